This is an optimization exercise on Yosys and OpenROAD, whose aim is small area and a short achievable clock period, not a production implementation. RTL that was checked went through simulation tests only; none was proved equivalent to the original. The runs stand in the order in which they began. Some may have run side by side, so a run need not build on the results above it, and the first need not be the original design. The series may have gaps, and a smaller design here may also do less where the tests do not look. Only the layout flow was run in runs 3 to 6, 8 to 10 and 14; the RTL was not checked for function there. Power is estimated from default activity; no workload was simulated.

**design/flow/config.mk**
```make
export PLATFORM = sky130hd
export DESIGN_NAME = lc2k_pipe
export DESIGN_NICKNAME = lc2k_pipe
export VERILOG_FILES = /design/flow/design.v
export SDC_FILE = /design/flow/constraint.sdc
export NUM_CORES = 4
export LEC_CHECK = 0
export CAP_MARGIN = 20
export CORE_MARGIN = 2
export CORE_UTILIZATION = 40
export PLACE_DENSITY = 0.6
export SLEW_MARGIN = 20
```
**design/flow/run.sh**
```bash
#!/bin/bash
# synth_recipe.tcl (not shown) runs the flow's synth.tcl, then flattens the netlist and writes it again
# the make line also repeats each setting of config.mk as NAME=value (left out here)
make -C /OpenROAD-flow-scripts/flow DESIGN_CONFIG=/design/flow/config.mk WORK_HOME=/design/flow/orfs CLKGATE_MAP_FILE= SYNTH_SCRIPT=/design/flow/synth_recipe.tcl finish
```
**design/flow/constraint.sdc**
```tcl
create_clock -name core_clock -period 4.5 [get_ports {clk}]
set_input_delay 0.9000 -clock core_clock [delete_from_list [all_inputs] [get_ports {clk}]]
set_output_delay 0.9000 -clock core_clock [all_outputs]
set_load 0.01 [all_outputs]
```
**design/flow/design.v**
```verilog
module lc2k_pipe (
    input  wire        clk,
    input  wire        rst,             
    output wire [15:0] imem_addr,
    input  wire [31:0] imem_rdata,
    output wire [15:0] dmem_addr,
    output wire [31:0] dmem_wdata,
    output wire        dmem_we,
    input  wire [31:0] dmem_rdata,
    input  wire [2:0]  dbg_sel,
    output wire [31:0] dbg_reg,
    output wire        halted,
    output wire        faulted,
    output wire [1:0]  fault_cause,
    output wire [31:0] fault_value,
    output wire [31:0] fault_instr,
    output wire [31:0] pc,
    output wire [31:0] cnt_cycles,
    output wire [31:0] cnt_fetched,
    output wire [31:0] cnt_retired,
    output wire [31:0] cnt_branches
);
    localparam [2:0] OP_ADD  = 3'd0,
                     OP_NAND = 3'd1,
                     OP_LW   = 3'd2,
                     OP_SW   = 3'd3,
                     OP_BEQ  = 3'd4,
                     OP_JALR = 3'd5,
                     OP_HALT = 3'd6,
                     OP_NOOP = 3'd7;
    localparam [31:0] NOOP_WORD = 32'h01C0_0000;
    localparam [1:0] FC_FETCH = 2'd1,
                     FC_DATA  = 2'd2,
                     FC_REG   = 2'd3;
    function automatic is_op(input [31:0] w, input [2:0] k);
        is_op = (w[31:25] == 7'd0) && (w[24:22] == k);
    endfunction
    reg [31:0] pc_r;
    reg [31:0] regfile [0:7];
    reg [31:0] ifid_instr, ifid_pc1;
    reg [31:0] idex_instr, idex_pc1, idex_rega, idex_regb, idex_offset;
    reg [31:0] exmem_instr, exmem_target, exmem_alu, exmem_readreg;
    reg [31:0] memwb_instr, memwb_data;
    reg [31:0] cycles_r, fetched_r, retired_r, branches_r;
    reg        halted_r, faulted_r;
    reg [1:0]  fcause_r;
    reg [31:0] fvalue_r, finstr_r;
    wire running = !halted_r && !faulted_r;
    wire        fetch_oob = (pc_r[31:16] != 16'd0);
    wire [31:0] pc_plus1  = pc_r + 32'd1;
    wire        halt_in_pipe = is_op(ifid_instr, OP_HALT) || is_op(idex_instr, OP_HALT) ||
                               is_op(exmem_instr, OP_HALT) || is_op(memwb_instr, OP_HALT);
    wire [31:0] dec_rega   = regfile[ifid_instr[21:19]];
    wire [31:0] dec_regb   = regfile[ifid_instr[18:16]];
    wire [31:0] dec_offset = {{16{ifid_instr[15]}}, ifid_instr[15:0]};
    wire [31:0] ex_target = idex_pc1 + idex_offset;
    reg  [31:0] ex_alu;
    always @(*) begin
        if (is_op(idex_instr, OP_ADD))
            ex_alu = idex_rega + idex_regb;
        else if (is_op(idex_instr, OP_NAND))
            ex_alu = ~(idex_rega & idex_regb);
        else if (is_op(idex_instr, OP_LW) || is_op(idex_instr, OP_SW))
            ex_alu = idex_regb + idex_offset;
        else if (is_op(idex_instr, OP_BEQ))
            ex_alu = (idex_rega == idex_regb) ? 32'd1 : 32'd0;
        else
            ex_alu = 32'd0;
    end
    wire mem_is_lw  = is_op(exmem_instr, OP_LW);
    wire mem_is_sw  = is_op(exmem_instr, OP_SW);
    wire mem_is_beq = is_op(exmem_instr, OP_BEQ);
    wire data_oob   = (mem_is_lw || mem_is_sw) && (exmem_alu[31:16] != 16'd0);
    wire br_taken   = mem_is_beq && (exmem_alu != 32'd0);
    reg [31:0] mem_wdata;
    always @(*) begin
        if (is_op(exmem_instr, OP_ADD) || is_op(exmem_instr, OP_NAND))
            mem_wdata = exmem_alu;
        else if (mem_is_lw)
            mem_wdata = dmem_rdata;
        else if (mem_is_sw || mem_is_beq)
            mem_wdata = memwb_data;
        else
            mem_wdata = 32'd0;
    end
    wire wb_is_alu = is_op(memwb_instr, OP_ADD) || is_op(memwb_instr, OP_NAND);
    wire wb_is_lw  = is_op(memwb_instr, OP_LW);
    wire wb_retire = wb_is_alu || wb_is_lw || is_op(memwb_instr, OP_SW) ||
                     is_op(memwb_instr, OP_BEQ);
    wire reg_oob   = wb_is_alu && (memwb_instr[15:3] != 13'd0);
    wire [2:0] wb_dest = wb_is_lw ? memwb_instr[21:19] : memwb_instr[2:0];
    wire wb_we     = wb_is_alu || wb_is_lw;
    wire halt_now = running && is_op(memwb_instr, OP_HALT);
    wire any_fault = reg_oob || data_oob || fetch_oob;
    wire commit   = running && !halt_now && !any_fault;
    wire fault_now = running && !halt_now && any_fault;
    integer i;
    always @(posedge clk) begin
        if (rst) begin
            pc_r          <= 32'd0;
            for (i = 0; i < 8; i = i + 1)
                regfile[i] <= 32'd0;
            ifid_instr    <= NOOP_WORD;
            ifid_pc1      <= 32'd0;
            idex_instr    <= NOOP_WORD;
            idex_pc1      <= 32'd0;
            idex_rega     <= 32'd0;
            idex_regb     <= 32'd0;
            idex_offset   <= 32'd0;
            exmem_instr   <= NOOP_WORD;
            exmem_target  <= 32'd0;
            exmem_alu     <= 32'd0;
            exmem_readreg <= 32'd0;
            memwb_instr   <= NOOP_WORD;
            memwb_data    <= 32'd0;
            cycles_r      <= 32'd0;
            fetched_r     <= 32'd0;
            retired_r     <= 32'd0;
            branches_r    <= 32'd0;
            halted_r      <= 1'b0;
            faulted_r     <= 1'b0;
            fcause_r      <= 2'd0;
            fvalue_r      <= 32'd0;
            finstr_r      <= 32'd0;
        end else if (halt_now) begin
            retired_r <= retired_r + 32'd1;
            halted_r  <= 1'b1;
        end else if (fault_now) begin
            faulted_r <= 1'b1;
            if (reg_oob) begin
                fcause_r <= FC_REG;
                fvalue_r <= {16'd0, memwb_instr[15:0]};
                finstr_r <= memwb_instr;
            end else if (data_oob) begin
                fcause_r <= FC_DATA;
                fvalue_r <= exmem_alu;
                finstr_r <= exmem_instr;
            end else begin
                fcause_r <= FC_FETCH;
                fvalue_r <= pc_r;
                finstr_r <= 32'd0;
            end
        end else if (commit) begin
            cycles_r <= cycles_r + 32'd1;
            ifid_instr <= imem_rdata;
            ifid_pc1   <= pc_plus1;
            pc_r       <= br_taken ? exmem_target : pc_plus1;
            if (!halt_in_pipe)
                fetched_r <= fetched_r + 32'd1;
            idex_instr  <= ifid_instr;
            idex_pc1    <= ifid_pc1;
            idex_rega   <= dec_rega;
            idex_regb   <= dec_regb;
            idex_offset <= dec_offset;
            exmem_instr   <= idex_instr;
            exmem_target  <= ex_target;
            exmem_alu     <= ex_alu;
            exmem_readreg <= idex_rega;
            memwb_instr <= exmem_instr;
            memwb_data  <= mem_wdata;
            if (br_taken)
                branches_r <= branches_r + 32'd1;
            if (wb_we)
                regfile[wb_dest] <= memwb_data;
            if (wb_retire)
                retired_r <= retired_r + 32'd1;
        end
    end
    assign imem_addr    = pc_r[15:0];
    assign dmem_addr    = exmem_alu[15:0];
    assign dmem_wdata   = exmem_readreg;
    assign dmem_we      = commit && mem_is_sw;
    assign dbg_reg      = regfile[dbg_sel];
    assign halted       = halted_r;
    assign faulted      = faulted_r;
    assign fault_cause  = fcause_r;
    assign fault_value  = fvalue_r;
    assign fault_instr  = finstr_r;
    assign pc           = pc_r;
    assign cnt_cycles   = cycles_r;
    assign cnt_fetched  = fetched_r;
    assign cnt_retired  = retired_r;
    assign cnt_branches = branches_r;
endmodule
```
==> results of run 1 <==
stage by stage:
stage	utilization (%)	worst slack, ps	setup TNS (ps)	cells
detailed placement	45.3	749	0	6032
global placement	45.3	799	0	6032
finish	48.3	285	0	6213
global route	48.3	108	0	6212
CTS	48.3	267	0	6212
floorplan	-	-254	-64070	4461
cell type report:
cell class | count | area (um2) | area share [%]
antenna | 1 | 2.50 | 0.00476
clock buffer | 137 | 2830 | 5.39
clock inverter | 43 | 480 | 0.914
inverter | 38 | 143 | 0.271
multi-input combinational | 3215 | 22400 | 42.6
sequential | 868 | 20000 | 38.0
tap | 1414 | 1770 | 3.37
timing repair buffer | 497 | 4960 | 9.43
critical path, cell delays in order (launching register included):
cell	delay, ps
sky130_fd_sc_hd__dfxtp_1	330
sky130_fd_sc_hd__nor4_1	560
sky130_fd_sc_hd__nand4_1	260
sky130_fd_sc_hd__a221o_1	470
sky130_fd_sc_hd__nor2_4	130
sky130_fd_sc_hd__and3_1	290
sky130_fd_sc_hd__clkdlybuf4s50_1	580
logic make-up (layout without fill, tap and decap cells):
logic type / Yosys count / count (layout) / synth area share, %
adders and majority gates: 102 / 102 / 2.97
xor gates and xnor gates: 194 / 194 / 3.88
AOI/OAI and AO/OA: 912 / 912 / 12.8
other: 0 / 1 / 0
and+or+nand+nor: 1680 / 1680 / 18.1
muxes: 327 / 327 / 13.1
buffers and inverters: 378 / 715 / 3.60
DFF: 868 / 868 / 45.5
where the power goes:
group          switching [mW]  total, mW  internal, mW  leakage, nW
Combinational            8.66       13.7          5.03         10.2
Clock                    3.41       8.27          4.86         1.63
Sequential               1.74       11.1          9.35         7.63
synth_stat cells, types with 12 or more instances:
library cell               number  share of area (%)
sky130_fd_sc_hd__a22oi_1       33               0.57
sky130_fd_sc_hd__clkbuf_1     250                2.1
sky130_fd_sc_hd__nand4_1       37               0.53
sky130_fd_sc_hd__xor2_1       112                2.2
sky130_fd_sc_hd__and4_1        18               0.36
sky130_fd_sc_hd__a21o_1        58               0.99
sky130_fd_sc_hd__nor2_1       423                3.6
sky130_fd_sc_hd__a21oi_1      421                4.8
sky130_fd_sc_hd__mux4_2       192                9.9
sky130_fd_sc_hd__and2_1       270                3.9
sky130_fd_sc_hd__nor3_1        89                1.0
sky130_fd_sc_hd__mux2i_1      102                2.3
sky130_fd_sc_hd__inv_1         38               0.33
sky130_fd_sc_hd__a221oi_1      28               0.56
sky130_fd_sc_hd__nand3_1       76               0.87
sky130_fd_sc_hd__xnor2_1       82                1.6
sky130_fd_sc_hd__nand2_1      583                5.0
sky130_fd_sc_hd__buf_2         28               0.32
sky130_fd_sc_hd__and3_1        59               0.84
sky130_fd_sc_hd__edfxtp_1     256                 18
sky130_fd_sc_hd__buf_1         29               0.25
sky130_fd_sc_hd__nor4_1        30               0.43
sky130_fd_sc_hd__ha_1          99                2.8
sky130_fd_sc_hd__o21ai_0      118                1.3
sky130_fd_sc_hd__a211oi_1     131                2.2
sky130_fd_sc_hd__buf_4         33               0.57
sky130_fd_sc_hd__dfxtp_1      612                 28
sky130_fd_sc_hd__a31oi_1       23               0.33
sky130_fd_sc_hd__mux2_2        33               0.85
sky130_fd_sc_hd__nor3b_1       12               0.21
sky130_fd_sc_hd__nor2b_1       14               0.20
sky130_fd_sc_hd__or3_1         30               0.43
path summary, 6_finish.rpt:
path | from | to | slack (ps) | depth (start not counted)
worst max-delay path | memwb_instr[9] | dmem_we | 290 | 6
worst min-delay path | ifid_pc1[27] | idex_pc1[27] | 440 | 2
worst max register to register | memwb_instr[9] | regfile[5][10] | 670 | 10
worst min register to register | ifid_pc1[27] | idex_pc1[27] | 440 | 2
layer usage:
layer | GRT usage (%) | part of all wire (%)
met4 | 10.7 | 4.1
met5 | 0 | 0
met1 | 35.6 | 42
met3 | 5.23 | 8.7
met2 | 41.4 | 45
==> reports/metrics.cfg, run 1 <==
[cells_and_area]
layout.cells.most_common = sky130_fd_sc_hd__dfxtp_1
final_cell_area_um2 = 52500
top_register = regfile
layout_common_cells = 605 x sky130_fd_sc_hd__dfxtp_1, 581 x sky130_fd_sc_hd__nand2_1, 421 x sky130_fd_sc_hd__a21oi_1
num-fill-cells = 10000
finalNetCount = 4889
flow.area_growth_from_synthesis_pct = 20.0
post_route_cells_drive_above_1_share_pct = 11.4
largest_reg_flops = 256

[critical_path]
crit_fanout = 5
cp.arrival_ps = 3310
timing.setup.critical_path_class = flop to primary output
endpoint_kind = primary output
required_time_of_the_critical_path_ps = 3600
critical_path.startpoint_type = flop

[detailed_routing]
first_iter_violations = 3320
routed-via-count = 36000
routed_wire_length_per_instance_um = 24.5
number_of_nets_with_antenna_violations_after_routing = 0
route.final.wire_length_um = 152000
number_of_search_and_repair_iterations_in_the_first_detailed_routing_pass = 6
drt-vias-per-instance = 5.80
drc_errors = 0

[sta]
hold_viol_final = 0
final-setup-viol-count = 0
slew-limit-headroom_pct = 22.9
holdWs_ps = 444
slew_violations = 0
fmax_ghz = 0.237
final.min_clock_period_ps = 4210
grt_setup_unrepaired = no
layout_worst_path_cycle_share_pct = 93.7
timing.clock.skew_ps = 40.8
slew_at_the_pin_with_the_worst_max_slew_slack_ps = 1150

[clock_tree]
cts_resized = 0
clkTransAtPathRegs_ps = 60
postCtsSetupRepairBufs = 0
cts-buffers-inserted = 98
tritoncts_clock_tree = built
insertion_delay_to_the_later_sink_of_the_worst_skew_pair_ps = 700
clock_sinks = 868
hold_fix_buffers_cts = 0
cts-root-to-sink-buffers = 3
cts_htree_levels = 3
root_buffer = sky130_fd_sc_hd__clkbuf_16

[grt]
grt_pass1_wl_um = 223000
grt_max_degree = 204
grt_usage_pct = 26.3
first_global_vias = 33600
grt_overflow = 0
grt_antenna_before_repair = 1

[synthesis]
synth-async-reset-ratio_pct = 0
synthesis.yosys.warnings = 1
synth-seq-area-share_pct = 45.5
synth.distinct_cells = 77
netlist_instances = 4461
netlist_area_um2 = 43800
synth_edf_count = 256
synthesized_area_per_cell_um2 = 9.81
ys_dominant_reg_cell = sky130_fd_sc_hd__dfxtp_1
synth-seq-cells = 868

[floorplanning]
floorplan.initialDensity_pct = 40.3
area_of_the_placeable_core_um2 = 109000
io_pins = 394
die_height_um = 335
core.rowCount = 121
die_w_um = 335
floorplan.die_area_um2 = 112000

[placement]
placedInstanceArea_um2 = 49200
place.detailed.hpwl_um = 104000
placement.io_buffers = 393
place_congestion = 0.952

[run]
maxCapViolCount = 0

[status]
status = complete, no violations

[power_and_ir_drop]
p_total_mw = 33.0
leakage_nw = 19.5
ratio_of_total_power_to_cell_area_nw_per_um2 = 629
vdd_drop_max_mv = 1.23

[hold_path]
hold_path_class = flop to flop

==> inputs of run 2 (changes only) <==
==> design/flow/design.v (replaced) <==
module lc2k_pipe (
    input  wire        clk,
    input  wire        rst,             
    output wire [15:0] imem_addr,
    input  wire [31:0] imem_rdata,
    output wire [15:0] dmem_addr,
    output wire [31:0] dmem_wdata,
    output wire        dmem_we,
    input  wire [31:0] dmem_rdata,
    input  wire [2:0]  dbg_sel,
    output wire [31:0] dbg_reg,
    output wire        halted,
    output wire        faulted,
    output wire [1:0]  fault_cause,
    output wire [31:0] fault_value,
    output wire [31:0] fault_instr,
    output wire [31:0] pc,
    output wire [31:0] cnt_cycles,
    output wire [31:0] cnt_fetched,
    output wire [31:0] cnt_retired,
    output wire [31:0] cnt_branches
);
    localparam [2:0] OP_ADD  = 3'd0,
                     OP_NAND = 3'd1,
                     OP_LW   = 3'd2,
                     OP_SW   = 3'd3,
                     OP_BEQ  = 3'd4,
                     OP_HALT = 3'd6,
                     OP_NOOP = 3'd7;
    reg [17:0]  pc_r;
    reg [255:0] rf;
    reg [2:0]  ifid_op;
    reg [23:0] ifid_f;
    reg [2:0]  idex_op;
    reg [23:0] idex_f;
    reg [31:0] idex_rega, idex_regb;
    reg [2:0]  exmem_op;
    reg [23:0] exmem_f;
    reg [31:0] exmem_alu, exmem_readreg;
    reg        exmem_doob;              
    reg [2:0]  memwb_op;
    reg [21:0] memwb_f;
    reg [31:0] memwb_data;
    reg        memwb_bad;               
    reg [31:0] cycles_r, retired_r, branches_r;
    reg [1:0]  hold_r;                  
    reg        halted_r, faulted_r;
    reg [1:0]  fcause_r;
    wire        if_valid = (imem_rdata[31:25] == 7'd0);
    wire [2:0]  if_raw   = imem_rdata[24:22];
    wire [2:0]  if_op    = (if_valid && if_raw != 3'd5) ? if_raw : OP_NOOP;
    wire [17:0] if_target = pc_r + 18'd1 + {{2{imem_rdata[15]}}, imem_rdata[15:0]};
    wire [17:0] if_x     = (if_op == OP_BEQ) ? if_target : {2'b00, imem_rdata[15:0]};
    wire        fetch_oob = (pc_r[17:16] != 2'd0);
    wire [2:0]  id_a = ifid_f[23:21];
    wire [2:0]  id_b = ifid_f[20:18];
    wire [31:0] dec_rega = rf[id_a*32 +: 32];
    wire [31:0] dec_regb = rf[id_b*32 +: 32];
    wire        ex_mem  = (idex_op == OP_LW) || (idex_op == OP_SW);
    wire        ex_nand = (idex_op == OP_NAND);
    wire        ex_beq  = (idex_op == OP_BEQ);
    wire [31:0] ex_opb  = ex_mem ? {{16{idex_f[15]}}, idex_f[15:0]} : idex_rega;
    wire [31:0] ex_sum  = idex_regb + ex_opb;
    wire [31:0] ex_nandv = ~(idex_rega & idex_regb);
    wire        ex_eq   = (idex_rega == idex_regb);
    wire [31:0] ex_alu;
    assign ex_alu[31:1] = ex_nand ? ex_nandv[31:1] : ex_sum[31:1];
    assign ex_alu[0]    = ex_nand ? ex_nandv[0] : ex_beq ? ex_eq : ex_sum[0];
    wire        ex_doob = ex_mem && (ex_sum[31:16] != 16'd0);
    wire mem_lw  = (exmem_op == OP_LW);
    wire mem_sw  = (exmem_op == OP_SW);
    wire br_taken = (exmem_op == OP_BEQ) && exmem_alu[0];
    wire mem_bad = ((exmem_op == OP_ADD) || (exmem_op == OP_NAND)) &&
                   (exmem_f[15:3] != 13'd0);
    wire [31:0] mem_data = (mem_lw && !exmem_doob) ? dmem_rdata : exmem_alu;
    wire wb_alu  = (memwb_op == OP_ADD) || (memwb_op == OP_NAND);
    wire wb_lw   = (memwb_op == OP_LW);
    wire wb_halt = (memwb_op == OP_HALT);
    wire wb_retire = (memwb_op[2] == 1'b0) || (memwb_op == OP_BEQ);
    wire [2:0] wb_dest = wb_lw ? memwb_f[21:19] : memwb_f[2:0];
    wire wb_we   = wb_alu || wb_lw;
    wire running   = !halted_r && !faulted_r;
    wire halt_now  = running && wb_halt;
    wire any_fault = memwb_bad || exmem_doob || fetch_oob;
    wire commit    = running && !wb_halt && !any_fault;
    wire fault_now = running && !wb_halt && any_fault;
    wire memwb_en  = running && !wb_halt && !memwb_bad;
    wire halt_in_pipe = (ifid_op == OP_HALT) || (idex_op == OP_HALT) ||
                        (exmem_op == OP_HALT);
    wire [31:0] wbus = rst ? 32'd0 : memwb_data;
    genvar g;
    generate
        for (g = 0; g < 8; g = g + 1) begin : gen_rf
            wire en = rst || (commit && wb_we && wb_dest == g);
            always @(posedge clk)
                if (en) rf[g*32 +: 32] <= wbus;
        end
    endgenerate
    always @(posedge clk) begin
        ifid_op    <= rst ? OP_NOOP : if_op;
        ifid_f     <= {imem_rdata[21:16], if_x};
        idex_op    <= rst ? OP_NOOP : ifid_op;
        idex_f     <= ifid_f;
        idex_rega  <= dec_rega;
        idex_regb  <= dec_regb;
        exmem_op   <= rst ? OP_NOOP : idex_op;
        exmem_f    <= idex_f;
        exmem_alu  <= ex_alu;
        exmem_readreg <= idex_rega;
        exmem_doob <= !rst && ex_doob;
        if (rst) begin
            memwb_op  <= OP_NOOP;
            memwb_bad <= 1'b0;
        end else if (memwb_en) begin
            memwb_op   <= exmem_op;
            memwb_f    <= {exmem_f[23:18], exmem_f[15:0]};
            memwb_data <= mem_data;
            memwb_bad  <= mem_bad;
        end
        if (rst || commit) begin
            pc_r <= rst ? 18'd0 : br_taken ? exmem_f[17:0] : pc_r + 18'd1;
        end
        cycles_r   <= rst ? 32'd0 : cycles_r + {31'd0, commit};
        hold_r     <= rst ? 2'd0  : hold_r + {1'b0, commit && halt_in_pipe};
        retired_r  <= rst ? 32'd0 : retired_r + {31'd0, (commit && wb_retire) || halt_now};
        branches_r <= rst ? 32'd0 : branches_r + {31'd0, commit && br_taken};
        halted_r   <= !rst && (halted_r || halt_now);
        faulted_r  <= !rst && (faulted_r || fault_now);
        if (fault_now)
            fcause_r <= memwb_bad ? 2'd3 : exmem_doob ? 2'd2 : 2'd1;
    end
    assign imem_addr    = pc_r[15:0];
    assign dmem_addr    = exmem_alu[15:0];
    assign dmem_wdata   = exmem_readreg;
    assign dmem_we      = commit && mem_sw;
    assign dbg_reg      = rf[dbg_sel*32 +: 32];
    assign halted       = halted_r;
    assign faulted      = faulted_r;
    assign fault_cause  = fcause_r;
    assign fault_value  = fcause_r[0] ? (fcause_r[1] ? {16'd0, memwb_f[15:0]}
                                                     : {{14{pc_r[17]}}, pc_r})
                                      : memwb_data;
    assign fault_instr  = (fcause_r == 2'd1) ? 32'd0 : {7'd0, memwb_op, memwb_f};
    assign pc           = {{14{pc_r[17]}}, pc_r};
    assign cnt_cycles   = cycles_r;
    assign cnt_fetched  = cycles_r - {30'd0, hold_r};
    assign cnt_retired  = retired_r;
    assign cnt_branches = branches_r;
endmodule
==> reports/metrics.cfg, run 2 <==
[clock_tree]
clock_sinks = 644
cts-root-to-sink-buffers = 3
insertion_delay_to_the_later_sink_of_the_worst_skew_pair_ps = 620
tritoncts_clock_tree = built
root_buffer = sky130_fd_sc_hd__clkbuf_16
cts-buffers-inserted = 70
cts_htree_levels = 3
clkTransAtPathRegs_ps = 70

[detailed_routing]
number_of_search_and_repair_iterations_in_the_first_detailed_routing_pass = 5
drt-vias-per-instance = 5.43
route.final.wire_length_um = 90500
routed_wire_length_per_instance_um = 23.4
number_of_nets_with_antenna_violations_after_routing = 0
first_iter_violations = 1514
routed-via-count = 21000
drc_errors = 0

[synthesis]
ys_dominant_reg_cell = sky130_fd_sc_hd__edfxtp_1
netlist_instances = 2423
synth_edf_count = 330
synth.top_cells.by_area = sky130_fd_sc_hd__edfxtp_1 32%, sky130_fd_sc_hd__dfxtp_1 20%, sky130_fd_sc_hd__mux4_2 14%
count_leader_synth = sky130_fd_sc_hd__edfxtp_1
synth.distinct_cells = 72
ys_top_cells_by_count = 330 x sky130_fd_sc_hd__edfxtp_1, 314 x sky130_fd_sc_hd__dfxtp_1, 213 x sky130_fd_sc_hd__nand2_1
synthesized_area_per_cell_um2 = 12.7
synth-async-reset-ratio_pct = 0
post-synth-top-area-cell = sky130_fd_sc_hd__edfxtp_1
synth-seq-area-share_pct = 52.6
netlist_area_um2 = 30800
synthesis.yosys.warnings = 1
synth-seq-cells = 644
yosys.area.top_type_share_pct = 32.2

[cells_and_area]
largest_reg_flops = 256
finalNetCount = 2940
num-fill-cells = 6542
layout_common_cells = 369 x sky130_fd_sc_hd__clkdlybuf4s50_1, 330 x sky130_fd_sc_hd__edfxtp_1, 307 x sky130_fd_sc_hd__dfxtp_1
final_cell_area_um2 = 38100
flow.area_growth_from_synthesis_pct = 23.9
top_register = rf
layout.cells.most_common = sky130_fd_sc_hd__clkdlybuf4s50_1
post_route_cells_drive_above_1_share_pct = 19.6

[power_and_ir_drop]
ratio_of_total_power_to_cell_area_nw_per_um2 = 530
leakage_nw = 14.6
vdd_drop_max_mv = 0.304
p_total_mw = 20.2

[sta]
layout_worst_path_cycle_share_pct = 98.0
hold_viol_final = 0
fmax_ghz = 0.227
grt_setup_unrepaired = yes
timing.setup.tns_ps = 0
final.min_clock_period_ps = 4410
slew_at_the_pin_with_the_worst_max_slew_slack_ps = 1110
final-setup-viol-count = 0
slew-limit-headroom_pct = 26.1
slew_violations = 0
timing.clock.skew_ps = 22.6
final_critical_path_setup_slack_ps = 89.6

[critical_path]
required_time_of_the_critical_path_ps = 3600
reg_to_reg_startpoint = idex_op[1]
crit_fanout = 3
worst_setup_path_startpoint = cycles_r[6]
r2r_setup_slack_ps = 330
critical_path.max_stage_delay_ps = 540
crit_buf_inv = 3
timing.setup.critical_path_class = flop to primary output
critical_path.reg2reg.endpoint = exmem_doob
crit_path_cell_trace = or4_4 -> nor4b_4 -> nand2_1 -> or3_4 -> or2_4 -> nor4_4 -> nand2_2 -> nor4_4 -> buf_4 -> buf_6 -> nand2_2 -> xnor2_1 -> buf_2
critical-path-top-delay-family = simple AND/OR/NAND/NOR gates
worstSetupPathDepth = 13
timing.critical_path.to = cnt_fetched[31]
critical_path.startpoint_type = flop
timing.critical_path.slowest_stage_cell = sky130_fd_sc_hd__or4_4
cp.arrival_ps = 3510
endpoint_kind = primary output
reg2reg_depth = 16

[placement]
placedInstanceArea_um2 = 35600
placement.io_buffers = 386
place.detailed.hpwl_um = 64300
placement.setup.worst_slack_ps = 214
place_congestion = 0.877

[floorplanning]
die_height_um = 281
die_w_um = 281
floorplan.die_area_um2 = 79200
core.rowCount = 101
io_pins = 394
area_of_the_placeable_core_um2 = 76100
floorplan.initialDensity_pct = 40.5

[grt]
grt_max_degree = 94
grt_usage_pct = 22.5
grt_pass1_wl_um = 132000
grt_overflow = 0
grt_antenna_before_repair = 8
first_global_vias = 20800

[run]
maxCapViolCount = 0

[hold_path]
hold_path_class = flop to flop

[status]
status = complete, no violations

run 2: changes by cell type after synthesis, moves of 34 or more:
cell	change
sky130_fd_sc_hd__nand2_1	-370
sky130_fd_sc_hd__a21oi_1	-351
sky130_fd_sc_hd__dfxtp_1	-298
sky130_fd_sc_hd__and2_1	-243
sky130_fd_sc_hd__nor2_1	-215
sky130_fd_sc_hd__clkbuf_1	-153
sky130_fd_sc_hd__a211oi_1	-123
sky130_fd_sc_hd__mux2_2	+97
sky130_fd_sc_hd__edfxtp_1	+74
sky130_fd_sc_hd__nor3_1	-65
sky130_fd_sc_hd__mux2i_1	-60
sky130_fd_sc_hd__a21o_1	-41
sky130_fd_sc_hd__and3_1	-34
run 2: through the flow:
stage	cells	hold slack [ps]	util, %
detailed placement	3714	312	46.7
CTS	3860	325	50.0
global placement	3714	311	46.7
finish	3867	325	50.1
global route	3866	333	50.1
floorplan	2429	310	-
run 2: cell type report:
cell class	count	area [um2]	share of cell area [%]
clock inverters	44	475	1.25
inverters	43	161	0.423
clock buffers	86	1860	4.89
repair buffers	456	4440	11.6
flip-flops and latches	644	16200	42.5
multi-input cells	1560	13700	35.9
well taps	1030	1290	3.38
diodes	4	10.0	0.0263
run 2: how the worst min path moves through the flow:
stage	from	cells past startpoint	slack, ps	endpoint
6_report	idex_f[23]	0	330	exmem_f[23]
5_1_grt	idex_f[21]	0	330	exmem_f[21]
4_1_cts	idex_f[23]	0	320	exmem_f[23]
3_5_place_dp	idex_f[23]	0	310	exmem_f[23]
3_3_place_gp	idex_f[23]	0	310	exmem_f[23]
2_1_floorplan	idex_f[16]	0	310	exmem_f[16]
run 2: cell families (layout without fill, tap and decap cells):
kind of cell / after synthesis / after routing / synth area share [%]
simple gates: 695 / 695 / 10.7
flops: 644 / 644 / 52.6
mux: 364 / 364 / 20.2
compound gates: 243 / 243 / 4.67
buf+inv: 225 / 629 / 3.44
xor+xnor: 155 / 155 / 4.41
fa+ha+maj: 96 / 96 / 3.98
other cells: 1 / 11 / 0.0122
run 2: report_power, final:
part / switching, mW / internal [mW] / leakage (nW)
Sequential: 0.887 / 7.45 / 5.93
Combinational: 3.02 / 3.03 / 7.55
Clock: 2.43 / 3.39 / 1.14
Total: 6.34 / 13.9 / 14.6
run 2: routing by layer:
layer | GRT usage (%) | share of wire (%)
met5 | 0 | 0.031
met4 | 7.56 | 2.5
met3 | 4.33 | 7.5
met2 | 37.7 | 48
met1 | 29.2 | 41
run 2: timing repair:
| item | in CTS | in global routing |
|---|---|---|
| pin swaps | 4 | 3 |
| setup endpoints to repair | 12 | 10 |
| setup buffers | 16 | 2 |
| cloned | 0 | 0 |
| gates resized for setup | 30 | 14 |
| hold buffers | 0 | 0 |
==> inputs of run 3 (changes only) <==
--- a/design/flow/design.v
+++ b/design/flow/design.v
@@ -29,2 +29,13 @@
                      OP_NOOP = 3'd7;
+    function automatic [7:0] dec8(input [2:0] s);
+        dec8 = 8'd1 << s;
+    endfunction
+    function automatic [31:0] rd8(input [255:0] r, input [7:0] oh);
+        integer k;
+        begin
+            rd8 = 32'd0;
+            for (k = 0; k < 8; k = k + 1)
+                rd8 = rd8 | (r[k*32 +: 32] & {32{oh[k]}});
+        end
+    endfunction
     reg [17:0]  pc_r;
@@ -56,4 +67,4 @@
     wire [2:0]  id_b = ifid_f[20:18];
-    wire [31:0] dec_rega = rf[id_a*32 +: 32];
-    wire [31:0] dec_regb = rf[id_b*32 +: 32];
+    wire [31:0] dec_rega = rd8(rf, dec8(id_a));
+    wire [31:0] dec_regb = rd8(rf, dec8(id_b));
     wire        ex_mem  = (idex_op == OP_LW) || (idex_op == OP_SW);
@@ -135,3 +146,3 @@
     assign dmem_we      = commit && mem_sw;
-    assign dbg_reg      = rf[dbg_sel*32 +: 32];
+    assign dbg_reg      = rd8(rf, dec8(dbg_sel));
     assign halted       = halted_r;
--- a/design/flow/config.mk
+++ b/design/flow/config.mk
@@ -9,4 +9,5 @@
 export CORE_MARGIN = 2
-export CORE_UTILIZATION = 40
-export PLACE_DENSITY = 0.6
+export CORE_UTILIZATION = 50
+export PLACE_DENSITY = 0.65
+export SETUP_SLACK_MARGIN = 1.0
 export SLEW_MARGIN = 20
==> reports/metrics.cfg, run 3 <==
[status]
status = complete, no violations

[sta]
final-setup-viol-count = 0
timing.clock.skew_ps = 30.1
fmax_ghz = 0.253
timing.setup.tns_ps = 0
hold_viol_final = 0
holdWs_ps = 326
final_critical_path_setup_slack_ps = 543
final.min_clock_period_ps = 3960
grt_setup_unrepaired = yes
slew-limit-headroom_pct = 24.3
slew_violations = 0
layout_worst_path_cycle_share_pct = 87.9
slew_at_the_pin_with_the_worst_max_slew_slack_ps = 1140

[cells_and_area]
final_cells = 3884
largest_reg_flops = 256
flow.area_growth_from_synthesis_pct = 28.1
final-seq-area_um2 = 16200
layout_common_cells = 384 x sky130_fd_sc_hd__a22oi_1, 330 x sky130_fd_sc_hd__edfxtp_1, 326 x sky130_fd_sc_hd__clkdlybuf4s50_1
final_core_utilization_pct = 64.9
multi_input_combinational_cell_area_um2 = 12800
layout.cells.most_common = sky130_fd_sc_hd__a22oi_1
top_register = rf
finalNetCount = 3230
num-fill-cells = 4483
post_route_cells_drive_above_1_share_pct = 14.4
final_cell_area_um2 = 37600
insertedDiodeCount = 0

[critical_path]
cp.arrival_ps = 3060
critical_path.reg2reg.endpoint = exmem_doob
critical_path.startpoint_type = flop
critical_path.max_stage_delay_ps = 320
critical-path-top-delay-family = simple AND/OR/NAND/NOR gates
timing.setup.critical_path_class = flop to primary output
reg2reg_depth = 16
required_time_of_the_critical_path_ps = 3600
crit_buf_inv = 6
timing.critical_path.slowest_stage_cell = sky130_fd_sc_hd__dfxtp_2
worstSetupPathDepth = 14
crit_fanout = 5
reg_to_reg_startpoint = idex_op[2]
endpoint_kind = primary output
r2r_setup_slack_ps = 920
crit_path_cell_trace = inv_2 -> ha_4 -> buf_4 -> buf_6 -> buf_6 -> inv_2 -> a211oi_4 -> nand3_2 -> or2_4 -> nand2b_4 -> or2_4 -> nor4_4 -> xor2_1 -> buf_2
timing.critical_path.to = cnt_fetched[29]
worst_setup_path_startpoint = cycles_r[0]

[synthesis]
yosys.area.top_type_share_pct = 33.8
post-synth-top-area-cell = sky130_fd_sc_hd__edfxtp_1
synth.top_cells.by_area = sky130_fd_sc_hd__edfxtp_1 34%, sky130_fd_sc_hd__dfxtp_1 21%, sky130_fd_sc_hd__a22oi_1 9.8%
ys_dominant_reg_cell = sky130_fd_sc_hd__edfxtp_1
synthesized_area_per_cell_um2 = 10.9
post_synth_fa_ha_maj_area_fraction_pct = 4.17
netlist_area_um2 = 29400
count_leader_synth = sky130_fd_sc_hd__a22oi_1
ys_top_cells_by_count = 385 x sky130_fd_sc_hd__a22oi_1, 330 x sky130_fd_sc_hd__edfxtp_1, 314 x sky130_fd_sc_hd__dfxtp_1
synth-seq-area-share_pct = 55.2
synth_comb_area_leader = compound AO/OA/AOI/OAI gates
netlist_instances = 2686
post_synth_xor_area_fraction_pct = 4.80
yosys.area_share.simple_pct = 13.9
synth.distinct_cells = 78
synth-seq-cells = 644
muxShareOfSynthArea_pct = 2.63
synthesis.yosys.warnings = 1
synth-async-reset-ratio_pct = 0
synth_compound_gate_area_share_pct = 15.3
synth_edf_count = 330

[floorplanning]
die_height_um = 246
floorplan.die_area_um2 = 60700
io_pins = 394
area_of_the_placeable_core_um2 = 57900
die_w_um = 246
floorplan.initialDensity_pct = 50.7
core.rowCount = 88

[grt]
grt_usage_pct = 34.4
grt_overflow = 0
grt_pass1_wl_um = 155000
first_global_vias = 24200
gr-usage-met1_pct = 43.2
grt_met3_use_pct = 7.31
globalRoute.busiestLayer = met2
grt_util_met2_pct = 54.6
grt_max_degree = 79
grt_antenna_before_repair = 2

[detailed_routing]
number_of_search_and_repair_iterations_in_the_first_detailed_routing_pass = 7
number_of_nets_with_antenna_violations_after_routing = 0
routed_wire_length_per_instance_um = 27.7
routed-via-count = 24900
drc_errors = 0
drt-vias-per-instance = 6.40
first_iter_violations = 3077
route.final.wire_length_um = 108000

[power_and_ir_drop]
power_frac_seq_pct = 41.6
leakage_nw = 14.5
sw_frac_of_total_pct = 32.3
ratio_of_total_power_to_cell_area_nw_per_um2 = 537
p_total_mw = 20.2
internal_power_mw = 13.7
vdd_drop_max_mv = 0.413
p_switching_mw = 6.52
power_frac_comb_pct = 29.1
clock_power_share_pct = 29.3

[placement]
place.detailed.hpwl_um = 68700
placement.setup.worst_slack_ps = 390
placement.io_buffers = 386
placedCellCount = 3691
place_congestion = 0.962
placedInstanceArea_um2 = 33900

[run]
maxCapViolCount = 0

[clock_tree]
tritoncts_clock_tree = built
cts-buffers-inserted = 69
clock_sinks = 644
root_buffer = sky130_fd_sc_hd__clkbuf_16
cts-root-to-sink-buffers = 3
hold_fix_buffers_cts = 0
insertion_delay_to_the_later_sink_of_the_worst_skew_pair_ps = 620
clkTransAtPathRegs_ps = 60
cts_htree_levels = 3

[hold_path]
hold_path_class = flop to flop
hold-path-cell-count = 0

[run 3: cell types whose count changed after synthesis, sizes merged, moves of 21 or more]
cell / delta
a22oi: +384
buf: -21
clkbuf: +44
mux2: -98
mux4: -192
nand4: +105
[run 3: final cells by class]
type / count / share of cell area, %
timing repair buffer: 507 / 13.4
sequential: 644 / 43.1
multi-input combinational: 1796 / 34.1
clock inverter: 29 / 0.805
inverter: 47 / 0.469
clock buffer: 96 / 5.56
tap: 765 / 2.55
[run 3: power groups by stage]
| stage | clock network, mW | logic, mW | registers (mW) |
|---|---|---|---|
| after floorplan | 0 | 3.19 | 8.10 |
| after global placement | 0 | 5.46 | 8.44 |
| after detailed placement | 0 | 5.50 | 8.47 |
| after CTS | 5.98 | 5.68 | 8.37 |
| after global routing | 6.21 | 6.29 | 8.47 |
| final | 5.92 | 5.87 | 8.40 |
[run 3: timing repair]
action	in CTS	in global routing
setup endpoints to repair	85	63
resized for setup	239	62
endpoints found under the hold margin	0	0
pin swaps	39	26
gates cloned	9	0
setup buffers	45	14
[run 3: worst min path at each step]
stage	from	to	slack [ps]
floorplan	idex_f[16]	exmem_f[16]	310
global placement	idex_f[18]	exmem_f[18]	310
detailed placement	ifid_f[8]	idex_f[8]	310
CTS	ifid_f[8]	idex_f[8]	330
global route	ifid_f[13]	idex_f[13]	330
finish	idex_f[17]	exmem_f[17]	330
[run 3: worst register-to-register path, stage by stage (launching register included)]
cell and delay [ps]:
sky130_fd_sc_hd__dfxtp_4 360, sky130_fd_sc_hd__nand2b_4 170, sky130_fd_sc_hd__buf_12 150, sky130_fd_sc_hd__buf_16 140
sky130_fd_sc_hd__nand2_1 60, sky130_fd_sc_hd__nand2_1 60, sky130_fd_sc_hd__ha_2 290, sky130_fd_sc_hd__o211ai_1 150
sky130_fd_sc_hd__a21oi_4 70, sky130_fd_sc_hd__o41ai_4 410, sky130_fd_sc_hd__a31oi_2 180, sky130_fd_sc_hd__or3_4 360
sky130_fd_sc_hd__a22oi_2 140, sky130_fd_sc_hd__or4b_4 500, sky130_fd_sc_hd__nor4_4 130, sky130_fd_sc_hd__buf_4 140
sky130_fd_sc_hd__a41oi_1 120
[run 3: routing by layer]
metal / share of wire [%] / vias up
li1: - / 10800
met4: 6.9 / 2
met2: 46 / 1756
met1: 37 / 11900
met3: 10 / 431
met5: 0.012 / -
[run 3: kinds of logic after synthesis]
logic type	after synthesis
DFF	644
other	1
and+or+nand+nor	817
muxes	73
xor gates and xnor gates	161
AOI/OAI and AO/OA	642
adders and majority gates	96
buffers and inverters	252
==> inputs of run 4 (changes only) <==
--- a/design/flow/config.mk
+++ b/design/flow/config.mk
@@ -7,2 +7,3 @@
 export LEC_CHECK = 0
+export ABC_CLOCK_PERIOD_IN_PS = 2800
 export CAP_MARGIN = 20
@@ -11,3 +12,3 @@
 export PLACE_DENSITY = 0.65
-export SETUP_SLACK_MARGIN = 1.0
+export SETUP_SLACK_MARGIN = 1.5
 export SLEW_MARGIN = 20
==> reports/metrics.cfg, run 4 <==
[detailed_routing]
drc_errors = 0
drt-vias-per-instance = 6.40
first_iter_violations = 3548
number_of_nets_with_antenna_violations_after_routing = 0
routed_wire_length_per_instance_um = 27.4
route.final.wire_length_um = 109000
routed-via-count = 25500
number_of_search_and_repair_iterations_in_the_first_detailed_routing_pass = 6

[hold_path]
hold_path_end = exmem_f[22]
worst_hold_startpoint = idex_f[22]
hold_path_class = flop to flop
hold-path-cell-count = 0

[sta]
slew-limit-headroom_pct = 25.3
hold_viol_final = 0
timing.setup.tns_ps = 0
final.min_clock_period_ps = 3970
slew_at_the_pin_with_the_worst_max_slew_slack_ps = 1120
fmax_ghz = 0.252
final_critical_path_setup_slack_ps = 530
layout_worst_path_cycle_share_pct = 88.2
slew_violations = 0
timing.clock.skew_ps = 25.2
grt_setup_unrepaired = yes
final-setup-viol-count = 0

[floorplanning]
floorplan.initialDensity_pct = 50.7
die_w_um = 246
area_of_the_placeable_core_um2 = 57900
die_height_um = 246
io_pins = 394
core.rowCount = 88
floorplan.die_area_um2 = 60700

[clock_tree]
clkTransAtPathRegs_ps = 60
clock_sinks = 644
insertion_delay_to_the_later_sink_of_the_worst_skew_pair_ps = 620
cts_htree_levels = 3
cts-root-to-sink-buffers = 3
root_buffer = sky130_fd_sc_hd__clkbuf_16
tritoncts_clock_tree = built
cts-buffers-inserted = 67
hold_fix_buffers_cts = 0

[critical_path]
crit_path_cell_trace = inv_2 -> ha_4 -> fa_2 -> nand2b_1 -> or3_4 -> nor4_4 -> nand2b_1 -> or2_4 -> nor3b_4 -> buf_6 -> nand2_2 -> xnor2_2 -> buf_2
r2r_setup_slack_ps = 1090
endpoint_kind = primary output
worst_path_most_repeated_cell = sky130_fd_sc_hd__nand2b_1
cp.arrival_ps = 3070
critical_path.max_stage_delay_ps = 360
critical_path.startpoint_type = flop
crit_fanout = 5
reg2reg_depth = 16
critical_path.reg2reg.endpoint = exmem_doob
required_time_of_the_critical_path_ps = 3600
timing.critical_path.slowest_stage_cell = sky130_fd_sc_hd__or3_4
timing.setup.critical_path_class = flop to primary output
crit_buf_inv = 3
reg_to_reg_startpoint = idex_op[1]
critical-path-top-delay-family = simple AND/OR/NAND/NOR gates

[synthesis]
synth_edf_count = 330
netlist_area_um2 = 29400
synth-async-reset-ratio_pct = 0
yosys.area.top_type_share_pct = 33.8
ys_top_cells_by_count = 385 x sky130_fd_sc_hd__a22oi_1, 330 x sky130_fd_sc_hd__edfxtp_1, 314 x sky130_fd_sc_hd__dfxtp_1
netlist_instances = 2686
synth-seq-area-share_pct = 55.2
synth.distinct_cells = 78
synthesis.yosys.warnings = 1
post-synth-top-area-cell = sky130_fd_sc_hd__edfxtp_1
ys_dominant_reg_cell = sky130_fd_sc_hd__edfxtp_1
synthesized_area_per_cell_um2 = 10.9
synth-seq-cells = 644
count_leader_synth = sky130_fd_sc_hd__a22oi_1
synth.top_cells.by_area = sky130_fd_sc_hd__edfxtp_1 34%, sky130_fd_sc_hd__dfxtp_1 21%, sky130_fd_sc_hd__a22oi_1 9.8%

[power_and_ir_drop]
ratio_of_total_power_to_cell_area_nw_per_um2 = 526
leakage_nw = 15.5
vdd_drop_max_mv = 0.377

[placement]
place_congestion = 0.914
placement.setup.worst_slack_ps = 465
place.detailed.hpwl_um = 67500
placement.io_buffers = 386

[cells_and_area]
post_route_cells_drive_above_1_share_pct = 24.8
layout_common_cells = 339 x sky130_fd_sc_hd__a22oi_1, 330 x sky130_fd_sc_hd__edfxtp_1, 301 x sky130_fd_sc_hd__dfxtp_1
largest_reg_flops = 256
finalNetCount = 3326
layout.cells.most_common = sky130_fd_sc_hd__a22oi_1
flow.area_growth_from_synthesis_pct = 34.4
num-fill-cells = 4288
top_register = rf

[grt]
grt_antenna_before_repair = 1
grt_max_degree = 83
grt_overflow = 0
grt_pass1_wl_um = 153000
grt_usage_pct = 33.9
first_global_vias = 24000

[status]
status = complete, no violations

[run]
maxCapViolCount = 0

run 4: final cells by class:
class / count / area (um2) / area share [%]
Clock inverter: 34 / 272 / 0.688
Clock buffer: 87 / 1890 / 4.78
Timing Repair Buffer: 601 / 5710 / 14.5
Inverter: 47 / 176 / 0.447
Sequential cell: 644 / 16200 / 41.1
Tap cell: 765 / 957 / 2.43
Antenna cell: 1 / 2.50 / 0.00634
Multi-Input combinational cell: 1800 / 14200 / 36.0
run 4: how the worst max path moves through the flow:
| stage | from | to | slack, ps | cells after the start |
|---|---|---|---|---|
| global placement | hold_r[0] | cnt_fetched[26] | 540 | 11 |
| global route | cycles_r[0] | cnt_fetched[30] | 360 | 13 |
| detailed placement | hold_r[0] | cnt_fetched[28] | 470 | 11 |
| CTS | cycles_r[0] | cnt_fetched[30] | 570 | 13 |
| finish | cycles_r[0] | cnt_fetched[30] | 530 | 13 |
| floorplan | cycles_r[0] | cnt_fetched[30] | 1150 | 12 |
run 4: routing by layer:
layer,GRT usage [%],vias to the layer above,wire [um]
met5,0,-,0
li1,-,11000,-
met4,20.4,0,7210
met3,6.66,379,11100
met1,43.4,12300,40700
met2,53.2,1810,50100
run 4: repair_timing:
item	in CTS	in global routing
setup buffers	86	68
endpoints found under the hold margin	0	0
pin swaps	76	137
setup endpoints to repair	235	250
gates cloned	12	6
resized for setup	562	321
run 4: logic make-up after synthesis:
family | count (synthesis) | synth area share (%)
adders and majority gates | 96 | 4.17
other | 1 | 0.0128
AOI/OAI and AO/OA | 642 | 15.3
xor gates and xnor gates | 161 | 4.80
muxes | 73 | 2.63
and+or+nand+nor | 817 | 13.9
buffers and inverters | 252 | 3.99
DFF | 644 | 55.2
run 4: power by group:
group	total, mW	internal, mW	switching, mW	leakage, nW
registers	8.42	7.45	0.972	5.93
clock network	5.44	3.10	2.35	1.06
logic	6.87	3.17	3.69	8.49
total	20.7	13.7	7.01	15.5
run 4: worst register-to-register path, stage by stage, from the launching register on:
cell and delay [ps]:
sky130_fd_sc_hd__dfxtp_4 350, sky130_fd_sc_hd__nor2b_4 150, sky130_fd_sc_hd__buf_6 130, sky130_fd_sc_hd__buf_6 130, sky130_fd_sc_hd__nand2_4 80, sky130_fd_sc_hd__nand2_4 70, sky130_fd_sc_hd__ha_4 320, sky130_fd_sc_hd__nand3_4 100
sky130_fd_sc_hd__nor4_4 330, sky130_fd_sc_hd__a21oi_2 70, sky130_fd_sc_hd__buf_4 150, sky130_fd_sc_hd__a21oi_4 160, sky130_fd_sc_hd__a211oi_1 120, sky130_fd_sc_hd__o21ai_0 450, sky130_fd_sc_hd__nand4_1 240, sky130_fd_sc_hd__nor4_4 310
sky130_fd_sc_hd__a41oi_1 130
run 4: through the flow:
stage	instance area [um2]	util (%)	power, mW	instances	hold slack, ps
after detailed placement	34000	58.7	14.0	3685	312
after CTS	37500	64.8	19.9	3904	327
after floorplan	29700	-	11.3	2692	310
after global placement	34000	58.7	13.9	3685	311
final	39500	68.1	20.7	3979	326
after global routing	39500	68.1	21.5	3978	334
==> inputs of run 5 (changes only) <==
--- a/design/flow/design.v
+++ b/design/flow/design.v
@@ -56,3 +56,3 @@
     reg [31:0] cycles_r, retired_r, branches_r;
-    reg [1:0]  hold_r;                  
+    reg [31:0] fetched_r;
     reg        halted_r, faulted_r;
@@ -100,2 +100,3 @@
                         (exmem_op == OP_HALT);
+    wire [31:0] cycles_next = rst ? 32'd0 : cycles_r + {31'd0, commit};
     wire [31:0] wbus = rst ? 32'd0 : memwb_data;
@@ -133,4 +134,5 @@
         end
-        cycles_r   <= rst ? 32'd0 : cycles_r + {31'd0, commit};
-        hold_r     <= rst ? 2'd0  : hold_r + {1'b0, commit && halt_in_pipe};
+        cycles_r   <= cycles_next;
+        if (rst || (commit && !halt_in_pipe))
+            fetched_r <= cycles_next;
         retired_r  <= rst ? 32'd0 : retired_r + {31'd0, (commit && wb_retire) || halt_now};
@@ -156,3 +158,3 @@
     assign cnt_cycles   = cycles_r;
-    assign cnt_fetched  = cycles_r - {30'd0, hold_r};
+    assign cnt_fetched  = fetched_r;
     assign cnt_retired  = retired_r;
==> design/flow/config.mk (replaced) <==
export PLATFORM = sky130hd
export DESIGN_NAME = lc2k_pipe
export DESIGN_NICKNAME = lc2k_pipe
export VERILOG_FILES = /design/flow/design.v
export SDC_FILE = /design/flow/constraint.sdc
export NUM_CORES = 4
export LEC_CHECK = 0
export ABC_CLOCK_PERIOD_IN_PS = 3000
export CAP_MARGIN = 20
export CORE_MARGIN = 2
export CORE_UTILIZATION = 45
export PLACE_DENSITY = 0.6
export SETUP_SLACK_MARGIN = 1.6
export SLEW_MARGIN = 20
==> reports/metrics.cfg, run 5 <==
[grt]
grt_max_degree = 71
grt_pass1_wl_um = 161000
grt_antenna_before_repair = 6
grt_overflow = 0
first_global_vias = 24600
grt_usage_pct = 32.3

[critical_path]
critical_path.startpoint_type = flop
required_time_of_the_critical_path_ps = 4970
timing.setup.critical_path_class = flop to flop
timing.critical_path.slowest_stage_cell = sky130_fd_sc_hd__or4b_4
reg_to_reg_startpoint = idex_op[1]
endpoint_kind = flop
crit_fanout = 7
cp.arrival_ps = 4180
critical_path.max_stage_delay_ps = 510
worst_setup_path_startpoint = idex_op[1]
crit_path_cell_trace = inv_4 -> nor2_4 -> buf_6 -> nand2_1 -> nand2_2 -> ha_2 -> nand4_1 -> o21ai_1 -> a31oi_1 -> o21ai_4 -> and4bb_2 -> or4b_4 -> o211ai_1 -> nand4b_1 -> nor4_4 -> a41oi_2

[synthesis]
synthesis.yosys.warnings = 1
synthesized_area_per_cell_um2 = 11.4
synth.distinct_cells = 67
synth_edf_count = 362
netlist_instances = 2586
synth-async-reset-ratio_pct = 0
synth-seq-area-share_pct = 58.1
yosys.area.top_type_share_pct = 36.9
synth.top_cells.by_area = sky130_fd_sc_hd__edfxtp_1 37%, sky130_fd_sc_hd__dfxtp_1 21%, sky130_fd_sc_hd__a22oi_1 9.8%
post-synth-top-area-cell = sky130_fd_sc_hd__edfxtp_1
count_leader_synth = sky130_fd_sc_hd__a22oi_1
ys_top_cells_by_count = 384 x sky130_fd_sc_hd__a22oi_1, 362 x sky130_fd_sc_hd__edfxtp_1, 312 x sky130_fd_sc_hd__dfxtp_1
synth-seq-cells = 674
netlist_area_um2 = 29400
ys_dominant_reg_cell = sky130_fd_sc_hd__edfxtp_1

[clock_tree]
cts-root-to-sink-buffers = 3
root_buffer = sky130_fd_sc_hd__clkbuf_16
insertion_delay_to_the_later_sink_of_the_worst_skew_pair_ps = 630
tritoncts_clock_tree = built
clock_sinks = 674
cts_htree_levels = 3
clkTransAtPathRegs_ps = 60
hold_fix_buffers_cts = 0
cts-buffers-inserted = 74

[cells_and_area]
num-fill-cells = 4946
largest_reg_flops = 256
finalNetCount = 3339
layout.cells.most_common = sky130_fd_sc_hd__edfxtp_1
post_route_cells_drive_above_1_share_pct = 28.7
multi_input_combinational_cell_area_um2 = 13400
final_cells = 4096
final_cell_area_um2 = 41400
flow.area_growth_from_synthesis_pct = 40.7
layout_common_cells = 362 x sky130_fd_sc_hd__edfxtp_1, 313 x sky130_fd_sc_hd__a22oi_1, 306 x sky130_fd_sc_hd__dfxtp_1
final-seq-area_um2 = 17100
top_register = rf
final_core_utilization_pct = 64.1

[sta]
final.min_clock_period_ps = 3700
holdWs_ps = 326
timing.clock.skew_ps = 27.5
timing.setup.tns_ps = 0
slew_violations = 0
slew_at_the_pin_with_the_worst_max_slew_slack_ps = 1120
fmax_ghz = 0.270
final-setup-viol-count = 0
slew-limit-headroom_pct = 25.3
hold_viol_final = 0
grt_setup_unrepaired = yes
final_critical_path_setup_slack_ps = 796
layout_worst_path_cycle_share_pct = 82.3

[status]
status = complete, no violations

[detailed_routing]
number_of_nets_with_antenna_violations_after_routing = 0
routed_wire_length_per_instance_um = 27.9
route.final.wire_length_um = 114000
routed-via-count = 25400
first_iter_violations = 3520
drt-vias-per-instance = 6.21
drc_errors = 0
number_of_search_and_repair_iterations_in_the_first_detailed_routing_pass = 7

[floorplanning]
area_of_the_placeable_core_um2 = 64600
io_pins = 394
floorplan.die_area_um2 = 67500
floorplan.initialDensity_pct = 45.6
die_w_um = 260
die_height_um = 260
core.rowCount = 93

[power_and_ir_drop]
p_total_mw = 22.5
leakage_nw = 15.8
ratio_of_total_power_to_cell_area_nw_per_um2 = 542
vdd_drop_max_mv = 0.493

[placement]
place_congestion = 0.939
placedCellCount = 3693
place.detailed.hpwl_um = 68600
placement.io_buffers = 386
placedInstanceArea_um2 = 34400
placement.setup.worst_slack_ps = 446

[hold_path]
hold_path_class = flop to flop
worst_hold_startpoint = idex_f[19]

[run]
maxCapViolCount = 0

run 5: changes by cell type after synthesis, sizes merged, moves of 5 or more:
cell,change
nand2,-21
nand2b,-5
nor3,-15
inv,-5
and3,+8
xnor2,-5
o21ai,+5
clkbuf,-15
a21oi,-6
edfxtp,+32
nand3,-9
xor2,-28
nor4,-13
run 5: worst paths after layout:
check	to	depth (start not counted)	slack (ps)
setup / recovery	exmem_doob	16	800
hold / removal	exmem_f[19]	0	330
setup reg to reg	exmem_doob	16	800
hold reg to reg	exmem_f[19]	0	330
run 5: layout make-up:
| cell class | count | share of cell area (%) |
|---|---|---|
| sequential | 674 | 41.4 |
| multi-input combinational | 1692 | 32.4 |
| timing repair buffer | 694 | 17.1 |
| clock buffer | 98 | 5.14 |
| tap | 855 | 2.58 |
| clock inverter | 40 | 0.933 |
| inverter | 42 | 0.405 |
| antenna | 1 | 0.00604 |
run 5: repair_timing:
item | 4_1_cts | 5_1_grt
pin swaps | 104 | 138
setup buffers | 140 | 98
endpoints found under the setup margin | 212 | 216
gates cloned | 18 | 7
hold endpoints to repair | 0 | 0
resized for setup | 585 | 353
run 5: cells by family after synthesis:
| kind of cell | synth area share (%) |
|---|---|
| and+or+nand+nor | 12.6 |
| DFF | 58.1 |
| AOI/OAI and AO/OA | 15.0 |
| buffers and inverters | 3.66 |
| xor gates and xnor gates | 3.81 |
| adders and majority gates | 3.96 |
| muxes | 2.73 |
| other | 0.0127 |
run 5: routing by layer:
| layer | GRT usage (%) | routed length [um] |
|---|---|---|
| met1 | 40.9 | 42900 |
| met2 | 51.5 | 52600 |
| met3 | 6.97 | 11500 |
| met4 | 17.8 | 7370 |
| met5 | 0 | 11 |
run 5: power breakdown:
part           internal (mW)  total, mW  switching, mW  leakage (nW)
combinational           3.60       7.35           3.75          8.31
sequential              7.88       8.90           1.03          6.26
clock                   3.65       6.20           2.55          1.24
run 5: worst max-delay path, delay by kind of cell, from the launching register on:
family / cells / cell delay [ps]
AOI/OAI and AO/OA: 5 / 770
and+or+nand+nor: 8 / 1910
adders and majority gates: 1 / 300
buffers and inverters: 2 / 210
DFF: 1 / 370
==> inputs of run 6 (changes only) <==
==> design/flow/flow/run.sh (new file) <==
#!/bin/bash
# Layout flow: the standard ORFS flow, with every port buffered by the
# smallest buffer (sky130_fd_sc_hd__buf_1) instead of ORFS's default choice.
# The resizer may still upsize these buffers where timing needs it.
set -euo pipefail
export BUFFER_PORTS_ARGS="-buffer_cell sky130_fd_sc_hd__buf_1"
bash standard.sh finish > standard_flow.log 2>&1
==> design/flow/standard.sh (new file) <==
#!/bin/bash
# synth_recipe.tcl (not shown) runs the flow's synth.tcl, then flattens the netlist and writes it again
# the make line also repeats each setting of config.mk as NAME=value (left out here)
make -C /OpenROAD-flow-scripts/flow DESIGN_CONFIG=/design/flow/config.mk WORK_HOME=/design/flow/orfs CLKGATE_MAP_FILE= SYNTH_SCRIPT=/design/flow/synth_recipe.tcl "${@:-finish}"
--- a/design/flow/config.mk
+++ b/design/flow/config.mk
@@ -7,3 +7,2 @@
 export LEC_CHECK = 0
-export ABC_CLOCK_PERIOD_IN_PS = 3000
 export CAP_MARGIN = 20
removed: design/flow/run.sh
==> reports/metrics.cfg, run 6 <==
[detailed_routing]
number_of_search_and_repair_iterations_in_the_first_detailed_routing_pass = 7
drc_errors = 0
drt-vias-per-instance = 6.16
first_iter_violations = 3140
routed-via-count = 24600
number_of_nets_with_antenna_violations_after_routing = 0
routed_wire_length_per_instance_um = 27.5
route.final.wire_length_um = 110000

[cells_and_area]
layout_common_cells = 362 x sky130_fd_sc_hd__edfxtp_1, 330 x sky130_fd_sc_hd__buf_1, 320 x sky130_fd_sc_hd__a22oi_1
top_register = rf
largest_reg_flops = 256
post_route_cells_drive_above_1_share_pct = 23.8
finalNetCount = 3234
layout.cells.most_common = sky130_fd_sc_hd__edfxtp_1
num-fill-cells = 5298
flow.area_growth_from_synthesis_pct = 28.2
insertedDiodeCount = 0

[sta]
slew-limit-headroom_pct = 24.2
final.min_clock_period_ps = 3550
layout_worst_path_cycle_share_pct = 78.8
hold_viol_final = 0
slew_at_the_pin_with_the_worst_max_slew_slack_ps = 1140
timing.clock.skew_ps = 17.9
final-setup-viol-count = 0
fmax_ghz = 0.282
timing.setup.tns_ps = 0
grt_setup_unrepaired = yes
slew_violations = 0

[synthesis]
netlist_instances = 2586
synth-seq-cells = 674
synthesis.yosys.warnings = 1
yosys.area.top_type_share_pct = 36.9
synth-async-reset-ratio_pct = 0
post-synth-top-area-cell = sky130_fd_sc_hd__edfxtp_1
count_leader_synth = sky130_fd_sc_hd__a22oi_1
netlist_area_um2 = 29400
synth-seq-area-share_pct = 58.1
ys_top_cells_by_count = 384 x sky130_fd_sc_hd__a22oi_1, 362 x sky130_fd_sc_hd__edfxtp_1, 312 x sky130_fd_sc_hd__dfxtp_1
synthesized_area_per_cell_um2 = 11.4
ys_dominant_reg_cell = sky130_fd_sc_hd__edfxtp_1
synth_edf_count = 362
synth.distinct_cells = 67
synth.top_cells.by_area = sky130_fd_sc_hd__edfxtp_1 37%, sky130_fd_sc_hd__dfxtp_1 21%, sky130_fd_sc_hd__a22oi_1 9.8%

[critical_path]
endpoint_kind = flop
cp.arrival_ps = 4020
timing.critical_path.to = exmem_doob
r2r_setup_slack_ps = 950
critical_path.startpoint_type = flop
reg_to_reg_startpoint = idex_op[1]
timing.setup.critical_path_class = flop to flop
required_time_of_the_critical_path_ps = 4980
reg2reg_depth = 17
crit_fanout = 6
worst_setup_path_startpoint = idex_op[1]
critical_path.reg2reg.endpoint = exmem_doob

[placement]
placement.io_buffers = 386
place.detailed.hpwl_um = 66900
place_congestion = 0.912

[grt]
globalRoute.busiestLayer = met2
grt_usage_pct = 31.2
grt_overflow = 0
grt_antenna_before_repair = 4
grt_max_degree = 93
gr-usage-met1_pct = 39.1
grt_util_met2_pct = 50.4
grt_met3_use_pct = 6.84
first_global_vias = 24300
grt_pass1_wl_um = 156000

[clock_tree]
clkTransAtPathRegs_ps = 60
insertion_delay_to_the_later_sink_of_the_worst_skew_pair_ps = 620
cts_htree_levels = 3
tritoncts_clock_tree = built
root_buffer = sky130_fd_sc_hd__clkbuf_16
clock_sinks = 674
cts-root-to-sink-buffers = 3
cts-buffers-inserted = 72
hold_fix_buffers_cts = 0

[power_and_ir_drop]
clock_power_share_pct = 28.2
power_frac_seq_pct = 43.1
internal_power_mw = 13.7
p_switching_mw = 6.99
sw_frac_of_total_pct = 33.9
power_frac_comb_pct = 28.7
p_total_mw = 20.7
vdd_drop_max_mv = 0.323
ratio_of_total_power_to_cell_area_nw_per_um2 = 547
leakage_nw = 14.1

[floorplanning]
core.rowCount = 93
die_w_um = 260
io_pins = 394
floorplan.initialDensity_pct = 45.6
area_of_the_placeable_core_um2 = 64600
die_height_um = 260
floorplan.die_area_um2 = 67500

[hold_path]
hold_path_class = flop to flop

[status]
status = complete, no violations

[run]
maxCapViolCount = 0

## run 6: cell counts after synthesis
Identical to the previous run, type by type.
## run 6: worst max-delay path, cell delays in order, from the launching register on
cell	delay, ps
sky130_fd_sc_hd__dfxtp_4	360
sky130_fd_sc_hd__buf_12	140
sky130_fd_sc_hd__nand2b_4	130
sky130_fd_sc_hd__nand2_1	70
sky130_fd_sc_hd__nand2_1	70
sky130_fd_sc_hd__ha_2	190
sky130_fd_sc_hd__inv_2	50
sky130_fd_sc_hd__fa_2	360
sky130_fd_sc_hd__nand2b_4	170
sky130_fd_sc_hd__a21oi_4	170
sky130_fd_sc_hd__o21ai_4	100
sky130_fd_sc_hd__o21ai_4	200
sky130_fd_sc_hd__a31oi_4	120
sky130_fd_sc_hd__o2111ai_1	210
sky130_fd_sc_hd__nand3_1	140
sky130_fd_sc_hd__or4_4	520
sky130_fd_sc_hd__nor4_4	260
sky130_fd_sc_hd__a41oi_2	150
## run 6: layout make-up
type                    count  area (um2)  share of cell area [%]
clock buffers              98        2040                    5.41
repair buffers            590        3850                    10.2
well taps                 855        1070                    2.83
multi-input cells        1693       13200                    35.0
flip-flops and latches    674       17100                    45.4
inverters                  42         165                   0.438
clock inverters            36         284                   0.752
## run 6: cell families after synthesis
family | synth area share, %
AO/OA/AOI/OAI | 15.0
XOR/XNOR | 3.81
adder cells (fa/ha/maj) | 3.96
buffers and inverters | 3.66
flip-flops | 58.1
multiplexers | 2.73
other | 0.0127
AND/OR/NAND/NOR | 12.6
## run 6: metal layers
layer / vias to the layer above / wire length (um)
li1: 10700 / -
met1: 11900 / 41400
met2: 1632 / 51400
met3: 358 / 10600
met4: 6 / 6210
met5: - / 23
## run 6: what timing repair did
item / 4_1_cts / 5_1_grt
endpoints found under the hold margin: 0 / 0
gates cloned: 18 / 2
pin swaps: 152 / 72
endpoints found under the setup margin: 185 / 140
setup buffers: 107 / 38
resized for setup: 344 / 163
## run 6: power groups by stage
stage	clock, mW	combinational [mW]	sequential [mW]
2_1_floorplan	0	3.18	8.61
3_3_place_gp	0	4.70	8.90
3_5_place_dp	0	4.74	8.92
4_1_cts	5.90	5.56	8.85
5_1_grt	6.14	6.38	8.98
6_report	5.82	5.94	8.90
## run 6: how the worst min path moves through the flow
stage,startpoint,endpoint,slack [ps],depth (start not counted)
3_3_place_gp,ifid_f[16],idex_f[16],310,0
4_1_cts,idex_f[18],exmem_f[18],320,0
3_5_place_dp,idex_f[18],exmem_f[18],310,0
2_1_floorplan,idex_f[16],exmem_f[16],310,0
6_report,ifid_f[4],idex_f[4],320,0
5_1_grt,ifid_f[4],idex_f[4],330,0
## run 6: stage by stage
step                setup WS, ps  hold WS (ps)  cells  utilization, %  instance area (um2)
global placement             653           313   3689            49.3                31800
floorplan                   1090           310   2592               -                29900
detailed placement           565           312   3689            49.3                31800
finish                       954           321   3988            58.5                37800
CTS                         1040           316   3948            57.1                36800
global route                 813           328   3988            58.5                37800
==> inputs of run 7 (changes only) <==
--- a/design/flow/design.v
+++ b/design/flow/design.v
@@ -79,3 +79,10 @@
     assign ex_alu[0]    = ex_nand ? ex_nandv[0] : ex_beq ? ex_eq : ex_sum[0];
-    wire        ex_doob = ex_mem && (ex_sum[31:16] != 16'd0);
+    wire [16:0] ex_lo   = {1'b0, idex_regb[15:0]} + {1'b0, idex_f[15:0]};
+    wire        ex_cy   = ex_lo[16];
+    wire        hi_zero = (idex_regb[31:16] == 16'h0000);
+    wire        hi_ones = (idex_regb[31:16] == 16'hffff);
+    wire        hi_one  = (idex_regb[31:16] == 16'h0001);
+    wire        ex_hi_ok = idex_f[15] ? (ex_cy ? hi_zero : hi_one)
+                                      : (ex_cy ? hi_ones : hi_zero);
+    wire        ex_doob = ex_mem && !ex_hi_ok;
     wire mem_lw  = (exmem_op == OP_LW);
--- a/design/flow/config.mk
+++ b/design/flow/config.mk
@@ -11,3 +11,3 @@
 export PLACE_DENSITY = 0.6
-export SETUP_SLACK_MARGIN = 1.6
+export SETUP_SLACK_MARGIN = 1.8
 export SLEW_MARGIN = 20
==> reports/metrics.cfg, run 7 <==
[status]
status = complete, no violations

[detailed_routing]
number_of_nets_with_antenna_violations_after_routing = 0
drt-vias-per-instance = 6.33
number_of_search_and_repair_iterations_in_the_first_detailed_routing_pass = 7
routed-via-count = 25800
drc_errors = 0
routed_wire_length_per_instance_um = 28.2
first_iter_violations = 3421
route.final.wire_length_um = 115000

[grt]
grt_pass1_wl_um = 164000
grt_met3_use_pct = 7.37
globalRoute.busiestLayer = met2
grt_max_degree = 80
grt_usage_pct = 31.5
first_global_vias = 25000
gr-usage-met1_pct = 40.9
grt_util_met2_pct = 50.0
grt_antenna_before_repair = 10
grt_overflow = 0

[critical_path]
cp.arrival_ps = 2220
worst_setup_path_startpoint = dbg_sel[0]
endpoint_kind = primary output
critical_path.startpoint_type = primary input
timing.setup.critical_path_class = primary input to primary output
required_time_of_the_critical_path_ps = 3600
reg_to_reg_startpoint = idex_op[2]
crit_fanout = 8

[sta]
slew_at_the_pin_with_the_worst_max_slew_slack_ps = 1100
fmax_ghz = 0.320
slew-limit-headroom_pct = 26.3
final-setup-viol-count = 0
timing.clock.skew_ps = 29.9
layout_worst_path_cycle_share_pct = 69.3
grt_setup_unrepaired = yes
final.min_clock_period_ps = 3120
hold_viol_final = 0
slew_violations = 0
timing.setup.tns_ps = 0

[clock_tree]
clkTransAtPathRegs_ps = 60
tritoncts_clock_tree = built
cts_htree_levels = 3
clock_sinks = 674
insertion_delay_to_the_later_sink_of_the_worst_skew_pair_ps = 620
cts-buffers-inserted = 73
hold_fix_buffers_cts = 0
root_buffer = sky130_fd_sc_hd__clkbuf_16
cts-root-to-sink-buffers = 3

[synthesis]
synth.top_cells.by_area = sky130_fd_sc_hd__edfxtp_1 36%, sky130_fd_sc_hd__dfxtp_1 21%, sky130_fd_sc_hd__a22oi_1 9.6%
synthesized_area_per_cell_um2 = 11.5
synth-async-reset-ratio_pct = 0
ys_dominant_reg_cell = sky130_fd_sc_hd__edfxtp_1
synth-seq-cells = 674
synthesis.yosys.warnings = 1
yosys.area.top_type_share_pct = 36.2
synth.distinct_cells = 70
ys_top_cells_by_count = 384 x sky130_fd_sc_hd__a22oi_1, 362 x sky130_fd_sc_hd__edfxtp_1, 312 x sky130_fd_sc_hd__dfxtp_1
netlist_area_um2 = 30000
netlist_instances = 2615
synth-seq-area-share_pct = 57.0
count_leader_synth = sky130_fd_sc_hd__a22oi_1
synth_edf_count = 362
post-synth-top-area-cell = sky130_fd_sc_hd__edfxtp_1

[placement]
place.detailed.hpwl_um = 69300
placement.io_buffers = 386
place_congestion = 0.903

[power_and_ir_drop]
p_total_mw = 18.5
vdd_drop_max_mv = 0.280
leakage_nw = 15.3
ratio_of_total_power_to_cell_area_nw_per_um2 = 463

[hold_path]
hold_path_class = flop to flop
worst_hold_startpoint = ifid_f[4]

[cells_and_area]
flow.area_growth_from_synthesis_pct = 33.2
finalNetCount = 3333
layout_common_cells = 362 x sky130_fd_sc_hd__edfxtp_1, 315 x sky130_fd_sc_hd__a22oi_1, 305 x sky130_fd_sc_hd__dfxtp_1
largest_reg_flops = 256
post_route_cells_drive_above_1_share_pct = 28.7
top_register = rf
layout.cells.most_common = sky130_fd_sc_hd__edfxtp_1
num-fill-cells = 5141

[floorplanning]
floorplan.die_area_um2 = 68800
die_w_um = 262
core.rowCount = 94
floorplan.initialDensity_pct = 45.6
area_of_the_placeable_core_um2 = 65900
io_pins = 394
die_height_um = 262

[run]
maxCapViolCount = 0

==> run 7: logic make-up (layout without fill, tap and decap cells) <==
kind of cell / after synthesis / count (layout) / synth area share (%)
other: 1 / 8 / 0.0125
and+or+nand+nor: 724 / 729 / 12.2
muxes: 96 / 96 / 3.40
adders and majority gates: 107 / 107 / 4.51
buffers and inverters: 231 / 823 / 3.55
DFF: 674 / 674 / 57.0
xor gates and xnor gates: 133 / 133 / 3.88
AOI/OAI and AO/OA: 649 / 649 / 15.4
==> run 7: timing repair <==
action	in CTS	in global routing
setup buffers	121	67
gates resized for setup	512	223
gates cloned	28	4
endpoints found under the setup margin	320	350
pin swaps	145	142
==> run 7: critical path: stages <==
cell and delay [ps]:
sky130_fd_sc_hd__buf_12 120, sky130_fd_sc_hd__buf_12 120, sky130_fd_sc_hd__nor3b_4 220, sky130_fd_sc_hd__buf_4 140, sky130_fd_sc_hd__buf_6 120, sky130_fd_sc_hd__buf_16 170
sky130_fd_sc_hd__a22oi_2 80, sky130_fd_sc_hd__nand4_1 160, sky130_fd_sc_hd__buf_2 170
==> run 7: final timing paths <==
check                                     end  slack (ps)  cells after the start
worst min register to register      idex_f[4]         330                      0
worst max register to register  exmem_alu[31]        1390                     11
worst min-delay path                idex_f[4]         330                      0
worst max-delay path              dbg_reg[18]        1380                      9
==> run 7: area by class of cell <==
type	count	area, um2	area share (%)
clock inverters	31	260	0.651
diodes	1	2.50	0.00625
clock buffers	105	2110	5.28
flip-flops and latches	674	17100	42.8
multi-input cells	1721	14300	35.7
well taps	864	1080	2.70
inverters	45	174	0.435
repair buffers	642	4960	12.4
==> run 7: metal layers <==
layer  vias to the layer above  share of wire [%]
li1                      11000                  -
met1                     12500                 39
met2                      1842                 46
met3                       430                 11
met4                         8                5.0
met5                         -              0.049
==> run 7: power by group <==
group	internal, mW	switching (mW)	total, mW
logic	1.92	2.47	4.39
registers	7.43	0.754	8.19
clock network	3.42	2.53	5.95
==> run 7: metrics by stage <==
step           hold WS (ps)  setup slack, ps  utilization, %  cells  area (um2)
3_3_place_gp            311              949            49.3   3726       32500
5_1_grt                 332             1300            60.7   4082       40000
4_1_cts                 326             1400            58.1   4011       38300
2_1_floorplan           310             1490               -   2621       30500
3_5_place_dp            312              879            49.3   3726       32500
6_report                327             1380            60.7   4083       40000
==> inputs of run 8 (changes only) <==
--- a/design/flow/design.v
+++ b/design/flow/design.v
@@ -40,2 +40,14 @@
     endfunction
+    function automatic [31:0] pinc(input [31:0] q, input c);
+        reg [31:0] p;
+        integer l, i;
+        begin
+            p = q;
+            for (l = 0; l < 5; l = l + 1)
+                for (i = 0; i < 32; i = i + 1)
+                    if (((i >> l) & 1) == 1)
+                        p[i] = p[i] & p[((i >> l) << l) - 1];
+            pinc = q ^ ({p[30:0], 1'b1} & {32{c}});
+        end
+    endfunction
     reg [17:0]  pc_r;
@@ -49,3 +61,6 @@
     reg [23:0] exmem_f;
-    reg [31:0] exmem_alu, exmem_readreg;
+    reg [15:0] exmem_alu;               
+    reg        exmem_cy;                
+    reg [15:0] exmem_regbh;             
+    reg [31:0] exmem_readreg;
     reg        exmem_doob;              
@@ -65,2 +80,4 @@
     wire        fetch_oob = (pc_r[17:16] != 2'd0);
+    wire [31:0] pc_inc    = pinc({14'd0, pc_r}, 1'b1);
+    wire [17:0] pc_next   = pc_inc[17:0];
     wire [2:0]  id_a = ifid_f[23:21];
@@ -73,10 +90,9 @@
     wire [31:0] ex_opb  = ex_mem ? {{16{idex_f[15]}}, idex_f[15:0]} : idex_rega;
-    wire [31:0] ex_sum  = idex_regb + ex_opb;
-    wire [31:0] ex_nandv = ~(idex_rega & idex_regb);
+    wire [16:0] ex_lo   = {1'b0, idex_regb[15:0]} + {1'b0, ex_opb[15:0]};
+    wire        ex_cy   = ex_lo[16];
+    wire [15:0] ex_nandv = ~(idex_rega[15:0] & idex_regb[15:0]);
     wire        ex_eq   = (idex_rega == idex_regb);
-    wire [31:0] ex_alu;
-    assign ex_alu[31:1] = ex_nand ? ex_nandv[31:1] : ex_sum[31:1];
-    assign ex_alu[0]    = ex_nand ? ex_nandv[0] : ex_beq ? ex_eq : ex_sum[0];
-    wire [16:0] ex_lo   = {1'b0, idex_regb[15:0]} + {1'b0, idex_f[15:0]};
-    wire        ex_cy   = ex_lo[16];
+    wire [15:0] ex_alu;
+    assign ex_alu[15:1] = ex_nand ? ex_nandv[15:1] : ex_lo[15:1];
+    assign ex_alu[0]    = ex_nand ? ex_nandv[0] : ex_beq ? ex_eq : ex_lo[0];
     wire        hi_zero = (idex_regb[31:16] == 16'h0000);
@@ -87,2 +103,8 @@
     wire        ex_doob = ex_mem && !ex_hi_ok;
+    wire mem_lsw = (exmem_op == OP_LW) || (exmem_op == OP_SW);
+    wire [15:0] mem_opbh = mem_lsw ? {16{exmem_f[15]}} : exmem_readreg[31:16];
+    wire [15:0] mem_sumh = exmem_regbh + mem_opbh + {15'd0, exmem_cy};
+    wire [15:0] mem_alh  = (exmem_op == OP_NAND) ? ~(exmem_readreg[31:16] & exmem_regbh)
+                                                 : mem_sumh;
+    wire [31:0] mem_alu  = {mem_alh, exmem_alu};
     wire mem_lw  = (exmem_op == OP_LW);
@@ -92,3 +114,3 @@
                    (exmem_f[15:3] != 13'd0);
-    wire [31:0] mem_data = (mem_lw && !exmem_doob) ? dmem_rdata : exmem_alu;
+    wire [31:0] mem_data = (mem_lw && !exmem_doob) ? dmem_rdata : mem_alu;
     wire wb_alu  = (memwb_op == OP_ADD) || (memwb_op == OP_NAND);
@@ -107,3 +129,3 @@
                         (exmem_op == OP_HALT);
-    wire [31:0] cycles_next = rst ? 32'd0 : cycles_r + {31'd0, commit};
+    wire [31:0] cycles_next = rst ? 32'd0 : pinc(cycles_r, commit);
     wire [31:0] wbus = rst ? 32'd0 : memwb_data;
@@ -127,2 +149,4 @@
         exmem_alu  <= ex_alu;
+        exmem_cy   <= ex_cy;
+        exmem_regbh <= idex_regb[31:16];
         exmem_readreg <= idex_rega;
@@ -139,3 +163,3 @@
         if (rst || commit) begin
-            pc_r <= rst ? 18'd0 : br_taken ? exmem_f[17:0] : pc_r + 18'd1;
+            pc_r <= rst ? 18'd0 : br_taken ? exmem_f[17:0] : pc_next;
         end
@@ -144,4 +168,4 @@
             fetched_r <= cycles_next;
-        retired_r  <= rst ? 32'd0 : retired_r + {31'd0, (commit && wb_retire) || halt_now};
-        branches_r <= rst ? 32'd0 : branches_r + {31'd0, commit && br_taken};
+        retired_r  <= rst ? 32'd0 : pinc(retired_r, (commit && wb_retire) || halt_now);
+        branches_r <= rst ? 32'd0 : pinc(branches_r, commit && br_taken);
         halted_r   <= !rst && (halted_r || halt_now);
==> reports/metrics.cfg, run 8 <==
[detailed_routing]
drt-vias-per-instance = 6.24
routed_wire_length_per_instance_um = 27.0
number_of_nets_with_antenna_violations_after_routing = 0
number_of_search_and_repair_iterations_in_the_first_detailed_routing_pass = 7
drc_errors = 0
routed-via-count = 24700
first_iter_violations = 3690
route.final.wire_length_um = 107000

[synthesis]
ys_top_cells_by_count = 385 x sky130_fd_sc_hd__a22oi_1, 362 x sky130_fd_sc_hd__edfxtp_1, 313 x sky130_fd_sc_hd__dfxtp_1
yosys.area_share.simple_pct = 13.6
synth-seq-cells = 675
netlist_area_um2 = 29200
synth_edf_count = 362
yosys.area.top_type_share_pct = 37.3
count_leader_synth = sky130_fd_sc_hd__a22oi_1
synthesis.yosys.warnings = 1
ys_dominant_reg_cell = sky130_fd_sc_hd__edfxtp_1
synth_comb_area_leader = compound AO/OA/AOI/OAI gates
synth.top_cells.by_area = sky130_fd_sc_hd__edfxtp_1 37%, sky130_fd_sc_hd__dfxtp_1 21%, sky130_fd_sc_hd__a22oi_1 9.9%
synthesized_area_per_cell_um2 = 11.4
synth.distinct_cells = 74
synth-seq-area-share_pct = 58.7
synth-async-reset-ratio_pct = 0
post_synth_fa_ha_maj_area_fraction_pct = 3.32
post_synth_xor_area_fraction_pct = 4.38
netlist_instances = 2554
post-synth-top-area-cell = sky130_fd_sc_hd__edfxtp_1
synth_compound_gate_area_share_pct = 14.9
muxShareOfSynthArea_pct = 1.72

[cells_and_area]
flow.area_growth_from_synthesis_pct = 28.6
post_route_cells_drive_above_1_share_pct = 23.5
num-fill-cells = 5247
top_register = rf
finalNetCount = 3183
layout.cells.most_common = sky130_fd_sc_hd__edfxtp_1
layout_common_cells = 362 x sky130_fd_sc_hd__edfxtp_1, 323 x sky130_fd_sc_hd__a22oi_1, 306 x sky130_fd_sc_hd__dfxtp_1
largest_reg_flops = 256

[power_and_ir_drop]
internal_power_mw = 14.0
sw_frac_of_total_pct = 33.1
p_total_mw = 20.9
power_frac_comb_pct = 28.3
leakage_nw = 14.1
vdd_drop_max_mv = 0.244
clock_power_share_pct = 28.7
ratio_of_total_power_to_cell_area_nw_per_um2 = 557
p_switching_mw = 6.91
power_frac_seq_pct = 43.0

[clock_tree]
cts-buffers-inserted = 70
tritoncts_clock_tree = built
cts-root-to-sink-buffers = 3
clock_sinks = 675
root_buffer = sky130_fd_sc_hd__clkbuf_16
cts_htree_levels = 3
clkTransAtPathRegs_ps = 60
insertion_delay_to_the_later_sink_of_the_worst_skew_pair_ps = 610
hold_fix_buffers_cts = 0

[grt]
grt_antenna_before_repair = 4
grt_overflow = 0
first_global_vias = 23700
grt_pass1_wl_um = 152000
grt_max_degree = 73
grt_usage_pct = 30.5

[floorplanning]
area_of_the_placeable_core_um2 = 64200
die_height_um = 259
floorplan.die_area_um2 = 66900
die_w_um = 259
core.rowCount = 93
io_pins = 394
floorplan.initialDensity_pct = 45.4

[status]
status = complete, no violations

[sta]
slew-limit-headroom_pct = 26.5
holdWs_ps = 311
timing.clock.skew_ps = 28.9
final.min_clock_period_ps = 3170
grt_setup_unrepaired = yes
fmax_ghz = 0.316
timing.setup.tns_ps = 0
hold_viol_final = 0
layout_worst_path_cycle_share_pct = 70.4
final-setup-viol-count = 0
slew_at_the_pin_with_the_worst_max_slew_slack_ps = 1100
slew_violations = 0

[hold_path]
hold_path_class = flop to flop

[placement]
place_congestion = 0.916
place.detailed.hpwl_um = 64700
placement.io_buffers = 386

[critical_path]
critical_path.startpoint_type = flop
crit_fanout = 4
cp.arrival_ps = 3620
r2r_setup_slack_ps = 1330
timing.setup.critical_path_class = flop to flop
endpoint_kind = flop
required_time_of_the_critical_path_ps = 4950

[run]
maxCapViolCount = 0

run 8: cell count changes after synthesis, sizes merged, moves of 14 or more:
cell	change
a21oi	-29
nand3	+17
a21o	-17
o21ai	+14
mux2	-31
mux2i	-17
buf	-18
xnor2	+17
nand2	+40
ha	-34
run 8: area by class of cell:
type	count	area, um2	area share, %
antenna	1	2.50	0.00667
clock buffer	102	2110	5.63
clock inverter	27	289	0.770
inverter	47	199	0.530
multi-input combinational	1671	12700	33.9
sequential	675	17200	45.7
tap	855	1070	2.85
timing repair buffer	574	3980	10.6
run 8: critical path, stage by stage (launching register included):
cell and delay (ps):
sky130_fd_sc_hd__dfxtp_4 360, sky130_fd_sc_hd__inv_4 40, sky130_fd_sc_hd__nor2_4 140, sky130_fd_sc_hd__buf_12 130, sky130_fd_sc_hd__buf_16 110, sky130_fd_sc_hd__mux2_4 320, sky130_fd_sc_hd__ha_4 210, sky130_fd_sc_hd__a21o_1 180
sky130_fd_sc_hd__a21oi_2 180, sky130_fd_sc_hd__o21bai_2 110, sky130_fd_sc_hd__a21boi_2 220, sky130_fd_sc_hd__o31ai_4 100, sky130_fd_sc_hd__or4_4 450, sky130_fd_sc_hd__a31oi_4 190, sky130_fd_sc_hd__xor2_1 190, sky130_fd_sc_hd__mux2i_1 100
run 8: final timing paths:
kind | startpoint | to | cells past startpoint
worst max-delay path | idex_op[1] | exmem_alu[13] | 15
worst min-delay path | ifid_f[13] | idex_f[13] | 0
worst min register to register | ifid_f[13] | idex_f[13] | 0
worst max register to register | idex_op[1] | exmem_alu[13] | 15
run 8: power groups by stage:
| stage | combinational [mW] | sequential, mW | clock (mW) |
|---|---|---|---|
| after floorplan | 2.88 | 8.70 | 0 |
| after global placement | 4.36 | 9.00 | 0 |
| after detailed placement | 4.41 | 9.03 | 0 |
| after CTS | 5.33 | 8.90 | 6.08 |
| after global routing | 6.32 | 9.05 | 6.32 |
| final | 5.91 | 8.98 | 6.00 |
run 8: layer usage:
layer | wire length (um) | GRT usage, % | vias up
li1 | - | - | 10600
met1 | 40700 | 39.0 | 11900
met2 | 48700 | 48.2 | 1729
met3 | 11200 | 6.73 | 413
met4 | 6000 | 16.9 | 6
met5 | 41 | 0 | -
run 8: through the flow:
| step | std cells | instance area (um2) | utilization (%) | setup slack (ps) |
|---|---|---|---|---|
| global route | 3951 | 37500 | 58.4 | 1220 |
| finish | 3952 | 37500 | 58.4 | 1330 |
| global placement | 3669 | 31700 | 49.3 | 864 |
| CTS | 3898 | 36400 | 56.6 | 1370 |
| detailed placement | 3669 | 31700 | 49.3 | 805 |
| floorplan | 2560 | 29600 | - | 1330 |
run 8: what timing repair did:
item,CTS,global route
endpoints found under the setup margin,440,357
hold endpoints to repair,0,0
pin swaps,129,105
resized for setup,345,202
setup buffers,78,50
gates cloned,22,3
run 8: kinds of logic (layout without fill, tap and decap cells):
kind of cell	count (synthesis)	in the layout
xor gates and xnor gates	146	146
buffers and inverters	219	750
and+or+nand+nor	771	776
muxes	48	48
adders and majority gates	75	75
DFF	675	675
AOI/OAI and AO/OA	619	619
other	1	8
==> inputs of run 9 (changes only) <==
--- a/design/flow/design.v
+++ b/design/flow/design.v
@@ -89,4 +89,5 @@
     wire        ex_beq  = (idex_op == OP_BEQ);
-    wire [31:0] ex_opb  = ex_mem ? {{16{idex_f[15]}}, idex_f[15:0]} : idex_rega;
-    wire [16:0] ex_lo   = {1'b0, idex_regb[15:0]} + {1'b0, ex_opb[15:0]};
+    wire [16:0] ex_lo_m = {1'b0, idex_regb[15:0]} + {1'b0, idex_f[15:0]};
+    wire [16:0] ex_lo_a = {1'b0, idex_regb[15:0]} + {1'b0, idex_rega[15:0]};
+    wire [16:0] ex_lo   = ex_mem ? ex_lo_m : ex_lo_a;
     wire        ex_cy   = ex_lo[16];
@@ -100,8 +101,9 @@
     wire        hi_one  = (idex_regb[31:16] == 16'h0001);
-    wire        ex_hi_ok = idex_f[15] ? (ex_cy ? hi_zero : hi_one)
-                                      : (ex_cy ? hi_ones : hi_zero);
+    wire        ex_hi_ok = idex_f[15] ? (ex_lo_m[16] ? hi_zero : hi_one)
+                                      : (ex_lo_m[16] ? hi_ones : hi_zero);
     wire        ex_doob = ex_mem && !ex_hi_ok;
     wire mem_lsw = (exmem_op == OP_LW) || (exmem_op == OP_SW);
-    wire [15:0] mem_opbh = mem_lsw ? {16{exmem_f[15]}} : exmem_readreg[31:16];
-    wire [15:0] mem_sumh = exmem_regbh + mem_opbh + {15'd0, exmem_cy};
+    wire [15:0] mem_sumh_m = exmem_regbh + {16{exmem_f[15]}} + {15'd0, exmem_cy};
+    wire [15:0] mem_sumh_a = exmem_regbh + exmem_readreg[31:16] + {15'd0, exmem_cy};
+    wire [15:0] mem_sumh = mem_lsw ? mem_sumh_m : mem_sumh_a;
     wire [15:0] mem_alh  = (exmem_op == OP_NAND) ? ~(exmem_readreg[31:16] & exmem_regbh)
==> reports/metrics.cfg, run 9 <==
[critical_path]
endpoint_kind = primary output
timing.setup.critical_path_class = primary input to primary output
worst_path_most_repeated_cell = sky130_fd_sc_hd__buf_12
timing.critical_path.slowest_stage_cell = sky130_fd_sc_hd__nand4_1
critical_path.reg2reg.endpoint = branches_r[29]
critical_path.max_stage_delay_ps = 290
crit_path_cell_trace = buf_12 -> and3b_2 -> buf_12 -> buf_12 -> a22oi_2 -> nand4_1 -> buf_2
critical_path.startpoint_type = primary input
reg_to_reg_startpoint = pc_r[17]
r2r_setup_slack_ps = 1520
cp.arrival_ps = 2300
crit_fanout = 8
required_time_of_the_critical_path_ps = 3600
reg2reg_depth = 11

[sta]
final-setup-viol-count = 0
fmax_ghz = 0.312
timing.setup.tns_ps = 0
final.min_clock_period_ps = 3200
timing.clock.skew_ps = 13.7
grt_setup_unrepaired = yes
layout_worst_path_cycle_share_pct = 71.1
hold_viol_final = 0
slew-limit-headroom_pct = 23.9
slew_at_the_pin_with_the_worst_max_slew_slack_ps = 1140
final_critical_path_setup_slack_ps = 1300
slew_violations = 0

[power_and_ir_drop]
vdd_drop_max_mv = 0.272
p_switching_mw = 5.69
sw_frac_of_total_pct = 30.9
power_frac_seq_pct = 44.4
leakage_nw = 14.8
power_frac_comb_pct = 22.8
internal_power_mw = 12.7
ratio_of_total_power_to_cell_area_nw_per_um2 = 465
clock_power_share_pct = 32.8

[clock_tree]
clock_sinks = 675
tritoncts_clock_tree = built
hold_fix_buffers_cts = 0
cts-root-to-sink-buffers = 3
cts_htree_levels = 3
insertion_delay_to_the_later_sink_of_the_worst_skew_pair_ps = 620
clkTransAtPathRegs_ps = 60
cts-buffers-inserted = 73
root_buffer = sky130_fd_sc_hd__clkbuf_16

[synthesis]
post-synth-top-area-cell = sky130_fd_sc_hd__edfxtp_1
synth.distinct_cells = 77
synth-async-reset-ratio_pct = 0
synthesized_area_per_cell_um2 = 11.3
synthesis.yosys.warnings = 1
yosys.area.top_type_share_pct = 36.2
synth_edf_count = 362
synth.top_cells.by_area = sky130_fd_sc_hd__edfxtp_1 36%, sky130_fd_sc_hd__dfxtp_1 21%, sky130_fd_sc_hd__a22oi_1 9.6%
netlist_area_um2 = 30000
ys_dominant_reg_cell = sky130_fd_sc_hd__edfxtp_1
ys_top_cells_by_count = 384 x sky130_fd_sc_hd__a22oi_1, 362 x sky130_fd_sc_hd__edfxtp_1, 313 x sky130_fd_sc_hd__dfxtp_1
netlist_instances = 2654
count_leader_synth = sky130_fd_sc_hd__a22oi_1
synth-seq-area-share_pct = 57.0
synth-seq-cells = 675

[placement]
place.detailed.hpwl_um = 68400
place_congestion = 0.930
placement.setup.worst_slack_ps = 1000
placement.io_buffers = 386

[grt]
grt_overflow = 0
grt_max_degree = 165
grt_antenna_before_repair = 3
grt_pass1_wl_um = 161000
grt_usage_pct = 31.2
first_global_vias = 25000

[hold_path]
hold_path_end = idex_f[2]
hold-path-cell-count = 0
hold_path_class = flop to flop
worst_hold_startpoint = ifid_f[2]

[cells_and_area]
layout.cells.most_common = sky130_fd_sc_hd__edfxtp_1
flow.area_growth_from_synthesis_pct = 31.9
top_register = rf
layout_common_cells = 362 x sky130_fd_sc_hd__edfxtp_1, 304 x sky130_fd_sc_hd__dfxtp_1, 300 x sky130_fd_sc_hd__a22oi_1
finalNetCount = 3351
largest_reg_flops = 256
post_route_cells_drive_above_1_share_pct = 24.8

[floorplanning]
die_w_um = 262
core.rowCount = 94
area_of_the_placeable_core_um2 = 66000
floorplan.die_area_um2 = 68800
die_height_um = 262
io_pins = 394
floorplan.initialDensity_pct = 45.5

[detailed_routing]
drt-vias-per-instance = 6.37
number_of_search_and_repair_iterations_in_the_first_detailed_routing_pass = 7
routed_wire_length_per_instance_um = 28.2
drc_errors = 0
first_iter_violations = 3852
routed-via-count = 26200
route.final.wire_length_um = 116000
number_of_nets_with_antenna_violations_after_routing = 0

[run]
maxCapViolCount = 0

[status]
status = complete, no violations

[run 9: cell count changes after synthesis, sizes merged, moves of 8 or more]
cell	delta
a211oi	+11
a21oi	+36
and2	-8
ha	+16
inv	+13
nand2	-27
nand3	-16
o21a	+13
o31ai	+9
xnor2	+13
xor2	+12
[run 9: layout make-up]
class | count | area [um2]
Timing Repair Buffer | 620 | 4950
Multi-Input combinational cell | 1757 | 13700
Clock inverter | 32 | 211
Tap cell | 864 | 1080
Sequential cell | 675 | 17200
Antenna cell | 2 | 5.00
Clock buffer | 104 | 2230
Fill cell | 5200 | 26400
Inverter | 61 | 258
[run 9: worst max-delay path by stage]
stage | start | endpoint | slack [ps] | cells after the start
2_1_floorplan | pc_r[17] | rf[32] | 1390 | 6
3_3_place_gp | pc_r[16] | rf[157] | 1040 | 5
3_5_place_dp | pc_r[16] | rf[158] | 1000 | 5
4_1_cts | pc_r[17] | dmem_we | 1290 | 5
5_1_grt | pc_r[17] | dmem_we | 1290 | 5
6_report | dbg_sel[0] | dbg_reg[1] | 1300 | 7
[run 9: timing repair]
item,4_1_cts,5_1_grt
pin swaps,142,122
gates resized for setup,438,194
gates cloned,22,17
setup buffers,78,79
endpoints found under the setup margin,442,416
[run 9: routing by layer]
layer  part of all wire [%]  vias to the layer above  global-route usage (%)
met4                    5.4                        2                    13.9
li1                       -                    11200                       -
met1                     38                    12700                    40.0
met5                  0.011                        -                       0
met2                     46                     1937                    49.8
met3                     11                      454                    7.95
[run 9: metrics by stage]
stage               power [mW]  area, um2  utilization (%)  std cells  hold slack (ps)
floorplan                 10.1      30400                -       2660              310
global placement          11.4      32500             49.3       3779              312
detailed placement        11.5      32600             49.4       3781              312
CTS                       18.0      37800             57.3       4017              322
global route              19.0      39600             60.0       4114              330
finish                    18.4      39600             60.0       4115              323
[run 9: cell families after synthesis]
logic type	Yosys count	synth area share, %
AOI/OAI and AO/OA	703	16.3
xor gates and xnor gates	171	4.99
adders and majority gates	94	4.09
buffers and inverters	234	3.43
DFF	675	57.0
muxes	41	1.44
other	1	0.0125
and+or+nand+nor	735	12.7
[run 9: critical path, delay by kind of cell]
family                 cells  cell delay, ps
and+or+nand+nor            2             530
buffers and inverters      4             670
AOI/OAI and AO/OA          1             180
[run 9: power groups by stage]
stage	clock network (mW)	registers [mW]	logic, mW
finish	6.04	8.17	4.21
global route	6.35	8.21	4.47
CTS	6.10	8.12	3.81
detailed placement	0	8.22	3.25
global placement	0	8.21	3.20
floorplan	0	8.00	2.13
==> inputs of run 10 (changes only) <==
--- a/design/flow/design.v
+++ b/design/flow/design.v
@@ -57,2 +57,3 @@
     reg [2:0]  idex_op;
+    reg        idex_mem;                
     reg [23:0] idex_f;
@@ -86,8 +87,7 @@
     wire [31:0] dec_regb = rd8(rf, dec8(id_b));
-    wire        ex_mem  = (idex_op == OP_LW) || (idex_op == OP_SW);
+    wire        ex_mem  = idex_mem;
     wire        ex_nand = (idex_op == OP_NAND);
     wire        ex_beq  = (idex_op == OP_BEQ);
-    wire [16:0] ex_lo_m = {1'b0, idex_regb[15:0]} + {1'b0, idex_f[15:0]};
-    wire [16:0] ex_lo_a = {1'b0, idex_regb[15:0]} + {1'b0, idex_rega[15:0]};
-    wire [16:0] ex_lo   = ex_mem ? ex_lo_m : ex_lo_a;
+    wire [31:0] ex_opb  = ex_mem ? {{16{idex_f[15]}}, idex_f[15:0]} : idex_rega;
+    wire [16:0] ex_lo   = {1'b0, idex_regb[15:0]} + {1'b0, ex_opb[15:0]};
     wire        ex_cy   = ex_lo[16];
@@ -101,9 +101,8 @@
     wire        hi_one  = (idex_regb[31:16] == 16'h0001);
-    wire        ex_hi_ok = idex_f[15] ? (ex_lo_m[16] ? hi_zero : hi_one)
-                                      : (ex_lo_m[16] ? hi_ones : hi_zero);
+    wire        ex_hi_ok = idex_f[15] ? (ex_cy ? hi_zero : hi_one)
+                                      : (ex_cy ? hi_ones : hi_zero);
     wire        ex_doob = ex_mem && !ex_hi_ok;
     wire mem_lsw = (exmem_op == OP_LW) || (exmem_op == OP_SW);
-    wire [15:0] mem_sumh_m = exmem_regbh + {16{exmem_f[15]}} + {15'd0, exmem_cy};
-    wire [15:0] mem_sumh_a = exmem_regbh + exmem_readreg[31:16] + {15'd0, exmem_cy};
-    wire [15:0] mem_sumh = mem_lsw ? mem_sumh_m : mem_sumh_a;
+    wire [15:0] mem_opbh = mem_lsw ? {16{exmem_f[15]}} : exmem_readreg[31:16];
+    wire [15:0] mem_sumh = exmem_regbh + mem_opbh + {15'd0, exmem_cy};
     wire [15:0] mem_alh  = (exmem_op == OP_NAND) ? ~(exmem_readreg[31:16] & exmem_regbh)
@@ -145,2 +144,3 @@
         idex_op    <= rst ? OP_NOOP : ifid_op;
+        idex_mem   <= !rst && (ifid_op == OP_LW || ifid_op == OP_SW);
         idex_f     <= ifid_f;
--- a/design/flow/config.mk
+++ b/design/flow/config.mk
@@ -10,2 +10,4 @@
 export CORE_UTILIZATION = 45
+export CTS_CLUSTER_DIAMETER = 150
+export CTS_CLUSTER_SIZE = 30
 export PLACE_DENSITY = 0.6
==> reports/metrics.cfg, run 10 <==
[critical_path]
critical_path.max_stage_delay_ps = 380
endpoint_kind = flop
required_time_of_the_critical_path_ps = 4880
crit_buf_inv = 1
cp.arrival_ps = 3590
timing.setup.critical_path_class = flop to flop
crit_fanout = 4
crit_path_cell_trace = nor2b_4 -> nand2_4 -> a21boi_2 -> fa_2 -> inv_2 -> fa_2 -> a21o_1 -> a21oi_2 -> o21bai_1 -> a21oi_2 -> o21bai_2 -> a221o_1 -> o41ai_2 -> xor2_1 -> a21oi_1
timing.critical_path.slowest_stage_cell = sky130_fd_sc_hd__dfxtp_4
critical-path-top-delay-family = compound AO/OA/AOI/OAI gates
critical_path.startpoint_type = flop
reg_to_reg_startpoint = exmem_op[1]
worst_setup_path_startpoint = exmem_op[1]

[synthesis]
synth.distinct_cells = 69
synth-seq-cells = 676
ys_top_cells_by_count = 385 x sky130_fd_sc_hd__a22oi_1, 362 x sky130_fd_sc_hd__edfxtp_1, 314 x sky130_fd_sc_hd__dfxtp_1
synth-async-reset-ratio_pct = 0
count_leader_synth = sky130_fd_sc_hd__a22oi_1
synthesized_area_per_cell_um2 = 11.4
post-synth-top-area-cell = sky130_fd_sc_hd__edfxtp_1
netlist_instances = 2547
synthesis.yosys.warnings = 1
synth-seq-area-share_pct = 59.0
synth.top_cells.by_area = sky130_fd_sc_hd__edfxtp_1 37%, sky130_fd_sc_hd__dfxtp_1 22%, sky130_fd_sc_hd__a22oi_1 9.9%
ys_dominant_reg_cell = sky130_fd_sc_hd__edfxtp_1
synth_edf_count = 362
netlist_area_um2 = 29100
yosys.area.top_type_share_pct = 37.4

[clock_tree]
cts_htree_levels = 1
tritoncts_clock_tree = built
cts-buffers-inserted = 26
clock_sinks = 676
root_buffer = sky130_fd_sc_hd__clkbuf_16
clkTransAtPathRegs_ps = 120
hold_fix_buffers_cts = 0
insertion_delay_to_the_later_sink_of_the_worst_skew_pair_ps = 630
cts-root-to-sink-buffers = 3

[floorplanning]
area_of_the_placeable_core_um2 = 64100
floorplan.initialDensity_pct = 45.3
die_height_um = 258
die_w_um = 258
floorplan.die_area_um2 = 66600
io_pins = 394
core.rowCount = 93

[placement]
placement.io_buffers = 386
placedInstanceArea_um2 = 31600
place_congestion = 0.911
place.detailed.hpwl_um = 65000
placedCellCount = 3661

[grt]
grt_overflow = 0
grt_max_degree = 57
first_global_vias = 23100
grt_usage_pct = 30.1
grt_pass1_wl_um = 151000
grt_antenna_before_repair = 1

[detailed_routing]
routed-via-count = 24100
routed_wire_length_per_instance_um = 27.5
first_iter_violations = 3379
drc_errors = 0
number_of_nets_with_antenna_violations_after_routing = 0
drt-vias-per-instance = 6.24
number_of_search_and_repair_iterations_in_the_first_detailed_routing_pass = 7
route.final.wire_length_um = 106000

[run]
maxCapViolCount = 0

[sta]
hold_viol_final = 0
timing.clock.skew_ps = 32.1
layout_worst_path_cycle_share_pct = 71.4
slew-limit-headroom_pct = 26.1
grt_setup_unrepaired = yes
holdWs_ps = 333
final.min_clock_period_ps = 3210
slew_at_the_pin_with_the_worst_max_slew_slack_ps = 1110
fmax_ghz = 0.311
timing.setup.tns_ps = 0
final-setup-viol-count = 0
slew_violations = 0

[hold_path]
hold_path_class = flop to flop
worst_hold_startpoint = idex_f[17]

[cells_and_area]
layout.cells.most_common = sky130_fd_sc_hd__edfxtp_1
num-fill-cells = 5351
top_register = rf
final_cells = 3868
final_cell_area_um2 = 35900
layout_common_cells = 362 x sky130_fd_sc_hd__edfxtp_1, 328 x sky130_fd_sc_hd__a22oi_1, 306 x sky130_fd_sc_hd__dfxtp_1
insertedDiodeCount = 0
largest_reg_flops = 256
post_route_cells_drive_above_1_share_pct = 21.2
flow.area_growth_from_synthesis_pct = 23.5
multi_input_combinational_cell_area_um2 = 12600
finalNetCount = 3137
final-seq-area_um2 = 17200

[status]
status = complete, no violations

[power_and_ir_drop]
leakage_nw = 13.3
ratio_of_total_power_to_cell_area_nw_per_um2 = 415
vdd_drop_max_mv = 0.290

[run 10: cell types whose count changed after synthesis, moves of 8 or more]
cell / before / now
sky130_fd_sc_hd__a21oi_1: 93 / 51
sky130_fd_sc_hd__ha_1: 87 / 71
sky130_fd_sc_hd__inv_1: 60 / 44
sky130_fd_sc_hd__nand2_1: 141 / 199
sky130_fd_sc_hd__nand4_1: 125 / 117
sky130_fd_sc_hd__nor2b_1: 39 / 24
sky130_fd_sc_hd__nor3_1: 36 / 26
sky130_fd_sc_hd__o31ai_1: 16 / 6
sky130_fd_sc_hd__xnor2_1: 89 / 76
[run 10: layer usage]
| metal | wire, um | track usage (%) | up-vias | part of all wire, % |
|---|---|---|---|---|
| met1 | 41700 | 40.6 | 11800 | 39 |
| met4 | 4710 | 12.9 | 4 | 4.4 |
| met3 | 11000 | 5.26 | 311 | 10 |
| met2 | 48700 | 48.0 | 1643 | 46 |
| met5 | 29 | 0 | - | 0.027 |
| li1 | - | - | 10400 | - |
[run 10: worst paths after layout]
path,endpoint,slack [ps],depth (start not counted)
worst max-delay path,memwb_data[28],1290,15
worst min-delay path,exmem_f[17],330,0
worst max register to register,memwb_data[28],1290,15
worst min register to register,exmem_f[17],330,0
[run 10: cell families after synthesis]
kind of cell	Yosys count	share of synthesized area, %
simple gates	765	13.1
flops	676	59.0
compound gates	610	14.8
buf+inv	218	3.30
xor+xnor	155	4.67
fa+ha+maj	75	3.33
mux	47	1.70
other cells	1	0.0129
[run 10: worst reg2reg max path, stage by stage, from the launching register on]
cell and delay, ps:
sky130_fd_sc_hd__dfxtp_4 380, sky130_fd_sc_hd__nor2b_4 140, sky130_fd_sc_hd__nand2_4 60, sky130_fd_sc_hd__a21boi_2 170, sky130_fd_sc_hd__fa_2 220, sky130_fd_sc_hd__inv_2 40, sky130_fd_sc_hd__fa_2 360, sky130_fd_sc_hd__a21o_1 190
sky130_fd_sc_hd__a21oi_2 160, sky130_fd_sc_hd__o21bai_1 90, sky130_fd_sc_hd__a21oi_2 170, sky130_fd_sc_hd__o21bai_2 90, sky130_fd_sc_hd__a221o_1 350, sky130_fd_sc_hd__o41ai_2 270, sky130_fd_sc_hd__xor2_1 210, sky130_fd_sc_hd__a21oi_1 90
[run 10: layout make-up]
class	instances	share of cell area, %
Clock buffer	47	2.09
Inverter	45	0.512
Multi-Input combinational cell	1664	35.1
Sequential cell	676	47.9
Clock inverter	1	0.0453
Timing Repair Buffer	580	11.5
Tap cell	855	2.98
[run 10: power breakdown]
part	leakage (nW)	switching, mW	internal, mW
registers	6.28	0.743	7.39
clock network	0.364	1.90	1.16
logic	6.65	2.14	1.57
total	13.3	4.79	10.1
[run 10: per-stage QoR]
step	total power, mW	util [%]	setup WS, ps
after detailed placement	11.1	49.3	1010
final	14.9	56.0	1290
after global placement	11.1	49.3	1080
after global routing	15.4	56.0	1120
after CTS	14.6	54.1	1320
after floorplan	9.86	-	1280
[run 10: what timing repair did]
| item | CTS | global route |
|---|---|---|
| gates cloned | 21 | 4 |
| endpoints found under the setup margin | 446 | 409 |
| gates resized for setup | 336 | 224 |
| pin swaps | 117 | 113 |
| setup buffers | 93 | 41 |
==> inputs of run 11 (changes only) <==
--- a/design/flow/design.v
+++ b/design/flow/design.v
@@ -64,3 +64,3 @@
     reg        exmem_cy;                
-    reg [15:0] exmem_regbh;             
+    reg [15:0] exmem_hi;                
     reg [31:0] exmem_readreg;
@@ -95,2 +95,5 @@
     wire        ex_eq   = (idex_rega == idex_regb);
+    wire [15:0] ex_opbh = ex_mem ? {16{idex_f[15]}} : idex_rega[31:16];
+    wire [15:0] ex_sumh = idex_regb[31:16] + ex_opbh;
+    wire [15:0] ex_hi   = ex_nand ? ~(idex_rega[31:16] & idex_regb[31:16]) : ex_sumh;
     wire [15:0] ex_alu;
@@ -104,8 +107,4 @@
     wire        ex_doob = ex_mem && !ex_hi_ok;
-    wire mem_lsw = (exmem_op == OP_LW) || (exmem_op == OP_SW);
-    wire [15:0] mem_opbh = mem_lsw ? {16{exmem_f[15]}} : exmem_readreg[31:16];
-    wire [15:0] mem_sumh = exmem_regbh + mem_opbh + {15'd0, exmem_cy};
-    wire [15:0] mem_alh  = (exmem_op == OP_NAND) ? ~(exmem_readreg[31:16] & exmem_regbh)
-                                                 : mem_sumh;
-    wire [31:0] mem_alu  = {mem_alh, exmem_alu};
+    wire [31:0] mem_hinc = pinc({16'd0, exmem_hi}, exmem_cy);
+    wire [31:0] mem_alu  = {mem_hinc[15:0], exmem_alu};
     wire mem_lw  = (exmem_op == OP_LW);
@@ -151,4 +150,4 @@
         exmem_alu  <= ex_alu;
-        exmem_cy   <= ex_cy;
-        exmem_regbh <= idex_regb[31:16];
+        exmem_cy   <= ex_cy && !ex_nand;
+        exmem_hi   <= ex_hi;
         exmem_readreg <= idex_rega;
--- a/design/flow/config.mk
+++ b/design/flow/config.mk
@@ -10,4 +10,4 @@
 export CORE_UTILIZATION = 45
-export CTS_CLUSTER_DIAMETER = 150
-export CTS_CLUSTER_SIZE = 30
+export CTS_CLUSTER_DIAMETER = 100
+export CTS_CLUSTER_SIZE = 25
 export PLACE_DENSITY = 0.6
==> reports/metrics.cfg, run 11 <==
[grt]
grt_usage_pct = 29.4
grt_pass1_wl_um = 148000
first_global_vias = 23200
grt_antenna_before_repair = 7
grt_overflow = 0
grt_max_degree = 69

[placement]
place_congestion = 0.929
placement.setup.worst_slack_ps = 1070
placedCellCount = 3681
place.detailed.hpwl_um = 65400
placement.io_buffers = 386

[critical_path]
critical_path.max_stage_delay_ps = 220
timing.setup.critical_path_class = primary input to primary output
required_time_of_the_critical_path_ps = 3600
r2r_setup_slack_ps = 1650
critical-path-top-delay-family = buffers and inverters
critical_path.reg2reg.endpoint = fetched_r[30]
timing.critical_path.slowest_stage_cell = sky130_fd_sc_hd__nand4_1
crit_buf_inv = 4
cp.arrival_ps = 2110
reg2reg_depth = 11
reg_to_reg_startpoint = pc_r[17]
worst_path_most_repeated_cell = sky130_fd_sc_hd__buf_12
crit_fanout = 8
crit_path_cell_trace = buf_12 -> nor3b_4 -> buf_6 -> buf_12 -> a22oi_2 -> nand4_1 -> buf_2
endpoint_kind = primary output
critical_path.startpoint_type = primary input

[synthesis]
synth-seq-cells = 676
synthesis.yosys.warnings = 1
post-synth-top-area-cell = sky130_fd_sc_hd__edfxtp_1
netlist_area_um2 = 29400
synth-seq-area-share_pct = 58.4
count_leader_synth = sky130_fd_sc_hd__a22oi_1
synth.distinct_cells = 66
synth_edf_count = 362
synth-async-reset-ratio_pct = 0
netlist_instances = 2562
yosys.area.top_type_share_pct = 37.0
synth.top_cells.by_area = sky130_fd_sc_hd__edfxtp_1 37%, sky130_fd_sc_hd__dfxtp_1 21%, sky130_fd_sc_hd__a22oi_1 9.8%
ys_dominant_reg_cell = sky130_fd_sc_hd__edfxtp_1
ys_top_cells_by_count = 384 x sky130_fd_sc_hd__a22oi_1, 362 x sky130_fd_sc_hd__edfxtp_1, 314 x sky130_fd_sc_hd__dfxtp_1
synthesized_area_per_cell_um2 = 11.5

[floorplanning]
io_pins = 394
die_height_um = 260
floorplan.die_area_um2 = 67400
core.rowCount = 93
area_of_the_placeable_core_um2 = 64500
floorplan.initialDensity_pct = 45.6
die_w_um = 260

[detailed_routing]
first_iter_violations = 3424
number_of_search_and_repair_iterations_in_the_first_detailed_routing_pass = 6
drt-vias-per-instance = 6.24
drc_errors = 0
number_of_nets_with_antenna_violations_after_routing = 0
routed_wire_length_per_instance_um = 27.4
route.final.wire_length_um = 105000
routed-via-count = 24100

[cells_and_area]
multi_input_combinational_cell_area_um2 = 12600
final-seq-area_um2 = 17200
post_route_cells_drive_above_1_share_pct = 20.0
final_cells = 3857
layout_common_cells = 362 x sky130_fd_sc_hd__edfxtp_1, 323 x sky130_fd_sc_hd__a22oi_1, 308 x sky130_fd_sc_hd__dfxtp_1
top_register = rf
finalNetCount = 3135
flow.area_growth_from_synthesis_pct = 22.0
num-fill-cells = 5450
layout.cells.most_common = sky130_fd_sc_hd__edfxtp_1
largest_reg_flops = 256

[sta]
slew-limit-headroom_pct = 27.3
layout_worst_path_cycle_share_pct = 66.9
grt_setup_unrepaired = yes
final_critical_path_setup_slack_ps = 1490
final-setup-viol-count = 0
hold_viol_final = 0
fmax_ghz = 0.332
slew_violations = 0
holdWs_ps = 311
timing.clock.skew_ps = 47.2
timing.setup.tns_ps = 0
slew_at_the_pin_with_the_worst_max_slew_slack_ps = 1090
final.min_clock_period_ps = 3010

[clock_tree]
tritoncts_clock_tree = built
cts-buffers-inserted = 31
hold_fix_buffers_cts = 0
cts_htree_levels = 1
clock_sinks = 676
clkTransAtPathRegs_ps = 100
root_buffer = sky130_fd_sc_hd__clkbuf_16
cts-root-to-sink-buffers = 3
insertion_delay_to_the_later_sink_of_the_worst_skew_pair_ps = 660

[status]
status = complete, no violations

[hold_path]
hold-path-cell-count = 0
worst_hold_startpoint = idex_f[20]
hold_path_end = exmem_f[20]
hold_path_class = flop to flop

[power_and_ir_drop]
p_total_mw = 15.1
ratio_of_total_power_to_cell_area_nw_per_um2 = 422
vdd_drop_max_mv = 0.413
leakage_nw = 13.3

[run]
maxCapViolCount = 0

[run 11: cell types whose count changed after synthesis, moves of 9 or more]
cell,delta
sky130_fd_sc_hd__mux2_2,+14
sky130_fd_sc_hd__inv_1,+33
sky130_fd_sc_hd__and3_1,-11
sky130_fd_sc_hd__xor2_1,-11
sky130_fd_sc_hd__nand2_1,-74
sky130_fd_sc_hd__o21ai_0,+26
sky130_fd_sc_hd__ha_1,+18
sky130_fd_sc_hd__mux2i_1,+9
[run 11: how the worst max path moves through the flow]
stage,slack [ps],start,to,depth (start not counted)
floorplan,1480,rst,memwb_data[0],4
global placement,1100,imem_rdata[2],ifid_f[13],10
detailed placement,1070,imem_rdata[0],ifid_f[16],13
CTS,1550,dbg_sel[2],dbg_reg[18],7
global route,1460,dbg_sel[2],dbg_reg[12],7
finish,1490,dbg_sel[2],dbg_reg[16],7
[run 11: routing by layer]
layer  up-vias  global-route usage (%)  wire, um
met5         -                       0         0
met3       331                    6.07     10700
met4         0                    13.1      5160
li1      10400                       -         -
met1     11700                    38.2     40800
met2      1617                    47.7     48700
[run 11: final cells by class]
class,instances,share of cell area (%)
Clock buffer,55,2.53
Antenna cell,3,0.0209
Clock inverter,3,0.0802
Multi-Input combinational cell,1645,35.2
Inverter,77,0.862
Tap cell,855,2.98
Timing Repair Buffer,543,10.4
Sequential cell,676,47.9
[run 11: cells by family after synthesis]
logic type	share of synthesized area [%]
other	0.0128
xor gates and xnor gates	4.50
muxes	2.52
DFF	58.4
AOI/OAI and AO/OA	14.7
and+or+nand+nor	12.2
buffers and inverters	3.66
adders and majority gates	3.99
[run 11: per-stage QoR]
stage | utilization, % | instance area (um2)
global route | 55.6 | 35900
floorplan | - | 29700
global placement | 49.4 | 31800
finish | 55.6 | 35900
detailed placement | 49.4 | 31800
CTS | 53.9 | 34700
[run 11: repair_timing]
action,4_1_cts,5_1_grt
gates resized for setup,340,199
pin swaps,114,83
setup buffers,61,35
gates cloned,13,6
endpoints found under the setup margin,433,330
hold endpoints to repair,0,0
[run 11: where the power goes]
group	internal [mW]	total, mW	switching, mW
logic	1.53	3.61	2.08
registers	7.44	8.20	0.765
clock network	1.39	3.31	1.92
==> inputs of run 12 (changes only) <==
--- a/design/flow/config.mk
+++ b/design/flow/config.mk
@@ -13,3 +13,3 @@
 export PLACE_DENSITY = 0.6
-export SETUP_SLACK_MARGIN = 1.8
+export SETUP_SLACK_MARGIN = 1.4
 export SLEW_MARGIN = 20
==> reports/metrics.cfg, run 12 <==
[clock_tree]
tritoncts_clock_tree = built
clkTransAtPathRegs_ps = 100
cts-buffers-inserted = 34
hold_fix_buffers_cts = 0
cts-root-to-sink-buffers = 3
insertion_delay_to_the_later_sink_of_the_worst_skew_pair_ps = 600
clock_sinks = 676
cts_htree_levels = 2
root_buffer = sky130_fd_sc_hd__clkbuf_16

[grt]
grt_pass1_wl_um = 143000
grt_overflow = 0
grt_usage_pct = 28.2
first_global_vias = 22400
grt_antenna_before_repair = 4
grt_max_degree = 162

[power_and_ir_drop]
ratio_of_total_power_to_cell_area_nw_per_um2 = 444
vdd_drop_max_mv = 0.223
leakage_nw = 12.2

[detailed_routing]
first_iter_violations = 3296
number_of_nets_with_antenna_violations_after_routing = 0
number_of_search_and_repair_iterations_in_the_first_detailed_routing_pass = 9
routed_wire_length_per_instance_um = 26.6
drc_errors = 0
route.final.wire_length_um = 100000
drt-vias-per-instance = 6.23
routed-via-count = 23500

[hold_path]
hold_path_end = idex_f[12]
worst_hold_startpoint = ifid_f[12]
hold-path-cell-count = 0
hold_path_class = flop to flop

[sta]
slew-limit-headroom_pct = 22.7
timing.setup.tns_ps = 0
timing.clock.skew_ps = 22.7
final-setup-viol-count = 0
layout_worst_path_cycle_share_pct = 69.2
holdWs_ps = 331
hold_viol_final = 0
grt_setup_unrepaired = yes
fmax_ghz = 0.321
slew_violations = 0
slew_at_the_pin_with_the_worst_max_slew_slack_ps = 1160
final.min_clock_period_ps = 3110

[cells_and_area]
top_register = rf
multi_input_combinational_cell_area_um2 = 11600
insertedDiodeCount = 0
final_core_utilization_pct = 51.9
layout.cells.most_common = sky130_fd_sc_hd__a22oi_1
flow.area_growth_from_synthesis_pct = 13.9
final-seq-area_um2 = 17200
finalNetCount = 3051
layout_common_cells = 377 x sky130_fd_sc_hd__a22oi_1, 374 x sky130_fd_sc_hd__buf_1, 362 x sky130_fd_sc_hd__edfxtp_1
largest_reg_flops = 256
post_route_cells_drive_above_1_share_pct = 8.88
num-fill-cells = 5632

[synthesis]
netlist_instances = 2562
synthesized_area_per_cell_um2 = 11.5
muxShareOfSynthArea_pct = 2.52
count_leader_synth = sky130_fd_sc_hd__a22oi_1
synthesis.yosys.warnings = 1
ys_top_cells_by_count = 384 x sky130_fd_sc_hd__a22oi_1, 362 x sky130_fd_sc_hd__edfxtp_1, 314 x sky130_fd_sc_hd__dfxtp_1
synth.top_cells.by_area = sky130_fd_sc_hd__edfxtp_1 37%, sky130_fd_sc_hd__dfxtp_1 21%, sky130_fd_sc_hd__a22oi_1 9.8%
synth_edf_count = 362
synth-async-reset-ratio_pct = 0
synth.distinct_cells = 66
post_synth_fa_ha_maj_area_fraction_pct = 3.99
yosys.area_share.simple_pct = 12.2
synth_compound_gate_area_share_pct = 14.7
post-synth-top-area-cell = sky130_fd_sc_hd__edfxtp_1
ys_dominant_reg_cell = sky130_fd_sc_hd__edfxtp_1
synth-seq-area-share_pct = 58.4
synth-seq-cells = 676
post_synth_xor_area_fraction_pct = 4.50
yosys.area.top_type_share_pct = 37.0
netlist_area_um2 = 29400
synth_comb_area_leader = compound AO/OA/AOI/OAI gates

[critical_path]
r2r_setup_slack_ps = 1460
reg_to_reg_startpoint = idex_mem
timing.critical_path.slowest_stage_cell = sky130_fd_sc_hd__edfxtp_1
timing.setup.critical_path_class = flop to primary output
critical_path.startpoint_type = flop
critical_path.reg2reg.endpoint = exmem_alu[15]
crit_path_cell_trace = buf_4 -> nand2b_4 -> and2_1 -> buf_1
required_time_of_the_critical_path_ps = 3600
cp.arrival_ps = 2210
endpoint_kind = primary output
crit_fanout = 23
critical_path.max_stage_delay_ps = 440
reg2reg_depth = 10

[floorplanning]
area_of_the_placeable_core_um2 = 64500
io_pins = 394
core.rowCount = 93
floorplan.initialDensity_pct = 45.6
die_height_um = 260
die_w_um = 260
floorplan.die_area_um2 = 67400

[placement]
placement.io_buffers = 386
place_congestion = 0.922
place.detailed.hpwl_um = 64600

[run]
maxCapViolCount = 0

[status]
status = complete, no violations

==> run 12: cell types whose count changed in the layout (fill, tap and decap cells not counted), sizes merged <==
cell,before,now
clkbuf,60,65
bufbuf,1,0
clkinv,0,1
buf,537,449
diode,3,0
nand2,126,125
inv,80,81
==> run 12: how the worst max path moves through the flow <==
| stage | cells after the start | start | end |
|---|---|---|---|
| 2_1_floorplan | 5 | pc_r[17] | rf[0] |
| 3_3_place_gp | 13 | imem_rdata[0] | ifid_f[16] |
| 3_5_place_dp | 6 | dbg_sel[2] | dbg_reg[8] |
| 4_1_cts | 6 | memwb_bad | dmem_we |
| 5_1_grt | 5 | fcause_r[0] | fault_value[18] |
| 6_report | 4 | fcause_r[1] | fault_instr[22] |
==> run 12: kinds of logic (layout without fill, tap and decap cells) <==
group	after synthesis	after routing
DFF	676	676
AOI/OAI and AO/OA	621	621
adders and majority gates	92	92
muxes	70	70
other	1	7
and+or+nand+nor	703	703
buffers and inverters	248	596
xor gates and xnor gates	151	151
==> run 12: power breakdown <==
| part | switching [mW] | total (mW) | internal (mW) |
|---|---|---|---|
| clock network | 2.03 | 3.65 | 1.62 |
| logic | 1.91 | 3.05 | 1.14 |
| registers | 0.704 | 8.14 | 7.44 |
==> run 12: final cells by class <==
type                            count  area share, %
Multi-Input combinational cell   1644           34.7
Inverter                           77          0.871
Clock buffer                       57           3.09
Clock inverter                      5          0.153
Timing Repair Buffer              457           6.74
Sequential cell                   676           51.3
Tap cell                          855           3.20
==> run 12: metal layers <==
| layer | global-route usage (%) | wire [um] |
|---|---|---|
| met2 | 44.5 | 45400 |
| met5 | 0 | 26 |
| met3 | 7.38 | 11600 |
| met4 | 9.77 | 3300 |
| met1 | 37.6 | 39900 |
==> run 12: critical path, delay by kind of cell (launching register included) <==
family | cells | cell delay, ps
buffers and inverters | 2 | 530
DFF | 1 | 440
and+or+nand+nor | 2 | 620
==> run 12: timing repair <==
item / 4_1_cts / 5_1_grt
setup buffers: 7 / 18
gates resized for setup: 45 / 75
endpoints found under the setup margin: 142 / 67
pin swaps: 4 / 20
cloned: 0 / 7
==> run 12: per-stage QoR <==
stage | total power, mW | std cells | cell area, um2 | setup slack (ps)
final | 14.8 | 3771 | 33500 | 1390
after global routing | 15.5 | 3771 | 33500 | 1320
after CTS | 14.8 | 3746 | 32900 | 1370
after detailed placement | 11.1 | 3677 | 31600 | 1000
after global placement | 11.1 | 3677 | 31600 | 1050
after floorplan | 9.88 | 2568 | 29500 | 1200
==> inputs of run 13 (changes only) <==
--- a/design/flow/config.mk
+++ b/design/flow/config.mk
@@ -13,3 +13,3 @@
 export PLACE_DENSITY = 0.6
-export SETUP_SLACK_MARGIN = 1.4
+export SETUP_SLACK_MARGIN = 1.1
 export SLEW_MARGIN = 20
==> reports/metrics.cfg, run 13 <==
[status]
status = complete, no violations

[run]
maxCapViolCount = 0

[power_and_ir_drop]
p_total_mw = 14.6
leakage_nw = 11.9
vdd_drop_max_mv = 0.274
ratio_of_total_power_to_cell_area_nw_per_um2 = 446

[sta]
timing.setup.tns_ps = 0
slew_violations = 0
hold_viol_final = 0
final-setup-viol-count = 0
slew-limit-headroom_pct = 24.7
grt_setup_unrepaired = yes
slew_at_the_pin_with_the_worst_max_slew_slack_ps = 1130
layout_worst_path_cycle_share_pct = 72.2
final.min_clock_period_ps = 3250
fmax_ghz = 0.308
timing.clock.skew_ps = 48.8
final_critical_path_setup_slack_ps = 1250

[cells_and_area]
finalNetCount = 3028
largest_reg_flops = 256
layout.cells.most_common = sky130_fd_sc_hd__a22oi_1
layout_common_cells = 384 x sky130_fd_sc_hd__a22oi_1, 382 x sky130_fd_sc_hd__buf_1, 362 x sky130_fd_sc_hd__edfxtp_1
post_route_cells_drive_above_1_share_pct = 6.68
num-fill-cells = 5747
flow.area_growth_from_synthesis_pct = 11.7
top_register = rf
final_cells = 3748

[clock_tree]
insertion_delay_to_the_later_sink_of_the_worst_skew_pair_ps = 600
cts_htree_levels = 2
root_buffer = sky130_fd_sc_hd__clkbuf_16
clkTransAtPathRegs_ps = 100
tritoncts_clock_tree = built
cts-root-to-sink-buffers = 3
cts-buffers-inserted = 34
clock_sinks = 676

[grt]
grt_antenna_before_repair = 3
grt_pass1_wl_um = 143000
grt_usage_pct = 28.5
grt_overflow = 0
grt_max_degree = 69
first_global_vias = 22300

[synthesis]
count_leader_synth = sky130_fd_sc_hd__a22oi_1
synth-seq-cells = 676
synth-seq-area-share_pct = 58.4
synth.distinct_cells = 66
synth.top_cells.by_area = sky130_fd_sc_hd__edfxtp_1 37%, sky130_fd_sc_hd__dfxtp_1 21%, sky130_fd_sc_hd__a22oi_1 9.8%
ys_dominant_reg_cell = sky130_fd_sc_hd__edfxtp_1
post-synth-top-area-cell = sky130_fd_sc_hd__edfxtp_1
synthesis.yosys.warnings = 1
netlist_area_um2 = 29400
synth-async-reset-ratio_pct = 0
synthesized_area_per_cell_um2 = 11.5
netlist_instances = 2562
ys_top_cells_by_count = 384 x sky130_fd_sc_hd__a22oi_1, 362 x sky130_fd_sc_hd__edfxtp_1, 314 x sky130_fd_sc_hd__dfxtp_1
yosys.area.top_type_share_pct = 37.0
synth_edf_count = 362

[detailed_routing]
route.final.wire_length_um = 99900
number_of_search_and_repair_iterations_in_the_first_detailed_routing_pass = 6
routed-via-count = 23100
routed_wire_length_per_instance_um = 26.7
number_of_nets_with_antenna_violations_after_routing = 0
drt-vias-per-instance = 6.17
drc_errors = 0
first_iter_violations = 2655

[placement]
placement.io_buffers = 386
place_congestion = 0.899
place.detailed.hpwl_um = 66200
placedCellCount = 3680
placement.setup.worst_slack_ps = 874

[floorplanning]
area_of_the_placeable_core_um2 = 64500
die_height_um = 260
io_pins = 394
floorplan.die_area_um2 = 67400
floorplan.initialDensity_pct = 45.6
core.rowCount = 93
die_w_um = 260

[critical_path]
required_time_of_the_critical_path_ps = 3600
timing.setup.critical_path_class = primary input to primary output
crit_fanout = 32
cp.arrival_ps = 2350
endpoint_kind = primary output
critical_path.startpoint_type = primary input

[hold_path]
hold_path_class = flop to flop

-- run 13: cell counts after synthesis --
No cell type changed its count.
-- run 13: area by class of cell --
class / count / area [um2] / area share [%]
Antenna cell: 3 / 7.51 / 0.0229
Clock buffer: 52 / 950 / 2.89
Clock inverter: 7 / 65.1 / 0.198
Inverter: 77 / 289 / 0.880
Multi-Input combinational cell: 1644 / 11400 / 34.7
Sequential cell: 676 / 17200 / 52.3
Tap cell: 855 / 1070 / 3.26
Timing Repair Buffer: 434 / 1900 / 5.77
-- run 13: per-layer routing --
layer	share of wire, %	global-route usage (%)	up-vias	routed length, um
li1	-	-	10200	-
met1	40	37.0	11100	39800
met2	46	46.4	1506	46300
met3	10	6.70	293	10200
met4	3.6	10.6	0	3620
met5	0	0	-	0
-- run 13: kinds of logic (layout without fill, tap and decap cells) --
group                      after synthesis  count (layout)  share of synthesized area [%]
and+or+nand+nor                        703             703                           12.2
DFF                                    676             676                           58.4
AOI/OAI and AO/OA                      621             621                           14.7
buffers and inverters                  248             570                           3.66
xor gates and xnor gates               151             151                           4.50
adders and majority gates               92              92                           3.99
muxes                                   70              70                           2.52
other                                    1              10                         0.0128
-- run 13: worst max-delay path, stage by stage --
cell and delay [ps]:
sky130_fd_sc_hd__clkbuf_2 170, sky130_fd_sc_hd__and3b_1 210, sky130_fd_sc_hd__clkbuf_8 290, sky130_fd_sc_hd__a22oi_1 270, sky130_fd_sc_hd__nand4_1 280, sky130_fd_sc_hd__buf_1 210
-- run 13: metrics by stage --
step / utilization, % / instance area, um2 / hold WS, ps
global placement: 49.1 / 31600 / 310
floorplan: - / 29400 / 310
finish: 50.9 / 32800 / 323
CTS: 50.7 / 32700 / 327
global route: 50.9 / 32800 / 337
detailed placement: 49.1 / 31600 / 312
-- run 13: what timing repair did --
item / in CTS / in global routing
setup endpoints to repair: 47 / 84
setup buffers: 3 / 2
resized for setup: 8 / 26
hold buffers: 0 / 0
pin swaps: 0 / 1
-- run 13: final timing paths --
kind | depth (start not counted) | to | slack, ps | from
worst min-delay path | 0 | idex_f[16] | 320 | ifid_f[16]
worst min register to register | 0 | idex_f[16] | 320 | ifid_f[16]
worst max register to register | 8 | rf[155] | 1250 | memwb_bad
worst max-delay path | 6 | dbg_reg[10] | 1250 | dbg_sel[0]
-- run 13: power by group --
group / switching (mW) / internal, mW / leakage [nW]
combinational: 1.84 / 1.08 / 5.10
clock: 2.01 / 1.51 / 0.494
sequential: 0.763 / 7.44 / 6.28
total: 4.61 / 10.0 / 11.9
==> inputs of run 14 (changes only) <==
--- a/design/flow/design.v
+++ b/design/flow/design.v
@@ -72,3 +72,3 @@
     reg [31:0] cycles_r, retired_r, branches_r;
-    reg [31:0] fetched_r;
+    reg [1:0]  hold_r;                  
     reg        halted_r, faulted_r;
@@ -167,4 +167,3 @@
         cycles_r   <= cycles_next;
-        if (rst || (commit && !halt_in_pipe))
-            fetched_r <= cycles_next;
+        hold_r     <= rst ? 2'd0 : hold_r + {1'b0, commit && halt_in_pipe};
         retired_r  <= rst ? 32'd0 : pinc(retired_r, (commit && wb_retire) || halt_now);
@@ -190,3 +189,5 @@
     assign cnt_cycles   = cycles_r;
-    assign cnt_fetched  = fetched_r;
+    wire [2:0]  fet_lo  = {1'b0, cycles_r[1:0]} - {1'b0, hold_r};
+    wire [31:0] fet_hi  = pinc({2'b11, ~cycles_r[31:2]}, fet_lo[2]);
+    assign cnt_fetched  = {~fet_hi[29:0], fet_lo[1:0]};
     assign cnt_retired  = retired_r;
--- a/design/flow/config.mk
+++ b/design/flow/config.mk
@@ -13,3 +13,3 @@
 export PLACE_DENSITY = 0.6
-export SETUP_SLACK_MARGIN = 1.1
+export SETUP_SLACK_MARGIN = 1.4
 export SLEW_MARGIN = 20
==> reports/metrics.cfg, run 14 <==
[grt]
grt_antenna_before_repair = 4
grt_overflow = 0
first_global_vias = 22800
grt_max_degree = 67
grt_usage_pct = 28.9
grt_pass1_wl_um = 146000

[floorplanning]
floorplan.die_area_um2 = 66700
die_w_um = 258
die_height_um = 258
io_pins = 394
floorplan.initialDensity_pct = 45.3
area_of_the_placeable_core_um2 = 64100
core.rowCount = 93

[synthesis]
synth_edf_count = 330
synth-seq-area-share_pct = 55.8
netlist_instances = 2628
ys_dominant_reg_cell = sky130_fd_sc_hd__edfxtp_1
synth-seq-cells = 646
synthesized_area_per_cell_um2 = 11.1
synth.top_cells.by_area = sky130_fd_sc_hd__edfxtp_1 34%, sky130_fd_sc_hd__dfxtp_1 22%, sky130_fd_sc_hd__a22oi_1 9.9%
ys_top_cells_by_count = 384 x sky130_fd_sc_hd__a22oi_1, 330 x sky130_fd_sc_hd__edfxtp_1, 316 x sky130_fd_sc_hd__dfxtp_1
synthesis.yosys.warnings = 1
count_leader_synth = sky130_fd_sc_hd__a22oi_1
yosys.area.top_type_share_pct = 34.1
post-synth-top-area-cell = sky130_fd_sc_hd__edfxtp_1
synth.distinct_cells = 73
synth-async-reset-ratio_pct = 0
netlist_area_um2 = 29100

[clock_tree]
cts_htree_levels = 1
clock_sinks = 646
insertion_delay_to_the_later_sink_of_the_worst_skew_pair_ps = 650
tritoncts_clock_tree = built
cts-root-to-sink-buffers = 3
root_buffer = sky130_fd_sc_hd__clkbuf_16
cts-buffers-inserted = 31
clkTransAtPathRegs_ps = 110
hold_fix_buffers_cts = 0

[placement]
placement.setup.worst_slack_ps = 58.9
placement.io_buffers = 386
place.detailed.hpwl_um = 66100
place_congestion = 0.972

[power_and_ir_drop]
leakage_nw = 12.4
power_frac_comb_pct = 27.8
vdd_drop_max_mv = 0.299
sw_frac_of_total_pct = 35.4
internal_power_mw = 10.6
p_switching_mw = 5.80
p_total_mw = 16.4
ratio_of_total_power_to_cell_area_nw_per_um2 = 485
clock_power_share_pct = 20.3
power_frac_seq_pct = 51.9

[critical_path]
crit_path_cell_trace = inv_4 -> ha_4 -> fa_2 -> or4b_4 -> or3_4 -> nor3_4 -> nand3_2 -> or4_4 -> or3_4 -> buf_6 -> or3_4 -> a21o_1 -> buf_2
critical_path.max_stage_delay_ps = 460
timing.critical_path.slowest_stage_cell = sky130_fd_sc_hd__or4b_4
timing.setup.critical_path_class = flop to primary output
worst_path_most_repeated_cell = sky130_fd_sc_hd__or3_4
required_time_of_the_critical_path_ps = 3600
critical_path.startpoint_type = flop
crit_fanout = 5
endpoint_kind = primary output
crit_buf_inv = 3
cp.arrival_ps = 4040
critical-path-top-delay-family = simple AND/OR/NAND/NOR gates

[cells_and_area]
largest_reg_flops = 256
layout.cells.most_common = sky130_fd_sc_hd__a22oi_1
post_route_cells_drive_above_1_share_pct = 12.3
layout_common_cells = 360 x sky130_fd_sc_hd__a22oi_1, 336 x sky130_fd_sc_hd__buf_1, 330 x sky130_fd_sc_hd__edfxtp_1
top_register = rf
final_core_utilization_pct = 52.6
flow.area_growth_from_synthesis_pct = 16.1
num-fill-cells = 5573
finalNetCount = 3137

[sta]
slew_at_the_pin_with_the_worst_max_slew_slack_ps = 1150
final.min_clock_period_ps = 4940
final-setup-viol-count = 12
grt_setup_unrepaired = yes
final_critical_path_setup_slack_ps = -442
fmax_ghz = 0.202
timing.clock.skew_ps = 36.7
holdWs_ps = 331
slew-limit-headroom_pct = 23.1
slew_violations = 0
layout_worst_path_cycle_share_pct = 110
hold_viol_final = 0

[run]
maxCapViolCount = 0

[detailed_routing]
drc_errors = 0
routed-via-count = 23900
number_of_nets_with_antenna_violations_after_routing = 0
drt-vias-per-instance = 6.21
first_iter_violations = 3098
routed_wire_length_per_instance_um = 26.4
number_of_search_and_repair_iterations_in_the_first_detailed_routing_pass = 8
route.final.wire_length_um = 102000

[hold_path]
hold_path_class = flop to flop

[status]
check.faults = negative setup slack
status = complete, but fails checks

==> run 14: layout make-up <==
type / instances / area [um2] / area share [%]
Multi-Input combinational cell: 1716 / 12500 / 36.9
Clock inverter: 6 / 78.8 / 0.234
Inverter: 88 / 335 / 0.994
Timing Repair Buffer: 489 / 2670 / 7.91
Sequential cell: 646 / 16200 / 48.1
Tap cell: 855 / 1070 / 3.17
Clock buffer: 51 / 882 / 2.61
Antenna cell: 2 / 5.00 / 0.0148
==> run 14: final timing paths <==
kind,startpoint,end,slack [ps],cells after the start
worst max-delay path,cycles_r[0],cnt_fetched[30],-440,13
worst min-delay path,idex_f[20],exmem_f[20],330,0
worst max register to register,pc_r[17],rf[210],1440,7
worst min register to register,idex_f[20],exmem_f[20],330,0
==> run 14: layer usage <==
layer  share of wire [%]  routed length [um]  global-route usage [%]  vias to the layer above
met5               0.012                  12                       0                        -
met4                 4.0                4100                    11.0                        2
met3                  10               10200                    5.52                      292
met2                  46               47400                    47.4                     1522
met1                  39               40200                    38.0                    11600
li1                    -                   -                       -                    10500
==> run 14: cell families (layout without fill, tap and decap cells) <==
group / count (synthesis) / in the layout / synth area share (%)
AO/OA/AOI/OAI: 638 / 638 / 15.3
flip-flops: 646 / 646 / 55.8
AND/OR/NAND/NOR: 741 / 741 / 13.1
other: 1 / 9 / 0.0129
XOR/XNOR: 166 / 166 / 5.03
buffers and inverters: 272 / 634 / 4.02
adder cells (fa/ha/maj): 96 / 96 / 4.23
multiplexers: 68 / 68 / 2.48
==> run 14: metrics by stage <==
stage / std cells / instance area [um2] / setup TNS (ps)
finish: 3853 / 33700 / -3290
global route: 3852 / 33700 / -4810
CTS: 3827 / 33000 / -3880
detailed placement: 3745 / 31400 / 0
global placement: 3745 / 31400 / 0
floorplan: 2634 / 29200 / -22.3
==> run 14: what timing repair did <==
| item | in CTS | in global routing |
|---|---|---|
| resized for setup | 138 | 115 |
| gates cloned | 0 | 6 |
| setup endpoints to repair | 290 | 98 |
| pin swaps | 19 | 43 |
| setup buffers | 25 | 18 |
==> run 14: power by group through the flow <==
stage          sequential [mW]  combinational [mW]  clock [mW]
6_report                  8.49                4.55        3.32
4_1_cts                   8.43                4.40        3.36
3_5_place_dp              8.59                4.23           0
5_1_grt                   8.57                4.96        3.59
2_1_floorplan             8.24                2.80           0
3_3_place_gp              8.55                4.16           0
==> inputs of run 15 (changes only) <==
--- a/design/flow/design.v
+++ b/design/flow/design.v
@@ -72,3 +72,3 @@
     reg [31:0] cycles_r, retired_r, branches_r;
-    reg [1:0]  hold_r;                  
+    reg [31:0] fetched_r;
     reg        halted_r, faulted_r;
@@ -167,3 +167,4 @@
         cycles_r   <= cycles_next;
-        hold_r     <= rst ? 2'd0 : hold_r + {1'b0, commit && halt_in_pipe};
+        if (rst || (commit && !halt_in_pipe))
+            fetched_r <= cycles_next;
         retired_r  <= rst ? 32'd0 : pinc(retired_r, (commit && wb_retire) || halt_now);
@@ -189,5 +190,3 @@
     assign cnt_cycles   = cycles_r;
-    wire [2:0]  fet_lo  = {1'b0, cycles_r[1:0]} - {1'b0, hold_r};
-    wire [31:0] fet_hi  = pinc({2'b11, ~cycles_r[31:2]}, fet_lo[2]);
-    assign cnt_fetched  = {~fet_hi[29:0], fet_lo[1:0]};
+    assign cnt_fetched  = fetched_r;
     assign cnt_retired  = retired_r;
--- a/design/flow/config.mk
+++ b/design/flow/config.mk
@@ -7,2 +7,3 @@
 export LEC_CHECK = 0
+export ABC_CLOCK_PERIOD_IN_PS = 3000
 export CAP_MARGIN = 20
==> reports/metrics.cfg, run 15 <==
[cells_and_area]
finalNetCount = 3051
layout_common_cells = 377 x sky130_fd_sc_hd__a22oi_1, 374 x sky130_fd_sc_hd__buf_1, 362 x sky130_fd_sc_hd__edfxtp_1
layout.cells.most_common = sky130_fd_sc_hd__a22oi_1
num-fill-cells = 5632
largest_reg_flops = 256
insertedDiodeCount = 0
top_register = rf
flow.area_growth_from_synthesis_pct = 13.9
post_route_cells_drive_above_1_share_pct = 8.88

[synthesis]
synthesized_area_per_cell_um2 = 11.5
synth-async-reset-ratio_pct = 0
ys_top_cells_by_count = 384 x sky130_fd_sc_hd__a22oi_1, 362 x sky130_fd_sc_hd__edfxtp_1, 314 x sky130_fd_sc_hd__dfxtp_1
synth.distinct_cells = 66
synth_edf_count = 362
post-synth-top-area-cell = sky130_fd_sc_hd__edfxtp_1
synth.top_cells.by_area = sky130_fd_sc_hd__edfxtp_1 37%, sky130_fd_sc_hd__dfxtp_1 21%, sky130_fd_sc_hd__a22oi_1 9.8%
ys_dominant_reg_cell = sky130_fd_sc_hd__edfxtp_1
synth-seq-cells = 676
netlist_instances = 2562
netlist_area_um2 = 29400
synthesis.yosys.warnings = 1
synth-seq-area-share_pct = 58.4
yosys.area.top_type_share_pct = 37.0
count_leader_synth = sky130_fd_sc_hd__a22oi_1

[detailed_routing]
number_of_nets_with_antenna_violations_after_routing = 0
drc_errors = 0
routed-via-count = 23500
routed_wire_length_per_instance_um = 26.6
route.final.wire_length_um = 100000
number_of_search_and_repair_iterations_in_the_first_detailed_routing_pass = 9
drt-vias-per-instance = 6.23
first_iter_violations = 3296

[critical_path]
critical_path.startpoint_type = flop
crit_path_cell_trace = buf_4 -> nand2b_4 -> and2_1 -> buf_1
required_time_of_the_critical_path_ps = 3600
timing.setup.critical_path_class = flop to primary output
timing.critical_path.slowest_stage_cell = sky130_fd_sc_hd__edfxtp_1
crit_fanout = 23
critical_path.max_stage_delay_ps = 440
cp.arrival_ps = 2210
endpoint_kind = primary output

[sta]
final-setup-viol-count = 0
fmax_ghz = 0.321
final.min_clock_period_ps = 3110
slew-limit-headroom_pct = 22.7
timing.clock.skew_ps = 22.7
final_critical_path_setup_slack_ps = 1390
holdWs_ps = 331
layout_worst_path_cycle_share_pct = 69.2
grt_setup_unrepaired = yes
slew_at_the_pin_with_the_worst_max_slew_slack_ps = 1160
hold_viol_final = 0
slew_violations = 0
timing.setup.tns_ps = 0

[clock_tree]
cts-buffers-inserted = 34
cts_htree_levels = 2
clkTransAtPathRegs_ps = 100
tritoncts_clock_tree = built
cts-root-to-sink-buffers = 3
insertion_delay_to_the_later_sink_of_the_worst_skew_pair_ps = 600
root_buffer = sky130_fd_sc_hd__clkbuf_16
clock_sinks = 676

[floorplanning]
area_of_the_placeable_core_um2 = 64500
io_pins = 394
die_height_um = 260
die_w_um = 260
core.rowCount = 93
floorplan.initialDensity_pct = 45.6
floorplan.die_area_um2 = 67400

[grt]
grt_usage_pct = 28.2
grt_max_degree = 162
grt_overflow = 0
grt_antenna_before_repair = 4
grt_pass1_wl_um = 143000
first_global_vias = 22400

[power_and_ir_drop]
vdd_drop_max_mv = 0.223
ratio_of_total_power_to_cell_area_nw_per_um2 = 444
p_total_mw = 14.8
leakage_nw = 12.2

[hold_path]
hold_path_class = flop to flop

[placement]
place_congestion = 0.922
placement.io_buffers = 386
place.detailed.hpwl_um = 64600
placement.setup.worst_slack_ps = 1000

[run]
maxCapViolCount = 0

[status]
status = complete, no violations

run 15: cell types whose count changed in the layout (fill, tap and decap cells not counted), sizes merged, moves of 7 or more:
cell and delta:
a21oi -9, buf -29, inv -11, edfxtp +32
nand2 +7, xor2 -9, nor4 -7, or3 -10
run 15: through the flow:
step | area [um2] | util [%] | instances
2_1_floorplan | 29500 | - | 2568
3_3_place_gp | 31600 | 49.1 | 3677
5_1_grt | 33500 | 51.9 | 3771
4_1_cts | 32900 | 51.1 | 3746
6_report | 33500 | 51.9 | 3771
3_5_place_dp | 31600 | 49.1 | 3677
run 15: cells by family (layout without fill, tap and decap cells):
family,Yosys count,count (layout),synth area share (%)
adder cells (fa/ha/maj),92,92,3.99
AO/OA/AOI/OAI,621,621,14.7
AND/OR/NAND/NOR,703,703,12.2
multiplexers,70,70,2.52
buffers and inverters,248,596,3.66
flip-flops,676,676,58.4
XOR/XNOR,151,151,4.50
other,1,7,0.0128
run 15: final cells by class:
| type | instances | area (um2) | area share [%] |
|---|---|---|---|
| clock inverters | 5 | 51.3 | 0.153 |
| inverters | 77 | 292 | 0.871 |
| multi-input cells | 1644 | 11600 | 34.7 |
| clock buffers | 57 | 1030 | 3.09 |
| well taps | 855 | 1070 | 3.20 |
| flip-flops and latches | 676 | 17200 | 51.3 |
| repair buffers | 457 | 2260 | 6.74 |
run 15: worst paths after layout:
kind	start	to	slack (ps)	depth (start not counted)
min	ifid_f[12]	idex_f[12]	330	0
min reg2reg	ifid_f[12]	idex_f[12]	330	0
max	fcause_r[1]	fault_instr[22]	1390	4
max reg2reg	idex_mem	exmem_alu[15]	1460	10
run 15: power by group:
group / internal [mW] / leakage, nW / switching (mW)
clock network: 1.62 / 0.525 / 2.03
logic: 1.14 / 5.36 / 1.91
registers: 7.44 / 6.28 / 0.704
total: 10.2 / 12.2 / 4.64
run 15: worst max-delay path, delay by kind of cell, from the launching register on:
kind                   cells  cell delay, ps
flip-flops                 1             440
AND/OR/NAND/NOR            2             620
buffers and inverters      2             530
run 15: what timing repair did:
item	CTS	global route
hold endpoints to repair	0	0
setup endpoints to repair	142	67
hold buffers	0	0
pin swaps	4	20
gates resized for setup	45	75
gates cloned	0	7
setup buffers	7	18
run 15: routing by layer:
metal | part of all wire [%] | GRT usage, %
met1 | 40 | 37.6
met2 | 45 | 44.5
met3 | 12 | 7.38
met4 | 3.3 | 9.77
met5 | 0.026 | 0
==> inputs of run 16 (changes only) <==
--- a/design/flow/config.mk
+++ b/design/flow/config.mk
@@ -7,3 +7,2 @@
 export LEC_CHECK = 0
-export ABC_CLOCK_PERIOD_IN_PS = 3000
 export CAP_MARGIN = 20
@@ -14,3 +13,3 @@
 export PLACE_DENSITY = 0.6
-export SETUP_SLACK_MARGIN = 1.4
+export SETUP_SLACK_MARGIN = 1.55
 export SLEW_MARGIN = 20
==> reports/metrics.cfg, run 16 <==
[critical_path]
reg_to_reg_startpoint = idex_mem
critical_path.max_stage_delay_ps = 260
endpoint_kind = primary output
crit_buf_inv = 4
timing.setup.critical_path_class = primary input to primary output
crit_fanout = 8
timing.critical_path.slowest_stage_cell = sky130_fd_sc_hd__and3b_2
crit_path_cell_trace = buf_12 -> and3b_2 -> buf_6 -> buf_16 -> a22oi_1 -> nand4_1 -> clkbuf_2
cp.arrival_ps = 2170
critical-path-top-delay-family = buffers and inverters
critical_path.startpoint_type = primary input
worst_setup_path_startpoint = dbg_sel[2]
required_time_of_the_critical_path_ps = 3600

[cells_and_area]
finalNetCount = 3084
post_route_cells_drive_above_1_share_pct = 12.2
layout.cells.most_common = sky130_fd_sc_hd__edfxtp_1
top_register = rf
flow.area_growth_from_synthesis_pct = 16.5
final-seq-area_um2 = 17200
num-fill-cells = 5617
largest_reg_flops = 256
layout_common_cells = 362 x sky130_fd_sc_hd__edfxtp_1, 351 x sky130_fd_sc_hd__a22oi_1, 350 x sky130_fd_sc_hd__buf_1
multi_input_combinational_cell_area_um2 = 11900
final_cell_area_um2 = 34200

[detailed_routing]
first_iter_violations = 3264
routed_wire_length_per_instance_um = 26.8
drc_errors = 0
routed-via-count = 23700
number_of_search_and_repair_iterations_in_the_first_detailed_routing_pass = 6
route.final.wire_length_um = 102000
drt-vias-per-instance = 6.23
number_of_nets_with_antenna_violations_after_routing = 0

[clock_tree]
cts-root-to-sink-buffers = 3
root_buffer = sky130_fd_sc_hd__clkbuf_16
clkTransAtPathRegs_ps = 90
cts-buffers-inserted = 34
clock_sinks = 676
insertion_delay_to_the_later_sink_of_the_worst_skew_pair_ps = 600
tritoncts_clock_tree = built
cts_htree_levels = 2

[sta]
fmax_ghz = 0.325
slew_violations = 0
slew-limit-headroom_pct = 23.4
timing.clock.skew_ps = 30.7
final-setup-viol-count = 0
grt_setup_unrepaired = yes
timing.setup.tns_ps = 0
slew_at_the_pin_with_the_worst_max_slew_slack_ps = 1150
hold_viol_final = 0
layout_worst_path_cycle_share_pct = 68.3
final.min_clock_period_ps = 3070

[placement]
placedInstanceArea_um2 = 31700
placement.io_buffers = 386
place_congestion = 0.917
place.detailed.hpwl_um = 65300

[synthesis]
synthesized_area_per_cell_um2 = 11.5
netlist_instances = 2562
yosys.area.top_type_share_pct = 37.0
synth-async-reset-ratio_pct = 0
yosys.area_share.simple_pct = 12.2
synth_compound_gate_area_share_pct = 14.7
count_leader_synth = sky130_fd_sc_hd__a22oi_1
netlist_area_um2 = 29400
post_synth_xor_area_fraction_pct = 4.50
synth.top_cells.by_area = sky130_fd_sc_hd__edfxtp_1 37%, sky130_fd_sc_hd__dfxtp_1 21%, sky130_fd_sc_hd__a22oi_1 9.8%
synth.distinct_cells = 66
ys_top_cells_by_count = 384 x sky130_fd_sc_hd__a22oi_1, 362 x sky130_fd_sc_hd__edfxtp_1, 314 x sky130_fd_sc_hd__dfxtp_1
synth-seq-area-share_pct = 58.4
synth_comb_area_leader = compound AO/OA/AOI/OAI gates
synthesis.yosys.warnings = 1
post_synth_fa_ha_maj_area_fraction_pct = 3.99
synth-seq-cells = 676
post-synth-top-area-cell = sky130_fd_sc_hd__edfxtp_1
muxShareOfSynthArea_pct = 2.52
ys_dominant_reg_cell = sky130_fd_sc_hd__edfxtp_1
synth_edf_count = 362

[floorplanning]
floorplan.initialDensity_pct = 45.6
core.rowCount = 93
io_pins = 394
die_w_um = 260
floorplan.die_area_um2 = 67400
area_of_the_placeable_core_um2 = 64500
die_height_um = 260

[power_and_ir_drop]
leakage_nw = 12.5
ratio_of_total_power_to_cell_area_nw_per_um2 = 437
vdd_drop_max_mv = 0.243

[grt]
grt_max_degree = 163
grt_pass1_wl_um = 145000
grt_overflow = 0
grt_usage_pct = 28.9
grt_antenna_before_repair = 4
first_global_vias = 22700

[hold_path]
worst_hold_startpoint = idex_f[21]
hold_path_class = flop to flop

[run]
maxCapViolCount = 0

[status]
status = complete, no violations

==> run 16: cell counts after synthesis <==
No cell type changed its count.
==> run 16: metal layers <==
layer | track usage (%) | up-vias | share of wire (%)
li1 | - | 10300 | -
met3 | 6.02 | 294 | 10
met1 | 38.2 | 11600 | 40
met4 | 13.1 | 2 | 4.4
met5 | 0 | - | 0.013
met2 | 45.8 | 1524 | 46
==> run 16: path summary, 6_finish.rpt <==
path                                       to  slack (ps)  cells after the start
worst max-delay path              dbg_reg[18]        1430                      7
worst max register to register  exmem_alu[15]        1630                     10
worst min register to register    exmem_f[21]         330                      0
worst min-delay path              exmem_f[21]         330                      0
==> run 16: cell families (layout without fill, tap and decap cells) <==
family / Yosys count / in the layout
xor+xnor: 151 / 151
buf+inv: 248 / 627
compound gates: 621 / 621
flops: 676 / 676
fa+ha+maj: 92 / 92
mux: 70 / 70
other cells: 1 / 10
simple gates: 703 / 705
==> run 16: through the flow <==
stage	hold slack, ps	utilization, %	power, mW	std cells	worst slack, ps
after floorplan	310	-	9.89	2568	1200
after global placement	311	49.2	11.1	3681	1090
after detailed placement	314	49.2	11.2	3681	1000
after CTS	337	52.1	14.8	3776	1470
after global routing	342	53.1	15.6	3804	1390
final	334	53.1	15.0	3807	1430
==> run 16: layout make-up <==
class                           instances  area share [%]
Sequential cell                       676            50.1
Antenna cell                            3          0.0219
Inverter                               77           0.851
Multi-Input combinational cell       1646            34.9
Clock buffer                           56            2.92
Timing Repair Buffer                  488            7.90
Tap cell                              855            3.12
Clock inverter                          6           0.183
==> run 16: worst reg2reg max path, stage by stage (launching register included) <==
cell and delay [ps]:
sky130_fd_sc_hd__dfxtp_4 420, sky130_fd_sc_hd__buf_4 130, sky130_fd_sc_hd__mux2_2 340, sky130_fd_sc_hd__ha_4 180
sky130_fd_sc_hd__or3_4 380, sky130_fd_sc_hd__o221a_4 260, sky130_fd_sc_hd__o41ai_4 350, sky130_fd_sc_hd__o2111ai_2 190
sky130_fd_sc_hd__a31oi_2 210, sky130_fd_sc_hd__xor2_1 160, sky130_fd_sc_hd__mux2i_1 90
==> run 16: what timing repair did <==
item | in CTS | in global routing
gates resized for setup | 130 | 100
pin swaps | 35 | 51
setup buffers | 25 | 22
hold buffers | 0 | 0
endpoints found under the setup margin | 355 | 230
gates cloned | 8 | 6
==> run 16: power breakdown <==
group | internal, mW | switching [mW]
Combinational | 1.22 | 1.98
Clock | 1.57 | 2.01
Sequential | 7.44 | 0.735
==> inputs of run 17 (changes only) <==
--- a/design/flow/config.mk
+++ b/design/flow/config.mk
@@ -9,7 +9,7 @@
 export CORE_MARGIN = 2
-export CORE_UTILIZATION = 45
+export CORE_UTILIZATION = 55
 export CTS_CLUSTER_DIAMETER = 100
 export CTS_CLUSTER_SIZE = 25
-export PLACE_DENSITY = 0.6
-export SETUP_SLACK_MARGIN = 1.55
+export PLACE_DENSITY = 0.7
+export SETUP_SLACK_MARGIN = 1.4
 export SLEW_MARGIN = 20
==> reports/metrics.cfg, run 17 <==
[status]
status = complete, no violations

[synthesis]
synthesized_area_per_cell_um2 = 11.5
synth_edf_count = 362
ys_top_cells_by_count = 384 x sky130_fd_sc_hd__a22oi_1, 362 x sky130_fd_sc_hd__edfxtp_1, 314 x sky130_fd_sc_hd__dfxtp_1
muxShareOfSynthArea_pct = 2.52
post_synth_xor_area_fraction_pct = 4.50
post-synth-top-area-cell = sky130_fd_sc_hd__edfxtp_1
synth-seq-area-share_pct = 58.4
count_leader_synth = sky130_fd_sc_hd__a22oi_1
synth.top_cells.by_area = sky130_fd_sc_hd__edfxtp_1 37%, sky130_fd_sc_hd__dfxtp_1 21%, sky130_fd_sc_hd__a22oi_1 9.8%
post_synth_fa_ha_maj_area_fraction_pct = 3.99
yosys.area.top_type_share_pct = 37.0
synth-async-reset-ratio_pct = 0
synth_comb_area_leader = compound AO/OA/AOI/OAI gates
synth-seq-cells = 676
synthesis.yosys.warnings = 1
netlist_area_um2 = 29400
ys_dominant_reg_cell = sky130_fd_sc_hd__edfxtp_1
netlist_instances = 2562
synth_compound_gate_area_share_pct = 14.7
yosys.area_share.simple_pct = 12.2
synth.distinct_cells = 66

[cells_and_area]
finalNetCount = 3052
final-seq-area_um2 = 17200
multi_input_combinational_cell_area_um2 = 11600
largest_reg_flops = 256
layout_common_cells = 383 x sky130_fd_sc_hd__a22oi_1, 380 x sky130_fd_sc_hd__buf_1, 362 x sky130_fd_sc_hd__edfxtp_1
top_register = rf
num-fill-cells = 4244
flow.area_growth_from_synthesis_pct = 12.4
post_route_cells_drive_above_1_share_pct = 8.20
final_core_utilization_pct = 62.8
layout.cells.most_common = sky130_fd_sc_hd__a22oi_1

[detailed_routing]
routed_wire_length_per_instance_um = 26.8
routed_met2_length_um = 43600
route.final.wire_length_um = 96500
routed-via-count = 23700
drc_errors = 0
routed-wl-met3_um = 11600
drt-vias-per-instance = 6.57
detail_route.wirelength.met1_um = 36800
dr.max_layer_used = met5
number_of_search_and_repair_iterations_in_the_first_detailed_routing_pass = 7
number_of_nets_with_antenna_violations_after_routing = 0
first_iter_violations = 3485

[placement]
placement.io_buffers = 386
place.detailed.hpwl_um = 63700
placement.setup.worst_slack_ps = 966
place_congestion = 0.921

[grt]
first_global_vias = 22300
grt_usage_pct = 32.7
grt_max_degree = 112
grt_overflow = 0
grt_antenna_before_repair = 7
grt_pass1_wl_um = 138000

[critical_path]
timing.critical_path.slowest_stage_cell = sky130_fd_sc_hd__nand2b_2
crit_path_cell_trace = buf_4 -> nand2b_2 -> and2_1 -> buf_1
timing.setup.critical_path_class = flop to primary output
critical_path.max_stage_delay_ps = 410
required_time_of_the_critical_path_ps = 3600
endpoint_kind = primary output
cp.arrival_ps = 2200
critical_path.startpoint_type = flop
crit_fanout = 19

[sta]
grt_setup_unrepaired = yes
hold_viol_final = 0
final.min_clock_period_ps = 3100
slew-limit-headroom_pct = 16.8
layout_worst_path_cycle_share_pct = 68.9
final_critical_path_setup_slack_ps = 1400
timing.setup.tns_ps = 0
fmax_ghz = 0.323
slew_at_the_pin_with_the_worst_max_slew_slack_ps = 1240
slew_violations = 0
timing.clock.skew_ps = 40.2
final-setup-viol-count = 0

[floorplanning]
die_w_um = 235
floorplan.initialDensity_pct = 55.8
area_of_the_placeable_core_um2 = 52700
io_pins = 394
die_height_um = 235
floorplan.die_area_um2 = 55300
core.rowCount = 84

[power_and_ir_drop]
ratio_of_total_power_to_cell_area_nw_per_um2 = 438
internal_power_mw = 9.93
sw_frac_of_total_pct = 31.3
p_switching_mw = 4.53
power_frac_comb_pct = 20.8
clock_power_share_pct = 22.6
leakage_nw = 12.0
power_frac_seq_pct = 56.5
vdd_drop_max_mv = 0.355

[clock_tree]
hold_fix_buffers_cts = 0
clock_sinks = 676
insertion_delay_to_the_later_sink_of_the_worst_skew_pair_ps = 640
cts_htree_levels = 1
clkTransAtPathRegs_ps = 110
tritoncts_clock_tree = built
cts-buffers-inserted = 31
cts-root-to-sink-buffers = 3
root_buffer = sky130_fd_sc_hd__clkbuf_16

[hold_path]
hold_path_class = flop to flop

[run]
maxCapViolCount = 0

[run 17: final timing paths]
check / from / endpoint / slack (ps) / cells past startpoint
min reg2reg: idex_f[18] / exmem_f[18] / 320 / 0
max reg2reg: memwb_op[0] / rf[1] / 1440 / 6
min: idex_f[18] / exmem_f[18] / 320 / 0
max: fcause_r[1] / fault_instr[14] / 1400 / 4
[run 17: per-stage QoR]
| stage | cells | power (mW) | hold slack (ps) | instance area [um2] |
|---|---|---|---|---|
| after floorplan | 2568 | 9.88 | 310 | 29500 |
| after global placement | 3512 | 11.0 | 310 | 31400 |
| after detailed placement | 3513 | 11.1 | 312 | 31500 |
| after CTS | 3580 | 14.3 | 320 | 32600 |
| after global routing | 3605 | 15.0 | 327 | 33000 |
| final | 3606 | 14.5 | 316 | 33000 |
[run 17: cell families (layout without fill, tap and decap cells)]
logic type / Yosys count / in the layout
other: 1 / 11
AND/OR/NAND/NOR: 703 / 704
flip-flops: 676 / 676
buffers and inverters: 248 / 593
XOR/XNOR: 151 / 151
AO/OA/AOI/OAI: 621 / 621
adder cells (fa/ha/maj): 92 / 92
multiplexers: 70 / 70
[run 17: power groups by stage]
stage	registers [mW]	clock network [mW]	logic [mW]
6_report	8.18	3.27	3.01
5_1_grt	8.23	3.50	3.25
4_1_cts	8.14	3.29	2.88
3_5_place_dp	8.28	0	2.83
3_3_place_gp	8.26	0	2.77
2_1_floorplan	8.07	0	1.81
[run 17: timing repair]
item | in CTS | in global routing
gates cloned | 0 | 4
setup endpoints to repair | 304 | 225
gates resized for setup | 38 | 55
pin swaps | 3 | 16
setup buffers | 11 | 17
hold endpoints to repair | 0 | 0
[run 17: routing by layer]
metal	global-route usage, %	vias up
met5	0	-
li1	-	10200
met3	6.47	406
met2	52.0	1716
met4	13.3	4
met1	44.1	11300
[run 17: cell type report]
type,count,share of cell area (%)
Sequential cell,676,51.9
Multi-Input combinational cell,1645,35.0
Timing Repair Buffer,460,6.82
Clock buffer,54,2.67
Tap cell,688,2.61
Inverter,77,0.875
Clock inverter,2,0.0719
Antenna cell,4,0.0303
[run 17: worst max-delay path, delay by kind of cell, from the launching register on]
| kind | cells | cell delay (ps) |
|---|---|---|
| and+or+nand+nor | 2 | 610 |
| buffers and inverters | 2 | 520 |
| DFF | 1 | 390 |
==> inputs of run 18 (changes only) <==
--- a/design/flow/config.mk
+++ b/design/flow/config.mk
@@ -9,6 +9,6 @@
 export CORE_MARGIN = 2
-export CORE_UTILIZATION = 55
+export CORE_UTILIZATION = 60
 export CTS_CLUSTER_DIAMETER = 100
 export CTS_CLUSTER_SIZE = 25
-export PLACE_DENSITY = 0.7
+export PLACE_DENSITY = 0.75
 export SETUP_SLACK_MARGIN = 1.4
==> reports/metrics.cfg, run 18 <==
[synthesis]
ys_top_cells_by_count = 384 x sky130_fd_sc_hd__a22oi_1, 362 x sky130_fd_sc_hd__edfxtp_1, 314 x sky130_fd_sc_hd__dfxtp_1
ys_dominant_reg_cell = sky130_fd_sc_hd__edfxtp_1
synth-seq-area-share_pct = 58.4
netlist_area_um2 = 29400
synth-async-reset-ratio_pct = 0
yosys.area.top_type_share_pct = 37.0
synth.distinct_cells = 66
synth-seq-cells = 676
synth_edf_count = 362
netlist_instances = 2562
count_leader_synth = sky130_fd_sc_hd__a22oi_1
synthesized_area_per_cell_um2 = 11.5
post-synth-top-area-cell = sky130_fd_sc_hd__edfxtp_1
synth.top_cells.by_area = sky130_fd_sc_hd__edfxtp_1 37%, sky130_fd_sc_hd__dfxtp_1 21%, sky130_fd_sc_hd__a22oi_1 9.8%
synthesis.yosys.warnings = 1

[grt]
grt_pass1_wl_um = 133000
grt_usage_pct = 34.8
grt_overflow = 0
first_global_vias = 22000
grt_max_degree = 92
grt_antenna_before_repair = 9

[cells_and_area]
flow.area_growth_from_synthesis_pct = 12.2
top_register = rf
largest_reg_flops = 256
post_route_cells_drive_above_1_share_pct = 8.57
finalNetCount = 3052
final_cell_area_um2 = 33000
layout_common_cells = 377 x sky130_fd_sc_hd__a22oi_1, 377 x sky130_fd_sc_hd__buf_1, 362 x sky130_fd_sc_hd__edfxtp_1

[sta]
slew_violations = 0
layout_worst_path_cycle_share_pct = 68.2
timing.clock.skew_ps = 25.6
timing.setup.tns_ps = 0
slew-limit-headroom_pct = 17.7
fmax_ghz = 0.326
slew_at_the_pin_with_the_worst_max_slew_slack_ps = 1230
final.min_clock_period_ps = 3070
final-setup-viol-count = 0
grt_setup_unrepaired = yes
hold_viol_final = 0

[critical_path]
timing.setup.critical_path_class = primary input to primary output
cp.arrival_ps = 2170
crit_fanout = 8
required_time_of_the_critical_path_ps = 3600
worst_setup_path_startpoint = dbg_sel[0]
critical_path.startpoint_type = primary input
reg_to_reg_startpoint = idex_mem
endpoint_kind = primary output

[detailed_routing]
number_of_nets_with_antenna_violations_after_routing = 0
route.final.wire_length_um = 93000
routed-via-count = 23600
routed_wire_length_per_instance_um = 26.3
drc_errors = 0
number_of_search_and_repair_iterations_in_the_first_detailed_routing_pass = 7
first_iter_violations = 3516
drt-vias-per-instance = 6.66

[placement]
placedInstanceArea_um2 = 31300
place_congestion = 0.943
place.detailed.hpwl_um = 61300
placement.io_buffers = 386

[power_and_ir_drop]
p_total_mw = 14.4
leakage_nw = 12.1
ratio_of_total_power_to_cell_area_nw_per_um2 = 437
vdd_drop_max_mv = 0.291

[hold_path]
hold_path_class = flop to flop
worst_hold_startpoint = idex_f[17]

[clock_tree]
insertion_delay_to_the_later_sink_of_the_worst_skew_pair_ps = 640
cts-root-to-sink-buffers = 3
tritoncts_clock_tree = built
cts-buffers-inserted = 31
clock_sinks = 676
clkTransAtPathRegs_ps = 100
root_buffer = sky130_fd_sc_hd__clkbuf_16
hold_fix_buffers_cts = 0
cts_htree_levels = 1

[floorplanning]
floorplan.initialDensity_pct = 60.4
io_pins = 394
die_w_um = 225
floorplan.die_area_um2 = 50800
core.rowCount = 81
die_height_um = 225
area_of_the_placeable_core_um2 = 48600

[run]
maxCapViolCount = 0

[status]
status = complete, no violations

run 18: cell counts after synthesis:
Identical to the previous run, type by type.
run 18: metal layers:
| layer | part of all wire (%) | wire length (um) | global-route usage (%) | up-vias |
|---|---|---|---|---|
| met3 | 14 | 12600 | 9.69 | 360 |
| met2 | 46 | 42500 | 55.7 | 1857 |
| met1 | 36 | 33700 | 44.7 | 11100 |
| met5 | 0.037 | 34 | 0 | - |
| li1 | - | - | - | 10200 |
| met4 | 4.4 | 4110 | 14.8 | 4 |
run 18: stage by stage:
stage	setup WS (ps)	hold WS, ps	cells	utilization, %
after floorplan	1200	310	2568	-
after global placement	1040	310	3443	64.4
after detailed placement	972	312	3443	64.4
after CTS	1390	328	3511	66.7
after global routing	1340	338	3541	67.8
final	1430	325	3541	67.8
run 18: path summary, 6_finish.rpt:
path	to	slack (ps)	cells past startpoint
max	dbg_reg[21]	1430	6
min	exmem_f[17]	330	0
max reg2reg	exmem_alu[15]	1470	10
min reg2reg	exmem_f[17]	330	0
run 18: final cells by class:
cell class	instances	area, um2
clock buffers	54	883
multi-input cells	1644	11600
clock inverters	4	33.8
fillers	3586	15700
flip-flops and latches	676	17200
well taps	622	778
inverters	77	289
repair buffers	461	2230
diodes	3	7.51
run 18: cells by family (layout without fill, tap and decap cells):
family | count (synthesis) | count (layout) | share of synthesized area, %
simple gates | 703 | 703 | 12.2
flops | 676 | 676 | 58.4
compound gates | 621 | 621 | 14.7
buf+inv | 248 | 596 | 3.66
xor+xnor | 151 | 151 | 4.50
fa+ha+maj | 92 | 92 | 3.99
mux | 70 | 70 | 2.52
other cells | 1 | 10 | 0.0128
run 18: worst max-delay path: stages:
cell and delay (ps):
sky130_fd_sc_hd__buf_6 120, sky130_fd_sc_hd__and3b_2 300, sky130_fd_sc_hd__buf_12 180, sky130_fd_sc_hd__a22oi_2 170, sky130_fd_sc_hd__nand4_1 250, sky130_fd_sc_hd__buf_2 230
run 18: power by group:
| group | switching (mW) | internal, mW |
|---|---|---|
| combinational | 1.85 | 1.14 |
| clock | 1.88 | 1.35 |
| sequential | 0.751 | 7.44 |
run 18: timing repair:
action                                  CTS  global route
setup buffers                            10            21
gates resized for setup                  35            74
cloned                                    0             5
endpoints found under the setup margin  215           175
pin swaps                                 1            22
==> inputs of run 19 (changes only) <==
--- a/design/flow/config.mk
+++ b/design/flow/config.mk
@@ -9,7 +9,7 @@
 export CORE_MARGIN = 2
-export CORE_UTILIZATION = 60
+export CORE_UTILIZATION = 65
 export CTS_CLUSTER_DIAMETER = 100
 export CTS_CLUSTER_SIZE = 25
-export PLACE_DENSITY = 0.75
-export SETUP_SLACK_MARGIN = 1.4
+export PLACE_DENSITY = 0.8
+export SETUP_SLACK_MARGIN = 1.45
 export SLEW_MARGIN = 20
==> reports/metrics.cfg, run 19 <==
[clock_tree]
clkTransAtPathRegs_ps = 100
cts_htree_levels = 1
cts-buffers-inserted = 31
cts-root-to-sink-buffers = 3
hold_fix_buffers_cts = 0
root_buffer = sky130_fd_sc_hd__clkbuf_16
clock_sinks = 676
insertion_delay_to_the_later_sink_of_the_worst_skew_pair_ps = 650
tritoncts_clock_tree = built

[critical_path]
crit_fanout = 8
crit_path_cell_trace = buf_6 -> nor3b_4 -> buf_4 -> clkbuf_16 -> a22oi_1 -> nand4_1 -> buf_1
critical_path.max_stage_delay_ps = 250
required_time_of_the_critical_path_ps = 3600
timing.critical_path.slowest_stage_cell = sky130_fd_sc_hd__nand4_1
critical_path.startpoint_type = primary input
timing.setup.critical_path_class = primary input to primary output
endpoint_kind = primary output
cp.arrival_ps = 2170

[sta]
final-setup-viol-count = 0
final.min_clock_period_ps = 3070
slew-limit-headroom_pct = 28.6
timing.clock.skew_ps = 38.4
fmax_ghz = 0.326
layout_worst_path_cycle_share_pct = 68.1
hold_viol_final = 0
slew_at_the_pin_with_the_worst_max_slew_slack_ps = 1070
final_critical_path_setup_slack_ps = 1430
slew_violations = 0
timing.setup.tns_ps = 0
grt_setup_unrepaired = yes

[synthesis]
synth.distinct_cells = 66
synth-seq-area-share_pct = 58.4
synthesized_area_per_cell_um2 = 11.5
post-synth-top-area-cell = sky130_fd_sc_hd__edfxtp_1
synth_edf_count = 362
yosys.area.top_type_share_pct = 37.0
synth-seq-cells = 676
count_leader_synth = sky130_fd_sc_hd__a22oi_1
synth-async-reset-ratio_pct = 0
netlist_area_um2 = 29400
synth.top_cells.by_area = sky130_fd_sc_hd__edfxtp_1 37%, sky130_fd_sc_hd__dfxtp_1 21%, sky130_fd_sc_hd__a22oi_1 9.8%
ys_top_cells_by_count = 384 x sky130_fd_sc_hd__a22oi_1, 362 x sky130_fd_sc_hd__edfxtp_1, 314 x sky130_fd_sc_hd__dfxtp_1
netlist_instances = 2562
ys_dominant_reg_cell = sky130_fd_sc_hd__edfxtp_1
synthesis.yosys.warnings = 1

[power_and_ir_drop]
sw_frac_of_total_pct = 31.2
p_switching_mw = 4.50
power_frac_seq_pct = 57.0
ratio_of_total_power_to_cell_area_nw_per_um2 = 436
internal_power_mw = 9.92
power_frac_comb_pct = 20.8
leakage_nw = 12.1
clock_power_share_pct = 22.2
vdd_drop_max_mv = 0.427

[floorplanning]
area_of_the_placeable_core_um2 = 44400
floorplan.initialDensity_pct = 66.2
floorplan.die_area_um2 = 46900
core.rowCount = 77
die_height_um = 217
io_pins = 394
die_w_um = 217

[detailed_routing]
number_of_search_and_repair_iterations_in_the_first_detailed_routing_pass = 10
drc_errors = 0
detail_route.wirelength.met1_um = 32800
routed-wl-met3_um = 13700
first_iter_violations = 3953
route.final.wire_length_um = 93800
routed_met2_length_um = 42200
drt-vias-per-instance = 6.82
routed_wire_length_per_instance_um = 26.7
routed-via-count = 24000
dr.max_layer_used = met5
number_of_nets_with_antenna_violations_after_routing = 0

[placement]
placedCellCount = 3417
place_congestion = 0.982
placement.setup.worst_slack_ps = 1080
placement.io_buffers = 386
place.detailed.hpwl_um = 61400
placedInstanceArea_um2 = 31300

[cells_and_area]
top_register = rf
num-fill-cells = 3064
largest_reg_flops = 256
layout_common_cells = 381 x sky130_fd_sc_hd__a22oi_1, 375 x sky130_fd_sc_hd__buf_1, 362 x sky130_fd_sc_hd__edfxtp_1
finalNetCount = 3060
layout.cells.most_common = sky130_fd_sc_hd__a22oi_1
final_cell_area_um2 = 33000
post_route_cells_drive_above_1_share_pct = 8.62
flow.area_growth_from_synthesis_pct = 12.4
final_cells = 3521

[run]
maxCapViolCount = 0

[grt]
first_global_vias = 22400
grt_usage_pct = 37.8
grt_pass1_wl_um = 134000
grt_max_degree = 64
grt_overflow = 0
grt_antenna_before_repair = 8

[hold_path]
hold_path_class = flop to flop

[status]
status = complete, no violations

[run 19: cell counts after synthesis]
Identical to the previous run, type by type.
[run 19: critical path: cells and delay by family]
kind                   cells  cell delay, ps
AOI/OAI and AO/OA          1             230
buffers and inverters      4             630
and+or+nand+nor            2             400
[run 19: layout make-up]
cell class | count | area, um2 | area share (%)
well taps | 592 | 741 | 2.24
diodes | 5 | 12.5 | 0.0379
flip-flops and latches | 676 | 17200 | 51.9
inverters | 77 | 289 | 0.875
multi-input cells | 1645 | 11600 | 35.1
clock buffers | 55 | 866 | 2.62
clock inverters | 3 | 42.5 | 0.129
repair buffers | 468 | 2320 | 7.03
[run 19: power by group through the flow]
stage                     clock [mW]  combinational [mW]  sequential, mW
after global placement             0                2.71            8.28
after detailed placement           0                2.77            8.32
after global routing            3.43                3.23            8.27
final                           3.20                3.00            8.22
after CTS                       3.21                2.84            8.17
after floorplan                    0                1.82            8.07
[run 19: routing by layer]
metal / GRT usage, % / vias up
li1: - / 10300
met1: 48.8 / 11300
met2: 59.4 / 2022
met3: 11.0 / 458
met4: 16.9 / 8
met5: 0 / -
[run 19: through the flow]
step           util, %  total power, mW  hold WS [ps]
2_1_floorplan        -             9.88           310
3_3_place_gp      70.5             11.0           313
3_5_place_dp      70.5             11.1           312
4_1_cts           73.2             14.2           326
5_1_grt           74.4             14.9           333
6_report          74.4             14.4           325
[run 19: path summary, 6_finish.rpt]
path,startpoint,end,slack [ps],cells after the start
worst min-delay path,idex_f[20],exmem_f[20],330,0
worst max register to register,idex_mem,exmem_alu[13],1500,13
worst min register to register,idex_f[20],exmem_f[20],330,0
worst max-delay path,dbg_sel[2],dbg_reg[12],1430,7
[run 19: kinds of logic after synthesis]
group | count (synthesis) | synth area share [%]
adders and majority gates | 92 | 3.99
DFF | 676 | 58.4
and+or+nand+nor | 703 | 12.2
buffers and inverters | 248 | 3.66
xor gates and xnor gates | 151 | 4.50
other | 1 | 0.0128
AOI/OAI and AO/OA | 621 | 14.7
muxes | 70 | 2.52
[run 19: timing repair]
action,4_1_cts,5_1_grt
resized for setup,47,63
setup endpoints to repair,325,212
gates cloned,1,6
pin swaps,2,16
setup buffers,11,22

## separate check: timing with driven ports
The results above use ideal ports. As a check the final layouts listed here were re-extracted and re-timed, cells and wires unchanged. Step 1 assumes that a clkbuf_16 drives the clock port and a buf_2 every other input. Step 2 also shifts input and output timing later by t, the mid clock arrival at the registers, as if the neighbouring blocks saw the same clock. Three values: ideal ports, drivers, drivers and shift; two values: the first two.
| run | t (ns) | slack for setup (ns) | hold slack, ns |
|---|---|---|---|
| run 1 | 0.760 | 0.285 / 0.209 / 0.671 | 0.444 / 0.444 / 0.444 |
| run 2 | 0.671 | 0.090 / 0.030 / 0.211 | 0.325 / 0.325 / 0.325 |
| run 3 | 0.667 | 0.543 / 0.482 / 0.635 | 0.326 / 0.326 / 0.326 |
| run 4 | 0.667 | 0.530 / 0.468 / 0.829 | 0.326 / 0.326 / 0.326 |
| run 5 | 0.681 | 0.796 / 0.796 / 0.796 | 0.326 / 0.326 / 0.326 |
| run 6 | 0.678 | 0.954 / 0.954 / 0.954 | 0.321 / 0.321 / 0.321 |
| run 7 | 0.671 | 1.380 / 1.326 / 1.305 | 0.327 / 0.327 / 0.327 |
| run 8 | 0.671 | 1.332 / 1.332 / 0.949 | 0.311 / 0.311 / 0.311 |
| run 9 | 0.681 | 1.298 / 1.248 / 1.160 | 0.323 / 0.323 / 0.323 |
| run 10 | 0.680 | 1.286 / 1.286 / 1.114 | 0.333 / 0.329 / 0.333 |
| run 11 | 0.697 | 1.490 / 1.434 / 1.280 | 0.311 / 0.311 / 0.311 |
| run 12 | 0.653 | 1.385 / 1.317 / 1.059 | 0.331 / 0.331 / 0.331 |
| run 13 | 0.641 | 1.250 / 1.191 / 0.898 | 0.322 / 0.322 / 0.322 |
| run 14 | 0.701 | -0.442 / -0.511 / 0.190 | 0.331 / 0.302 / 0.331 |
| run 15 | 0.653 | 1.385 / 1.317 / 1.059 | 0.331 / 0.331 / 0.331 |
| run 16 | 0.645 | 1.425 / 1.364 / 1.154 | 0.334 / 0.334 / 0.334 |
| run 17 | 0.682 | 1.399 / 1.340 / 1.127 | 0.316 / 0.316 / 0.316 |
| run 18 | 0.693 | 1.430 / 1.389 / 1.065 | 0.325 / 0.325 / 0.325 |
| run 19 | 0.688 | 1.434 / 1.379 / 1.096 | 0.325 / 0.306 / 0.325 |
For run 8, which loses most, drivers alone change the setup slack by 0.000 ns; drivers and shift together by -0.383 ns.
